Source: an optimization exercise on an open RTL-to-GDS flow (aim: small area, a short achievable clock period and few clock cycles per item). Production flows keep margins and buffers that such runs may drop. At most, simulation tests tie the RTL to the original design; equivalence was not proved. The runs stand in the order in which they began. Some may have run side by side, so a run need not build on the results above it, and the first need not be the original design. Not every run is shown, and edits may drop behaviour that the tests do not exercise. For runs 1 to 3, 6 to 10 and 22, only the layout was checked, not whether the RTL still works. No activity file was given, so power comes from the tool's default toggle rates.

==> design.v <==
module cidr_core (
    input  wire         clk,
    input  wire         rst,
    input  wire         cmd_valid,
    output wire         cmd_ready,
    input  wire [31:0]  cmd_word,
    input  wire [127:0] cmd_addr,
    output wire         rsp_valid,
    input  wire         rsp_ready,
    output wire [2:0]   rsp_status,
    output wire         rsp_info,
    output wire         rsp_flag,
    output wire [128:0] rsp_data
);
    reg         slot_valid [0:3];
    reg         slot_fam   [0:3];    
    reg [127:0] slot_base  [0:3];    
    reg [7:0]   slot_plen  [0:3];
    assign cmd_ready = ~rst & rsp_ready;
    assign rsp_valid = ~rst & cmd_valid;
    wire accept = cmd_valid & cmd_ready;
    wire [3:0]  op     = cmd_word[31:28];
    wire [1:0]  fam    = cmd_word[27:26];
    wire [1:0]  rs     = cmd_word[25:24];
    wire [1:0]  rd     = cmd_word[23:22];
    wire [15:0] plen_f = cmd_word[15:0];
    wire zero_ok  = (cmd_word[21:16] == 6'd0);
    wire plen_z   = (plen_f == 16'd0);
    wire is_mask  = (op == 4'h1) & zero_ok & (rs == 2'd0) & (rd == 2'd0);
    wire is_load  = (op == 4'h2) & zero_ok & (rs == 2'd0);
    wire is_repfx = (op == 4'h3) & zero_ok & (fam == 2'd0);
    wire is_match = (op == 4'h4) & zero_ok & (rd == 2'd0) & plen_z;
    wire rd_ok    = zero_ok & (fam == 2'd0) & (rd == 2'd0) & plen_z;
    wire is_rdb   = (op == 4'h5) & rd_ok;
    wire is_rdp   = (op == 4'h6) & rd_ok;
    wire is_rdm   = (op == 4'h7) & rd_ok;
    wire is_bsz   = (op == 4'h8) & rd_ok;
    wire is_free  = (op == 4'h9) & zero_ok & (fam == 2'd0) & (rs == 2'd0) & plen_z;
    wire legal    = is_mask | is_load | is_repfx | is_match | is_rdb | is_rdp |
                    is_rdm | is_bsz | is_free;
    wire         src_valid = slot_valid[rs];
    wire         src_fam   = slot_fam[rs];
    wire [127:0] src_base  = slot_base[rs];
    wire [7:0]   src_plen  = slot_plen[rs];
    wire       p_sent  = (plen_f == 16'hFFFF);
    wire       p_small = ~plen_f[15] & (plen_f[14:8] == 7'd0);
    wire       p_le32  = p_small & (plen_f[7:6] == 2'd0) & (~plen_f[5] | (plen_f[4:0] == 5'd0));
    wire       p_le128 = p_small & (~plen_f[7] | (plen_f[6:0] == 7'd0));
    wire       op_fam  = (op == 4'h3) ? src_fam : fam[0];
    wire       p_in_w  = op_fam ? p_le128 : p_le32;
    wire       use_src = (op == 4'h4) | (op == 4'h7) | (op == 4'h8);
    wire [7:0] tin     = plen_f[7:0] | (src_plen & {8{use_src}});
    wire [127:0] therm;
    genvar gi;
    generate
        for (gi = 0; gi < 128; gi = gi + 1) begin : g_therm
            assign therm[127 - gi] = tin[7] | (tin[6:0] > gi);
        end
    endgenerate
    wire [127:0] addr_f = {cmd_addr[127:96], cmd_addr[95:0] & {96{fam[0]}}};
    wire         a_on   = (op != 4'h3);
    wire         b_on   = (op != 4'h2);
    wire [127:0] x      = (addr_f & {128{a_on}}) ^ (src_base & {128{b_on}});
    wire [127:0] sel    = therm ^ {128{op != 4'h4}};
    wire         z      = |(x & sel);
    wire unsup    = (is_mask | is_load) & fam[1];
    wire empty    = (is_repfx | is_match | is_rdb | is_rdp | is_rdm | is_bsz) & ~src_valid;
    wire con      = (is_load & ~fam[1]) | (is_repfx & src_valid);
    wire con_rng  = con & ~(p_sent | p_in_w);
    wire con_str  = con & (p_sent | p_in_w) & z;
    wire mask_err = is_mask & ~fam[1] & ~p_in_w;
    wire wr_en    = con & (p_sent | p_in_w) & ~z;
    wire ok_rd    = src_valid;
    assign rsp_status = ~legal            ? 3'd5 :
                        unsup             ? 3'd2 :
                        empty             ? 3'd4 :
                        mask_err          ? 3'd3 :
                        (con_rng | con_str) ? 3'd1 : 3'd0;
    assign rsp_info = con_str;
    assign rsp_flag = is_match & src_valid & (fam == {1'b0, src_fam}) & ~z;
    wire k_mask = (is_mask & ~fam[1] & p_in_w) | (is_rdm & ok_rd);
    wire k_base = is_rdb & ok_rd;
    wire k_plen = is_rdp & ok_rd;
    wire k_bsz  = is_bsz & ok_rd;
    wire [128:0] t_ext = {1'b1, therm};
    wire [128:0] oh    = t_ext & ~{therm, 1'b0};
    wire [128:0] bsz   = src_fam ? oh : {96'd0, oh[128:96]};
    assign rsp_data = ({129{k_mask}} & {1'b0, therm}) |
                      ({129{k_base}} & {1'b0, src_base}) |
                      ({129{k_plen}} & {121'd0, src_plen}) |
                      ({129{k_bsz}}  & bsz);
    wire [7:0] new_plen = p_sent ? (op_fam ? 8'd128 : 8'd32) : plen_f[7:0];
    integer s;
    always @(posedge clk) begin
        if (rst) begin
            for (s = 0; s < 4; s = s + 1)
                slot_valid[s] <= 1'b0;
        end else if (accept) begin
            if (wr_en)
                slot_valid[rd] <= 1'b1;
            else if (is_free)
                slot_valid[rd] <= 1'b0;
        end
    end
    always @(posedge clk) begin
        if (accept & wr_en) begin
            slot_fam[rd]  <= op_fam;
            slot_base[rd] <= x;
            slot_plen[rd] <= new_plen;
        end
    end
endmodule
==> run.sh <==
#!/bin/bash
# synth_recipe.tcl (not shown) runs the flow's synth.tcl, then flattens the netlist and writes it again
# the make line also repeats each setting of config.mk as NAME=value (left out here)
make -C /OpenROAD-flow-scripts/flow DESIGN_CONFIG=/design/flow/config.mk WORK_HOME=/design/flow/orfs CLKGATE_MAP_FILE= SYNTH_SCRIPT=/design/flow/synth_recipe.tcl finish
==> config.mk <==
export PLATFORM = sky130hd
export DESIGN_NAME = cidr_core
export DESIGN_NICKNAME = cidr_core
export VERILOG_FILES = /design/flow/design.v
export SDC_FILE = /design/flow/constraint.sdc
export NUM_CORES = 4
export LEC_CHECK = 0
export CAP_MARGIN = 20
export CORE_MARGIN = 2
export CORE_UTILIZATION = 40
export SLEW_MARGIN = 20
==> constraint.sdc <==
create_clock -name core_clock -period 6.0 [get_ports {clk}]
set_input_delay 1.2000 -clock core_clock [delete_from_list [all_inputs] [get_ports {clk}]]
set_output_delay 1.2000 -clock core_clock [all_outputs]
set_load 0.01 [all_outputs]
==> qor.yml, run 1 <==
synth_edf_count: 552
worstSetupEndpointType: "output port"
async_reset_ff_share_pct: 0
cts_made_buffers: 55
max_freq_mhz: 147
wl_mm: 171
p_seq_share_pct: 40.1
swShare_pct: 28.7
netlist_top_cells_area: "edfxtp_1 (55%), mux4_2 (10%), nand2_1 (5.3%)"
p_leak_nw: 18.7
required_ns: 4.80
cts.sinks: 552
min_from: "slot_base[3][15]"
first_pass_iters: 7
cp.arrival_ns: 5.61
multiInputGateArea_sq_mm: 0.0142
worst_pin_slew_ns: 1.15
maxCapViolations: 0
dieHeight_um: 280
hpwl_mm: 134
first_iter_violations: 3967
vias_per_cell: 6.16
fin_crit_sh_pct: 113
syn_area_sq_mm: 0.0304
antenna_found_initial: 10
r2r_start: "slot_plen[2][0]"
vdd_drop_max_mv: 0.326
row_count: 101
finalSetupViolCount: 24
clk_path_buf_depth: 3
drive_above_1_share_pct: 45.1
so.violations: "negative setup slack"
cts_tree: "done"
h-tree-depth: 2
layout.nets: 4032
fillCellCount: 6041
crit_type: "input port to output port"
power_density_mw_per_mm2: 228
grt_pass1_wl_mm: 232
power_frac_comb_pct: 25.9
grt_start_max_net_pins: 59
postSynthAreaPerCell_sq_um: 12.3
synth_most_common_cell: "edfxtp_1"
slew_violations: 0
clock-root-buffer: "clkbuf_16"
core_sq_mm: 0.0756
status: "complete, but fails checks"
synth_largest_area_cell: "edfxtp_1"
start_kind: "input port"
gp_congestion: 1.10
synth.top_cell.area_share_pct: 54.6
synth-seq-area-share_pct: 54.6
crit_path_max_fanout: 10
ys_warn_count: 1
fin_util_pct: 62.5
num_io_pins: 300
die_x_um: 280
p_int_w: 0.00767
skew_ns: 0.0165
fin_crit_ns: 6.81
clkPwrFrac_pct: 34.0
min_path_type: "flop to flop"
ys_seq_elements: 552
synthFlopType: "edfxtp_1"
vias: 30200
yosysUniqueCellTypes: 95
grt_pass1_vias: 29900
worstSetupStartpoint: "cmd_word[24]"
die_area_sq_mm: 0.0781
syn_nets: 2638
gr-total-overflow: 0
worst_slack_ns: -0.807
area_growth_pct: 55.5
portBuffers: 299
ant_nets: 0
synth_cells: 2474
regArea_sq_mm: 0.0166
drc: 0
timing.hold.ws_ns: 0.963
slew_headroom_pct: 22.9
grt_util_all_layers_pct: 42.9
insertion_delay_ns: 0.64
path_clk_slew_ns: 0.06
hold_viol_final: 0
grt_setup_unrepaired: "yes"
wl_per_cell_um: 34.9
ys_top_cells_by_count: "edfxtp_1 (552), nand2_1 (426), mux4_2 (137)"
ctsHoldBuffers: 0
switching_power_w: 0.00309
start_util_pct: 40.2
layout make-up:
type	instances	area share [%]
sequential	552	35.1
multi-input combinational	1712	30.1
timing repair buffer	1519	27.9
clock buffer	64	3.03
tap	978	2.59
clock inverter	38	1.02
inverter	28	0.223
antenna	4	0.0212
kinds of logic (layout without fill, tap and decap cells):
| group | Yosys count | count (layout) | synth area share, % |
|---|---|---|---|
| compound gates | 601 | 601 | 14.1 |
| other cells | 0 | 4 | 0 |
| simple gates | 741 | 741 | 10.9 |
| buf+inv | 210 | 1649 | 3.31 |
| mux | 165 | 165 | 11.1 |
| xor+xnor | 205 | 205 | 5.97 |
| flops | 552 | 552 | 54.6 |
metrics by stage:
stage	area [sq um]	setup slack [ns]	total power (W)	TNS (ns)	cells
floorplan	30600	-1.99	0.00528	-1090.01	2474
global placement	43200	-2.16	0.00685	-721.60	4679
detailed placement	43200	-2.12	0.00686	-699.21	4679
CTS	46600	-0.721	0.0106	-1.79	4858
global route	47200	-0.771	0.0110	-4.19	4891
finish	47200	-0.807	0.0108	-2.49	4895
flip-flops by register name (all words and copies together) (netlist names):
register	cells
slot_fam	4
slot_plen	32
slot_base	512
slot_valid	4
worst max-delay path, cell delays in order:
cell and delay, ns:
buf_12 0.12, mux4_2 0.59, nor2_2 0.15, buf_4 0.13, o21a_1 0.18, buf_12 0.15, buf_4 0.12, buf_4 0.11
nor4_4 0.04, buf_4 0.18, o21ai_0 0.37, xnor2_1 0.19, a21oi_1 0.19, nand4_1 0.36, nor4_4 0.35, nand4_1 0.42
buf_4 0.31, a221o_1 0.31, buf_2 0.14
per-layer routing:
| metal | global-route usage, % | wire [um] | vias up |
|---|---|---|---|
| met5 | 0 | 23 | - |
| met4 | 22.6 | 11500 | 4 |
| met3 | 8.96 | 18000 | 469 |
| met2 | 64.4 | 73600 | 2192 |
| met1 | 58.7 | 67400 | 15100 |
| li1 | - | - | 12400 |
power by group through the flow:
| stage | sequential, W | combinational, W | clock, W |
|---|---|---|---|
| 2_1_floorplan | 0.00440 | 0.000885 | 0 |
| 3_3_place_gp | 0.00440 | 0.00245 | 0 |
| 3_5_place_dp | 0.00440 | 0.00246 | 0 |
| 4_1_cts | 0.00432 | 0.00261 | 0.00369 |
| 5_1_grt | 0.00431 | 0.00283 | 0.00382 |
| 6_report | 0.00432 | 0.00278 | 0.00366 |
layout by cell type, fill, tap and decap left out, drive strengths merged, types with 22 or more instances in the layout:
cell | netlist | final
nor2 | 113 | 113
mux4 | 137 | 137
nor3 | 40 | 40
clkbuf | 97 | 116
buf | 85 | 1236
nand4 | 34 | 34
inv | 28 | 29
a31oi | 29 | 29
o21ai | 140 | 140
a22o | 46 | 46
a211oi | 24 | 24
o211ai | 22 | 22
edfxtp | 552 | 552
nand3 | 26 | 26
clkdlybuf4s50 | 0 | 154
nor4 | 25 | 25
nand2 | 431 | 431
xor2 | 120 | 120
a22oi | 50 | 50
a21oi | 116 | 116
clkinv | 0 | 25
mux2i | 27 | 27
xnor2 | 85 | 85
dlygate4sd2 | 0 | 59
final timing paths:
kind	end	slack, ns	depth (start not counted)
max	rsp_status[0]	-0.81	19
min	slot_base[1][15]	0.96	4
max reg2reg	slot_base[0][40]	0.68	22
min reg2reg	slot_base[1][15]	0.96	4
repair_timing:
item,CTS,global route
setup buffers,73,34
cloned,5,1
pin swaps,67,57
resized for setup,439,233
setup endpoints to repair,681,123
==> run 2, diff against run 1 <==
==> design.v (replaced) <==
module cidr_core (
    input  wire         clk,
    input  wire         rst,
    input  wire         cmd_valid,
    output wire         cmd_ready,
    input  wire [31:0]  cmd_word,
    input  wire [127:0] cmd_addr,
    output wire         rsp_valid,
    input  wire         rsp_ready,
    output wire [2:0]   rsp_status,
    output wire         rsp_info,
    output wire         rsp_flag,
    output wire [128:0] rsp_data
);
    genvar gi;
    reg         slot_valid [0:3];
    reg         slot_fam   [0:3];    
    reg [127:0] slot_base  [0:3];    
    reg [7:0]   slot_plen  [0:3];
    reg         slot_any   [0:3];    
    reg [6:0]   slot_last  [0:3];    
    reg  a_v;                        
    reg  rsp_v;                      
    wire adv   = ~rsp_v | rsp_ready;         
    wire a_en  = ~a_v | adv;                 
    wire a_go  = a_v & adv;                  
    assign cmd_ready = ~rst & a_en;
    assign rsp_valid = ~rst & rsp_v;
    wire [3:0]  op     = cmd_word[31:28];
    wire [1:0]  fam    = cmd_word[27:26];
    wire [1:0]  rs     = cmd_word[25:24];
    wire [1:0]  rd     = cmd_word[23:22];
    wire [15:0] plen_f = cmd_word[15:0];
    wire zero_ok  = (cmd_word[21:16] == 6'd0);
    wire plen_z   = (plen_f == 16'd0);
    wire rd_ok    = zero_ok & (fam == 2'd0) & (rd == 2'd0) & plen_z;
    wire d_mask   = (op == 4'h1) & zero_ok & (rs == 2'd0) & (rd == 2'd0);
    wire d_load   = (op == 4'h2) & zero_ok & (rs == 2'd0);
    wire d_repfx  = (op == 4'h3) & zero_ok & (fam == 2'd0);
    wire d_match  = (op == 4'h4) & zero_ok & (rd == 2'd0) & plen_z;
    wire d_rdb    = (op == 4'h5) & rd_ok;
    wire d_rdp    = (op == 4'h6) & rd_ok;
    wire d_rdm    = (op == 4'h7) & rd_ok;
    wire d_bsz    = (op == 4'h8) & rd_ok;
    wire d_free   = (op == 4'h9) & zero_ok & (fam == 2'd0) & (rs == 2'd0) & plen_z;
    wire d_sent  = (plen_f == 16'hFFFF);
    wire p_small = ~plen_f[15] & (plen_f[14:8] == 7'd0);
    wire d_le32  = p_small & (plen_f[7:6] == 2'd0) & (~plen_f[5] | (plen_f[4:0] == 5'd0));
    wire d_le128 = p_small & (~plen_f[7] | (plen_f[6:0] == 7'd0));
    wire [127:0] d_addr = {cmd_addr[127:96] & {32{~d_repfx}},
                           cmd_addr[95:0] & {96{fam[0] & ~d_repfx}}};
    wire [127:0] d_therm;
    generate
        for (gi = 0; gi < 128; gi = gi + 1) begin : g_dtherm
            assign d_therm[127 - gi] = plen_f[7] | (plen_f[6:0] > gi);
        end
    endgenerate
    wire [127:0] d_stray = cmd_addr & ~d_therm & {{32{1'b1}}, {96{fam[0]}}};
    wire [15:0]  d_lsp;
    generate
        for (gi = 0; gi < 16; gi = gi + 1) begin : g_lsp
            assign d_lsp[gi] = |d_stray[gi*8 +: 8];
        end
    endgenerate
    reg [127:0] a_addr;
    reg [15:0]  a_lsp;
    reg         a_mask, a_load, a_repfx, a_match, a_rdb, a_rdp, a_rdm, a_bsz, a_free;
    reg [1:0]   a_fam;
    reg [3:0]   a_rs;                
    reg [3:0]   a_bs;                
    reg [3:0]   a_rd;                
    reg [7:0]   a_p;
    reg         a_sent, a_le32, a_le128;
    always @(posedge clk) begin
        if (rst)
            a_v <= 1'b0;
        else if (a_en)
            a_v <= cmd_valid;
    end
    always @(posedge clk) begin
        if (a_en) begin
            a_addr  <= d_addr;
            a_lsp   <= d_lsp;
            a_mask  <= d_mask;
            a_load  <= d_load;
            a_repfx <= d_repfx;
            a_match <= d_match;
            a_rdb   <= d_rdb;
            a_rdp   <= d_rdp;
            a_rdm   <= d_rdm;
            a_bsz   <= d_bsz;
            a_free  <= d_free;
            a_fam   <= fam;
            a_rs    <= {rs == 2'd3, rs == 2'd2, rs == 2'd1, rs == 2'd0};
            a_bs    <= {rs == 2'd3, rs == 2'd2, rs == 2'd1, rs == 2'd0} & {4{~d_load}};
            a_rd    <= {rd == 2'd3, rd == 2'd2, rd == 2'd1, rd == 2'd0};
            a_p     <= plen_f[7:0];
            a_sent  <= d_sent;
            a_le32  <= d_le32;
            a_le128 <= d_le128;
        end
    end
    wire a_legal = a_mask | a_load | a_repfx | a_match | a_rdb | a_rdp |
                   a_rdm | a_bsz | a_free;
    wire         src_valid = (a_rs[0] & slot_valid[0]) | (a_rs[1] & slot_valid[1]) |
                             (a_rs[2] & slot_valid[2]) | (a_rs[3] & slot_valid[3]);
    wire         src_fam   = (a_rs[0] & slot_fam[0]) | (a_rs[1] & slot_fam[1]) |
                             (a_rs[2] & slot_fam[2]) | (a_rs[3] & slot_fam[3]);
    wire         src_any   = (a_rs[0] & slot_any[0]) | (a_rs[1] & slot_any[1]) |
                             (a_rs[2] & slot_any[2]) | (a_rs[3] & slot_any[3]);
    wire [7:0]   src_plen  = ({8{a_rs[0]}} & slot_plen[0]) | ({8{a_rs[1]}} & slot_plen[1]) |
                             ({8{a_rs[2]}} & slot_plen[2]) | ({8{a_rs[3]}} & slot_plen[3]);
    wire [6:0]   src_last  = ({7{a_rs[0]}} & slot_last[0]) | ({7{a_rs[1]}} & slot_last[1]) |
                             ({7{a_rs[2]}} & slot_last[2]) | ({7{a_rs[3]}} & slot_last[3]);
    wire [127:0] src_base  = ({128{a_bs[0]}} & slot_base[0]) | ({128{a_bs[1]}} & slot_base[1]) |
                             ({128{a_bs[2]}} & slot_base[2]) | ({128{a_bs[3]}} & slot_base[3]);
    wire [127:0] x = a_addr ^ src_base;
    wire op_fam   = a_repfx ? src_fam : a_fam[0];
    wire p_in_w   = op_fam ? a_le128 : a_le32;
    wire rng_ok   = a_sent | p_in_w;
    wire l_stray  = |a_lsp;
    wire r_stray  = src_any & ~a_p[7] & (src_last >= a_p[6:0]);
    wire con      = (a_load & ~a_fam[1]) | (a_repfx & src_valid);
    wire con_rng  = con & ~rng_ok;
    wire con_str  = con & rng_ok & (a_load ? l_stray : r_stray);
    wire wr_ok    = con & rng_ok & ~(a_load ? l_stray : r_stray);
    wire [127:0] m_therm;
    generate
        for (gi = 0; gi < 128; gi = gi + 1) begin : g_mtherm
            assign m_therm[127 - gi] = src_plen[7] | (src_plen[6:0] > gi);
        end
    endgenerate
    wire [127:0] mm = x & m_therm;
    wire [15:0]  n_mm;
    generate
        for (gi = 0; gi < 16; gi = gi + 1) begin : g_mm
            assign n_mm[gi] = |mm[gi*8 +: 8];
        end
    endgenerate
    wire n_mok = a_match & src_valid & (a_fam == {1'b0, src_fam});
    wire unsup    = (a_mask | a_load) & a_fam[1];
    wire empty    = (a_repfx | a_match | a_rdb | a_rdp | a_rdm | a_bsz) & ~src_valid;
    wire mask_err = a_mask & ~a_fam[1] & ~(a_fam[0] ? a_le128 : a_le32);
    wire [2:0] n_status = ~a_legal           ? 3'd5 :
                          unsup              ? 3'd2 :
                          empty              ? 3'd4 :
                          mask_err           ? 3'd3 :
                          (con_rng | con_str) ? 3'd1 : 3'd0;
    wire [127:0] lb_any0;
    generate
        for (gi = 0; gi < 128; gi = gi + 1) begin : g_lb0
            assign lb_any0[gi] = a_addr[127 - gi];
        end
    endgenerate
    wire [63:0]  lb_any1;  wire [63:0]  lb_pos1;
    wire [31:0]  lb_any2;  wire [63:0]  lb_pos2;
    wire [15:0]  lb_any3;  wire [47:0]  lb_pos3;
    wire [7:0]   lb_any4;  wire [31:0]  lb_pos4;
    wire [3:0]   lb_any5;  wire [19:0]  lb_pos5;
    wire [1:0]   lb_any6;  wire [11:0]  lb_pos6;
    wire         lb_any7;  wire [6:0]   lb_pos7;
    generate
        for (gi = 0; gi < 64; gi = gi + 1) begin : g_lb1
            assign lb_any1[gi] = lb_any0[2*gi] | lb_any0[2*gi+1];
            assign lb_pos1[gi] = lb_any0[2*gi+1];
        end
        for (gi = 0; gi < 32; gi = gi + 1) begin : g_lb2
            assign lb_any2[gi] = lb_any1[2*gi] | lb_any1[2*gi+1];
            assign lb_pos2[2*gi +: 2] = lb_any1[2*gi+1] ? {1'b1, lb_pos1[2*gi+1]} : {1'b0, lb_pos1[2*gi]};
        end
        for (gi = 0; gi < 16; gi = gi + 1) begin : g_lb3
            assign lb_any3[gi] = lb_any2[2*gi] | lb_any2[2*gi+1];
            assign lb_pos3[3*gi +: 3] = lb_any2[2*gi+1] ? {1'b1, lb_pos2[2*(2*gi+1) +: 2]} : {1'b0, lb_pos2[2*(2*gi) +: 2]};
        end
        for (gi = 0; gi < 8; gi = gi + 1) begin : g_lb4
            assign lb_any4[gi] = lb_any3[2*gi] | lb_any3[2*gi+1];
            assign lb_pos4[4*gi +: 4] = lb_any3[2*gi+1] ? {1'b1, lb_pos3[3*(2*gi+1) +: 3]} : {1'b0, lb_pos3[3*(2*gi) +: 3]};
        end
        for (gi = 0; gi < 4; gi = gi + 1) begin : g_lb5
            assign lb_any5[gi] = lb_any4[2*gi] | lb_any4[2*gi+1];
            assign lb_pos5[5*gi +: 5] = lb_any4[2*gi+1] ? {1'b1, lb_pos4[4*(2*gi+1) +: 4]} : {1'b0, lb_pos4[4*(2*gi) +: 4]};
        end
        for (gi = 0; gi < 2; gi = gi + 1) begin : g_lb6
            assign lb_any6[gi] = lb_any5[2*gi] | lb_any5[2*gi+1];
            assign lb_pos6[6*gi +: 6] = lb_any5[2*gi+1] ? {1'b1, lb_pos5[5*(2*gi+1) +: 5]} : {1'b0, lb_pos5[5*(2*gi) +: 5]};
        end
    endgenerate
    assign lb_any7 = lb_any6[0] | lb_any6[1];
    assign lb_pos7 = lb_any6[1] ? {1'b1, lb_pos6[11:6]} : {1'b0, lb_pos6[5:0]};
    wire       wr_en    = a_go & wr_ok;
    wire       free_en  = a_go & a_free;
    wire [7:0] new_plen = a_sent ? (op_fam ? 8'd128 : 8'd32) : a_p;
    wire       new_any  = a_repfx ? src_any  : lb_any7;
    wire [6:0] new_last = a_repfx ? src_last : lb_pos7;
    integer s;
    always @(posedge clk) begin
        if (rst) begin
            for (s = 0; s < 4; s = s + 1)
                slot_valid[s] <= 1'b0;
        end else begin
            for (s = 0; s < 4; s = s + 1) begin
                if (wr_en & a_rd[s])
                    slot_valid[s] <= 1'b1;
                else if (free_en & a_rd[s])
                    slot_valid[s] <= 1'b0;
            end
        end
    end
    always @(posedge clk) begin
        for (s = 0; s < 4; s = s + 1) begin
            if (wr_en & a_rd[s]) begin
                slot_fam[s]  <= op_fam;
                slot_base[s] <= x;
                slot_plen[s] <= new_plen;
                slot_any[s]  <= new_any;
                slot_last[s] <= new_last;
            end
        end
    end
    reg [2:0]   q_status;
    reg         q_info;
    reg         q_mok;       
    reg [15:0]  q_mm;
    reg         q_mask;      
    reg [3:0]   q_base;      
    reg         q_plen;      
    reg         q_bsz;       
    reg         q_fam;
    reg [7:0]   q_p;
    wire ok_rd = src_valid;
    always @(posedge clk) begin
        if (rst)
            rsp_v <= 1'b0;
        else if (adv)
            rsp_v <= a_v;
    end
    always @(posedge clk) begin
        if (a_go) begin
            q_status <= n_status;
            q_info   <= con_str;
            q_mok    <= n_mok;
            q_mm     <= n_mm;
            q_mask   <= (a_mask & ~a_fam[1] & (a_fam[0] ? a_le128 : a_le32)) | (a_rdm & ok_rd);
            q_base   <= a_rs & {4{a_rdb & ok_rd}};
            q_plen   <= a_rdp & ok_rd;
            q_bsz    <= a_bsz & ok_rd;
            q_fam    <= src_fam;
            q_p      <= a_mask ? a_p : src_plen;
        end
    end
    assign rsp_status = q_status;
    assign rsp_info   = q_info;
    assign rsp_flag   = q_mok & ~|q_mm;
    wire [127:0] o_therm;
    generate
        for (gi = 0; gi < 128; gi = gi + 1) begin : g_otherm
            assign o_therm[127 - gi] = q_p[7] | (q_p[6:0] > gi);
        end
    endgenerate
    wire [128:0] o_oh  = {1'b1, o_therm} & ~{o_therm, 1'b0};
    wire [128:0] o_bsz = q_fam ? o_oh : {96'd0, o_oh[128:96]};
    wire [127:0] o_base = ({128{q_base[0]}} & slot_base[0]) |
                          ({128{q_base[1]}} & slot_base[1]) |
                          ({128{q_base[2]}} & slot_base[2]) |
                          ({128{q_base[3]}} & slot_base[3]);
    assign rsp_data = ({129{q_mask}} & {1'b0, o_therm}) |
                      {1'b0, o_base} |
                      ({129{q_plen}} & {121'd0, q_p}) |
                      ({129{q_bsz}}  & o_bsz);
endmodule
==> run 2 against run 1 <==
Net effect: total power increased by 27%; maximum frequency increased by 22%; highest routed layer unchanged; area after synthesis increased by 35%; the run now finishes clean; register-to-register slack improved by 0.63 ns; cell area increased by 2.8%; clock power increased by 42%; die area increased by 34%.
==> qor.yml, run 2 <==
syn_nets: 3771  # was 2638
final_area_sq_mm: 0.0485  # was 0.0472 sq mm
portBuffers: 299  # unchanged
synth.top_cell.area_share_pct: 58.1  # was 54.6%
skew_ns: 0.0238  # was 0.0165 ns
vias_per_cell: 6.63  # was 6.16
crit_family: "compound AO/OA/AOI/OAI gates"  # was simple AND/OR/NAND/NOR gates
synth_largest_area_cell: "edfxtp_1"  # unchanged
syn_area_sq_mm: 0.0410  # was 0.0304 sq mm
gr-usage-met1_pct: 47.7  # was 58.7%
first_pass_iters: 8  # was 7
row_count: 117  # was 101
start_kind: "flop"  # was input port
layout.nets: 4017  # was 4032
layout_commonest_cell: "edfxtp_1"  # was buf_4
async_reset_ff_share_pct: 0  # unchanged
cts.sinks: 798  # was 552
clk_path_buf_depth: 3  # unchanged
placed_cell_area_sq_mm: 0.0458  # was 0.0432 sq mm
netlist_top_cells_area: "edfxtp_1 (58%), a22oi_1 (4.9%), a22o_1 (3.0%)"  # was edfxtp_1 (55%), mux4_2 (10%), nand2_1 (5.3%)
core_sq_mm: 0.102  # was 0.0756 sq mm
synth_edf_count: 792  # was 552
slew_violations: 0  # unchanged
worst_slack_ns: 0.433  # was -0.807 ns
grt_busiest_layer: "met2"  # unchanged
h-tree-depth: 3  # was 2
crit_path_max_fanout: 17  # was 10
cp_num_buf_inv: 2  # was 8
max_freq_mhz: 180  # was 147 MHz
start_util_pct: 40.3  # was 40.2%
post_cts_resized: 0  # was 439
grt_util_all_layers_pct: 33.8  # was 42.9%
required_ns: 4.80  # about the same
gr-total-overflow: 0  # unchanged
first_iter_violations: 6032  # was 3967
num_io_pins: 300  # unchanged
final_cell_mix: "edfxtp_1 (792), clkdlybuf4s50_1 (298), a22oi_1 (265)"  # was buf_4 (1089), edfxtp_1 (552), nand2_1 (414)
finalSetupViolCount: 0  # was 24
p_leak_nw: 16.0  # was 18.7 nW
min_path_type: "flop to flop"  # unchanged
hold_viol_final: 0  # unchanged
dp_worst_setup_slack_ns: 1.17  # was -2.12 ns
dp_cells: 5129  # was 4679
grt_pass1_wl_mm: 250  # was 232 mm
met2_usage_pct: 50.3  # was 64.4%
final_cells: 5284  # was 4895
hpwl_mm: 136  # was 134 mm
die_x_um: 324  # was 280 um
cp.arrival_ns: 4.37  # was 5.61 ns
fin_crit_ns: 5.57  # was 6.81 ns
ys_seq_elements: 798  # was 552
cts_tree: "done"  # unchanged
gp_congestion: 1.05  # was 1.10
grt_start_max_net_pins: 96  # was 59
wl_per_cell_um: 34.3  # was 34.9 um
grt_setup_unrepaired: "no"  # was yes
path_clk_slew_ns: 0.07  # was 0.06 ns
synthFlopType: "edfxtp_1"  # unchanged
area_growth_pct: 18.5  # was 55.5%
grt_pass1_vias: 32500  # was 29900
ys_top_cells_by_count: "edfxtp_1 (792), a22oi_1 (265), nor2_1 (249)"  # was edfxtp_1 (552), nand2_1 (426), mux4_2 (137)
antenna_found_initial: 11  # was 10
crit_type: "flop to output port"  # was input port to output port
clock-root-buffer: "clkbuf_16"  # unchanged
die_area_sq_mm: 0.105  # was 0.0781 sq mm
worstPathCellList: "buf_4, nor2_1, nand2_1, a21oi_1, a21oi_1, o311ai_0, clkdlybuf4s50_1"  # was buf_12, mux4_2, nor2_2, buf_4, o21a_1, buf_12, buf_4, buf_4, nor4_4, buf_4, o21ai_0, xnor2_1, a21oi_1, nand4_1, nor4_4, nand4_1, buf_4, a221o_1, buf_2
ys_warn_count: 7  # was 1
cts_made_buffers: 83  # was 55
cpPeakStageDelay_ns: 0.70  # was 0.59 ns
post_cts_buffers: 0  # was 73
fin_crit_sh_pct: 92.8  # was 113%
worst_pin_slew_ns: 1.15  # about the same
ant_nets: 0  # unchanged
cp_common_cell: "a21oi_1"  # was buf_4
regMostFlops: "slot_base"  # unchanged
dieHeight_um: 324  # was 280 um
grtUsageMet3_pct: 6.28  # was 8.96%
ctsHoldBuffers: 0  # unchanged
drive_above_1_share_pct: 7.75  # was 45.1%
yosysUniqueCellTypes: 86  # was 95
status: "no timing/DRC/antenna violations"  # was complete, but fails checks
maxCapViolations: 0  # unchanged
synth-seq-area-share_pct: 58.4  # was 54.6%
largestRegisters: "slot_base (512), a_addr (128), slot_plen (32)"  # was slot_base (512), slot_plen (32)
largest_reg_flops: 512  # unchanged
postSynthAreaPerCell_sq_um: 11.4  # was 12.3 sq um
rrSetupSlack_ns: 1.31  # was 0.68 ns
vias: 35000  # was 30200
slowest_stage: "o311ai_0"  # was mux4_2
slew_headroom_pct: 22.3  # was 22.9%
synth_most_common_cell: "edfxtp_1"  # unchanged
wl_mm: 181  # was 171 mm
drc: 0  # unchanged
fin_tns_setup_ns: 0  # was -2.49 ns
worstSetupEndpointType: "output port"  # unchanged
insertion_delay_ns: 0.66  # was 0.64 ns
vdd_drop_max_mv: 0.194  # was 0.326 mV
power_density_mw_per_mm2: 281  # was 228 mW/mm^2
fin_util_pct: 47.8  # was 62.5%
synth_cells: 3600  # was 2474
[run 2: cell count changes after synthesis, sizes merged, moves of 82 or more]
cell,delta
a221oi,+126
nand3,+90
a22oi,+215
xor2,-96
a21oi,+82
mux4,-137
edfxtp,+240
a22o,+92
nand2,-216
and2,+143
clkbuf,+109
nor2,+138
[run 2: final cells by class]
cell class / instances / area, sq um
Fill cell: 9265 / 53100
Inverter: 59 / 221
Antenna cell: 6 / 15.0
Tap cell: 1368 / 1710
Clock inverter: 49 / 531
Multi-Input combinational cell: 2468 / 15700
Timing Repair Buffer: 436 / 4220
Clock buffer: 100 / 2190
Sequential cell: 798 / 23900
[run 2: logic make-up (layout without fill, tap and decap cells)]
kind of cell	Yosys count	count (layout)	share of synthesized area, %
AOI/OAI and AO/OA	1270	1270	22.1
and+or+nand+nor	1043	1043	12.8
buffers and inverters	334	644	3.28
other	0	6	0
DFF	798	798	58.4
xor gates and xnor gates	131	131	2.80
adders and majority gates	9	9	0.263
muxes	15	15	0.388
[run 2: metal layers]
layer | vias up | wire length [um] | share of wire [%]
li1 | 14800 | - | -
met1 | 17300 | 73000 | 40
met2 | 2527 | 78700 | 43
met3 | 366 | 20100 | 11
met4 | 10 | 9340 | 5.2
met5 | - | 63 | 0.035
[run 2: path summary, 6_finish.rpt]
kind / from / endpoint / cells after the start
max: q_p[2] / rsp_data[95] / 7
min: slot_valid[3] / slot_valid[3] / 2
max reg2reg: a_rs[2] / slot_base[2][115] / 10
min reg2reg: slot_valid[3] / slot_valid[3] / 2
[run 2: through the flow]
stage | power, W | hold slack, ns
after detailed placement | 0.00846 | 0.483
after global placement | 0.00846 | 0.477
after CTS | 0.0136 | 0.492
after floorplan | 0.00751 | 0.459
after global routing | 0.0139 | 0.527
final | 0.0136 | 0.489
[run 2: worst reg2reg max path, stage by stage, from the launching register on]
cell and delay (ns):
edfxtp_1 0.68, a221oi_1 0.50, ha_1 0.31, nand2b_1 0.14, a21o_1 0.18, a21o_1 0.17
a21oi_1 0.19, o21ai_0 0.23, a211oi_1 0.80, and2_4 0.75, buf_4 0.42
[run 2: power breakdown]
group	switching, W	total, W	leakage (nW)	internal (W)
registers	0.000184	0.00651	7.51	0.00632
logic	0.00127	0.00191	7.20	0.000635
clock network	0.00217	0.00521	1.33	0.00304
total	0.00363	0.0136	16.0	0.0100
==> run 3, diff against run 2 <==
--- a/config.mk
+++ b/config.mk
@@ -5,7 +5,9 @@
 export SDC_FILE = /design/flow/constraint.sdc
 export NUM_CORES = 4
 export LEC_CHECK = 0
+export ABC_CLOCK_PERIOD_IN_PS = 3000
 export CAP_MARGIN = 20
 export CORE_MARGIN = 2
 export CORE_UTILIZATION = 40
+export SETUP_SLACK_MARGIN = 2.5
 export SLEW_MARGIN = 20
==> run 3 against run 2 <==
Net effect: still clean on timing, DRC and antenna; setup slack better by 1.3 ns; first-iteration DRC count is 15% higher; combinational power grew 34%; sequential cell count unchanged.
==> qor.yml, run 3 <==
worstPathCellList: "buf_12, buf_16, a222oi_1, nand4_1, buf_2"  # was buf_4, nor2_1, nand2_1, a21oi_1, a21oi_1, o311ai_0, clkdlybuf4s50_1
cts_made_buffers: 83  # unchanged
hold_viol_final: 0  # unchanged
cp_num_buf_inv: 3  # was 2
final_cell_mix: "edfxtp_1 (792), buf_4 (317), a22oi_1 (240)"  # was edfxtp_1 (792), clkdlybuf4s50_1 (298), a22oi_1 (265)
clk_path_buf_depth: 3  # unchanged
drc: 0  # unchanged
switching_power_w: 0.00401  # was 0.00363 W
dp_worst_setup_slack_ns: 1.27  # was 1.17 ns
p_seq_share_pct: 45.4  # was 47.8%
reg2reg_depth: 10  # unchanged
crit_path_max_fanout: 6  # was 17
p_leak_nw: 20.4  # was 16.0 nW
finalSetupViolCount: 0  # unchanged
synth_cells: 3600  # unchanged
antenna_found_initial: 10  # was 11
regMostFlops: "slot_base"  # unchanged
fin_tns_setup_ns: 0  # unchanged
first_iter_violations: 6945  # was 6032
grt_start_max_net_pins: 121  # was 96
crit_family: "compound AO/OA/AOI/OAI gates"  # unchanged
ys_seq_elements: 798  # unchanged
power_frac_comb_pct: 17.9  # was 14.0%
r2r_start: "a_bs[1]"  # was a_rs[2]
worstSetupEndpointType: "output port"  # unchanged
swShare_pct: 28.0  # was 26.6%
clkPwrFrac_pct: 36.7  # was 38.2%
synth_fa_ha_area_share_pct: 0.263  # unchanged
area_growth_pct: 43.3  # was 18.5%
layout.nets: 4508  # was 4017
dieHeight_um: 324  # unchanged
fillCellCount: 8150  # was 9265
endpoint: "rsp_data[24]"  # was rsp_data[95]
die_area_sq_mm: 0.105  # unchanged
layout_commonest_cell: "edfxtp_1"  # unchanged
largest_reg_flops: 512  # unchanged
slew_violations: 0  # unchanged
synth.top_cell.area_share_pct: 58.1  # unchanged
async_reset_ff_share_pct: 0  # unchanged
netlist_top_cells_area: "edfxtp_1 (58%), a22oi_1 (4.9%), a22o_1 (3.0%)"  # unchanged
fin_crit_sh_pct: 70.3  # was 92.8%
die_x_um: 324  # unchanged
grt_pass1_wl_mm: 271  # was 250 mm
max_freq_mhz: 237  # was 180 MHz
synth_largest_area_cell: "edfxtp_1"  # unchanged
maxCapViolations: 0  # unchanged
num_io_pins: 300  # unchanged
start_util_pct: 40.3  # unchanged
worst_slack_ns: 1.78  # was 0.433 ns
fin_util_pct: 57.8  # was 47.8%
insertion_delay_ns: 0.68  # was 0.66 ns
cpPeakStageDelay_ns: 0.96  # was 0.70 ns
wl_per_cell_um: 36.6  # was 34.3 um
synth-seq-area-share_pct: 58.4  # unchanged
p_total_w: 0.0143  # was 0.0136 W
slowest_stage: "a222oi_1"  # was o311ai_0
p_int_w: 0.0103  # was 0.0100 W
worstSetupStartpoint: "q_base[0]"  # was q_p[2]
hpwl_mm: 135  # was 136 mm
min_path_type: "flop to flop"  # unchanged
required_ns: 4.80  # about the same
gp_congestion: 1.02  # was 1.05
vdd_drop_max_mv: 0.211  # was 0.194 mV
synth_most_common_cell: "edfxtp_1"  # unchanged
critical_path_depth: 5  # was 7
drive_above_1_share_pct: 32.7  # was 7.75%
start_kind: "flop"  # unchanged
worst_pin_slew_ns: 1.12  # was 1.15 ns
wl_mm: 211  # was 181 mm
core_sq_mm: 0.102  # unchanged
syn_nets: 3771  # unchanged
reg2reg_to: "q_mm[9]"  # was slot_base[2][115]
syn_area_sq_mm: 0.0410  # unchanged
ant_nets: 0  # unchanged
synth-xor-area-share_pct: 2.80  # unchanged
path_clk_slew_ns: 0.06  # was 0.07 ns
status: "no timing/DRC/antenna violations"  # unchanged
grt_setup_unrepaired: "yes"  # was no
synthSimpleGateAreaFrac_pct: 12.8  # unchanged
synth-compound-area-share_pct: 22.1  # unchanged
crit_type: "flop to output port"  # unchanged
row_count: 117  # unchanged
ys_top_cells_by_count: "edfxtp_1 (792), a22oi_1 (265), nor2_1 (249)"  # unchanged
power_density_mw_per_mm2: 244  # was 281 mW/mm^2
fin_crit_ns: 4.22  # was 5.57 ns
portBuffers: 299  # unchanged
muxShareOfSynthArea_pct: 0.388  # unchanged
synth_comb_area_leader: "compound AO/OA/AOI/OAI gates"  # unchanged
skew_ns: 0.0390  # was 0.0238 ns
cts.sinks: 798  # unchanged
rrSetupSlack_ns: 2.39  # was 1.31 ns
cts_tree: "done"  # unchanged
vias_per_cell: 6.88  # was 6.63
cp.arrival_ns: 3.02  # was 4.37 ns
first_pass_iters: 9  # was 8
largestRegisters: "slot_base (512), a_addr (128), slot_plen (32)"  # unchanged
ys_warn_count: 7  # unchanged
postSynthAreaPerCell_sq_um: 11.4  # unchanged
clock-root-buffer: "clkbuf_16"  # unchanged
grt_util_all_layers_pct: 36.6  # was 33.8%
grt_pass1_vias: 35200  # was 32500
yosysUniqueCellTypes: 86  # unchanged
gr-total-overflow: 0  # unchanged
slew_headroom_pct: 25.3  # was 22.3%
synth_edf_count: 792  # unchanged
h-tree-depth: 3  # unchanged
synthFlopType: "edfxtp_1"  # unchanged
vias: 39700  # was 35000
-- run 3: routing by layer --
layer | vias up | part of all wire [%] | GRT usage, %
li1 | 15900 | - | -
met1 | 19400 | 36 | 49.6
met2 | 3685 | 42 | 54.7
met3 | 840 | 14 | 8.58
met4 | 6 | 7.7 | 19.0
met5 | - | 0.016 | 0
-- run 3: repair_timing --
item | CTS | global route
pin swaps | 195 | 238
resized for setup | 1286 | 496
setup endpoints to repair | 745 | 721
cloned | 29 | 41
hold buffers | 0 | 0
setup buffers | 262 | 160
-- run 3: layout make-up --
type / count / area, sq um / share of cell area [%]
clock inverters: 40 / 438 / 0.746
clock buffers: 107 / 2260 / 3.85
repair buffers: 923 / 10400 / 17.7
multi-input cells: 2472 / 19700 / 33.6
inverters: 59 / 228 / 0.388
diodes: 7 / 17.5 / 0.0298
well taps: 1368 / 1710 / 2.92
flip-flops and latches: 798 / 23900 / 40.7
-- run 3: logic make-up (layout without fill, tap and decap cells) --
logic type / after synthesis / in the layout
xor+xnor: 131 / 131
mux: 15 / 15
other cells: 0 / 7
compound gates: 1270 / 1270
buf+inv: 334 / 1129
flops: 798 / 798
fa+ha+maj: 9 / 9
simple gates: 1043 / 1047
-- run 3: power by group through the flow --
stage / clock (W) / combinational, W / sequential, W
2_1_floorplan: 0 / 0.00102 / 0.00649
3_3_place_gp: 0 / 0.00182 / 0.00662
3_5_place_dp: 0 / 0.00182 / 0.00662
4_1_cts: 0.00524 / 0.00221 / 0.00648
5_1_grt: 0.00547 / 0.00262 / 0.00649
6_report: 0.00525 / 0.00256 / 0.00650
-- run 3: worst min path at each step --
| stage | from | to | slack [ns] | cells past startpoint |
|---|---|---|---|---|
| finish | slot_valid[0] | slot_valid[0] | 0.49 | 2 |
| global route | slot_valid[2] | slot_valid[2] | 0.53 | 2 |
| CTS | slot_valid[2] | slot_valid[2] | 0.49 | 2 |
| detailed placement | slot_valid[2] | slot_valid[2] | 0.48 | 2 |
| global placement | slot_valid[2] | slot_valid[2] | 0.47 | 2 |
| floorplan | slot_valid[2] | slot_valid[2] | 0.46 | 2 |
-- run 3: metrics by stage --
| stage | instance area (sq um) | hold slack (ns) | instances |
|---|---|---|---|
| 5_1_grt | 58700 | 0.534 | 5768 |
| 3_3_place_gp | 45800 | 0.468 | 5128 |
| 3_5_place_dp | 45800 | 0.480 | 5128 |
| 6_report | 58700 | 0.486 | 5774 |
| 2_1_floorplan | 41000 | 0.459 | 3600 |
| 4_1_cts | 54500 | 0.489 | 5566 |
-- run 3: worst reg2reg max path, cell delays in order, from the launching register on --
cell,delay (ns)
edfxtp_1,0.51
buf_4,0.29
buf_12,0.24
a22oi_1,0.29
and2_1,0.17
buf_4,0.33
nand4_1,0.46
a21oi_1,0.51
a31o_2,0.22
and3_1,0.16
o211ai_1,0.13
==> run 4, diff against run 3 <==
--- a/design.v
+++ b/design.v
@@ -115,19 +115,35 @@
     wire [127:0] src_base  = ({128{a_bs[0]}} & slot_base[0]) | ({128{a_bs[1]}} & slot_base[1]) |
                              ({128{a_bs[2]}} & slot_base[2]) | ({128{a_bs[3]}} & slot_base[3]);
     wire [127:0] x = a_addr ^ src_base;
+    function ge7;
+        input [6:0] a;
+        input [6:0] b;
+        integer k;
+        reg gt, eq;
+        begin
+            gt = 1'b0;
+            eq = 1'b1;
+            for (k = 6; k >= 0; k = k - 1) begin
+                gt = gt | (eq & a[k] & ~b[k]);
+                eq = eq & ~(a[k] ^ b[k]);
+            end
+            ge7 = gt | eq;
+        end
+    endfunction
     wire op_fam   = a_repfx ? src_fam : a_fam[0];
     wire p_in_w   = op_fam ? a_le128 : a_le32;
     wire rng_ok   = a_sent | p_in_w;
     wire l_stray  = |a_lsp;
-    wire r_stray  = src_any & ~a_p[7] & (src_last >= a_p[6:0]);
+    wire r_stray  = src_any & ~a_p[7] & ge7(src_last, a_p[6:0]);
     wire con      = (a_load & ~a_fam[1]) | (a_repfx & src_valid);
     wire con_rng  = con & ~rng_ok;
     wire con_str  = con & rng_ok & (a_load ? l_stray : r_stray);
     wire wr_ok    = con & rng_ok & ~(a_load ? l_stray : r_stray);
+    wire [7:0]   tin = a_p | (src_plen & {8{~a_mask}});
     wire [127:0] m_therm;
     generate
         for (gi = 0; gi < 128; gi = gi + 1) begin : g_mtherm
-            assign m_therm[127 - gi] = src_plen[7] | (src_plen[6:0] > gi);
+            assign m_therm[127 - gi] = tin[7] | (tin[6:0] > gi);
         end
     endgenerate
     wire [127:0] mm = x & m_therm;
@@ -221,13 +237,18 @@
     reg         q_info;
     reg         q_mok;       
     reg [15:0]  q_mm;
-    reg         q_mask;      
-    reg [3:0]   q_base;      
-    reg         q_plen;      
-    reg         q_bsz;       
-    reg         q_fam;
-    reg [7:0]   q_p;
-    wire ok_rd = src_valid;
+    reg [128:0] q_data;
+    wire ok_rd  = src_valid;
+    wire k_mask = (a_mask & ~a_fam[1] & (a_fam[0] ? a_le128 : a_le32)) | (a_rdm & ok_rd);
+    wire k_base = a_rdb & ok_rd;
+    wire k_plen = a_rdp & ok_rd;
+    wire k_bsz  = a_bsz & ok_rd;
+    wire [128:0] oh  = {1'b1, m_therm} & ~{m_therm, 1'b0};
+    wire [128:0] bsz = src_fam ? oh : {96'd0, oh[128:96]};
+    wire [128:0] n_data = ({129{k_mask}} & {1'b0, m_therm}) |
+                          ({129{k_base}} & {1'b0, src_base}) |
+                          ({129{k_plen}} & {121'd0, src_plen}) |
+                          ({129{k_bsz}}  & bsz);
     always @(posedge clk) begin
         if (rst)
             rsp_v <= 1'b0;
@@ -240,31 +261,11 @@
             q_info   <= con_str;
             q_mok    <= n_mok;
             q_mm     <= n_mm;
-            q_mask   <= (a_mask & ~a_fam[1] & (a_fam[0] ? a_le128 : a_le32)) | (a_rdm & ok_rd);
-            q_base   <= a_rs & {4{a_rdb & ok_rd}};
-            q_plen   <= a_rdp & ok_rd;
-            q_bsz    <= a_bsz & ok_rd;
-            q_fam    <= src_fam;
-            q_p      <= a_mask ? a_p : src_plen;
+            q_data   <= n_data;
         end
     end
     assign rsp_status = q_status;
     assign rsp_info   = q_info;
     assign rsp_flag   = q_mok & ~|q_mm;
-    wire [127:0] o_therm;
-    generate
-        for (gi = 0; gi < 128; gi = gi + 1) begin : g_otherm
-            assign o_therm[127 - gi] = q_p[7] | (q_p[6:0] > gi);
-        end
-    endgenerate
-    wire [128:0] o_oh  = {1'b1, o_therm} & ~{o_therm, 1'b0};
-    wire [128:0] o_bsz = q_fam ? o_oh : {96'd0, o_oh[128:96]};
-    wire [127:0] o_base = ({128{q_base[0]}} & slot_base[0]) |
-                          ({128{q_base[1]}} & slot_base[1]) |
-                          ({128{q_base[2]}} & slot_base[2]) |
-                          ({128{q_base[3]}} & slot_base[3]);
-    assign rsp_data = ({129{q_mask}} & {1'b0, o_therm}) |
-                      {1'b0, o_base} |
-                      ({129{q_plen}} & {121'd0, q_p}) |
-                      ({129{q_bsz}}  & o_bsz);
+    assign rsp_data   = q_data;
 endmodule
==> run 4 against run 3 <==
Net effect: sequential power increased by 14%; core utilization down 8.6 points; sequential share of layout area grew 13 points; cell area fell by 13%; register-to-register slack improved by 0.06 ns; area after synthesis is 1.9% higher; clock-buffer cell count is 16 higher; cell count decreased by 11%; critical path depth is the same; worst hold slack worse by 0.0018 ns; die area up 1.9%; via count down 16%.
==> qor.yml, run 4 <==
synth_fa_ha_area_share_pct: 0.126  # was 0.263%
required_ns: 4.80  # about the same
grt_util_all_layers_pct: 33.1  # was 36.6%
drc: 0  # unchanged
dieHeight_um: 327  # was 324 um
final_cell_mix: "edfxtp_1 (905), clkdlybuf4s50_1 (293), nand2_1 (271)"  # was edfxtp_1 (792), buf_4 (317), a22oi_1 (240)
placed_cell_area_sq_mm: 0.0468  # was 0.0458 sq mm
ys_top_cells_by_count: "edfxtp_1 (905), nand2_1 (281), a22oi_1 (204)"  # was edfxtp_1 (792), a22oi_1 (265), nor2_1 (249)
finalSetupViolCount: 0  # unchanged
crit_path_max_fanout: 1  # was 6
synth-seq-area-share_pct: 65.4  # was 58.4%
h-tree-depth: 3  # unchanged
synth_largest_area_cell: "edfxtp_1"  # unchanged
fin_crit_ns: 3.62  # was 4.22 ns
whs_endpoint: "slot_valid[1]"  # was slot_valid[0]
path_clk_slew_ns: 0.06  # about the same
first_iter_violations: 5385  # was 6945
vias: 33200  # was 39700
reg2reg_depth: 9  # was 10
slew_headroom_pct: 24.0  # was 25.3%
ys_seq_elements: 911  # was 798
skew_ns: 0.0413  # was 0.0390 ns
synth_edf_count: 905  # was 792
syn_area_sq_mm: 0.0417  # was 0.0410 sq mm
area_growth_pct: 22.0  # was 43.3%
grt_pass1_vias: 30900  # was 35200
synth_most_common_cell: "edfxtp_1"  # unchanged
final_area_sq_mm: 0.0509  # was 0.0587 sq mm
synth_cells: 3277  # was 3600
grt_pass1_wl_mm: 248  # was 271 mm
largestRegisters: "slot_base (512), q_data (129), a_addr (128)"  # was slot_base (512), a_addr (128), slot_plen (32)
fin_util_pct: 49.2  # was 57.8%
core_sq_mm: 0.103  # was 0.102 sq mm
grt_start_max_net_pins: 123  # was 121
status: "no timing/DRC/antenna violations"  # unchanged
ant_nets: 0  # unchanged
die_area_sq_mm: 0.107  # was 0.105 sq mm
vias_per_cell: 6.48  # was 6.88
clock-root-buffer: "clkbuf_16"  # unchanged
wl_per_cell_um: 35.3  # was 36.6 um
synth_comb_area_leader: "compound AO/OA/AOI/OAI gates"  # unchanged
netlist_top_cells_area: "edfxtp_1 (65%), a22oi_1 (3.7%), nand2_1 (2.5%)"  # was edfxtp_1 (58%), a22oi_1 (4.9%), a22o_1 (3.0%)
max_freq_mhz: 276  # was 237 MHz
worstSetupEndpointType: "output port"  # unchanged
holdPathStages: 2  # unchanged
hold_viol_final: 0  # unchanged
rrSetupSlack_ns: 2.45  # was 2.39 ns
power_density_mw_per_mm2: 297  # was 244 mW/mm^2
synthSimpleGateAreaFrac_pct: 10.8  # was 12.8%
layout_commonest_cell: "edfxtp_1"  # unchanged
maxCapViolations: 0  # unchanged
muxShareOfSynthArea_pct: 0.225  # was 0.388%
die_x_um: 327  # was 324 um
layout.nets: 3833  # was 4508
syn_nets: 3442  # was 3771
ctsHoldBuffers: 0  # unchanged
synth-xor-area-share_pct: 2.75  # was 2.80%
cts_tree: "done"  # unchanged
min_path_type: "flop to flop"  # unchanged
reg2reg_to: "q_mm[5]"  # was q_mm[9]
drive_above_1_share_pct: 11.8  # was 32.7%
async_reset_ff_share_pct: 0  # unchanged
grt_setup_unrepaired: "yes"  # unchanged
synthFlopType: "edfxtp_1"  # unchanged
crit_type: "flop to output port"  # unchanged
synth.top_cell.area_share_pct: 65.1  # was 58.1%
p_leak_nw: 16.9  # was 20.4 nW
postSynthAreaPerCell_sq_um: 12.7  # was 11.4 sq um
cts_made_buffers: 95  # was 83
gp_congestion: 1.07  # was 1.02
gr-total-overflow: 0  # unchanged
fin_tns_setup_ns: 0  # unchanged
row_count: 118  # was 117
p_total_w: 0.0151  # was 0.0143 W
first_pass_iters: 7  # was 9
start_util_pct: 40.3  # about the same
start_kind: "flop"  # unchanged
cp.arrival_ns: 2.42  # was 3.02 ns
worst_pin_slew_ns: 1.13  # was 1.12 ns
ys_warn_count: 7  # unchanged
portBuffers: 299  # unchanged
cts.sinks: 911  # was 798
regMostFlops: "slot_base"  # unchanged
slew_violations: 0  # unchanged
insertion_delay_ns: 0.70  # was 0.68 ns
clk_path_buf_depth: 3  # unchanged
antenna_found_initial: 10  # unchanged
synth-compound-area-share_pct: 18.2  # was 22.1%
r2r_start: "a_rs[2]"  # was a_bs[1]
hpwl_mm: 133  # was 135 mm
vdd_drop_max_mv: 0.237  # was 0.211 mV
min_from: "slot_valid[1]"  # was slot_valid[0]
yosysUniqueCellTypes: 99  # was 86
wl_mm: 181  # was 211 mm
largest_reg_flops: 512  # unchanged
fin_crit_sh_pct: 60.4  # was 70.3%
num_io_pins: 300  # unchanged
[run 4: cell count changes after synthesis, moves of 47 or more]
cell      delta
a22oi_1     -61
clkbuf_1    -95
nor2_1      -54
nand3_1     -67
a221oi_1    -81
edfxtp_1   +113
a22o_1      -61
and2_1      -47
nand2_1     +66
[run 4: layout make-up]
class | count | area (sq um)
multi-input combinational | 2122 | 13800
antenna | 1 | 2.50
clock buffer | 123 | 2520
clock inverter | 51 | 607
tap | 1380 | 1730
timing repair buffer | 482 | 4740
fill | 9110 | 52600
sequential | 911 | 27300
inverter | 56 | 221
[run 4: power breakdown]
part           internal (W)  switching (W)  total [W]
clock network       0.00346        0.00253    0.00599
registers           0.00722       0.000195    0.00741
logic              0.000569        0.00117    0.00174
[run 4: how the worst max path moves through the flow]
stage / startpoint / to / cells past startpoint / slack (ns)
finish: q_mok / rsp_flag / 5 / 2.38
global route: q_mm[4] / rsp_flag / 5 / 2.34
detailed placement: cmd_word[1] / a_rdb / 9 / 1.68
floorplan: rsp_ready / slot_any[0] / 5 / 0.42
CTS: q_mok / rsp_flag / 5 / 2.34
global placement: a_rs[0] / q_data[117] / 9 / 1.39
[run 4: cell families (layout without fill, tap and decap cells)]
group                      after synthesis  count (layout)
DFF                                    911             911
xor gates and xnor gates               131             131
and+or+nand+nor                        897             900
AOI/OAI and AO/OA                     1077            1077
adders and majority gates                5               5
other                                    0               1
buffers and inverters                  247             712
muxes                                    9               9
[run 4: repair_timing]
action,CTS,global route
resized for setup,48,32
cloned,4,3
setup buffers,34,23
endpoints found under the setup margin,698,410
pin swaps,10,5
[run 4: worst max-delay path, cell delays in order, from the launching register on]
cell and delay [ns]:
edfxtp_1 0.46, nor4b_2 0.23, buf_4 0.21, nand4_1 0.27
nor4_2 0.37, buf_2 0.19
[run 4: metal layers]
| layer | GRT usage [%] | part of all wire, % | up-vias |
|---|---|---|---|
| li1 | - | - | 13800 |
| met1 | 44.9 | 39 | 16600 |
| met2 | 49.6 | 44 | 2445 |
| met3 | 8.88 | 12 | 439 |
| met4 | 15.0 | 5.5 | 4 |
| met5 | 0 | 0.019 | - |
[run 4: per-stage QoR]
stage	cells	hold slack, ns	worst slack, ns
floorplan	3277	0.453	0.421
global placement	4887	0.475	1.39
detailed placement	4887	0.477	1.68
CTS	5099	0.487	2.34
global route	5125	0.515	2.34
finish	5126	0.485	2.38
Testbench counts for the RTL of run 4, summed over its fixed seeds: cycles 4,816, items 4,800.
==> run 5, diff against run 4 <==
--- a/config.mk
+++ b/config.mk
@@ -5,9 +5,8 @@
 export SDC_FILE = /design/flow/constraint.sdc
 export NUM_CORES = 4
 export LEC_CHECK = 0
-export ABC_CLOCK_PERIOD_IN_PS = 3000
 export CAP_MARGIN = 20
 export CORE_MARGIN = 2
 export CORE_UTILIZATION = 40
-export SETUP_SLACK_MARGIN = 2.5
+export SETUP_SLACK_MARGIN = 3.0
 export SLEW_MARGIN = 20
==> run 5 against run 4 <==
Net effect: global-route usage up 3.5 points; register-to-register slack got worse by 0.07 ns; largest cell class unchanged; clock skew down 0.0068 ns; largest power group unchanged; critical endpoint is now q_data[117].
==> qor.yml, run 5 <==
worstSetupEndpointType: "flop"  # was output port
drive_above_1_share_pct: 30.3  # was 11.8%
die_area_sq_mm: 0.107  # unchanged
p_leak_nw: 21.0  # was 16.9 nW
required_ns: 6.38  # was 4.80 ns
grt_util_all_layers_pct: 36.6  # was 33.1%
synth.top_cell.area_share_pct: 65.1  # unchanged
insertion_delay_ns: 0.70  # about the same
cp_common_cell: "buf_6"
slew_violations: 0  # unchanged
cp_num_buf_inv: 9  # was 2
synth_largest_area_cell: "edfxtp_1"  # unchanged
path_clk_slew_ns: 0.06  # about the same
placed_cell_area_sq_mm: 0.0468  # unchanged
cpPeakStageDelay_ns: 0.50  # was 0.46 ns
gr-total-overflow: 0  # unchanged
cp.arrival_ns: 3.99  # was 2.42 ns
wl_mm: 206  # was 181 mm
h-tree-depth: 3  # unchanged
postSynthAreaPerCell_sq_um: 12.7  # unchanged
grt_pass1_wl_mm: 272  # was 248 mm
ant_nets: 0  # unchanged
layout.nets: 4288  # was 3833
synth-seq-area-share_pct: 65.4  # unchanged
fin_crit_sh_pct: 60.3  # was 60.4%
crit_path_max_fanout: 6  # was 1
power_density_mw_per_mm2: 258  # was 297 mW/mm^2
vdd_drop_max_mv: 0.244  # was 0.237 mV
start_kind: "flop"  # unchanged
ys_seq_elements: 911  # unchanged
power_frac_comb_pct: 14.0  # was 11.5%
largestRegisters: "slot_base (512), q_data (129), a_addr (128)"  # unchanged
async_reset_ff_share_pct: 0  # unchanged
start_util_pct: 40.3  # unchanged
grt_pass1_vias: 33500  # was 30900
worst_slack_ns: 2.38  # about the same
synthFlopType: "edfxtp_1"  # unchanged
dp_cells: 4887  # unchanged
crit_type: "flop to flop"  # was flop to output port
clkPwrFrac_pct: 38.6  # was 39.6%
worst_pin_slew_ns: 0.887  # was 1.13 ns
max_freq_mhz: 276  # about the same
slew_headroom_pct: 40.3  # was 24.0%
syn_nets: 3442  # unchanged
status: "no timing/DRC/antenna violations"  # unchanged
portBuffers: 299  # unchanged
num_io_pins: 300  # unchanged
area_growth_pct: 45.2  # was 22.0%
first_pass_iters: 9  # was 7
cts_made_buffers: 95  # unchanged
fin_util_pct: 58.5  # was 49.2%
fillCellCount: 8000  # was 9110
crit_family: "buffers and inverters"  # was simple AND/OR/NAND/NOR gates
largest_reg_flops: 512  # unchanged
skew_ns: 0.0346  # was 0.0413 ns
cts.sinks: 911  # unchanged
synth_cells: 3277  # unchanged
dieHeight_um: 327  # unchanged
fin_crit_ns: 3.62  # about the same
swShare_pct: 26.7  # was 25.7%
switching_power_w: 0.00417  # was 0.00389 W
core_sq_mm: 0.103  # unchanged
dp_worst_setup_slack_ns: 1.68  # unchanged
final_cell_mix: "edfxtp_1 (905), clkdlybuf4s50_1 (280), buf_4 (267)"  # was edfxtp_1 (905), clkdlybuf4s50_1 (293), nand2_1 (271)
grt_start_max_net_pins: 123  # unchanged
hold_viol_final: 0  # unchanged
vias_per_cell: 6.59  # was 6.48
ys_top_cells_by_count: "edfxtp_1 (905), nand2_1 (281), a22oi_1 (204)"  # unchanged
first_iter_violations: 5919  # was 5385
grt_setup_unrepaired: "yes"  # unchanged
fin_tns_setup_ns: 0  # unchanged
maxCapViolations: 0  # unchanged
layout_commonest_cell: "edfxtp_1"  # unchanged
finalSetupViolCount: 0  # unchanged
die_x_um: 327  # unchanged
slowest_stage: "edfxtp_1"  # unchanged
yosysUniqueCellTypes: 99  # unchanged
worstPathCellList: "buf_6, buf_6, buf_6, buf_6, a22oi_2, buf_4, a21o_1, buf_6, buf_4, nand4_1, buf_6, nor2_4, buf_6, o21ai_4, a22oi_2, o21ai_4"  # was nor4b_2, buf_4, nand4_1, nor4_2, buf_2
min_path_type: "flop to flop"  # unchanged
netlist_top_cells_area: "edfxtp_1 (65%), a22oi_1 (3.7%), nand2_1 (2.5%)"  # unchanged
drc: 0  # unchanged
vias: 36800  # was 33200
regMostFlops: "slot_base"  # unchanged
ys_warn_count: 7  # unchanged
regArea_sq_mm: 0.0273  # unchanged
clk_path_buf_depth: 3  # unchanged
hpwl_mm: 133  # unchanged
gp_congestion: 1.07  # unchanged
p_int_w: 0.0115  # was 0.0112 W
synth_most_common_cell: "edfxtp_1"  # unchanged
synth_edf_count: 905  # unchanged
antenna_found_initial: 15  # was 10
wl_per_cell_um: 36.9  # was 35.3 um
final_cells: 5586  # was 5126
final_area_sq_mm: 0.0606  # was 0.0509 sq mm
row_count: 118  # unchanged
syn_area_sq_mm: 0.0417  # unchanged
multiInputGateArea_sq_mm: 0.0167  # was 0.0138 sq mm
p_seq_share_pct: 47.4  # was 49.0%
clock-root-buffer: "clkbuf_16"  # unchanged
cts_tree: "done"  # unchanged
[run 5: cell counts after synthesis]
Identical to the previous run, type by type.
[run 5: what timing repair did]
action / in CTS / in global routing
hold buffers: 0 / 0
endpoints found under the setup margin: 906 / 784
pin swaps: 75 / 208
setup buffers: 249 / 184
cloned: 74 / 12
gates resized for setup: 585 / 576
[run 5: cell type report]
type | count | share of cell area [%]
Multi-Input combinational cell | 2126 | 27.6
Clock buffer | 123 | 4.17
Antenna cell | 6 | 0.0248
Tap cell | 1380 | 2.85
Clock inverter | 51 | 1.00
Timing Repair Buffer | 933 | 19.0
Sequential cell | 911 | 45.1
Inverter | 56 | 0.361
[run 5: tightest hold or removal path, cell delays in order (launching register included)]
cell      delay (ns)
dfxtp_1         0.32
nand3b_1        0.08
o21ai_1         0.05
[run 5: worst paths after layout]
kind                                 endpoint  slack, ns           from  cells past startpoint
worst max-delay path              q_data[117]       2.38        a_rs[2]                     16
worst min-delay path            slot_valid[1]       0.50  slot_valid[1]                      2
worst max register to register    q_data[117]       2.38        a_rs[2]                     16
worst min register to register  slot_valid[1]       0.50  slot_valid[1]                      2
[run 5: kinds of logic after synthesis]
| family | Yosys count | share of synthesized area (%) |
|---|---|---|
| AOI/OAI and AO/OA | 1077 | 18.2 |
| DFF | 911 | 65.4 |
| and+or+nand+nor | 897 | 10.8 |
| buffers and inverters | 247 | 2.50 |
| xor gates and xnor gates | 131 | 2.75 |
| muxes | 9 | 0.225 |
| adders and majority gates | 5 | 0.126 |
[run 5: power by group through the flow]
stage / Combinational (W) / Sequential, W / Clock, W
2_1_floorplan: 0.000850 / 0.00743 / 0
3_3_place_gp: 0.00162 / 0.00754 / 0
3_5_place_dp: 0.00162 / 0.00754 / 0
4_1_cts: 0.00182 / 0.00740 / 0.00605
5_1_grt: 0.00224 / 0.00741 / 0.00629
6_report: 0.00219 / 0.00741 / 0.00604
[run 5: per-stage QoR]
stage                     hold WS [ns]  total power, W
after CTS                        0.487          0.0153
after global placement           0.475         0.00915
final                            0.500          0.0156
after floorplan                  0.453         0.00828
after global routing             0.522          0.0159
after detailed placement         0.477         0.00916
[run 5: layer usage]
layer / GRT usage [%] / share of wire [%] / vias up
li1: - / - / 14800
met1: 47.4 / 36 / 18100
met2: 54.3 / 42 / 3108
met3: 11.4 / 14 / 828
met4: 21.2 / 8.0 / 6
met5: 0.0444 / 0.015 / -
==> run 6, diff against run 5 <==
--- a/design.v
+++ b/design.v
@@ -147,13 +147,13 @@
         end
     endgenerate
     wire [127:0] mm = x & m_therm;
-    wire [15:0]  n_mm;
-    generate
-        for (gi = 0; gi < 16; gi = gi + 1) begin : g_mm
-            assign n_mm[gi] = |mm[gi*8 +: 8];
-        end
-    endgenerate
-    wire n_mok = a_match & src_valid & (a_fam == {1'b0, src_fam});
+    wire         n_mok = a_match & src_valid & (a_fam == {1'b0, src_fam});
+    wire [3:0]   n_mm;
+    generate
+        for (gi = 0; gi < 4; gi = gi + 1) begin : g_mm
+            assign n_mm[gi] = ~n_mok | (|mm[gi*32 +: 32]);
+        end
+    endgenerate
     wire unsup    = (a_mask | a_load) & a_fam[1];
     wire empty    = (a_repfx | a_match | a_rdb | a_rdp | a_rdm | a_bsz) & ~src_valid;
     wire mask_err = a_mask & ~a_fam[1] & ~(a_fam[0] ? a_le128 : a_le32);
@@ -235,8 +235,7 @@
     end
     reg [2:0]   q_status;
     reg         q_info;
-    reg         q_mok;       
-    reg [15:0]  q_mm;
+    reg [3:0]   q_mm;        
     reg [128:0] q_data;
     wire ok_rd  = src_valid;
     wire k_mask = (a_mask & ~a_fam[1] & (a_fam[0] ? a_le128 : a_le32)) | (a_rdm & ok_rd);
@@ -259,13 +258,12 @@
         if (a_go) begin
             q_status <= n_status;
             q_info   <= con_str;
-            q_mok    <= n_mok;
             q_mm     <= n_mm;
             q_data   <= n_data;
         end
     end
     assign rsp_status = q_status;
     assign rsp_info   = q_info;
-    assign rsp_flag   = q_mok & ~|q_mm;
+    assign rsp_flag   = ~|q_mm;
     assign rsp_data   = q_data;
 endmodule
--- a/config.mk
+++ b/config.mk
@@ -8,5 +8,5 @@
 export CAP_MARGIN = 20
 export CORE_MARGIN = 2
 export CORE_UTILIZATION = 40
-export SETUP_SLACK_MARGIN = 3.0
+export SETUP_SLACK_MARGIN = 2.5
 export SLEW_MARGIN = 20
==> run 6 against run 5 <==
Net effect: first-iteration DRC count decreased by 12%; sequential power shrank 1%; global-route usage is 4.3 points lower; combinational power decreased by 19%; die area decreased by 1.5%; worst hold slack worse by 0.0035 ns; non-clock buffer count is 473 lower; sequential cell count decreased by 13; setup slack better by 0.047 ns; largest cell class unchanged.
==> qor.yml, run 6 <==
synth.top_cell.area_share_pct: 65.2  # was 65.1%
wl_mm: 177  # was 206 mm
min_path_type: "flop to flop"  # unchanged
gr-usage-met1_pct: 42.6  # was 47.4%
core_sq_mm: 0.102  # was 0.103 sq mm
fin_tns_setup_ns: 0  # unchanged
crit_path_max_fanout: 7  # was 6
first_pass_iters: 7  # was 9
power_frac_comb_pct: 12.2  # was 14.0%
maxCapViolations: 0  # unchanged
rrSetupSlack_ns: 2.43  # was 2.38 ns
clk_path_buf_depth: 3  # unchanged
path_clk_slew_ns: 0.06  # about the same
area_growth_pct: 21.7  # was 45.2%
regMostFlops: "slot_base"  # unchanged
vdd_drop_max_mv: 0.240  # was 0.244 mV
drc: 0  # unchanged
cp.arrival_ns: 4.11  # was 3.99 ns
holdPathStages: 2  # unchanged
row_count: 117  # was 118
ys_top_cells_by_count: "edfxtp_1 (892), nand2_1 (296), a21oi_1 (209)"  # was edfxtp_1 (905), nand2_1 (281), a22oi_1 (204)
grt_pass1_wl_mm: 242  # was 272 mm
finalSetupViolCount: 0  # unchanged
power_density_mw_per_mm2: 291  # was 258 mW/mm^2
skew_ns: 0.0396  # was 0.0346 ns
dieHeight_um: 325  # was 327 um
worstPathCellList: "buf_4, buf_4, a22oi_1, a21oi_2, nor2_2, nand2_1, nor3_1, buf_4, a31oi_1, a21oi_1, a221o_1"  # was buf_6, buf_6, buf_6, buf_6, a22oi_2, buf_4, a21o_1, buf_6, buf_4, nand4_1, buf_6, nor2_4, buf_6, o21ai_4, a22oi_2, o21ai_4
status: "no timing/DRC/antenna violations"  # unchanged
yosysUniqueCellTypes: 83  # was 99
synth_most_common_cell: "edfxtp_1"  # unchanged
reg2reg_depth: 11  # was 16
synth_largest_area_cell: "edfxtp_1"  # unchanged
grt_setup_unrepaired: "yes"  # unchanged
hpwl_mm: 129  # was 133 mm
clkPwrFrac_pct: 37.6  # was 38.6%
drive_above_1_share_pct: 11.5  # was 30.3%
cts_made_buffers: 92  # was 95
clock-root-buffer: "clkbuf_16"  # unchanged
cpPeakStageDelay_ns: 0.53  # was 0.50 ns
hold_viol_final: 0  # unchanged
postSynthAreaPerCell_sq_um: 12.5  # was 12.7 sq um
final_cells: 5075  # was 5586
layout_commonest_cell: "edfxtp_1"  # unchanged
num_io_pins: 300  # unchanged
die_x_um: 325  # was 327 um
ys_warn_count: 7  # unchanged
placed_cell_area_sq_mm: 0.0461  # was 0.0468 sq mm
multiInputGateArea_sq_mm: 0.0136  # was 0.0167 sq mm
h-tree-depth: 3  # unchanged
final_area_sq_mm: 0.0500  # was 0.0606 sq mm
synth-seq-area-share_pct: 65.5  # was 65.4%
cts.sinks: 898  # was 911
grt_pass1_vias: 31100  # was 33500
switching_power_w: 0.00384  # was 0.00417 W
synth_edf_count: 892  # was 905
crit_family: "simple AND/OR/NAND/NOR gates"  # was buffers and inverters
cp_num_buf_inv: 3  # was 9
vias: 33100  # was 36800
critical_path_depth: 11  # was 16
max_freq_mhz: 280  # was 276 MHz
slew_headroom_pct: 26.6  # was 40.3%
cts_tree: "done"  # unchanged
largest_reg_flops: 512  # unchanged
first_iter_violations: 5229  # was 5919
antenna_found_initial: 8  # was 15
grt_busiest_layer: "met2"  # unchanged
syn_area_sq_mm: 0.0411  # was 0.0417 sq mm
layout.nets: 3801  # was 4288
cp_common_cell: "buf_4"  # was buf_6
start_util_pct: 40.3  # about the same
syn_nets: 3447  # was 3442
insertion_delay_ns: 0.70  # about the same
largestRegisters: "slot_base (512), q_data (129), a_addr (128)"  # unchanged
fillCellCount: 9157  # was 8000
met2_usage_pct: 48.7  # was 54.3%
worst_pin_slew_ns: 1.10  # was 0.887 ns
worstSetupEndpointType: "flop"  # unchanged
vias_per_cell: 6.52  # was 6.59
grt_util_all_layers_pct: 32.3  # was 36.6%
gp_congestion: 1.03  # was 1.07
async_reset_ff_share_pct: 0  # unchanged
gr-total-overflow: 0  # unchanged
required_ns: 6.53  # was 6.38 ns
fin_util_pct: 49.1  # was 58.5%
fin_crit_sh_pct: 59.5  # was 60.3%
swShare_pct: 26.4  # was 26.7%
ant_nets: 0  # unchanged
synth_cells: 3282  # was 3277
synthFlopType: "edfxtp_1"  # unchanged
ctsHoldBuffers: 0  # unchanged
grt_start_max_net_pins: 121  # was 123
p_int_w: 0.0107  # was 0.0115 W
netlist_top_cells_area: "edfxtp_1 (65%), a22oi_1 (3.0%), nand2_1 (2.7%)"  # was edfxtp_1 (65%), a22oi_1 (3.7%), nand2_1 (2.5%)
final_cell_mix: "edfxtp_1 (892), clkdlybuf4s50_1 (293), nand2_1 (287)"  # was edfxtp_1 (905), clkdlybuf4s50_1 (280), buf_4 (267)
portBuffers: 299  # unchanged
slowest_stage: "nor3_1"  # was edfxtp_1
wl_per_cell_um: 34.9  # was 36.9 um
slew_violations: 0  # unchanged
dp_cells: 4865  # was 4887
ys_seq_elements: 898  # was 911
start_kind: "flop"  # unchanged
p_seq_share_pct: 50.2  # was 47.4%
crit_type: "flop to flop"  # unchanged
regArea_sq_mm: 0.0269  # was 0.0273 sq mm
fin_crit_ns: 3.57  # was 3.62 ns
die_area_sq_mm: 0.105  # was 0.107 sq mm
grtUsageMet3_pct: 10.0  # was 11.4%
p_leak_nw: 16.5  # was 21.0 nW
run 6: cell types whose count changed after synthesis, moves of 15 or more:
| cell | previous run | this run |
|---|---|---|
| a21oi_1 | 179 | 209 |
| a221oi_1 | 53 | 68 |
| a22o_1 | 77 | 93 |
| a22oi_1 | 204 | 165 |
| and2_1 | 102 | 122 |
| clkbuf_1 | 111 | 131 |
| inv_1 | 51 | 75 |
| nand2_1 | 281 | 296 |
| nor2b_1 | 50 | 15 |
| o21ai_0 | 173 | 191 |
| xnor2_1 | 66 | 82 |
| xor2_1 | 65 | 49 |
run 6: cells by family (layout without fill, tap and decap cells):
family	count (synthesis)	count (layout)	share of synthesized area (%)
buf+inv	277	699	2.81
simple gates	872	873	10.3
mux	8	8	0.204
other cells	0	1	0
flops	898	898	65.5
compound gates	1091	1092	18.3
fa+ha+maj	5	5	0.128
xor+xnor	131	131	2.79
run 6: timing repair:
action | 4_1_cts | 5_1_grt
pin swaps | 7 | 5
endpoints found under the setup margin | 698 | 607
gates resized for setup | 78 | 55
gates cloned | 4 | 7
setup buffers | 17 | 17
run 6: area by class of cell:
class,instances,area share (%)
antenna,1,0.00500
clock buffer,114,4.81
clock inverter,50,0.853
inverter,75,0.600
multi-input combinational,2109,27.2
sequential,898,53.8
tap,1368,3.42
timing repair buffer,460,9.37
run 6: path summary, 6_finish.rpt:
kind / endpoint / start
hold reg to reg: slot_valid[0] / slot_valid[0]
setup reg to reg: q_data[23] / a_rs[1]
hold / removal: slot_valid[0] / slot_valid[0]
setup / recovery: q_data[23] / a_rs[1]
run 6: layer usage:
metal | wire [um] | part of all wire [%] | up-vias
met5 | 68 | 0.038 | -
met4 | 10100 | 5.7 | 10
met3 | 23000 | 13 | 497
met2 | 77000 | 44 | 2656
met1 | 66800 | 38 | 16300
li1 | - | - | 13600
run 6: through the flow:
stage	power, W	hold slack (ns)	setup WS [ns]
2_1_floorplan	0.00819	0.439	1.31
3_3_place_gp	0.00907	0.488	1.43
3_5_place_dp	0.00907	0.494	1.39
4_1_cts	0.0145	0.504	2.38
5_1_grt	0.0149	0.541	2.38
6_report	0.0146	0.496	2.43
run 6: worst min-delay path: cells and delay by family (launching register included):
kind | cells | cell delay, ns
flip-flops | 1 | 0.33
AND/OR/NAND/NOR | 1 | 0.07
AO/OA/AOI/OAI | 1 | 0.05
run 6: power by group through the flow:
stage                     Sequential, W  Clock (W)  Combinational, W
after floorplan                 0.00733          0          0.000863
after global placement          0.00743          0           0.00163
after detailed placement        0.00743          0           0.00163
after CTS                       0.00730    0.00552           0.00168
after global routing            0.00731    0.00577           0.00183
final                           0.00731    0.00548           0.00177
==> run 7, diff against run 6 <==
--- a/config.mk
+++ b/config.mk
@@ -8,5 +8,5 @@
 export CAP_MARGIN = 20
 export CORE_MARGIN = 2
 export CORE_UTILIZATION = 40
-export SETUP_SLACK_MARGIN = 2.5
+export SETUP_SLACK_MARGIN = 2.0
 export SLEW_MARGIN = 20
==> run 7 against run 6 <==
Net effect: clock-buffer cell count decreased by 3; die area unchanged; register-to-register slack got worse by 0.60 ns; synthesized cell count unchanged; critical path type unchanged; critical endpoint is now q_data[1].
==> qor.yml, run 7 <==
status: "no timing/DRC/antenna violations"  # unchanged
synth_edf_count: 892  # unchanged
final_cells: 5014  # was 5075
finalSetupViolCount: 0  # unchanged
worstSetupEndpointType: "flop"  # unchanged
holdPathStages: 2  # unchanged
die_area_sq_mm: 0.105  # unchanged
die_x_um: 325  # unchanged
drive_above_1_share_pct: 8.23  # was 11.5%
vias: 32400  # was 33100
synthFlopType: "edfxtp_1"  # unchanged
ys_seq_elements: 898  # unchanged
worst_slack_ns: 1.83  # was 2.43 ns
vdd_drop_max_mv: 0.188  # was 0.240 mV
r2r_start: "a_rs[0]"  # was a_rs[1]
regMostFlops: "slot_base"  # unchanged
portBuffers: 299  # unchanged
power_density_mw_per_mm2: 299  # was 291 mW/mm^2
final_cell_mix: "edfxtp_1 (892), clkdlybuf4s50_1 (298), nand2_1 (293)"  # was edfxtp_1 (892), clkdlybuf4s50_1 (293), nand2_1 (287)
fin_crit_ns: 4.17  # was 3.57 ns
first_pass_iters: 9  # was 7
ys_top_cells_by_count: "edfxtp_1 (892), nand2_1 (296), a21oi_1 (209)"  # unchanged
grt_pass1_wl_mm: 236  # was 242 mm
start_util_pct: 40.3  # unchanged
syn_area_sq_mm: 0.0411  # unchanged
fin_util_pct: 48.0  # was 49.1%
synth_cells: 3282  # unchanged
synth_most_common_cell: "edfxtp_1"  # unchanged
core_sq_mm: 0.102  # unchanged
postSynthAreaPerCell_sq_um: 12.5  # unchanged
fin_crit_sh_pct: 69.5  # was 59.5%
gp_congestion: 1.06  # was 1.03
dp_cells: 4834  # was 4865
largestRegisters: "slot_base (512), q_data (129), a_addr (128)"  # unchanged
cp.arrival_ns: 4.55  # was 4.11 ns
swShare_pct: 26.0  # was 26.4%
vias_per_cell: 6.45  # was 6.52
fillCellCount: 9296  # was 9157
drc: 0  # unchanged
h-tree-depth: 3  # unchanged
synth.top_cell.area_share_pct: 65.2  # unchanged
path_clk_slew_ns: 0.06  # about the same
p_leak_nw: 16.0  # was 16.5 nW
slew_violations: 0  # unchanged
maxCapViolations: 0  # unchanged
switching_power_w: 0.00379  # was 0.00384 W
final_area_sq_mm: 0.0489  # was 0.0500 sq mm
clk_path_buf_depth: 3  # unchanged
min_path_type: "flop to flop"  # unchanged
multiInputGateArea_sq_mm: 0.0132  # was 0.0136 sq mm
p_seq_share_pct: 50.1  # was 50.2%
gr-total-overflow: 0  # unchanged
whs_endpoint: "slot_valid[3]"  # was slot_valid[0]
cts_tree: "done"  # unchanged
largest_reg_flops: 512  # unchanged
synth_largest_area_cell: "edfxtp_1"  # unchanged
wl_mm: 170  # was 177 mm
ys_warn_count: 7  # unchanged
required_ns: 6.38  # was 6.53 ns
p_int_w: 0.0108  # was 0.0107 W
insertion_delay_ns: 0.68  # was 0.70 ns
syn_nets: 3447  # unchanged
dieHeight_um: 325  # unchanged
reg2reg_to: "q_data[1]"  # was q_data[23]
placed_cell_area_sq_mm: 0.0458  # was 0.0461 sq mm
skew_ns: 0.0377  # was 0.0396 ns
reg2reg_depth: 9  # was 11
regArea_sq_mm: 0.0269  # unchanged
crit_type: "flop to flop"  # unchanged
wl_per_cell_um: 33.9  # was 34.9 um
synth-seq-area-share_pct: 65.5  # unchanged
antenna_found_initial: 6  # was 8
start_kind: "flop"  # unchanged
ctsHoldBuffers: 0  # unchanged
grt_start_max_net_pins: 146  # was 121
first_iter_violations: 5018  # was 5229
clkPwrFrac_pct: 38.3  # was 37.6%
async_reset_ff_share_pct: 0  # unchanged
clock-root-buffer: "clkbuf_16"  # unchanged
row_count: 117  # unchanged
area_growth_pct: 18.9  # was 21.7%
ant_nets: 0  # unchanged
yosysUniqueCellTypes: 83  # unchanged
worst_pin_slew_ns: 1.09  # was 1.10 ns
netlist_top_cells_area: "edfxtp_1 (65%), a22oi_1 (3.0%), nand2_1 (2.7%)"  # unchanged
num_io_pins: 300  # unchanged
min_from: "slot_valid[3]"  # was slot_valid[0]
layout_commonest_cell: "edfxtp_1"  # unchanged
cts.sinks: 898  # unchanged
cts_made_buffers: 92  # unchanged
dp_worst_setup_slack_ns: 1.48  # was 1.39 ns
grt_util_all_layers_pct: 31.4  # was 32.3%
fin_tns_setup_ns: 0  # unchanged
grt_pass1_vias: 30800  # was 31100
layout.nets: 3738  # was 3801
hold_viol_final: 0  # unchanged
rrSetupSlack_ns: 1.83  # was 2.43 ns
grt_setup_unrepaired: "yes"  # unchanged
slew_headroom_pct: 27.1  # was 26.6%
hpwl_mm: 124  # was 129 mm
power_frac_comb_pct: 11.6  # was 12.2%
max_freq_mhz: 240  # was 280 MHz
crit_path_max_fanout: 14  # was 7
run 7: cell counts after synthesis:
No cell type changed its count.
run 7: power groups by stage:
stage / registers [W] / logic, W / clock network [W]
floorplan: 0.00733 / 0.000863 / 0
CTS: 0.00730 / 0.00163 / 0.00565
finish: 0.00731 / 0.00169 / 0.00559
detailed placement: 0.00744 / 0.00161 / 0
global route: 0.00731 / 0.00175 / 0.00590
global placement: 0.00744 / 0.00160 / 0
run 7: logic make-up (layout without fill, tap and decap cells):
kind of cell	count (synthesis)	count (layout)	share of synthesized area, %
other	0	2	0
xor gates and xnor gates	131	131	2.79
and+or+nand+nor	872	872	10.3
adders and majority gates	5	5	0.128
muxes	8	8	0.204
buffers and inverters	277	639	2.81
AOI/OAI and AO/OA	1091	1091	18.3
DFF	898	898	65.5
run 7: cell type report:
class,count,area share [%]
inverter,75,0.615
timing repair inverter,1,0.0102
clock buffer,111,4.90
sequential,898,55.1
clock inverter,54,1.00
multi-input combinational,2107,26.9
tap,1368,3.50
timing repair buffer,398,7.98
antenna,2,0.0102
run 7: how the worst max path moves through the flow:
stage | startpoint | to | depth (start not counted)
floorplan | a_rs[2] | slot_any[1] | 14
global placement | cmd_word[2] | a_sent | 7
detailed placement | cmd_word[2] | a_sent | 7
CTS | a_rs[1] | q_data[1] | 8
global route | a_rs[0] | q_mm[3] | 11
finish | a_rs[0] | q_data[1] | 9
run 7: metal layers:
metal / track usage, % / up-vias / wire [um]
li1: - / 13500 / -
met4: 14.2 / 8 / 9200
met2: 46.8 / 2440 / 73400
met3: 10.8 / 462 / 22300
met5: 0 / - / 48
met1: 41.3 / 16000 / 65100
run 7: what timing repair did:
| action | in CTS | in global routing |
|---|---|---|
| setup buffers | 8 | 3 |
| gates cloned | 2 | 0 |
| pin swaps | 0 | 1 |
| gates resized for setup | 9 | 7 |
| setup endpoints to repair | 544 | 368 |
run 7: worst max-delay path, stage by stage, from the launching register on:
cell and delay [ns]:
edfxtp_1 0.43, buf_4 0.20, buf_4 0.18, a22oi_2 0.10, a21oi_2 0.50, nor2_2 0.29
buf_4 0.28, nor2_1 0.84, nand2_1 0.35, o221ai_1 0.70
run 7: metrics by stage:
| stage | hold slack, ns | total power [W] |
|---|---|---|
| 4_1_cts | 0.467 | 0.0146 |
| 3_5_place_dp | 0.458 | 0.00904 |
| 3_3_place_gp | 0.464 | 0.00903 |
| 6_report | 0.470 | 0.0146 |
| 2_1_floorplan | 0.439 | 0.00819 |
| 5_1_grt | 0.495 | 0.0150 |
==> run 8, diff against run 7 <==
--- a/config.mk
+++ b/config.mk
@@ -8,5 +8,6 @@
 export CAP_MARGIN = 20
 export CORE_MARGIN = 2
 export CORE_UTILIZATION = 40
-export SETUP_SLACK_MARGIN = 2.0
+export SETUP_SLACK_MARGIN = 3.0
 export SLEW_MARGIN = 20
+export TNS_END_PERCENT = 0
==> run 8 against run 7 <==
Net effect: sequential share of layout area fell by 2.4 points; core utilization grew 2.2 points; cell area grew 4.6%; first-iteration DRC count grew 5.8%; global-route usage is 1.6 points higher; highest routed layer unchanged; maximum frequency increased by 21%.
==> qor.yml, run 8 <==
worst_pin_slew_ns: 1.16  # was 1.09 ns
die_area_sq_mm: 0.105  # unchanged
cp_num_buf_inv: 3  # unchanged
first_iter_violations: 5307  # was 5018
vdd_drop_max_mv: 0.248  # was 0.188 mV
slowest_stage: "nor3_1"  # was nor2_1
power_density_mw_per_mm2: 295  # was 299 mW/mm^2
holdPathStages: 2  # unchanged
crit_type: "flop to flop"  # unchanged
finalSetupViolCount: 0  # unchanged
fin_crit_ns: 3.44  # was 4.17 ns
core_sq_mm: 0.102  # unchanged
ys_seq_elements: 898  # unchanged
reg2reg_to: "q_data[39]"  # was q_data[1]
synth-seq-area-share_pct: 65.5  # unchanged
drive_above_1_share_pct: 13.7  # was 8.23%
crit_path_max_fanout: 21  # was 14
synth_cells: 3282  # unchanged
fillCellCount: 9071  # was 9296
slew_headroom_pct: 22.4  # was 27.1%
wl_per_cell_um: 34.9  # was 33.9 um
start_kind: "flop"  # unchanged
r2r_start: "a_rs[2]"  # was a_rs[0]
dp_cells: 4857  # was 4834
synthFlopType: "edfxtp_1"  # unchanged
max_freq_mhz: 290  # was 240 MHz
skew_ns: 0.0471  # was 0.0377 ns
layout.nets: 3837  # was 3738
whs_endpoint: "slot_valid[1]"  # was slot_valid[3]
regMostFlops: "slot_base"  # unchanged
yosysUniqueCellTypes: 83  # unchanged
ys_warn_count: 7  # unchanged
synth_largest_area_cell: "edfxtp_1"  # unchanged
fin_crit_sh_pct: 57.4  # was 69.5%
final_cells: 5120  # was 5014
vias: 33200  # was 32400
first_pass_iters: 8  # was 9
gr-total-overflow: 0  # unchanged
grt_start_max_net_pins: 128  # was 146
syn_area_sq_mm: 0.0411  # unchanged
antenna_found_initial: 14  # was 6
required_ns: 6.47  # was 6.38 ns
grt_setup_unrepaired: "yes"  # unchanged
ctsHoldBuffers: 0  # unchanged
slew_violations: 0  # unchanged
final_cell_mix: "edfxtp_1 (892), clkdlybuf4s50_1 (291), nand2_1 (281)"  # was edfxtp_1 (892), clkdlybuf4s50_1 (298), nand2_1 (293)
grt_util_all_layers_pct: 33.0  # was 31.4%
async_reset_ff_share_pct: 0  # unchanged
crit_family: "compound AO/OA/AOI/OAI gates"  # was simple AND/OR/NAND/NOR gates
path_clk_slew_ns: 0.06  # about the same
fin_tns_setup_ns: 0  # unchanged
largestRegisters: "slot_base (512), q_data (129), a_addr (128)"  # unchanged
ys_top_cells_by_count: "edfxtp_1 (892), nand2_1 (296), a21oi_1 (209)"  # unchanged
syn_nets: 3447  # unchanged
hpwl_mm: 126  # was 124 mm
min_from: "slot_valid[1]"  # was slot_valid[3]
die_x_um: 325  # unchanged
cts_tree: "done"  # unchanged
grt_pass1_wl_mm: 246  # was 236 mm
wl_mm: 179  # was 170 mm
clock-root-buffer: "clkbuf_16"  # unchanged
row_count: 117  # unchanged
grt_pass1_vias: 31100  # was 30800
insertion_delay_ns: 0.69  # was 0.68 ns
netlist_top_cells_area: "edfxtp_1 (65%), a22oi_1 (3.0%), nand2_1 (2.7%)"  # unchanged
rrSetupSlack_ns: 2.56  # was 1.83 ns
start_util_pct: 40.3  # unchanged
layout_commonest_cell: "edfxtp_1"  # unchanged
cts.sinks: 898  # unchanged
drc: 0  # unchanged
area_growth_pct: 24.4  # was 18.9%
maxCapViolations: 0  # unchanged
cp.arrival_ns: 3.92  # was 4.55 ns
dieHeight_um: 325  # unchanged
h-tree-depth: 3  # unchanged
min_path_type: "flop to flop"  # unchanged
p_leak_nw: 17.0  # was 16.0 nW
worstSetupEndpointType: "flop"  # unchanged
ant_nets: 0  # unchanged
num_io_pins: 300  # unchanged
worstPathCellList: "buf_6, buf_4, a22oi_2, a21o_1, nand2_1, buf_4, nor3_1, a31oi_2, o22ai_1"  # was buf_4, buf_4, a22oi_2, a21oi_2, nor2_2, buf_4, nor2_1, nand2_1, o221ai_1
clk_path_buf_depth: 3  # unchanged
status: "no timing/DRC/antenna violations"  # unchanged
cpPeakStageDelay_ns: 0.95  # was 0.84 ns
reg2reg_depth: 9  # unchanged
postSynthAreaPerCell_sq_um: 12.5  # unchanged
synth.top_cell.area_share_pct: 65.2  # unchanged
largest_reg_flops: 512  # unchanged
vias_per_cell: 6.48  # was 6.45
cp_common_cell: "buf_4"  # unchanged
synth_most_common_cell: "edfxtp_1"  # unchanged
cts_made_buffers: 92  # unchanged
gp_congestion: 1.07  # was 1.06
synth_edf_count: 892  # unchanged
hold_viol_final: 0  # unchanged
portBuffers: 299  # unchanged
==> run 8: cell types whose count changed in the layout (fill, tap and decap cells not counted), sizes merged, moves of 3 or more <==
cell	before	now
buf	99	191
bufbuf	1	5
bufinv	7	13
clkbuf	111	106
clkdlybuf4s50	298	291
clkinvlp	11	15
diode	2	5
dlygate4sd2	0	4
==> run 8: cells by family after synthesis <==
| logic type | count (synthesis) | share of synthesized area (%) |
|---|---|---|
| AOI/OAI and AO/OA | 1091 | 18.3 |
| DFF | 898 | 65.5 |
| and+or+nand+nor | 872 | 10.3 |
| buffers and inverters | 277 | 2.81 |
| xor gates and xnor gates | 131 | 2.79 |
| muxes | 8 | 0.204 |
| adders and majority gates | 5 | 0.128 |
==> run 8: layout make-up <==
| cell class | instances | area (sq um) | area share (%) |
|---|---|---|---|
| sequential | 898 | 26900 | 52.6 |
| antenna | 5 | 12.5 | 0.0245 |
| tap | 1368 | 1710 | 3.35 |
| multi-input combinational | 2110 | 14000 | 27.3 |
| timing repair inverter | 2 | 15.0 | 0.0294 |
| timing repair buffer | 493 | 5120 | 10.0 |
| inverter | 75 | 304 | 0.595 |
| clock inverter | 64 | 716 | 1.40 |
| clock buffer | 105 | 2370 | 4.64 |
==> run 8: repair_timing <==
action,4_1_cts,5_1_grt
pin swaps,24,12
gates cloned,13,1
setup buffers,51,24
resized for setup,171,62
endpoints found under the setup margin,961,792
==> run 8: worst max path at each step <==
stage	from	end	slack (ns)	cells after the start
after floorplan	a_rs[2]	slot_any[0]	1.31	14
after global placement	a_rs[2]	q_data[30]	1.69	9
after detailed placement	cmd_word[2]	a_sent	1.67	6
after CTS	a_rs[2]	slot_base[3][24]	2.74	11
after global routing	a_rs[3]	q_data[24]	2.66	9
final	a_rs[2]	q_data[39]	2.56	9
==> run 8: power by group <==
part           internal, W  switching [W]
logic             0.000620        0.00122
registers          0.00711       0.000198
clock network      0.00342        0.00253
total               0.0112        0.00395
==> run 8: per-stage QoR <==
| step | total power [W] | util, % | cell area [sq um] | hold slack (ns) | setup slack, ns |
|---|---|---|---|---|---|
| 2_1_floorplan | 0.00819 | - | 41200 | 0.437 | 1.31 |
| 3_3_place_gp | 0.00903 | 45.2 | 46100 | 0.482 | 1.69 |
| 3_5_place_dp | 0.00904 | 45.2 | 46100 | 0.487 | 1.67 |
| 4_1_cts | 0.0150 | 49.7 | 50600 | 0.499 | 2.74 |
| 5_1_grt | 0.0154 | 50.2 | 51100 | 0.516 | 2.66 |
| 6_report | 0.0151 | 50.2 | 51100 | 0.502 | 2.56 |
==> run 8: metal layers <==
| metal | vias to the layer above | wire (um) | global-route usage, % | part of all wire [%] |
|---|---|---|---|---|
| met5 | - | 92 | 0 | 0.051 |
| met4 | 14 | 10800 | 16.8 | 6.0 |
| met3 | 512 | 23100 | 11.3 | 13 |
| met2 | 2586 | 76300 | 48.2 | 43 |
| met1 | 16400 | 68500 | 43.6 | 38 |
| li1 | 13700 | - | - | - |
==> run 8: worst min-delay path, delay by kind of cell, from the launching register on <==
| kind | cells | cell delay, ns |
|---|---|---|
| compound gates | 1 | 0.05 |
| flops | 1 | 0.34 |
| simple gates | 1 | 0.06 |
==> run 9, diff against run 8 <==
--- a/config.mk
+++ b/config.mk
@@ -8,6 +8,9 @@
 export CAP_MARGIN = 20
 export CORE_MARGIN = 2
 export CORE_UTILIZATION = 40
+export CTS_BUF_LIST = sky130_fd_sc_hd__clkbuf_16
+export CTS_CLUSTER_DIAMETER = 80
+export CTS_CLUSTER_SIZE = 24
 export SETUP_SLACK_MARGIN = 3.0
 export SLEW_MARGIN = 20
 export TNS_END_PERCENT = 0
==> run 9 against run 8 <==
Net effect: still clean on timing, DRC and antenna; non-clock buffer count increased by 30; clock power decreased by 37%; cell count decreased by 1.4%; worst hold slack improved by 0.014 ns; sequential cell count unchanged; critical path type unchanged; largest cell class unchanged; largest power group unchanged.
==> qor.yml, run 9 <==
clk_path_buf_depth: 3  # unchanged
largest_reg_flops: 512  # unchanged
final_cells: 5046  # was 5120
grt_pass1_vias: 30700  # was 31100
die_x_um: 325  # unchanged
synth-seq-area-share_pct: 65.5  # unchanged
h-tree-depth: 2  # was 3
cp.arrival_ns: 3.73  # was 3.92 ns
yosysUniqueCellTypes: 83  # unchanged
ys_warn_count: 7  # unchanged
netlist_top_cells_area: "edfxtp_1 (65%), a22oi_1 (3.0%), nand2_1 (2.7%)"  # unchanged
power_frac_comb_pct: 14.7  # was 12.2%
worst_pin_slew_ns: 1.10  # was 1.16 ns
hpwl_mm: 126  # unchanged
clkPwrFrac_pct: 29.0  # was 39.4%
insertion_delay_ns: 0.68  # was 0.69 ns
dieHeight_um: 325  # unchanged
min_path_type: "flop to flop"  # unchanged
layout.nets: 3825  # was 3837
crit_path_max_fanout: 9  # was 21
ant_nets: 0  # unchanged
slew_headroom_pct: 26.8  # was 22.4%
async_reset_ff_share_pct: 0  # unchanged
wl_per_cell_um: 35.5  # was 34.9 um
start_kind: "flop"  # unchanged
cts.sinks: 898  # unchanged
grt_start_max_net_pins: 128  # unchanged
multiInputGateArea_sq_mm: 0.0142  # was 0.0140 sq mm
dp_cells: 4857  # unchanged
row_count: 117  # unchanged
grt_util_all_layers_pct: 32.7  # was 33.0%
crit_type: "flop to flop"  # unchanged
ys_top_cells_by_count: "edfxtp_1 (892), nand2_1 (296), a21oi_1 (209)"  # unchanged
drc: 0  # unchanged
first_iter_violations: 5406  # was 5307
ys_seq_elements: 898  # unchanged
max_freq_mhz: 294  # was 290 MHz
synthFlopType: "edfxtp_1"  # unchanged
swShare_pct: 27.5  # was 26.1%
p_seq_share_pct: 56.3  # was 48.4%
finalSetupViolCount: 0  # unchanged
synth_largest_area_cell: "edfxtp_1"  # unchanged
final_area_sq_mm: 0.0501  # was 0.0511 sq mm
wl_mm: 179  # about the same
fin_tns_setup_ns: 0  # unchanged
switching_power_w: 0.00356  # was 0.00395 W
path_clk_slew_ns: 0.10  # was 0.06 ns
cts_made_buffers: 48  # was 92
fin_crit_ns: 3.40  # was 3.44 ns
core_sq_mm: 0.102  # unchanged
slew_violations: 0  # unchanged
cts_tree: "done"  # unchanged
skew_ns: 0.0385  # was 0.0471 ns
antenna_found_initial: 8  # was 14
die_area_sq_mm: 0.105  # unchanged
status: "no timing/DRC/antenna violations"  # unchanged
p_leak_nw: 16.5  # was 17.0 nW
final_cell_mix: "edfxtp_1 (892), clkdlybuf4s50_1 (291), nand2_1 (274)"  # was edfxtp_1 (892), clkdlybuf4s50_1 (291), nand2_1 (281)
fin_crit_sh_pct: 56.6  # was 57.4%
vias: 33100  # was 33200
portBuffers: 299  # unchanged
required_ns: 6.33  # was 6.47 ns
regMostFlops: "slot_base"  # unchanged
placed_cell_area_sq_mm: 0.0461  # unchanged
power_density_mw_per_mm2: 258  # was 295 mW/mm^2
synth.top_cell.area_share_pct: 65.2  # unchanged
p_int_w: 0.00939  # was 0.0112 W
start_util_pct: 40.3  # unchanged
fillCellCount: 9147  # was 9071
gr-total-overflow: 0  # unchanged
vias_per_cell: 6.56  # was 6.48
clock-root-buffer: "clkbuf_16"  # unchanged
synth_edf_count: 892  # unchanged
first_pass_iters: 7  # was 8
vdd_drop_max_mv: 0.197  # was 0.248 mV
syn_nets: 3447  # unchanged
hold_viol_final: 0  # unchanged
worstSetupEndpointType: "flop"  # unchanged
gp_congestion: 1.07  # unchanged
regArea_sq_mm: 0.0269  # unchanged
maxCapViolations: 0  # unchanged
grt_pass1_wl_mm: 244  # was 246 mm
postSynthAreaPerCell_sq_um: 12.5  # unchanged
layout_commonest_cell: "edfxtp_1"  # unchanged
synth_most_common_cell: "edfxtp_1"  # unchanged
synth_cells: 3282  # unchanged
syn_area_sq_mm: 0.0411  # unchanged
drive_above_1_share_pct: 13.8  # was 13.7%
area_growth_pct: 21.9  # was 24.4%
num_io_pins: 300  # unchanged
grt_setup_unrepaired: "yes"  # unchanged
largestRegisters: "slot_base (512), q_data (129), a_addr (128)"  # unchanged
fin_util_pct: 49.2  # was 50.2%
## run 9: cell types whose count changed in the layout (fill, tap and decap cells not counted), moves of 11 or more
cell       before  now
clkbuf_1       12    0
clkinv_1       22    1
clkbuf_16      94   53
buf_4         140  161
bufinv_16      13    2
clkinv_2       12    1
## run 9: worst paths after layout
kind	from	to	slack, ns	cells past startpoint
min reg2reg	slot_valid[2]	slot_valid[2]	0.52	2
max reg2reg	a_p[3]	q_data[49]	2.60	6
max	a_p[3]	q_data[49]	2.60	6
min	slot_valid[2]	slot_valid[2]	0.52	2
## run 9: cell type report
| type | instances | share of cell area [%] |
|---|---|---|
| sequential | 898 | 53.7 |
| multi-input combinational | 2112 | 28.4 |
| timing repair buffer | 523 | 10.9 |
| tap | 1368 | 3.42 |
| clock buffer | 50 | 2.50 |
| inverter | 75 | 0.607 |
| clock inverter | 16 | 0.472 |
| timing repair inverter | 2 | 0.0300 |
| antenna | 2 | 0.00999 |
## run 9: logic make-up after synthesis
| group | count (synthesis) | synth area share, % |
|---|---|---|
| compound gates | 1091 | 18.3 |
| xor+xnor | 131 | 2.79 |
| fa+ha+maj | 5 | 0.128 |
| buf+inv | 277 | 2.81 |
| flops | 898 | 65.5 |
| mux | 8 | 0.204 |
| simple gates | 872 | 10.3 |
## run 9: stage by stage
step	power [W]	setup slack, ns	hold slack (ns)
finish	0.0130	2.60	0.516
global route	0.0132	2.64	0.524
CTS	0.0128	2.67	0.500
detailed placement	0.00904	1.67	0.487
global placement	0.00903	1.69	0.482
floorplan	0.00819	1.31	0.437
## run 9: critical path, cell delays in order, from the launching register on
cell      delay [ns]
edfxtp_1        0.87
inv_1           0.28
a22oi_1         0.64
nand2_2         0.27
a21oi_1         0.31
o22ai_1         0.12
o21ai_1         0.55
## run 9: power by group through the flow
stage          logic, W  clock network, W  registers [W]
2_1_floorplan  0.000863                 0        0.00733
3_3_place_gp    0.00161                 0        0.00742
3_5_place_dp    0.00161                 0        0.00743
4_1_cts         0.00173           0.00378        0.00728
5_1_grt         0.00195           0.00399        0.00730
6_report        0.00190           0.00375        0.00730
## run 9: what timing repair did
| item | CTS | global route |
|---|---|---|
| endpoints found under the setup margin | 958 | 794 |
| cloned | 15 | 4 |
| hold buffers | 0 | 0 |
| endpoints found under the hold margin | 0 | 0 |
| setup buffers | 50 | 52 |
| pin swaps | 21 | 32 |
| resized for setup | 165 | 121 |
## run 9: per-layer routing
layer  global-route usage (%)  routed length, um  vias up
met5                   0.0453                 73        -
met4                     16.3              11600       10
met3                     10.3              22500      553
met2                     47.8              76100     2494
met1                     44.0              68800    16400
li1                         -                  -    13600
==> run 10, diff against run 9 <==
--- a/config.mk
+++ b/config.mk
@@ -8,9 +8,6 @@
 export CAP_MARGIN = 20
 export CORE_MARGIN = 2
 export CORE_UTILIZATION = 40
-export CTS_BUF_LIST = sky130_fd_sc_hd__clkbuf_16
-export CTS_CLUSTER_DIAMETER = 80
-export CTS_CLUSTER_SIZE = 24
-export SETUP_SLACK_MARGIN = 3.0
+export SETUP_SLACK_MARGIN = 3.5
 export SLEW_MARGIN = 20
 export TNS_END_PERCENT = 0
==> run 10 against run 9 <==
Net effect: largest cell class unchanged; largest power group unchanged; critical path depth rose by 2; sequential share of layout area fell by 2.4 points; first-iteration DRC count rose by 1.9%; register-to-register slack improved by 0.05 ns; synthesized cell count did not move; sequential power barely moved; total power rose by 17%; critical path type unchanged; combinational power barely moved; die area did not move; cell count rose by 2.8%.
==> qor.yml, run 10 <==
status: "no timing/DRC/antenna violations"  # unchanged
synth_cells: 3282  # unchanged
start_util_pct: 40.3  # unchanged
vias: 33700  # was 33100
min_from: "slot_valid[1]"  # was slot_valid[2]
wl_per_cell_um: 35.5  # about the same
layout.nets: 3905  # was 3825
slew_headroom_pct: 29.8  # was 26.8%
swShare_pct: 26.3  # was 27.5%
largestRegisters: "slot_base (512), q_data (129), a_addr (128)"  # unchanged
first_iter_violations: 5509  # was 5406
p_int_w: 0.0112  # was 0.00939 W
min_path_type: "flop to flop"  # unchanged
gr-total-overflow: 0  # unchanged
path_clk_slew_ns: 0.06  # was 0.10 ns
cp_num_buf_inv: 2  # was 1
drc: 0  # unchanged
first_pass_iters: 6  # was 7
switching_power_w: 0.00399  # was 0.00356 W
final_cells: 5187  # was 5046
largest_reg_flops: 512  # unchanged
gp_congestion: 1.07  # unchanged
area_growth_pct: 27.6  # was 21.9%
grt_util_all_layers_pct: 33.1  # was 32.7%
synth-seq-area-share_pct: 65.5  # unchanged
fin_crit_sh_pct: 55.8  # was 56.6%
worst_pin_slew_ns: 1.05  # was 1.10 ns
whs_endpoint: "slot_valid[1]"  # was slot_valid[2]
power_frac_comb_pct: 12.7  # was 14.7%
maxCapViolations: 0  # unchanged
grt_setup_unrepaired: "yes"  # unchanged
cp_common_cell: "a21oi_1"
reg2reg_to: "q_data[42]"  # was q_data[49]
ys_seq_elements: 898  # unchanged
clk_path_buf_depth: 3  # unchanged
postSynthAreaPerCell_sq_um: 12.5  # unchanged
cpPeakStageDelay_ns: 0.83  # was 0.87 ns
synth.top_cell.area_share_pct: 65.2  # unchanged
p_leak_nw: 17.5  # was 16.5 nW
crit_path_max_fanout: 11  # was 9
clock-root-buffer: "clkbuf_16"  # unchanged
drive_above_1_share_pct: 16.7  # was 13.8%
synth_largest_area_cell: "edfxtp_1"  # unchanged
max_freq_mhz: 299  # was 294 MHz
required_ns: 6.39  # was 6.33 ns
portBuffers: 299  # unchanged
clkPwrFrac_pct: 39.2  # was 29.0%
crit_family: "compound AO/OA/AOI/OAI gates"  # unchanged
num_io_pins: 300  # unchanged
p_seq_share_pct: 48.1  # was 56.3%
core_sq_mm: 0.102  # unchanged
row_count: 117  # unchanged
ant_nets: 0  # unchanged
insertion_delay_ns: 0.69  # was 0.68 ns
syn_nets: 3447  # unchanged
vias_per_cell: 6.51  # was 6.56
holdPathStages: 2  # unchanged
fin_crit_ns: 3.35  # was 3.40 ns
slowest_stage: "a222oi_1"  # was edfxtp_1
grt_start_max_net_pins: 128  # unchanged
regMostFlops: "slot_base"  # unchanged
slew_violations: 0  # unchanged
async_reset_ff_share_pct: 0  # unchanged
power_density_mw_per_mm2: 290  # was 258 mW/mm^2
r2r_start: "a_p[1]"  # was a_p[3]
worstSetupEndpointType: "flop"  # unchanged
cp.arrival_ns: 3.74  # was 3.73 ns
cts.sinks: 898  # unchanged
ys_top_cells_by_count: "edfxtp_1 (892), nand2_1 (296), a21oi_1 (209)"  # unchanged
antenna_found_initial: 11  # was 8
netlist_top_cells_area: "edfxtp_1 (65%), a22oi_1 (3.0%), nand2_1 (2.7%)"  # unchanged
rrSetupSlack_ns: 2.65  # was 2.60 ns
layout_commonest_cell: "edfxtp_1"  # unchanged
synth_most_common_cell: "edfxtp_1"  # unchanged
start_kind: "flop"  # unchanged
grt_pass1_wl_mm: 246  # was 244 mm
finalSetupViolCount: 0  # unchanged
synth_edf_count: 892  # unchanged
cts_made_buffers: 92  # was 48
reg2reg_depth: 8  # was 6
worstPathCellList: "inv_1, a222oi_1, buf_4, o21ai_0, a21oi_1, nor2_1, a21oi_1, o22ai_1"  # was inv_1, a22oi_1, nand2_2, a21oi_1, o22ai_1, o21ai_1
hpwl_mm: 126  # unchanged
grt_pass1_vias: 31300  # was 30700
skew_ns: 0.0408  # was 0.0385 ns
synthFlopType: "edfxtp_1"  # unchanged
cts_tree: "done"  # unchanged
vdd_drop_max_mv: 0.244  # was 0.197 mV
fin_tns_setup_ns: 0  # unchanged
dieHeight_um: 325  # unchanged
wl_mm: 184  # was 179 mm
syn_area_sq_mm: 0.0411  # unchanged
dp_cells: 4857  # unchanged
ys_warn_count: 7  # unchanged
yosysUniqueCellTypes: 83  # unchanged
hold_viol_final: 0  # unchanged
die_x_um: 325  # unchanged
h-tree-depth: 3  # was 2
crit_type: "flop to flop"  # unchanged
die_area_sq_mm: 0.105  # unchanged
final_cell_mix: "edfxtp_1 (892), clkdlybuf4s50_1 (289), nand2_1 (274)"  # was edfxtp_1 (892), clkdlybuf4s50_1 (291), nand2_1 (274)
fillCellCount: 8939  # was 9147
run 10: cell counts after synthesis:
No cell type changed its count.
run 10: logic make-up after synthesis:
logic type	share of synthesized area, %
AO/OA/AOI/OAI	18.3
flip-flops	65.5
AND/OR/NAND/NOR	10.3
buffers and inverters	2.81
XOR/XNOR	2.79
multiplexers	0.204
adder cells (fa/ha/maj)	0.128
run 10: through the flow:
step	setup slack (ns)	hold WS, ns	total power, W	util, %	cell area [sq um]
after floorplan	1.31	0.437	0.00819	-	41200
after global placement	1.69	0.482	0.00903	45.2	46100
after detailed placement	1.67	0.487	0.00904	45.2	46100
after CTS	2.82	0.499	0.0150	50.0	50900
after global routing	2.66	0.516	0.0155	51.4	52400
final	2.65	0.496	0.0152	51.5	52400
run 10: timing repair:
action / in CTS / in global routing
endpoints found under the setup margin: 1578 / 1169
pin swaps: 28 / 41
setup buffers: 65 / 55
hold buffers: 0 / 0
cloned: 15 / 22
resized for setup: 213 / 126
run 10: worst max-delay path by stage:
| stage | end | start | depth (start not counted) |
|---|---|---|---|
| 2_1_floorplan | slot_any[0] | a_rs[2] | 14 |
| 3_3_place_gp | q_data[30] | a_rs[2] | 9 |
| 3_5_place_dp | a_sent | cmd_word[2] | 6 |
| 4_1_cts | q_mm[3] | a_rs[2] | 12 |
| 5_1_grt | q_mm[1] | a_rs[2] | 12 |
| 6_report | q_data[42] | a_p[1] | 8 |
run 10: layer usage:
metal  share of wire [%]  global-route usage, %  up-vias
met3                  14                   11.5      578
met1                  37                   43.7    16600
li1                    -                      -    13800
met5               0.050                      0        -
met4                 6.6                   17.0       14
met2                  42                   48.3     2713
run 10: tightest hold or removal path, delay by kind of cell (launching register included):
| kind | cells | cell delay, ns |
|---|---|---|
| simple gates | 1 | 0.06 |
| flops | 1 | 0.33 |
| compound gates | 1 | 0.05 |
run 10: final cells by class:
type	instances	area (sq um)	share of cell area [%]
tap	1368	1710	3.26
clock buffer	105	2370	4.52
multi-input combinational	2110	14300	27.3
sequential	898	26900	51.3
antenna	4	10.0	0.0191
timing repair inverter	2	15.0	0.0286
inverter	75	308	0.587
clock inverter	64	716	1.37
timing repair buffer	561	6060	11.6
run 10: power groups by stage:
stage	clock network (W)	logic, W	registers, W
CTS	0.00598	0.00175	0.00729
floorplan	0	0.000863	0.00733
detailed placement	0	0.00161	0.00743
finish	0.00595	0.00192	0.00731
global route	0.00623	0.00197	0.00730
global placement	0	0.00161	0.00742
==> run 11, diff against run 10 <==
--- a/design.v
+++ b/design.v
@@ -68,6 +68,7 @@
     reg [1:0]   a_fam;
     reg [3:0]   a_rs;                
     reg [3:0]   a_bs;                
+    reg [3:0]   a_rm;                
     reg [3:0]   a_rd;                
     reg [7:0]   a_p;
     reg         a_sent, a_le32, a_le128;
@@ -93,6 +94,7 @@
             a_fam   <= fam;
             a_rs    <= {rs == 2'd3, rs == 2'd2, rs == 2'd1, rs == 2'd0};
             a_bs    <= {rs == 2'd3, rs == 2'd2, rs == 2'd1, rs == 2'd0} & {4{~d_load}};
+            a_rm    <= {rs == 2'd3, rs == 2'd2, rs == 2'd1, rs == 2'd0} & {4{~d_mask}};
             a_rd    <= {rd == 2'd3, rd == 2'd2, rd == 2'd1, rd == 2'd0};
             a_p     <= plen_f[7:0];
             a_sent  <= d_sent;
@@ -139,11 +141,27 @@
     wire con_rng  = con & ~rng_ok;
     wire con_str  = con & rng_ok & (a_load ? l_stray : r_stray);
     wire wr_ok    = con & rng_ok & ~(a_load ? l_stray : r_stray);
-    wire [7:0]   tin = a_p | (src_plen & {8{~a_mask}});
+    function [31:0] pdec;
+        input [7:0] p;
+        integer k;
+        begin
+            for (k = 0; k < 8; k = k + 1) begin
+                pdec[k]     = p[7] | (p[6:4] > k);
+                pdec[8 + k] = ~p[7] & (p[6:4] == k);
+            end
+            for (k = 0; k < 16; k = k + 1)
+                pdec[16 + k] = p[3:0] > k;
+        end
+    endfunction
+    wire [31:0] pd_sel = ({32{a_rm[0]}} & pdec(slot_plen[0])) |
+                         ({32{a_rm[1]}} & pdec(slot_plen[1])) |
+                         ({32{a_rm[2]}} & pdec(slot_plen[2])) |
+                         ({32{a_rm[3]}} & pdec(slot_plen[3])) |
+                         ({32{a_mask}}  & pdec(a_p));
     wire [127:0] m_therm;
     generate
         for (gi = 0; gi < 128; gi = gi + 1) begin : g_mtherm
-            assign m_therm[127 - gi] = tin[7] | (tin[6:0] > gi);
+            assign m_therm[127 - gi] = pd_sel[gi / 16] | (pd_sel[8 + gi / 16] & pd_sel[16 + gi % 16]);
         end
     endgenerate
     wire [127:0] mm = x & m_therm;
@@ -242,12 +260,14 @@
     wire k_base = a_rdb & ok_rd;
     wire k_plen = a_rdp & ok_rd;
     wire k_bsz  = a_bsz & ok_rd;
-    wire [128:0] oh  = {1'b1, m_therm} & ~{m_therm, 1'b0};
-    wire [128:0] bsz = src_fam ? oh : {96'd0, oh[128:96]};
+    wire [128:0] oh   = {1'b1, m_therm} & ~{m_therm, 1'b0};
+    wire         k_b6 = k_bsz & src_fam;
+    wire         k_b4 = k_bsz & ~src_fam;
     wire [128:0] n_data = ({129{k_mask}} & {1'b0, m_therm}) |
                           ({129{k_base}} & {1'b0, src_base}) |
                           ({129{k_plen}} & {121'd0, src_plen}) |
-                          ({129{k_bsz}}  & bsz);
+                          ({129{k_b6}}   & oh) |
+                          ({129{k_b4}}   & {96'd0, oh[128:96]});
     always @(posedge clk) begin
         if (rst)
             rsp_v <= 1'b0;
--- a/config.mk
+++ b/config.mk
@@ -8,6 +8,9 @@
 export CAP_MARGIN = 20
 export CORE_MARGIN = 2
 export CORE_UTILIZATION = 40
+export CTS_BUF_LIST = sky130_fd_sc_hd__clkbuf_16
+export CTS_CLUSTER_DIAMETER = 80
+export CTS_CLUSTER_SIZE = 24
 export SETUP_SLACK_MARGIN = 3.5
 export SLEW_MARGIN = 20
 export TNS_END_PERCENT = 0
==> run 11 against run 10 <==
Net effect: still clean; core utilization is 3.2 points lower; sequential share of layout area is 3.3 points higher; wire length is 11% lower; total power is 16% lower; worst hold slack better by 0.016 ns; global-route usage is 3.1 points lower; via count is 3.1% lower; cell area is 5.9% lower; combinational power is 12% lower; non-clock buffer count is 63 lower; clock power is 37% lower; critical path type unchanged.
==> qor.yml, run 11 <==
grt_pass1_vias: 30500  # was 31300
grt_pass1_wl_mm: 229  # was 246 mm
first_pass_iters: 7  # was 6
fin_crit_ns: 3.43  # was 3.35 ns
finalSetupViolCount: 0  # unchanged
cts.sinks: 899  # was 898
grt_util_all_layers_pct: 30.0  # was 33.1%
holdPathStages: 2  # unchanged
grt_busiest_layer: "met2"  # unchanged
slew_violations: 0  # unchanged
clock-root-buffer: "clkbuf_16"  # unchanged
die_x_um: 325  # about the same
vdd_drop_max_mv: 0.239  # was 0.244 mV
met2_usage_pct: 43.3  # was 48.3%
synth_largest_area_cell: "edfxtp_1"  # unchanged
ys_seq_elements: 899  # was 898
hold_viol_final: 0  # unchanged
p_leak_nw: 16.5  # was 17.5 nW
timing.hold.ws_ns: 0.512  # was 0.496 ns
p_total_w: 0.0127  # was 0.0152 W
first_iter_violations: 5676  # was 5509
start_util_pct: 40.4  # was 40.3%
slowest_stage: "o221ai_1"  # was a222oi_1
synth.top_cell.area_share_pct: 64.9  # was 65.2%
muxShareOfSynthArea_pct: 0.0242  # was 0.204%
layout.nets: 3806  # was 3905
core_sq_mm: 0.102  # about the same
crit_type: "flop to flop"  # unchanged
synth-seq-area-share_pct: 65.2  # was 65.5%
crit_family: "simple AND/OR/NAND/NOR gates"  # was compound AO/OA/AOI/OAI gates
ys_top_cells_by_count: "edfxtp_1 (893), o21ai_0 (293), nand2_1 (257)"  # was edfxtp_1 (892), nand2_1 (296), a21oi_1 (209)
drc: 0  # unchanged
worstPathCellList: "buf_6, buf_12, buf_4, a22oi_1, nand2_2, nand2_1, nor2_1, nand2_1, o221ai_1"  # was inv_1, a222oi_1, buf_4, o21ai_0, a21oi_1, nor2_1, a21oi_1, o22ai_1
power_density_mw_per_mm2: 258  # was 290 mW/mm^2
gp_congestion: 1.01  # was 1.07
rrSetupSlack_ns: 2.57  # was 2.65 ns
synth_comb_area_leader: "compound AO/OA/AOI/OAI gates"  # unchanged
synth_fa_ha_area_share_pct: 0.151  # was 0.128%
max_freq_mhz: 292  # was 299 MHz
status: "no timing/DRC/antenna violations"  # unchanged
start_kind: "flop"  # unchanged
cts_tree: "done"  # unchanged
postSynthAreaPerCell_sq_um: 12.5  # about the same
reg2reg_to: "q_data[8]"  # was q_data[42]
cts_made_buffers: 48  # was 92
grt_start_max_net_pins: 118  # was 128
die_area_sq_mm: 0.106  # was 0.105 sq mm
vias: 32700  # was 33700
clk_path_buf_depth: 3  # unchanged
worst_pin_slew_ns: 1.12  # was 1.05 ns
fin_crit_sh_pct: 57.1  # was 55.8%
path_clk_slew_ns: 0.09  # was 0.06 ns
yosysUniqueCellTypes: 85  # was 83
area_growth_pct: 19.3  # was 27.6%
ys_warn_count: 7  # unchanged
synthSimpleGateAreaFrac_pct: 10.5  # was 10.3%
cpPeakStageDelay_ns: 0.74  # was 0.83 ns
cp.arrival_ns: 3.80  # was 3.74 ns
insertion_delay_ns: 0.68  # was 0.69 ns
wl_per_cell_um: 32.6  # was 35.5 um
cp_common_cell: "nand2_1"  # was a21oi_1
skew_ns: 0.0283  # was 0.0408 ns
wl_mm: 164  # was 184 mm
syn_nets: 3471  # was 3447
worstSetupStartpoint: "a_rs[3]"  # was a_p[1]
final_cell_mix: "edfxtp_1 (893), clkdlybuf4s50_1 (287), o21ai_0 (278)"  # was edfxtp_1 (892), clkdlybuf4s50_1 (289), nand2_1 (274)
gr-usage-met1_pct: 41.9  # was 43.7%
fin_tns_setup_ns: 0  # unchanged
slew_headroom_pct: 24.6  # was 29.8%
synth_cells: 3306  # was 3282
r2r_start: "a_rs[3]"  # was a_p[1]
reg2reg_depth: 9  # was 8
cp_num_buf_inv: 3  # was 2
regMostFlops: "slot_base"  # unchanged
synth_most_common_cell: "edfxtp_1"  # unchanged
ant_nets: 0  # unchanged
min_path_type: "flop to flop"  # unchanged
n_antenna_cell: 0  # was 4
maxCapViolations: 0  # unchanged
whs_endpoint: "slot_valid[3]"  # was slot_valid[1]
gr-total-overflow: 0  # unchanged
largestRegisters: "slot_base (512), q_data (129), a_addr (128)"  # unchanged
syn_area_sq_mm: 0.0413  # was 0.0411 sq mm
portBuffers: 299  # unchanged
synth-compound-area-share_pct: 18.3  # about the same
num_io_pins: 300  # unchanged
h-tree-depth: 2  # was 3
netlist_top_cells_area: "edfxtp_1 (65%), o21ai_0 (3.5%), a22oi_1 (3.4%)"  # was edfxtp_1 (65%), a22oi_1 (3.0%), nand2_1 (2.7%)
ctsHoldBuffers: 0  # unchanged
synth-xor-area-share_pct: 2.78  # was 2.79%
async_reset_ff_share_pct: 0  # unchanged
antenna_found_initial: 5  # was 11
synthFlopType: "edfxtp_1"  # unchanged
worstSetupEndpointType: "flop"  # unchanged
layout_commonest_cell: "edfxtp_1"  # unchanged
dieHeight_um: 325  # about the same
drive_above_1_share_pct: 11.4  # was 16.7%
hpwl_mm: 113  # was 126 mm
min_from: "slot_valid[3]"  # was slot_valid[1]
grt_setup_unrepaired: "yes"  # unchanged
grtUsageMet3_pct: 9.63  # was 11.5%
required_ns: 6.37  # was 6.39 ns
synth_edf_count: 893  # was 892
crit_path_max_fanout: 12  # was 11
vias_per_cell: 6.50  # was 6.51
largest_reg_flops: 512  # unchanged
row_count: 117  # unchanged
[run 11: cell types whose count changed after synthesis, sizes merged, moves of 12 or more]
cell,before,now
nand2,296,258
nor4,58,41
clkbuf,131,145
a21oi,212,101
a22oi,167,185
a222oi,4,20
o22ai,62,35
a211o,3,15
o21ai,198,305
and3,10,27
a221oi,74,98
[run 11: cell type report]
| type | count | area, sq um |
|---|---|---|
| clock inverter | 20 | 243 |
| tap | 1368 | 1710 |
| fill | 9218 | 52900 |
| clock buffer | 50 | 1250 |
| inverter | 85 | 319 |
| sequential | 899 | 26900 |
| timing repair buffer | 498 | 4930 |
| multi-input combinational | 2109 | 13900 |
[run 11: how the worst max path moves through the flow]
stage | to | slack, ns | depth (start not counted)
floorplan | slot_any[0] | 0.69 | 5
global placement | a_rdb | 1.45 | 8
detailed placement | slot_base[1][53] | 1.43 | 10
CTS | slot_base[0][127] | 2.78 | 11
global route | q_mm[1] | 2.65 | 10
finish | q_data[8] | 2.57 | 9
[run 11: tightest hold or removal path: cells and delay by family, from the launching register on]
| family | cells | cell delay (ns) |
|---|---|---|
| flip-flops | 1 | 0.34 |
| AND/OR/NAND/NOR | 1 | 0.07 |
| AO/OA/AOI/OAI | 1 | 0.06 |
[run 11: kinds of logic (layout without fill, tap and decap cells)]
family                     Yosys count  count (layout)
xor gates and xnor gates           131             131
and+or+nand+nor                    879             888
muxes                                1               1
DFF                                899             899
AOI/OAI and AO/OA                 1080            1083
adders and majority gates            6               6
buffers and inverters              310             653
[run 11: metal layers]
metal  up-vias  routed length (um)
met1     16200               65100
met4         6                7690
met5         -                  39
met3       407               22100
met2      2494               69100
li1      13600                   -
[run 11: metrics by stage]
stage	setup WS (ns)	utilization (%)	instances	area, sq um
after CTS	2.78	47.9	5003	48900
final	2.57	48.3	5029	49300
after floorplan	0.687	-	3306	41400
after detailed placement	1.43	44.8	4822	45800
after global routing	2.65	48.3	5029	49300
after global placement	1.45	44.8	4822	45800
[run 11: power breakdown]
part / switching (W) / leakage [nW] / internal, W
combinational: 0.00108 / 7.35 / 0.000617
clock: 0.00209 / 0.739 / 0.00164
sequential: 0.000186 / 8.44 / 0.00711
[run 11: repair_timing]
action,in CTS,in global routing
setup buffers,95,26
gates cloned,16,0
resized for setup,149,34
endpoints found under the setup margin,1628,1169
pin swaps,31,11
Testbench counts for the RTL of run 11, summed over its fixed seeds: cycles 4,816, items 4,800.
==> run 12, diff against run 11 <==
--- a/config.mk
+++ b/config.mk
@@ -11,6 +11,6 @@
 export CTS_BUF_LIST = sky130_fd_sc_hd__clkbuf_16
 export CTS_CLUSTER_DIAMETER = 80
 export CTS_CLUSTER_SIZE = 24
-export SETUP_SLACK_MARGIN = 3.5
+export SETUP_SLACK_MARGIN = 3.0
 export SLEW_MARGIN = 20
 export TNS_END_PERCENT = 0
==> run 12 against run 11 <==
Net effect: setup slack gained 0.059 ns; cell count is the same; register-to-register slack gained 0.06 ns; non-clock buffer count decreased by 2; sequential power about the same; synthesized cell count unchanged; die area unchanged; largest cell class unchanged.
==> qor.yml, run 12 <==
die_area_sq_mm: 0.106  # unchanged
maxCapViolations: 0  # unchanged
regMostFlops: "slot_base"  # unchanged
gr-total-overflow: 0  # unchanged
status: "no timing/DRC/antenna violations"  # unchanged
ys_seq_elements: 899  # unchanged
grt_busiest_layer: "met2"  # unchanged
synth_largest_area_cell: "edfxtp_1"  # unchanged
cpPeakStageDelay_ns: 0.62  # was 0.74 ns
timing.hold.ws_ns: 0.516  # was 0.512 ns
fin_crit_sh_pct: 56.2  # was 57.1%
ys_top_cells_by_count: "edfxtp_1 (893), o21ai_0 (293), nand2_1 (257)"  # unchanged
switching_power_w: 0.00336  # was 0.00335 W
area_growth_pct: 19.3  # about the same
hold_viol_final: 0  # unchanged
clk_path_buf_depth: 3  # unchanged
gr-usage-met1_pct: 41.8  # was 41.9%
fin_tns_setup_ns: 0  # unchanged
num_io_pins: 300  # unchanged
ys_warn_count: 7  # unchanged
synth.top_cell.area_share_pct: 64.9  # unchanged
placed_cell_area_sq_mm: 0.0458  # unchanged
dieHeight_um: 325  # unchanged
portBuffers: 299  # unchanged
gp_congestion: 1.01  # unchanged
synth-seq-area-share_pct: 65.2  # unchanged
first_pass_iters: 7  # unchanged
start_kind: "flop"  # unchanged
crit_type: "flop to flop"  # unchanged
p_seq_share_pct: 57.4  # about the same
insertion_delay_ns: 0.67  # was 0.68 ns
p_int_w: 0.00936  # was 0.00937 W
grt_util_all_layers_pct: 30.0  # about the same
min_path_type: "flop to flop"  # unchanged
vias: 32600  # was 32700
finalSetupViolCount: 0  # unchanged
wl_mm: 164  # about the same
max_freq_mhz: 297  # was 292 MHz
h-tree-depth: 2  # unchanged
fin_crit_ns: 3.37  # was 3.43 ns
required_ns: 6.39  # was 6.37 ns
fillCellCount: 9251  # was 9218
clkPwrFrac_pct: 29.4  # was 29.3%
path_clk_slew_ns: 0.09  # about the same
largestRegisters: "slot_base (512), q_data (129), a_addr (128)"  # unchanged
layout.nets: 3804  # was 3806
vias_per_cell: 6.49  # was 6.50
slew_violations: 0  # unchanged
synthFlopType: "edfxtp_1"  # unchanged
ctsHoldBuffers: 0  # unchanged
largest_reg_flops: 512  # unchanged
cts_made_buffers: 48  # unchanged
grt_setup_unrepaired: "yes"  # unchanged
layout_commonest_cell: "edfxtp_1"  # unchanged
hpwl_mm: 113  # unchanged
synth_cells: 3306  # unchanged
slowest_stage: "o21ai_0"  # was o221ai_1
slew_headroom_pct: 23.9  # was 24.6%
start_util_pct: 40.4  # unchanged
postSynthAreaPerCell_sq_um: 12.5  # unchanged
p_leak_nw: 16.5  # about the same
antenna_found_initial: 4  # was 5
first_iter_violations: 5732  # was 5676
worstPathCellList: "buf_12, buf_4, or3b_2, nor3_1, or4_1, nand2_1, o21ai_0"  # was buf_6, buf_12, buf_4, a22oi_1, nand2_2, nand2_1, nor2_1, nand2_1, o221ai_1
multiInputGateArea_sq_mm: 0.0139  # about the same
die_x_um: 325  # unchanged
grtUsageMet3_pct: 9.40  # was 9.63%
cts.sinks: 899  # unchanged
syn_nets: 3471  # unchanged
crit_path_max_fanout: 23  # was 12
skew_ns: 0.0262  # was 0.0283 ns
swShare_pct: 26.4  # about the same
async_reset_ff_share_pct: 0  # unchanged
worstSetupEndpointType: "flop"  # unchanged
yosysUniqueCellTypes: 85  # unchanged
netlist_top_cells_area: "edfxtp_1 (65%), o21ai_0 (3.5%), a22oi_1 (3.4%)"  # unchanged
regArea_sq_mm: 0.0269  # unchanged
grt_pass1_vias: 30500  # about the same
power_frac_comb_pct: 13.3  # about the same
worst_pin_slew_ns: 1.13  # was 1.12 ns
final_area_sq_mm: 0.0493  # about the same
grt_start_max_net_pins: 118  # unchanged
clock-root-buffer: "clkbuf_16"  # unchanged
cp.arrival_ns: 3.76  # was 3.80 ns
grt_pass1_wl_mm: 229  # about the same
drc: 0  # unchanged
power_density_mw_per_mm2: 258  # about the same
cts_tree: "done"  # unchanged
synth_most_common_cell: "edfxtp_1"  # unchanged
final_cells: 5029  # unchanged
ant_nets: 0  # unchanged
synth_edf_count: 893  # unchanged
core_sq_mm: 0.102  # unchanged
wl_per_cell_um: 32.6  # about the same
row_count: 117  # unchanged
met2_usage_pct: 43.5  # was 43.3%
syn_area_sq_mm: 0.0413  # unchanged
vdd_drop_max_mv: 0.236  # was 0.239 mV
drive_above_1_share_pct: 11.3  # was 11.4%
final_cell_mix: "edfxtp_1 (893), clkdlybuf4s50_1 (288), o21ai_0 (274)"  # was edfxtp_1 (893), clkdlybuf4s50_1 (287), o21ai_0 (278)
dp_cells: 4822  # unchanged
==> run 12: worst max-delay path: cells and delay by family, from the launching register on <==
family / cells / cell delay (ns)
simple gates: 4 / 1.60
flops: 1 / 0.39
buf+inv: 2 / 0.47
compound gates: 1 / 0.62
==> run 12: path summary, 6_finish.rpt <==
kind                 startpoint             to  slack, ns  depth (start not counted)
setup / recovery        a_rs[2]     q_data[12]       2.63                          7
setup reg to reg        a_rs[2]     q_data[12]       2.63                          7
hold / removal    slot_valid[3]  slot_valid[3]       0.52                          2
hold reg to reg   slot_valid[3]  slot_valid[3]       0.52                          2
==> run 12: metrics by stage <==
step                worst slack, ns  util, %  total power (W)
floorplan                     0.687        -          0.00815
global placement               1.45     44.8          0.00888
detailed placement             1.43     44.8          0.00889
CTS                            2.71     47.7           0.0126
global route                   2.64     48.2           0.0130
finish                         2.63     48.2           0.0127
==> run 12: area by class of cell <==
| class | instances | share of cell area [%] |
|---|---|---|
| flip-flops and latches | 899 | 54.7 |
| multi-input cells | 2109 | 28.2 |
| repair buffers | 496 | 9.94 |
| well taps | 1368 | 3.47 |
| clock buffers | 50 | 2.54 |
| inverters | 85 | 0.647 |
| clock inverters | 20 | 0.493 |
| diodes | 2 | 0.0102 |
==> run 12: kinds of logic (layout without fill, tap and decap cells) <==
logic type / Yosys count / in the layout / share of synthesized area (%)
compound gates: 1080 / 1083 / 18.3
flops: 899 / 899 / 65.2
simple gates: 879 / 888 / 10.5
buf+inv: 310 / 651 / 3.09
xor+xnor: 131 / 131 / 2.78
fa+ha+maj: 6 / 6 / 0.151
mux: 1 / 1 / 0.0242
other cells: 0 / 2 / 0
==> run 12: routing by layer <==
metal	part of all wire [%]	vias up
li1	-	13600
met1	40	16100
met2	42	2473
met3	13	398
met4	4.6	2
met5	0.0073	-
==> run 12: power by group through the flow <==
stage	Combinational [W]	Sequential [W]	Clock (W)
global placement	0.00144	0.00744	0
floorplan	0.000811	0.00733	0
global route	0.00176	0.00730	0.00396
finish	0.00169	0.00729	0.00374
detailed placement	0.00145	0.00744	0
CTS	0.00159	0.00728	0.00377
==> run 12: repair_timing <==
action                                  in CTS  in global routing
pin swaps                                   24                 22
endpoints found under the setup margin    1068                789
gates cloned                                16                  0
gates resized for setup                    124                 59
setup buffers                               82                 37
==> run 13, diff against run 12 <==
--- a/config.mk
+++ b/config.mk
@@ -7,7 +7,7 @@
 export LEC_CHECK = 0
 export CAP_MARGIN = 20
 export CORE_MARGIN = 2
-export CORE_UTILIZATION = 40
+export CORE_UTILIZATION = 48
 export CTS_BUF_LIST = sky130_fd_sc_hd__clkbuf_16
 export CTS_CLUSTER_DIAMETER = 80
 export CTS_CLUSTER_SIZE = 24
==> run 13 against run 12 <==
Net effect: non-clock buffer count rose by 39; cell count decreased by 3.9%; setup slack got worse by 0.11 ns; critical path type unchanged; critical endpoint is now q_mm[1]; highest routed layer unchanged.
==> qor.yml, run 13 <==
clkPwrFrac_pct: 28.8  # was 29.4%
core_sq_mm: 0.0853  # was 0.102 sq mm
min_path_type: "flop to flop"  # unchanged
synth_edf_count: 893  # unchanged
grt_setup_unrepaired: "yes"  # unchanged
portBuffers: 299  # unchanged
worst_slack_ns: 2.52  # was 2.63 ns
ctsHoldBuffers: 0  # unchanged
swShare_pct: 26.5  # was 26.4%
slew_headroom_pct: 31.3  # was 23.9%
grt_start_max_net_pins: 125  # was 118
layout_commonest_cell: "edfxtp_1"  # unchanged
dieHeight_um: 297  # was 325 um
fin_crit_sh_pct: 58.0  # was 56.2%
worst_pin_slew_ns: 1.03  # was 1.13 ns
first_pass_iters: 8  # was 7
maxCapViolations: 0  # unchanged
drc: 0  # unchanged
gr-total-overflow: 0  # unchanged
area_growth_pct: 20.9  # was 19.3%
layout.nets: 3833  # was 3804
reg2reg_depth: 11  # was 7
die_area_sq_mm: 0.0885  # was 0.106 sq mm
p_leak_nw: 16.8  # was 16.5 nW
regMostFlops: "slot_base"  # unchanged
cts_made_buffers: 48  # unchanged
worstSetupEndpointType: "flop"  # unchanged
vias: 33300  # was 32600
crit_type: "flop to flop"  # unchanged
grt_pass1_vias: 31000  # was 30500
power_frac_comb_pct: 13.4  # was 13.3%
clk_path_buf_depth: 3  # unchanged
synth_cells: 3306  # unchanged
first_iter_violations: 5480  # was 5732
cts.sinks: 899  # unchanged
wl_mm: 170  # was 164 mm
p_int_w: 0.00929  # was 0.00936 W
timing.hold.ws_ns: 0.511  # was 0.516 ns
max_freq_mhz: 287  # was 297 MHz
synth-compound-area-share_pct: 18.3  # unchanged
fin_tns_setup_ns: 0  # unchanged
h-tree-depth: 2  # unchanged
final_cell_mix: "edfxtp_1 (893), clkdlybuf4s50_1 (289), o21ai_0 (265)"  # was edfxtp_1 (893), clkdlybuf4s50_1 (288), o21ai_0 (274)
status: "no timing/DRC/antenna violations"  # unchanged
gp_congestion: 1.02  # was 1.01
synth-seq-area-share_pct: 65.2  # unchanged
slew_violations: 0  # unchanged
cts_tree: "done"  # unchanged
largest_reg_flops: 512  # unchanged
n_antenna_cell: 0  # was 2
required_ns: 6.39  # about the same
synth-xor-area-share_pct: 2.78  # unchanged
synth_fa_ha_area_share_pct: 0.151  # unchanged
cp.arrival_ns: 3.87  # was 3.76 ns
row_count: 107  # was 117
die_x_um: 297  # was 325 um
skew_ns: 0.0399  # was 0.0262 ns
path_clk_slew_ns: 0.09  # about the same
start_util_pct: 48.5  # was 40.4%
vias_per_cell: 6.88  # was 6.49
p_seq_share_pct: 57.7  # was 57.4%
start_kind: "flop"  # unchanged
muxShareOfSynthArea_pct: 0.0242  # unchanged
hpwl_mm: 114  # was 113 mm
grt_util_all_layers_pct: 36.4  # was 30.0%
syn_area_sq_mm: 0.0413  # unchanged
ys_seq_elements: 899  # unchanged
synthSimpleGateAreaFrac_pct: 10.5  # unchanged
min_from: "slot_valid[0]"  # was slot_valid[3]
postSynthAreaPerCell_sq_um: 12.5  # unchanged
syn_nets: 3471  # unchanged
fin_crit_ns: 3.48  # was 3.37 ns
wl_per_cell_um: 35.2  # was 32.6 um
ant_nets: 0  # unchanged
synth.top_cell.area_share_pct: 64.9  # unchanged
clock-root-buffer: "clkbuf_16"  # unchanged
ys_top_cells_by_count: "edfxtp_1 (893), o21ai_0 (293), nand2_1 (257)"  # unchanged
rrSetupSlack_ns: 2.52  # was 2.63 ns
crit_path_max_fanout: 21  # was 23
reg2reg_to: "q_mm[1]"  # was q_data[12]
synth_largest_area_cell: "edfxtp_1"  # unchanged
synthFlopType: "edfxtp_1"  # unchanged
holdPathStages: 2  # unchanged
finalSetupViolCount: 0  # unchanged
grt_pass1_wl_mm: 231  # was 229 mm
async_reset_ff_share_pct: 0  # unchanged
antenna_found_initial: 3  # was 4
vdd_drop_max_mv: 0.199  # was 0.236 mV
dp_worst_setup_slack_ns: 1.36  # was 1.43 ns
switching_power_w: 0.00334  # was 0.00336 W
largestRegisters: "slot_base (512), q_data (129), a_addr (128)"  # unchanged
power_density_mw_per_mm2: 253  # was 258 mW/mm^2
insertion_delay_ns: 0.67  # about the same
netlist_top_cells_area: "edfxtp_1 (65%), o21ai_0 (3.5%), a22oi_1 (3.4%)"  # unchanged
drive_above_1_share_pct: 12.2  # was 11.3%
yosysUniqueCellTypes: 85  # unchanged
hold_viol_final: 0  # unchanged
synth_most_common_cell: "edfxtp_1"  # unchanged
num_io_pins: 300  # unchanged
r2r_start: "a_mask"  # was a_rs[2]
synth_comb_area_leader: "compound AO/OA/AOI/OAI gates"  # unchanged
ys_warn_count: 7  # unchanged
whs_endpoint: "slot_valid[0]"  # was slot_valid[3]
==> run 13: layout make-up <==
type	instances	area (sq um)
fill	6930	35300
sequential	899	26900
multi-input combinational	2099	13800
timing repair buffer	535	6030
tap	1144	1430
clock buffer	49	1230
inverter	85	319
clock inverter	22	221
==> run 13: cell families (layout without fill, tap and decap cells) <==
family	Yosys count	after routing
buf+inv	310	691
compound gates	1080	1080
simple gates	879	881
xor+xnor	131	131
flops	899	899
fa+ha+maj	6	6
mux	1	1
==> run 13: worst max-delay path by stage <==
stage,start,to,depth (start not counted)
after floorplan,rsp_ready,slot_any[0],5
after global placement,cmd_word[1],a_rdb,7
after detailed placement,cmd_word[1],a_rdb,7
after CTS,a_rs[2],slot_base[1][32],12
after global routing,a_mask,q_mm[1],11
final,a_mask,q_mm[1],11
==> run 13: critical path: stages, from the launching register on <==
cell and delay [ns]:
edfxtp_1 0.56, buf_6 0.26, and3_1 0.25, and3_1 0.27
nor4_4 0.27, buf_4 0.19, buf_6 0.12, buf_4 0.15
o21ai_0 0.18, a222oi_1 0.35, nand3_1 0.20, or4_1 0.43
==> run 13: per-layer routing <==
layer | up-vias | global-route usage, % | share of wire (%)
li1 | 13600 | - | -
met1 | 16600 | 50.5 | 38
met2 | 2587 | 52.6 | 42
met3 | 451 | 11.3 | 14
met4 | 4 | 16.2 | 5.9
met5 | - | 0 | 0.018
==> run 13: timing repair <==
| action | 4_1_cts | 5_1_grt |
|---|---|---|
| gates cloned | 17 | 23 |
| setup endpoints to repair | 946 | 851 |
| pin swaps | 21 | 42 |
| gates resized for setup | 121 | 112 |
| setup buffers | 84 | 37 |
==> run 13: power by group through the flow <==
stage | clock network, W | registers [W] | logic, W
2_1_floorplan | 0 | 0.00733 | 0.000811
3_3_place_gp | 0 | 0.00743 | 0.00144
3_5_place_dp | 0 | 0.00744 | 0.00147
4_1_cts | 0.00367 | 0.00728 | 0.00157
5_1_grt | 0.00387 | 0.00730 | 0.00176
6_report | 0.00364 | 0.00730 | 0.00170
==> run 13: per-stage QoR <==
stage	power [W]	area, sq um	utilization [%]	cells
floorplan	0.00815	41400	-	3306
global placement	0.00888	45600	53.5	4601
detailed placement	0.00891	45600	53.5	4601
CTS	0.0125	48800	57.2	4773
global route	0.0129	49900	58.6	4833
finish	0.0126	49900	58.6	4833
==> run 14, diff against run 13 <==
==> flow/run.sh (new file) <==
#!/bin/bash
# The standard layout (standard.sh, unchanged steps and settings), except
# that each input and output port is buffered with a plain buf_2 rather
# than the delay cell buffer_ports picks by default. make's full output
# goes to flow.log here; each ORFS step also keeps its own log under
# orfs/logs/.
set -euo pipefail
export BUFFER_PORTS_ARGS="-buffer_cell sky130_fd_sc_hd__buf_2"
bash standard.sh > flow.log 2>&1
==> standard.sh (new file) <==
#!/bin/bash
# synth_recipe.tcl (not shown) runs the flow's synth.tcl, then flattens the netlist and writes it again
# the make line also repeats each setting of config.mk as NAME=value (left out here)
make -C /OpenROAD-flow-scripts/flow DESIGN_CONFIG=/design/flow/config.mk WORK_HOME=/design/flow/orfs CLKGATE_MAP_FILE= SYNTH_SCRIPT=/design/flow/synth_recipe.tcl "${@:-finish}"
--- a/config.mk
+++ b/config.mk
@@ -7,7 +7,7 @@
 export LEC_CHECK = 0
 export CAP_MARGIN = 20
 export CORE_MARGIN = 2
-export CORE_UTILIZATION = 48
+export CORE_UTILIZATION = 40
 export CTS_BUF_LIST = sky130_fd_sc_hd__clkbuf_16
 export CTS_CLUSTER_DIAMETER = 80
 export CTS_CLUSTER_SIZE = 24
removed: run.sh
==> run 14 against run 13 <==
Net effect: combinational power hardly changed; wire length is 0.56% lower; register-to-register slack better by 0.11 ns; first-iteration DRC count is 9.6% higher; via count is 0.45% lower; largest power group unchanged; highest routed layer unchanged.
==> qor.yml, run 14 <==
min_path_type: "flop to flop"  # unchanged
synth-xor-area-share_pct: 2.78  # unchanged
slowest_stage: "edfxtp_1"  # unchanged
core_sq_mm: 0.102  # was 0.0853 sq mm
die_x_um: 325  # was 297 um
worst_slack_ns: 2.63  # was 2.52 ns
cp_num_buf_inv: 4  # unchanged
layout.nets: 3837  # was 3833
largest_reg_flops: 512  # unchanged
cp_common_cell: "buf_4"
largestRegisters: "slot_base (512), q_data (129), a_addr (128)"  # unchanged
synth_most_common_cell: "edfxtp_1"  # unchanged
r2r_start: "a_rs[2]"  # was a_mask
syn_nets: 3471  # unchanged
synth.top_cell.area_share_pct: 64.9  # unchanged
synthFlopType: "edfxtp_1"  # unchanged
worstSetupEndpointType: "flop"  # unchanged
crit_type: "flop to flop"  # unchanged
h-tree-depth: 2  # unchanged
timing.hold.ws_ns: 0.508  # was 0.511 ns
cts.sinks: 899  # unchanged
num_io_pins: 300  # unchanged
first_pass_iters: 9  # was 8
gp_congestion: 1.01  # was 1.02
row_count: 117  # was 107
antenna_found_initial: 10  # was 3
synth_comb_area_leader: "compound AO/OA/AOI/OAI gates"  # unchanged
final_cells: 5059  # was 4833
reg2reg_to: "q_mm[0]"  # was q_mm[1]
clock-root-buffer: "clkbuf_16"  # unchanged
fin_crit_sh_pct: 56.2  # was 58.0%
wl_per_cell_um: 33.5  # was 35.2 um
regMostFlops: "slot_base"  # unchanged
maxCapViolations: 0  # unchanged
cpPeakStageDelay_ns: 0.52  # was 0.56 ns
syn_area_sq_mm: 0.0413  # unchanged
synth_fa_ha_area_share_pct: 0.151  # unchanged
worstPathCellList: "buf_8, bufbuf_16, nand4b_1, nor2_1, nor3_2, buf_4, buf_4, o21ai_0, a22oi_1, nand4_1, or4_1"  # was buf_6, and3_1, and3_1, nor4_4, buf_4, buf_6, buf_4, o21ai_0, a222oi_1, nand3_1, or4_1
vias: 33100  # was 33300
grt_pass1_wl_mm: 232  # was 231 mm
drive_above_1_share_pct: 20.5  # was 12.2%
hold_viol_final: 0  # unchanged
area_growth_pct: 17.4  # was 20.9%
min_from: "slot_valid[3]"  # was slot_valid[0]
max_freq_mhz: 297  # was 287 MHz
netlist_top_cells_area: "edfxtp_1 (65%), o21ai_0 (3.5%), a22oi_1 (3.4%)"  # unchanged
hpwl_mm: 114  # about the same
final_cell_mix: "edfxtp_1 (893), buf_2 (301), o21ai_0 (264)"  # was edfxtp_1 (893), clkdlybuf4s50_1 (289), o21ai_0 (265)
finalSetupViolCount: 0  # unchanged
worst_pin_slew_ns: 1.29  # was 1.03 ns
cts_made_buffers: 46  # was 48
muxShareOfSynthArea_pct: 0.0242  # unchanged
synth-compound-area-share_pct: 18.3  # unchanged
cp.arrival_ns: 3.76  # was 3.87 ns
vdd_drop_max_mv: 0.194  # was 0.199 mV
synthSimpleGateAreaFrac_pct: 10.5  # unchanged
async_reset_ff_share_pct: 0  # unchanged
holdPathStages: 2  # unchanged
rrSetupSlack_ns: 2.63  # was 2.52 ns
ys_seq_elements: 899  # unchanged
gr-total-overflow: 0  # unchanged
dp_worst_setup_slack_ns: 1.80  # was 1.36 ns
synth_cells: 3306  # unchanged
start_kind: "flop"  # unchanged
layout_commonest_cell: "edfxtp_1"  # unchanged
synth-seq-area-share_pct: 65.2  # unchanged
first_iter_violations: 6006  # was 5480
reg2reg_depth: 11  # unchanged
skew_ns: 0.0382  # was 0.0399 ns
synth_largest_area_cell: "edfxtp_1"  # unchanged
slew_headroom_pct: 11.2  # was 31.3%
dieHeight_um: 325  # was 297 um
fin_crit_ns: 3.37  # was 3.48 ns
start_util_pct: 40.4  # was 48.5%
ys_warn_count: 7  # unchanged
grt_pass1_vias: 30400  # was 31000
slew_violations: 0  # unchanged
fin_tns_setup_ns: 0  # unchanged
ys_top_cells_by_count: "edfxtp_1 (893), o21ai_0 (293), nand2_1 (257)"  # unchanged
p_total_w: 0.0125  # was 0.0126 W
portBuffers: 299  # unchanged
drc: 0  # unchanged
ctsHoldBuffers: 0  # unchanged
dp_cells: 4809  # was 4601
yosysUniqueCellTypes: 85  # unchanged
clk_path_buf_depth: 3  # unchanged
crit_path_max_fanout: 32  # was 21
wl_mm: 169  # was 170 mm
postSynthAreaPerCell_sq_um: 12.5  # unchanged
die_area_sq_mm: 0.106  # was 0.0885 sq mm
grt_setup_unrepaired: "yes"  # unchanged
status: "no timing/DRC/antenna violations"  # unchanged
crit_family: "simple AND/OR/NAND/NOR gates"  # unchanged
p_leak_nw: 16.8  # about the same
ant_nets: 0  # unchanged
whs_endpoint: "slot_valid[3]"  # was slot_valid[0]
power_density_mw_per_mm2: 258  # was 253 mW/mm^2
synth_edf_count: 893  # unchanged
grt_start_max_net_pins: 124  # was 125
cts_tree: "done"  # unchanged
path_clk_slew_ns: 0.09  # about the same
vias_per_cell: 6.54  # was 6.88
insertion_delay_ns: 0.68  # was 0.67 ns
required_ns: 6.39  # about the same
grt_util_all_layers_pct: 30.4  # was 36.4%
==> run 14: cell counts after synthesis <==
Identical to the previous run, type by type.
==> run 14: layout make-up <==
class / instances / area (sq um)
clock inverter: 16 / 154
clock buffer: 47 / 1180
multi-input combinational: 2113 / 14100
timing repair buffer: 527 / 4140
tap: 1368 / 1710
antenna: 4 / 10.0
fill: 9214 / 53700
sequential: 899 / 26900
inverter: 85 / 319
==> run 14: cells by family after synthesis <==
| logic type | count (synthesis) |
|---|---|
| XOR/XNOR | 131 |
| adder cells (fa/ha/maj) | 6 |
| AND/OR/NAND/NOR | 879 |
| buffers and inverters | 310 |
| flip-flops | 899 |
| AO/OA/AOI/OAI | 1080 |
| multiplexers | 1 |
==> run 14: metrics by stage <==
| step | util [%] | cell area, sq um |
|---|---|---|
| 6_report | 47.5 | 48500 |
| 5_1_grt | 47.5 | 48500 |
| 4_1_cts | 46.5 | 47500 |
| 3_5_place_dp | 43.3 | 44300 |
| 3_3_place_gp | 43.3 | 44300 |
| 2_1_floorplan | - | 41400 |
==> run 14: layer usage <==
metal | wire length [um] | share of wire (%) | vias to the layer above | track usage [%]
li1 | - | - | 13700 | -
met5 | 107 | 0.063 | - | 0
met1 | 67700 | 40 | 16400 | 43.4
met2 | 70900 | 42 | 2545 | 43.7
met4 | 7780 | 4.6 | 14 | 11.0
met3 | 22900 | 14 | 385 | 9.18
==> run 14: report_power, final <==
group	switching, W	internal, W	leakage, nW
clock network	0.00205	0.00146	0.672
logic	0.00113	0.000565	7.64
registers	0.000200	0.00711	8.44
total	0.00338	0.00913	16.8
==> run 14: repair_timing <==
item / CTS / global route
pin swaps: 33 / 41
cloned: 26 / 8
endpoints found under the setup margin: 837 / 769
setup buffers: 97 / 52
resized for setup: 124 / 91
==> run 14: worst max path at each step <==
stage | startpoint | endpoint | cells after the start
after floorplan | rsp_ready | slot_any[0] | 5
after detailed placement | a_rs[3] | q_mm[3] | 8
after global routing | a_rs[1] | q_mm[0] | 9
final | a_rs[2] | q_mm[0] | 11
after global placement | a_rs[3] | q_mm[3] | 8
after CTS | a_rs[1] | q_mm[0] | 12
==> run 14: worst reg2reg max path: stages (launching register included) <==
cell,delay (ns)
edfxtp_1,0.52
buf_8,0.22
bufbuf_16,0.33
nand4b_1,0.17
nor2_1,0.07
nor3_2,0.29
buf_4,0.25
buf_4,0.17
o21ai_0,0.23
a22oi_1,0.26
nand4_1,0.16
or4_1,0.43
==> run 15, diff against run 14 <==
--- a/config.mk
+++ b/config.mk
@@ -5,6 +5,7 @@
 export SDC_FILE = /design/flow/constraint.sdc
 export NUM_CORES = 4
 export LEC_CHECK = 0
+export ABC_AREA = 1
 export CAP_MARGIN = 20
 export CORE_MARGIN = 2
 export CORE_UTILIZATION = 40
==> run 15 against run 14 <==
Net effect: still clean; register-to-register slack improved by 0.23 ns; global-route usage decreased by 2.4 points; cell area increased by 0.18%; die area increased by 5.0%; critical path type unchanged; largest power group unchanged.
==> qor.yml, run 15 <==
core_sq_mm: 0.107  # was 0.102 sq mm
p_leak_nw: 19.3  # was 16.8 nW
grt_pass1_vias: 31400  # was 30400
final_cells: 6071  # was 5059
hpwl_mm: 114  # about the same
synth_largest_area_cell: "edfxtp_1"  # unchanged
crit_path_max_fanout: 38  # was 32
antenna_found_initial: 5  # was 10
crit_family: "simple AND/OR/NAND/NOR gates"  # unchanged
slew_violations: 0  # unchanged
max_freq_mhz: 318  # was 297 MHz
ctsHoldBuffers: 0  # unchanged
die_x_um: 334  # was 325 um
maxCapViolations: 0  # unchanged
wl_mm: 162  # was 169 mm
fin_tns_setup_ns: 0  # unchanged
synthFlopType: "edfxtp_1"  # unchanged
required_ns: 6.40  # was 6.39 ns
final_cell_mix: "nand2_1 (1388), edfxtp_1 (893), nor2_1 (399)"  # was edfxtp_1 (893), buf_2 (301), o21ai_0 (264)
ys_seq_elements: 899  # unchanged
timing.hold.ws_ns: 0.486  # was 0.508 ns
grt_util_all_layers_pct: 28.1  # was 30.4%
gr-total-overflow: 0  # unchanged
layout_commonest_cell: "nand2_1"  # was edfxtp_1
layout.nets: 4809  # was 3837
synth_edf_count: 893  # unchanged
vias: 34400  # was 33100
syn_nets: 4541  # was 3471
clk_path_buf_depth: 3  # unchanged
power_density_mw_per_mm2: 257  # was 258 mW/mm^2
synth_cells: 4376  # was 3306
cts_tree: "done"  # unchanged
start_util_pct: 40.5  # was 40.4%
vias_per_cell: 5.67  # was 6.54
status: "no timing/DRC/antenna violations"  # unchanged
skew_ns: 0.0367  # was 0.0382 ns
cp.arrival_ns: 3.54  # was 3.76 ns
syn_area_sq_mm: 0.0434  # was 0.0413 sq mm
async_reset_ff_share_pct: 0  # unchanged
ys_warn_count: 7  # unchanged
ant_nets: 0  # unchanged
row_count: 120  # was 117
cts_made_buffers: 48  # was 46
gp_congestion: 0.985  # was 1.01
synth-seq-area-share_pct: 62.0  # was 65.2%
drc: 0  # unchanged
synth.top_cell.area_share_pct: 61.7  # was 64.9%
drive_above_1_share_pct: 12.0  # was 20.5%
area_growth_pct: 11.9  # was 17.4%
min_path_type: "flop to flop"  # unchanged
grt_pass1_wl_mm: 225  # was 232 mm
grt_setup_unrepaired: "yes"  # unchanged
netlist_top_cells_area: "edfxtp_1 (62%), nand2_1 (12%), nor2_1 (3.5%)"  # was edfxtp_1 (65%), o21ai_0 (3.5%), a22oi_1 (3.4%)
ys_top_cells_by_count: "nand2_1 (1393), edfxtp_1 (893), nor2_1 (400)"  # was edfxtp_1 (893), o21ai_0 (293), nand2_1 (257)
dp_cells: 5949  # was 4809
fin_crit_ns: 3.14  # was 3.37 ns
slowest_stage: "nor2_1"  # was edfxtp_1
portBuffers: 299  # unchanged
cts.sinks: 899  # unchanged
die_area_sq_mm: 0.111  # was 0.106 sq mm
synth_most_common_cell: "nand2_1"  # was edfxtp_1
wl_per_cell_um: 26.8  # was 33.5 um
cpPeakStageDelay_ns: 0.75  # was 0.52 ns
largestRegisters: "slot_base (512), q_data (129), a_addr (128)"  # unchanged
fin_crit_sh_pct: 52.4  # was 56.2%
hold_viol_final: 0  # unchanged
first_pass_iters: 6  # was 9
num_io_pins: 300  # unchanged
grt_start_max_net_pins: 174  # was 124
vdd_drop_max_mv: 0.193  # was 0.194 mV
first_iter_violations: 5394  # was 6006
clock-root-buffer: "clkbuf_16"  # unchanged
start_kind: "flop"  # unchanged
h-tree-depth: 2  # unchanged
slew_headroom_pct: 31.2  # was 11.2%
largest_reg_flops: 512  # unchanged
crit_type: "flop to flop"  # unchanged
cp_num_buf_inv: 2  # was 4
postSynthAreaPerCell_sq_um: 9.92  # was 12.5 sq um
dieHeight_um: 334  # was 325 um
worst_pin_slew_ns: 1.03  # was 1.29 ns
finalSetupViolCount: 0  # unchanged
insertion_delay_ns: 0.68  # about the same
regMostFlops: "slot_base"  # unchanged
worstSetupEndpointType: "flop"  # unchanged
worstPathCellList: "clkbuf_8, nand2_1, nand4_1, inv_1, nor2_1, o21ai_0, o2111ai_1"  # was buf_8, bufbuf_16, nand4b_1, nor2_1, nor3_2, buf_4, buf_4, o21ai_0, a22oi_1, nand4_1, or4_1
path_clk_slew_ns: 0.10  # was 0.09 ns
yosysUniqueCellTypes: 58  # was 85
-- run 15: changes by cell type after synthesis, sizes merged, moves of 63 or more --
cell	before	now
o211ai	15	82
nand3	43	183
inv	84	412
xnor2	88	16
nor2	208	432
a22oi	185	3
clkbuf	145	53
xor2	43	106
a221oi	98	1
and2	126	1
nand2	258	1405
o21ai	305	182
-- run 15: stage by stage --
| step | cell area, sq um | setup slack [ns] | total power [W] | util, % |
|---|---|---|---|---|
| after CTS | 48200 | 2.83 | 0.0125 | 44.9 |
| after global routing | 48600 | 2.78 | 0.0129 | 45.3 |
| after floorplan | 43500 | 1.43 | 0.00821 | - |
| final | 48600 | 2.86 | 0.0125 | 45.3 |
| after detailed placement | 46200 | 2.25 | 0.00886 | 43.1 |
| after global placement | 46200 | 2.33 | 0.00885 | 43.1 |
-- run 15: cell type report --
class                      count  area, sq um
sequential                   899        26900
tap                         1403         1760
multi-input combinational   2900        14100
timing repair inverter         1         7.51
clock buffer                  50         1250
antenna                        1         2.50
clock inverter                23          229
inverter                     413         1580
fill                       10200        58800
timing repair buffer         381         2690
-- run 15: cell families (layout without fill, tap and decap cells) --
logic type	Yosys count	after routing	share of synthesized area (%)
compound gates	622	622	9.42
xor+xnor	122	122	2.46
fa+ha+maj	1	1	0.0288
buf+inv	578	868	5.71
flops	899	899	62.0
other cells	0	1	0
simple gates	2154	2155	20.4
-- run 15: final timing paths --
path / from / endpoint / slack (ns) / depth (start not counted)
worst min register to register: slot_valid[0] / slot_valid[0] / 0.49 / 2
worst max-delay path: a_rs[1] / q_data[0] / 2.86 / 7
worst min-delay path: slot_valid[0] / slot_valid[0] / 0.49 / 2
worst max register to register: a_rs[1] / q_data[0] / 2.86 / 7
-- run 15: repair_timing --
item	CTS	global route
setup buffers	17	16
cloned	7	8
pin swaps	0	2
setup endpoints to repair	712	692
gates resized for setup	25	24
-- run 15: where the power goes --
part,switching (W),internal (W),total [W]
Combinational,0.00116,0.000406,0.00156
Sequential,0.000129,0.00711,0.00724
Clock,0.00211,0.00160,0.00370
-- run 15: worst reg2reg max path, stage by stage (launching register included) --
cell and delay, ns:
edfxtp_1 0.41, clkbuf_8 0.34, nand2_1 0.11, nand4_1 0.22, inv_1 0.18, nor2_1 0.75
o21ai_0 0.46, o2111ai_1 0.41
-- run 15: metal layers --
metal,track usage [%],share of wire [%],up-vias
met1,40.8,42,16600
met5,0,0.0080,-
met2,41.6,42,2148
li1,-,-,15400
met4,8.40,3.5,2
met3,6.63,12,261
==> run 16, diff against run 15 <==
--- a/design.v
+++ b/design.v
@@ -69,6 +69,7 @@
     reg [3:0]   a_rs;                
     reg [3:0]   a_bs;                
     reg [3:0]   a_rm;                
+    reg         a_mask_ok;           
     reg [3:0]   a_rd;                
     reg [7:0]   a_p;
     reg         a_sent, a_le32, a_le128;
@@ -95,6 +96,7 @@
             a_rs    <= {rs == 2'd3, rs == 2'd2, rs == 2'd1, rs == 2'd0};
             a_bs    <= {rs == 2'd3, rs == 2'd2, rs == 2'd1, rs == 2'd0} & {4{~d_load}};
             a_rm    <= {rs == 2'd3, rs == 2'd2, rs == 2'd1, rs == 2'd0} & {4{~d_mask}};
+            a_mask_ok <= d_mask & ~fam[1] & (fam[0] ? d_le128 : d_le32);
             a_rd    <= {rd == 2'd3, rd == 2'd2, rd == 2'd1, rd == 2'd0};
             a_p     <= plen_f[7:0];
             a_sent  <= d_sent;
@@ -104,18 +106,21 @@
     end
     wire a_legal = a_mask | a_load | a_repfx | a_match | a_rdb | a_rdp |
                    a_rdm | a_bsz | a_free;
+    wire [3:0]   bs_v = a_bs & {slot_valid[3], slot_valid[2], slot_valid[1], slot_valid[0]};
+    wire [3:0]   rs_v = a_rs & {slot_valid[3], slot_valid[2], slot_valid[1], slot_valid[0]};
+    wire [3:0]   rm_v = a_rm & {slot_valid[3], slot_valid[2], slot_valid[1], slot_valid[0]};
     wire         src_valid = (a_rs[0] & slot_valid[0]) | (a_rs[1] & slot_valid[1]) |
                              (a_rs[2] & slot_valid[2]) | (a_rs[3] & slot_valid[3]);
-    wire         src_fam   = (a_rs[0] & slot_fam[0]) | (a_rs[1] & slot_fam[1]) |
-                             (a_rs[2] & slot_fam[2]) | (a_rs[3] & slot_fam[3]);
+    wire         src_fam   = (rs_v[0] & slot_fam[0]) | (rs_v[1] & slot_fam[1]) |
+                             (rs_v[2] & slot_fam[2]) | (rs_v[3] & slot_fam[3]);
     wire         src_any   = (a_rs[0] & slot_any[0]) | (a_rs[1] & slot_any[1]) |
                              (a_rs[2] & slot_any[2]) | (a_rs[3] & slot_any[3]);
-    wire [7:0]   src_plen  = ({8{a_rs[0]}} & slot_plen[0]) | ({8{a_rs[1]}} & slot_plen[1]) |
-                             ({8{a_rs[2]}} & slot_plen[2]) | ({8{a_rs[3]}} & slot_plen[3]);
+    wire [7:0]   src_plen  = ({8{rs_v[0]}} & slot_plen[0]) | ({8{rs_v[1]}} & slot_plen[1]) |
+                             ({8{rs_v[2]}} & slot_plen[2]) | ({8{rs_v[3]}} & slot_plen[3]);
     wire [6:0]   src_last  = ({7{a_rs[0]}} & slot_last[0]) | ({7{a_rs[1]}} & slot_last[1]) |
                              ({7{a_rs[2]}} & slot_last[2]) | ({7{a_rs[3]}} & slot_last[3]);
-    wire [127:0] src_base  = ({128{a_bs[0]}} & slot_base[0]) | ({128{a_bs[1]}} & slot_base[1]) |
-                             ({128{a_bs[2]}} & slot_base[2]) | ({128{a_bs[3]}} & slot_base[3]);
+    wire [127:0] src_base  = ({128{bs_v[0]}} & slot_base[0]) | ({128{bs_v[1]}} & slot_base[1]) |
+                             ({128{bs_v[2]}} & slot_base[2]) | ({128{bs_v[3]}} & slot_base[3]);
     wire [127:0] x = a_addr ^ src_base;
     function ge7;
         input [6:0] a;
@@ -153,10 +158,21 @@
                 pdec[16 + k] = p[3:0] > k;
         end
     endfunction
-    wire [31:0] pd_sel = ({32{a_rm[0]}} & pdec(slot_plen[0])) |
-                         ({32{a_rm[1]}} & pdec(slot_plen[1])) |
-                         ({32{a_rm[2]}} & pdec(slot_plen[2])) |
-                         ({32{a_rm[3]}} & pdec(slot_plen[3])) |
+    function [7:0] blen;
+        input       bsz;
+        input       f;
+        input [7:0] p;
+        begin
+            if (bsz & ~f)
+                blen = {p[5], ~p[5], ~p[5], p[4:0]};    
+            else
+                blen = p;
+        end
+    endfunction
+    wire [31:0] pd_sel = ({32{rm_v[0]}} & pdec(blen(a_bsz, slot_fam[0], slot_plen[0]))) |
+                         ({32{rm_v[1]}} & pdec(blen(a_bsz, slot_fam[1], slot_plen[1]))) |
+                         ({32{rm_v[2]}} & pdec(blen(a_bsz, slot_fam[2], slot_plen[2]))) |
+                         ({32{rm_v[3]}} & pdec(blen(a_bsz, slot_fam[3], slot_plen[3]))) |
                          ({32{a_mask}}  & pdec(a_p));
     wire [127:0] m_therm;
     generate
@@ -255,19 +271,11 @@
     reg         q_info;
     reg [3:0]   q_mm;        
     reg [128:0] q_data;
-    wire ok_rd  = src_valid;
-    wire k_mask = (a_mask & ~a_fam[1] & (a_fam[0] ? a_le128 : a_le32)) | (a_rdm & ok_rd);
-    wire k_base = a_rdb & ok_rd;
-    wire k_plen = a_rdp & ok_rd;
-    wire k_bsz  = a_bsz & ok_rd;
-    wire [128:0] oh   = {1'b1, m_therm} & ~{m_therm, 1'b0};
-    wire         k_b6 = k_bsz & src_fam;
-    wire         k_b4 = k_bsz & ~src_fam;
-    wire [128:0] n_data = ({129{k_mask}} & {1'b0, m_therm}) |
-                          ({129{k_base}} & {1'b0, src_base}) |
-                          ({129{k_plen}} & {121'd0, src_plen}) |
-                          ({129{k_b6}}   & oh) |
-                          ({129{k_b4}}   & {96'd0, oh[128:96]});
+    wire [128:0] oh = {src_valid, m_therm} & ~{m_therm, 1'b0};
+    wire [128:0] n_data = ({129{a_mask_ok | a_rdm}} & {1'b0, m_therm}) |
+                          ({129{a_rdb}} & {1'b0, src_base}) |
+                          ({129{a_rdp}} & {121'd0, src_plen}) |
+                          ({129{a_bsz}} & oh);
     always @(posedge clk) begin
         if (rst)
             rsp_v <= 1'b0;
==> run 16 against run 15 <==
Net effect: wire length down 4.1%; critical path depth rose by 7; worst hold slack better by 0.045 ns; area after synthesis is 2.2% lower; setup slack improved by 0.051 ns; non-clock buffer count up 13; via count decreased by 3.5%; register-to-register slack better by 0.05 ns; total power is 6.5% lower; global-route usage about the same.
==> qor.yml, run 16 <==
wl_per_cell_um: 26.6  # was 26.8 um
synth-xor-area-share_pct: 2.64  # was 2.46%
synth_edf_count: 894  # was 893
synth_comb_area_leader: "simple AND/OR/NAND/NOR gates"  # unchanged
clkPwrFrac_pct: 32.1  # was 29.6%
largest_reg_flops: 512  # unchanged
worst_pin_slew_ns: 1.23  # was 1.03 ns
min_from: "slot_valid[3]"  # was slot_valid[0]
cts_tree: "done"  # unchanged
grt_setup_unrepaired: "yes"  # unchanged
drive_above_1_share_pct: 12.2  # was 12.0%
worst_slack_ns: 2.91  # was 2.86 ns
muxShareOfSynthArea_pct: 0  # unchanged
insertion_delay_ns: 0.66  # was 0.68 ns
reg2reg_to: "q_mm[0]"  # was q_data[0]
area_growth_pct: 13.3  # was 11.9%
finalSetupViolCount: 0  # unchanged
grt_pass1_vias: 30900  # was 31400
regMostFlops: "slot_base"  # unchanged
min_path_type: "flop to flop"  # unchanged
p_leak_nw: 18.7  # was 19.3 nW
drc: 0  # unchanged
ys_top_cells_by_count: "nand2_1 (1089), edfxtp_1 (894), inv_1 (430)"  # was nand2_1 (1393), edfxtp_1 (893), nor2_1 (400)
power_density_mw_per_mm2: 243  # was 257 mW/mm^2
largestRegisters: "slot_base (512), q_data (129), a_addr (128)"  # unchanged
p_int_w: 0.00886  # was 0.00911 W
hpwl_mm: 111  # was 114 mm
start_util_pct: 40.3  # was 40.5%
gp_congestion: 0.992  # was 0.985
cp_common_cell: "nand2_1"
slew_violations: 0  # unchanged
swShare_pct: 24.2  # was 27.1%
vdd_drop_max_mv: 0.171  # was 0.193 mV
dp_worst_setup_slack_ns: 1.73  # was 2.25 ns
synth-compound-area-share_pct: 10.7  # was 9.42%
fin_crit_ns: 3.09  # was 3.14 ns
synth_largest_area_cell: "edfxtp_1"  # unchanged
final_area_sq_mm: 0.0481  # was 0.0486 sq mm
yosysUniqueCellTypes: 57  # was 58
grt_pass1_wl_mm: 219  # was 225 mm
whs_endpoint: "slot_valid[3]"  # was slot_valid[0]
worstSetupEndpointType: "flop"  # unchanged
first_pass_iters: 9  # was 6
path_clk_slew_ns: 0.09  # was 0.10 ns
synthFlopType: "edfxtp_1"  # unchanged
cp.arrival_ns: 3.50  # was 3.54 ns
row_count: 119  # was 120
ant_nets: 0  # unchanged
p_seq_share_pct: 61.0  # was 57.9%
synth.top_cell.area_share_pct: 63.2  # was 61.7%
crit_family: "simple AND/OR/NAND/NOR gates"  # unchanged
die_area_sq_mm: 0.109  # was 0.111 sq mm
placed_cell_area_sq_mm: 0.0455  # was 0.0462 sq mm
hold_viol_final: 0  # unchanged
netlist_top_cells_area: "edfxtp_1 (63%), nand2_1 (9.6%), inv_1 (3.8%)"  # was edfxtp_1 (62%), nand2_1 (12%), nor2_1 (3.5%)
fin_crit_sh_pct: 51.5  # was 52.4%
first_iter_violations: 4765  # was 5394
maxCapViolations: 0  # unchanged
dieHeight_um: 330  # was 334 um
synth_most_common_cell: "nand2_1"  # unchanged
synthSimpleGateAreaFrac_pct: 17.7  # was 20.4%
fillCellCount: 9971  # was 10200
power_frac_comb_pct: 7.0  # was 12.5%
postSynthAreaPerCell_sq_um: 10.2  # was 9.92 sq um
final_cell_mix: "nand2_1 (1075), edfxtp_1 (894), inv_1 (422)"  # was nand2_1 (1388), edfxtp_1 (893), nor2_1 (399)
grt_util_all_layers_pct: 28.0  # was 28.1%
cp_num_buf_inv: 1  # was 2
async_reset_ff_share_pct: 0  # unchanged
start_kind: "flop"  # unchanged
rrSetupSlack_ns: 2.91  # was 2.86 ns
ys_seq_elements: 900  # was 899
layout_commonest_cell: "nand2_1"  # unchanged
cts.sinks: 900  # was 899
slew_headroom_pct: 17.7  # was 31.2%
worstPathCellList: "nand2_4, inv_8, nand2_1, nor2_1, nor3_1, nand2_2, nand2_1, nand2_1, nand2_1, nand2_1, nor2_1, nand2_1, nor2_1, nand2_1"  # was clkbuf_8, nand2_1, nand4_1, inv_1, nor2_1, o21ai_0, o2111ai_1
slowest_stage: "edfxtp_1"  # was nor2_1
skew_ns: 0.0354  # was 0.0367 ns
required_ns: 6.41  # was 6.40 ns
crit_type: "flop to flop"  # unchanged
vias_per_cell: 5.67  # about the same
num_io_pins: 300  # unchanged
r2r_start: "a_rs[1]"  # unchanged
cts_made_buffers: 49  # was 48
status: "no timing/DRC/antenna violations"  # unchanged
vias: 33200  # was 34400
syn_nets: 4317  # was 4541
reg2reg_depth: 14  # was 7
crit_path_max_fanout: 35  # was 38
fin_util_pct: 45.7  # was 45.3%
switching_power_w: 0.00283  # was 0.00339 W
cpPeakStageDelay_ns: 0.50  # was 0.75 ns
fin_tns_setup_ns: 0  # unchanged
clk_path_buf_depth: 3  # unchanged
syn_area_sq_mm: 0.0425  # was 0.0434 sq mm
synth_cells: 4152  # was 4376
clock-root-buffer: "clkbuf_16"  # unchanged
holdPathStages: 2  # unchanged
antenna_found_initial: 3  # was 5
wl_mm: 156  # was 162 mm
ys_warn_count: 7  # unchanged
core_sq_mm: 0.105  # was 0.107 sq mm
synth-seq-area-share_pct: 63.5  # was 62.0%
gr-total-overflow: 0  # unchanged
synth_fa_ha_area_share_pct: 0.0295  # was 0.0288%
max_freq_mhz: 324  # was 318 MHz
layout.nets: 4612  # was 4809
grt_start_max_net_pins: 179  # was 174
die_x_um: 330  # was 334 um
portBuffers: 299  # unchanged
worstSetupStartpoint: "a_rs[1]"  # unchanged
h-tree-depth: 2  # unchanged
[run 16: cell count changes in the layout (fill, tap and decap cells not counted), sizes merged, moves of 10 or more]
cell / delta
nand2: -312
a22o: +47
nand3: +46
nor2: -44
o211ai: -44
o21ai: +44
and3: -33
inv: +23
buf: +20
a211oi: +16
nor3: +16
xnor2: +10
[run 16: repair_timing]
item,in CTS,in global routing
gates cloned,3,1
hold buffers,0,0
setup buffers,45,10
gates resized for setup,58,56
pin swaps,8,2
setup endpoints to repair,1121,715
[run 16: metrics by stage]
stage	hold WS, ns	power (W)	cells
6_report	0.531	0.0117	5858
5_1_grt	0.554	0.0120	5856
4_1_cts	0.527	0.0117	5845
3_5_place_dp	0.476	0.00805	5728
3_3_place_gp	0.471	0.00804	5728
2_1_floorplan	0.444	0.00762	4152
[run 16: logic make-up (layout without fill, tap and decap cells)]
group	after synthesis	in the layout
adders and majority gates	1	1
and+or+nand+nor	1837	1837
xor gates and xnor gates	128	128
AOI/OAI and AO/OA	698	698
other	0	2
buffers and inverters	588	901
DFF	900	900
[run 16: area by class of cell]
type	count	area (sq um)	area share (%)
multi-input cells	2664	13500	28.0
diodes	2	5.00	0.0104
clock buffers	49	1230	2.55
clock inverters	20	256	0.533
inverters	438	1740	3.62
flip-flops and latches	900	27000	56.1
well taps	1391	1740	3.62
repair buffers	394	2680	5.58
[run 16: worst max-delay path by stage]
stage	end	depth (start not counted)
final	q_mm[0]	14
after global routing	q_mm[2]	14
after CTS	a_free	10
after detailed placement	q_mm[2]	13
after global placement	q_mm[2]	13
after floorplan	slot_any[0]	12
[run 16: worst reg2reg max path: cells and delay by family (launching register included)]
family,cells,cell delay (ns)
buffers and inverters,1,0.16
and+or+nand+nor,13,2.18
DFF,1,0.50
[run 16: routing by layer]
metal / vias to the layer above / GRT usage (%) / share of wire [%]
li1: 14900 / - / -
met1: 16100 / 40.2 / 42
met2: 1949 / 41.6 / 43
met3: 264 / 6.19 / 11
met4: 2 / 10.5 / 4.4
met5: - / 0 / 0.036
[run 16: power groups by stage]
stage / Combinational [W] / Clock (W) / Sequential (W)
2_1_floorplan: 0.000390 / 0 / 0.00723
3_3_place_gp: 0.000772 / 0 / 0.00727
3_5_place_dp: 0.000773 / 0 / 0.00727
4_1_cts: 0.000790 / 0.00380 / 0.00712
5_1_grt: 0.000873 / 0.00400 / 0.00714
6_report: 0.000816 / 0.00375 / 0.00713
Testbench counts for the RTL of run 16, summed over its fixed seeds: cycles 4,816, items 4,800.
==> run 17, diff against run 16 <==
==> design.v: back to that of run 11 <==
--- a/config.mk
+++ b/config.mk
@@ -12,6 +12,6 @@
 export CTS_BUF_LIST = sky130_fd_sc_hd__clkbuf_16
 export CTS_CLUSTER_DIAMETER = 80
 export CTS_CLUSTER_SIZE = 24
-export SETUP_SLACK_MARGIN = 3.0
+export SETUP_SLACK_MARGIN = 3.5
 export SLEW_MARGIN = 20
 export TNS_END_PERCENT = 0
==> run 17 against run 16 <==
Net effect: setup slack gained 0.16 ns; largest power group unchanged; sequential share of layout area shrank 1.5 points; sequential cell count shrank 1; largest cell class unchanged; critical path type is now input port to flop.
==> qor.yml, run 17 <==
first_pass_iters: 8  # was 9
timing.hold.ws_ns: 0.487  # was 0.531 ns
cp_num_buf_inv: 3  # was 1
p_seq_share_pct: 57.6  # was 61.0%
grt_start_max_net_pins: 174  # was 179
ys_warn_count: 7  # unchanged
swShare_pct: 27.2  # was 24.2%
layout_commonest_cell: "nand2_1"  # unchanged
drc: 0  # unchanged
ys_top_cells_by_count: "nand2_1 (1393), edfxtp_1 (893), nor2_1 (400)"  # was nand2_1 (1089), edfxtp_1 (894), inv_1 (430)
grt_setup_unrepaired: "yes"  # unchanged
grt_pass1_wl_mm: 230  # was 219 mm
largestRegisters: "slot_base (512), q_data (129), a_addr (128)"  # unchanged
synth_cells: 4376  # was 4152
skew_ns: 0.0352  # was 0.0354 ns
start_kind: "input port"  # was flop
postSynthAreaPerCell_sq_um: 9.92  # was 10.2 sq um
drive_above_1_share_pct: 13.1  # was 12.2%
min_path_type: "flop to flop"  # unchanged
p_leak_nw: 19.6  # was 18.7 nW
cts_made_buffers: 48  # was 49
clk_path_buf_depth: 3  # unchanged
syn_nets: 4541  # was 4317
cts.sinks: 899  # was 900
worstPathCellList: "buf_2, nor2_1, buf_4, nand2_1, inv_1, o211ai_1, o21ai_0, nor4_1, nor2_1"  # was nand2_4, inv_8, nand2_1, nor2_1, nor3_1, nand2_2, nand2_1, nand2_1, nand2_1, nand2_1, nor2_1, nand2_1, nor2_1, nand2_1
h-tree-depth: 2  # unchanged
grt_util_all_layers_pct: 28.7  # was 28.0%
yosysUniqueCellTypes: 58  # was 57
max_freq_mhz: 341  # was 324 MHz
gr-total-overflow: 0  # unchanged
largest_reg_flops: 512  # unchanged
synth_edf_count: 893  # was 894
fin_tns_setup_ns: 0  # unchanged
finalSetupViolCount: 0  # unchanged
crit_family: "simple AND/OR/NAND/NOR gates"  # unchanged
vias_per_cell: 5.72  # was 5.67
start_util_pct: 40.5  # was 40.3%
slew_headroom_pct: 30.0  # was 17.7%
first_iter_violations: 5970  # was 4765
wl_mm: 165  # was 156 mm
num_io_pins: 300  # unchanged
core_sq_mm: 0.107  # was 0.105 sq mm
cp.arrival_ns: 3.35  # was 3.50 ns
syn_area_sq_mm: 0.0434  # was 0.0425 sq mm
clock-root-buffer: "clkbuf_16"  # unchanged
die_x_um: 334  # was 330 um
fin_crit_ns: 2.94  # was 3.09 ns
power_frac_comb_pct: 12.9  # was 7.0%
antenna_found_initial: 6  # was 3
hpwl_mm: 114  # was 111 mm
synth-seq-area-share_pct: 62.0  # was 63.5%
p_int_w: 0.00915  # was 0.00886 W
dieHeight_um: 334  # was 330 um
dp_cells: 5949  # was 5728
synth.top_cell.area_share_pct: 61.7  # was 63.2%
crit_path_max_fanout: 11  # was 35
ys_seq_elements: 899  # was 900
hold_viol_final: 0  # unchanged
synth_most_common_cell: "nand2_1"  # unchanged
grt_pass1_vias: 31800  # was 30900
row_count: 120  # was 119
layout.nets: 4845  # was 4612
cts_tree: "done"  # unchanged
vdd_drop_max_mv: 0.193  # was 0.171 mV
status: "no timing/DRC/antenna violations"  # unchanged
slew_violations: 0  # unchanged
clkPwrFrac_pct: 29.5  # was 32.1%
worst_pin_slew_ns: 1.05  # was 1.23 ns
wl_per_cell_um: 27.0  # was 26.6 um
synth_largest_area_cell: "edfxtp_1"  # unchanged
cp_common_cell: "nor2_1"  # was nand2_1
crit_type: "input port to flop"  # was flop to flop
dp_worst_setup_slack_ns: 2.25  # was 1.73 ns
gp_congestion: 0.985  # was 0.992
ant_nets: 0  # unchanged
required_ns: 6.41  # about the same
netlist_top_cells_area: "edfxtp_1 (62%), nand2_1 (12%), nor2_1 (3.5%)"  # was edfxtp_1 (63%), nand2_1 (9.6%), inv_1 (3.8%)
switching_power_w: 0.00342  # was 0.00283 W
maxCapViolations: 0  # unchanged
vias: 34900  # was 33200
final_cell_mix: "nand2_1 (1384), edfxtp_1 (893), nor2_1 (391)"  # was nand2_1 (1075), edfxtp_1 (894), inv_1 (422)
final_cells: 6108  # was 5858
regMostFlops: "slot_base"  # unchanged
insertion_delay_ns: 0.68  # was 0.66 ns
die_area_sq_mm: 0.111  # was 0.109 sq mm
cpPeakStageDelay_ns: 0.42  # was 0.50 ns
power_density_mw_per_mm2: 255  # was 243 mW/mm^2
fin_crit_sh_pct: 48.9  # was 51.5%
worst_slack_ns: 3.06  # was 2.91 ns
worstSetupEndpointType: "flop"  # unchanged
path_clk_slew_ns: 0.10  # was 0.09 ns
synthFlopType: "edfxtp_1"  # unchanged
ctsHoldBuffers: 0  # unchanged
area_growth_pct: 13.7  # was 13.3%
portBuffers: 299  # unchanged
async_reset_ff_share_pct: 0  # unchanged
slowest_stage: "inv_1"  # was edfxtp_1
[run 17: cell types whose count changed after synthesis, moves of 41 or more]
cell	delta
nand2_1	+304
o21ai_0	-57
nand3_1	-50
a22o_1	-47
o211ai_1	+44
inv_1	-41
[run 17: metal layers]
metal	wire, um	up-vias	global-route usage (%)
met4	6250	2	8.99
met3	19900	291	6.17
met1	68800	16800	42.0
met5	13	-	0
met2	70000	2264	42.6
li1	-	15500	-
[run 17: through the flow]
step / total power [W] / area, sq um / util [%]
floorplan: 0.00821 / 43500 / -
global placement: 0.00885 / 46200 / 43.1
detailed placement: 0.00886 / 46200 / 43.1
CTS: 0.0125 / 49000 / 45.6
global route: 0.0129 / 49400 / 46.0
finish: 0.0126 / 49400 / 46.0
[run 17: worst reg2reg max path: cells and delay by family (launching register included)]
| family | cells | cell delay [ns] |
|---|---|---|
| flops | 1 | 0.54 |
| compound gates | 1 | 0.26 |
| simple gates | 10 | 1.86 |
[run 17: layout make-up]
cell class | instances | area [sq um]
antenna | 2 | 5.00
fill | 10100 | 58000
inverter | 413 | 1590
timing repair buffer | 416 | 3310
timing repair inverter | 1 | 7.51
clock inverter | 23 | 229
tap | 1403 | 1760
multi-input combinational | 2901 | 14300
clock buffer | 50 | 1250
sequential | 899 | 26900
[run 17: logic make-up after synthesis]
kind of cell / count (synthesis) / share of synthesized area, %
buffers and inverters: 578 / 5.71
AOI/OAI and AO/OA: 622 / 9.42
DFF: 899 / 62.0
adders and majority gates: 1 / 0.0288
and+or+nand+nor: 2154 / 20.4
xor gates and xnor gates: 122 / 2.46
[run 17: power by group through the flow]
stage | logic (W) | registers [W] | clock network (W)
5_1_grt | 0.00173 | 0.00725 | 0.00394
6_report | 0.00162 | 0.00724 | 0.00371
4_1_cts | 0.00154 | 0.00723 | 0.00375
2_1_floorplan | 0.000893 | 0.00732 | 0
3_5_place_dp | 0.00148 | 0.00738 | 0
3_3_place_gp | 0.00148 | 0.00738 | 0
[run 17: path summary, 6_finish.rpt]
check	startpoint	to	slack (ns)	cells past startpoint
worst max-delay path	cmd_word[2]	a_lsp[6]	3.06	9
worst min-delay path	slot_valid[0]	slot_valid[0]	0.49	2
worst max register to register	a_p[1]	q_data[0]	3.08	11
worst min register to register	slot_valid[0]	slot_valid[0]	0.49	2
[run 17: timing repair]
action / in CTS / in global routing
setup buffers: 46 / 15
setup endpoints to repair: 1283 / 977
gates resized for setup: 64 / 33
gates cloned: 19 / 4
pin swaps: 4 / 15
Testbench counts for the RTL of run 17, summed over its fixed seeds: cycles 4,816, items 4,800.
==> run 18, diff against run 17 <==
==> design.v: back to that of run 16 <==
--- a/config.mk
+++ b/config.mk
@@ -12,6 +12,6 @@
 export CTS_BUF_LIST = sky130_fd_sc_hd__clkbuf_16
 export CTS_CLUSTER_DIAMETER = 80
 export CTS_CLUSTER_SIZE = 24
-export SETUP_SLACK_MARGIN = 3.5
+export SETUP_SLACK_MARGIN = 4.0
 export SLEW_MARGIN = 20
 export TNS_END_PERCENT = 0
==> run 18 against run 17 <==
Net effect: core utilization up 0.73 points; worst hold slack better by 0.040 ns; die area down 2.2%; global-route usage down 0.43 points; wire length down 1.6%; cell count down 3.2%; clock power up 1%; synthesized cell count down 5.1%; critical path depth up 5; sequential share of layout area up 0.27 points; largest cell class unchanged.
==> qor.yml, run 18 <==
switching_power_w: 0.00284  # was 0.00342 W
maxCapViolations: 0  # unchanged
layout_commonest_cell: "nand2_1"  # unchanged
whs_endpoint: "slot_valid[3]"  # was slot_valid[0]
synth_edf_count: 894  # was 893
wl_met3_mm: 19.3  # was 19.9 mm
status: "no timing/DRC/antenna violations"  # unchanged
wl_met1_mm: 65.9  # was 68.8 mm
vdd_drop_max_mv: 0.171  # was 0.193 mV
layout.nets: 4667  # was 4845
die_x_um: 330  # was 334 um
row_count: 119  # was 120
synth-seq-area-share_pct: 63.5  # was 62.0%
path_clk_slew_ns: 0.09  # was 0.10 ns
fillCellCount: 9853  # was 10100
async_reset_ff_share_pct: 0  # unchanged
grt_setup_unrepaired: "yes"  # unchanged
synthFlopType: "edfxtp_1"  # unchanged
ant_nets: 0  # unchanged
core_sq_mm: 0.105  # was 0.107 sq mm
num_io_pins: 300  # unchanged
portBuffers: 299  # unchanged
rrSetupSlack_ns: 3.08  # about the same
synth_most_common_cell: "nand2_1"  # unchanged
area_growth_pct: 15.8  # was 13.7%
fin_crit_ns: 2.92  # was 2.94 ns
min_path_type: "flop to flop"  # unchanged
cp.arrival_ns: 3.31  # was 3.35 ns
reg2reg_to: "slot_base[2][23]"  # was q_data[0]
skew_ns: 0.0344  # was 0.0352 ns
syn_area_sq_mm: 0.0425  # was 0.0434 sq mm
required_ns: 6.38  # was 6.41 ns
ys_seq_elements: 900  # was 899
cts_tree: "done"  # unchanged
worst_pin_slew_ns: 1.21  # was 1.05 ns
swShare_pct: 24.3  # was 27.2%
grt_util_all_layers_pct: 28.3  # was 28.7%
p_leak_nw: 19.3  # was 19.6 nW
first_iter_violations: 5499  # was 5970
p_seq_share_pct: 60.9  # was 57.6%
gr-total-overflow: 0  # unchanged
final_cell_mix: "nand2_1 (1065), edfxtp_1 (894), inv_1 (420)"  # was nand2_1 (1384), edfxtp_1 (893), nor2_1 (391)
cts_made_buffers: 49  # was 48
placed_cell_area_sq_mm: 0.0455  # was 0.0462 sq mm
yosysUniqueCellTypes: 57  # was 58
grt_pass1_wl_mm: 221  # was 230 mm
finalSetupViolCount: 0  # unchanged
drive_above_1_share_pct: 14.1  # was 13.1%
antenna_found_initial: 5  # was 6
clkPwrFrac_pct: 32.0  # was 29.5%
max_freq_mhz: 342  # was 341 MHz
reg2reg_depth: 14  # was 11
r2r_start: "a_rs[1]"  # was a_p[1]
fin_crit_sh_pct: 48.7  # was 48.9%
slew_violations: 0  # unchanged
syn_nets: 4317  # was 4541
synth_cells: 4152  # was 4376
ctsHoldBuffers: 0  # unchanged
largest_reg_flops: 512  # unchanged
worstSetupEndpointType: "flop"  # unchanged
synth.top_cell.area_share_pct: 63.2  # was 61.7%
first_pass_iters: 8  # unchanged
start_kind: "flop"  # was input port
gp_congestion: 0.992  # was 0.985
largestRegisters: "slot_base (512), q_data (129), a_addr (128)"  # unchanged
holdPathStages: 2  # unchanged
regMostFlops: "slot_base"  # unchanged
wl_per_cell_um: 27.5  # was 27.0 um
start_util_pct: 40.3  # was 40.5%
vias: 34000  # was 34900
slew_headroom_pct: 19.2  # was 30.0%
synth_largest_area_cell: "edfxtp_1"  # unchanged
drc: 0  # unchanged
dieHeight_um: 330  # was 334 um
timing.hold.ws_ns: 0.527  # was 0.487 ns
clock-root-buffer: "clkbuf_16"  # unchanged
fin_tns_setup_ns: 0  # unchanged
power_frac_comb_pct: 7.1  # was 12.9%
insertion_delay_ns: 0.66  # was 0.68 ns
hpwl_mm: 111  # was 114 mm
h-tree-depth: 2  # unchanged
ys_top_cells_by_count: "nand2_1 (1089), edfxtp_1 (894), inv_1 (430)"  # was nand2_1 (1393), edfxtp_1 (893), nor2_1 (400)
power_density_mw_per_mm2: 238  # was 255 mW/mm^2
fin_util_pct: 46.7  # was 46.0%
netlist_top_cells_area: "edfxtp_1 (63%), nand2_1 (9.6%), inv_1 (3.8%)"  # was edfxtp_1 (62%), nand2_1 (12%), nor2_1 (3.5%)
final_cells: 5914  # was 6108
wl_mm: 162  # was 165 mm
clk_path_buf_depth: 3  # unchanged
die_area_sq_mm: 0.109  # was 0.111 sq mm
hold_viol_final: 0  # unchanged
final_area_sq_mm: 0.0492  # was 0.0494 sq mm
grt_pass1_vias: 31000  # was 31800
crit_path_max_fanout: 22  # was 11
crit_type: "flop to flop"  # was input port to flop
vias_per_cell: 5.74  # was 5.72
p_int_w: 0.00887  # was 0.00915 W
dp_cells: 5728  # was 5949
min_from: "slot_valid[3]"  # was slot_valid[0]
grt_start_max_net_pins: 179  # was 174
postSynthAreaPerCell_sq_um: 10.2  # was 9.92 sq um
wl_met2_mm: 69.2  # was 70.0 mm
ys_warn_count: 7  # unchanged
cts.sinks: 900  # was 899
dr.max_layer_used: "met4"  # was met5
run 18: cell types whose count changed after synthesis, sizes merged, moves of 16 or more:
cell    change
nand2     -311
a22o       +47
nand3      +46
nor2       -44
o211ai     -44
o21ai      +44
buf        -40
and3       -33
clkbuf     +25
inv        +21
a211oi     +16
nor3       +16
run 18: timing repair:
item | 4_1_cts | 5_1_grt
setup buffers | 57 | 29
gates cloned | 6 | 22
pin swaps | 14 | 14
resized for setup | 119 | 81
endpoints found under the hold margin | 0 | 0
setup endpoints to repair | 1601 | 1617
run 18: final cells by class:
type                    count  area (sq um)  share of cell area [%]
diodes                      3          7.51                  0.0153
clock buffers              49          1230                    2.49
clock inverters            20           256                   0.522
inverters                 438          1740                    3.53
multi-input cells        2665         13700                    27.9
flip-flops and latches    900         27000                    54.8
well taps                1391          1740                    3.54
repair buffers            447          3530                    7.18
repair inverters            1          8.76                  0.0178
run 18: worst max path at each step:
stage	cells after the start	slack (ns)	startpoint	end
floorplan	12	1.67	a_rs[1]	slot_any[0]
global placement	13	1.78	a_rs[3]	q_mm[2]
detailed placement	13	1.73	a_rs[3]	q_mm[2]
CTS	2	3.09	q_mm[1]	rsp_flag
global route	14	3.00	a_rs[1]	slot_base[2][35]
finish	14	3.08	a_rs[1]	slot_base[2][23]
run 18: stage by stage:
| stage | setup WS [ns] | power [W] |
|---|---|---|
| global route | 3.00 | 0.0120 |
| CTS | 3.09 | 0.0117 |
| global placement | 1.78 | 0.00804 |
| detailed placement | 1.73 | 0.00805 |
| finish | 3.08 | 0.0117 |
| floorplan | 1.67 | 0.00762 |
run 18: critical path, stage by stage (launching register included):
cell and delay, ns:
edfxtp_1 0.46, a22o_1 0.29, a221oi_2 0.19, inv_2 0.08, ha_4 0.27, nand2_1 0.06, nor3_2 0.17, nand2_1 0.08
nand2_2 0.09, nand2_4 0.07, nand4_1 0.20, clkinvlp_4 0.14, buf_4 0.15, buf_12 0.17, buf_16 0.19
run 18: power groups by stage:
stage | Clock, W | Combinational, W | Sequential [W]
floorplan | 0 | 0.000390 | 0.00723
global placement | 0 | 0.000772 | 0.00727
detailed placement | 0 | 0.000773 | 0.00727
CTS | 0.00380 | 0.000796 | 0.00712
global route | 0.00400 | 0.000888 | 0.00714
finish | 0.00375 | 0.000835 | 0.00713
run 18: cell families after synthesis:
| kind of cell | Yosys count | share of synthesized area (%) |
|---|---|---|
| flops | 900 | 63.5 |
| xor+xnor | 128 | 2.64 |
| compound gates | 698 | 10.7 |
| fa+ha+maj | 1 | 0.0295 |
| buf+inv | 588 | 5.40 |
| simple gates | 1837 | 17.7 |
run 18: routing by layer:
| metal | vias to the layer above | global-route usage, % |
|---|---|---|
| li1 | 15100 | - |
| met4 | 0 | 10.6 |
| met2 | 2155 | 42.2 |
| met3 | 310 | 5.64 |
| met5 | - | 0 |
| met1 | 16400 | 40.8 |
Testbench counts for the RTL of run 18, summed over its fixed seeds: cycles 4,816, items 4,800.
==> run 19, diff against run 18 <==
--- a/config.mk
+++ b/config.mk
@@ -12,6 +12,6 @@
 export CTS_BUF_LIST = sky130_fd_sc_hd__clkbuf_16
 export CTS_CLUSTER_DIAMETER = 80
 export CTS_CLUSTER_SIZE = 24
-export SETUP_SLACK_MARGIN = 4.0
+export SETUP_SLACK_MARGIN = 3.5
 export SLEW_MARGIN = 20
 export TNS_END_PERCENT = 0
==> run 19 against run 18 <==
Net effect: cell count did not move; die area did not move; global-route usage did not move.
==> qor.yml, run 19 <==
synth_edf_count: 894  # unchanged
slowest_stage: "edfxtp_1"  # unchanged
cts_made_buffers: 49  # unchanged
layout_commonest_cell: "nand2_1"  # unchanged
hold_viol_final: 0  # unchanged
antenna_found_initial: 5  # unchanged
final_cell_mix: "nand2_1 (1065), edfxtp_1 (894), inv_1 (420)"  # unchanged
slew_violations: 0  # unchanged
crit_family: "buffers and inverters"  # unchanged
cts.sinks: 900  # unchanged
ys_top_cells_by_count: "nand2_1 (1089), edfxtp_1 (894), inv_1 (430)"  # unchanged
largestRegisters: "slot_base (512), q_data (129), a_addr (128)"  # unchanged
cts_tree: "done"  # unchanged
clock-root-buffer: "clkbuf_16"  # unchanged
ctsHoldBuffers: 0  # unchanged
drive_above_1_share_pct: 14.1  # unchanged
endpoint: "slot_base[2][23]"  # unchanged
start_kind: "flop"  # unchanged
cp.arrival_ns: 3.31  # about the same
skew_ns: 0.0344  # unchanged
portBuffers: 299  # unchanged
reg2reg_to: "slot_base[2][23]"  # unchanged
core_sq_mm: 0.105  # unchanged
worstSetupStartpoint: "a_rs[1]"  # unchanged
multiInputGateArea_sq_mm: 0.0137  # unchanged
insertion_delay_ns: 0.66  # about the same
yosysUniqueCellTypes: 57  # unchanged
num_io_pins: 300  # unchanged
first_pass_iters: 8  # unchanged
required_ns: 6.38  # about the same
synth_most_common_cell: "nand2_1"  # unchanged
synth_cells: 4152  # unchanged
dp_worst_setup_slack_ns: 1.73  # unchanged
finalSetupViolCount: 0  # unchanged
clk_path_buf_depth: 3  # unchanged
async_reset_ff_share_pct: 0  # unchanged
ys_seq_elements: 900  # unchanged
worst_pin_slew_ns: 1.21  # unchanged
ys_warn_count: 7  # unchanged
grt_setup_unrepaired: "yes"  # unchanged
regArea_sq_mm: 0.0270  # unchanged
min_path_type: "flop to flop"  # unchanged
die_area_sq_mm: 0.109  # unchanged
netlist_top_cells_area: "edfxtp_1 (63%), nand2_1 (9.6%), inv_1 (3.8%)"  # unchanged
synth-seq-area-share_pct: 63.5  # unchanged
grt_pass1_vias: 31000  # unchanged
area_growth_pct: 15.8  # unchanged
regMostFlops: "slot_base"  # unchanged
cp_common_cell: "nand2_1"  # unchanged
worstPathCellList: "a22o_1, a221oi_2, inv_2, ha_4, nand2_1, nor3_2, nand2_1, nand2_2, nand2_4, nand4_1, clkinvlp_4, buf_4, buf_12, buf_16"  # unchanged
synth_largest_area_cell: "edfxtp_1"  # unchanged
wl_per_cell_um: 27.5  # unchanged
vdd_drop_max_mv: 0.171  # unchanged
maxCapViolations: 0  # unchanged
reg2reg_depth: 14  # unchanged
critical_path_depth: 14  # unchanged
first_iter_violations: 5499  # unchanged
row_count: 119  # unchanged
syn_nets: 4317  # unchanged
cpPeakStageDelay_ns: 0.46  # about the same
start_util_pct: 40.3  # unchanged
hpwl_mm: 111  # unchanged
p_leak_nw: 19.3  # unchanged
fin_tns_setup_ns: 0  # unchanged
syn_area_sq_mm: 0.0425  # unchanged
path_clk_slew_ns: 0.09  # about the same
drc: 0  # unchanged
vias: 34000  # unchanged
crit_path_max_fanout: 22  # unchanged
vias_per_cell: 5.74  # unchanged
worst_slack_ns: 3.08  # unchanged
synth.top_cell.area_share_pct: 63.2  # unchanged
worstSetupEndpointType: "flop"  # unchanged
layout.nets: 4667  # unchanged
grt_pass1_wl_mm: 221  # unchanged
crit_type: "flop to flop"  # unchanged
fin_crit_ns: 2.92  # unchanged
power_density_mw_per_mm2: 238  # unchanged
status: "no timing/DRC/antenna violations"  # unchanged
postSynthAreaPerCell_sq_um: 10.2  # unchanged
wl_mm: 162  # unchanged
dieHeight_um: 330  # unchanged
fillCellCount: 9853  # unchanged
fin_crit_sh_pct: 48.7  # unchanged
grt_util_all_layers_pct: 28.3  # unchanged
max_freq_mhz: 342  # unchanged
gp_congestion: 0.992  # unchanged
r2r_start: "a_rs[1]"  # unchanged
slew_headroom_pct: 19.2  # unchanged
synthFlopType: "edfxtp_1"  # unchanged
gr-total-overflow: 0  # unchanged
die_x_um: 330  # unchanged
grt_start_max_net_pins: 179  # unchanged
largest_reg_flops: 512  # unchanged
ant_nets: 0  # unchanged
h-tree-depth: 2  # unchanged
cp_num_buf_inv: 5  # unchanged
rrSetupSlack_ns: 3.08  # about the same
-- run 19: cell counts after synthesis --
Identical to the previous run, type by type.
-- run 19: timing repair --
item	in CTS	in global routing
setup endpoints to repair	1305	837
gates cloned	6	22
gates resized for setup	119	81
setup buffers	57	29
pin swaps	14	14
-- run 19: area by class of cell --
cell class / count / share of cell area, %
diodes: 3 / 0.0153
clock buffers: 49 / 2.49
clock inverters: 20 / 0.522
inverters: 438 / 3.53
multi-input cells: 2665 / 27.9
flip-flops and latches: 900 / 54.8
well taps: 1391 / 3.54
repair buffers: 447 / 7.18
repair inverters: 1 / 0.0178
-- run 19: worst min path at each step --
stage,start,cells past startpoint,endpoint
after global routing,slot_valid[3],2,slot_valid[3]
after CTS,slot_valid[3],2,slot_valid[3]
after floorplan,slot_valid[3],2,slot_valid[3]
after detailed placement,slot_valid[3],2,slot_valid[3]
final,slot_valid[3],2,slot_valid[3]
after global placement,slot_valid[3],2,slot_valid[3]
-- run 19: worst min-delay path, cell delays in order, from the launching register on --
cell	delay (ns)
dfxtp_1	0.34
nand2_1	0.08
a21oi_1	0.06
-- run 19: logic make-up after synthesis --
logic type	count (synthesis)	share of synthesized area [%]
fa+ha+maj	1	0.0295
simple gates	1837	17.7
buf+inv	588	5.40
xor+xnor	128	2.64
compound gates	698	10.7
flops	900	63.5
-- run 19: per-layer routing --
| metal | vias up | wire length, um | track usage (%) |
|---|---|---|---|
| met5 | - | 0 | 0 |
| met4 | 0 | 8010 | 10.6 |
| met3 | 310 | 19300 | 5.64 |
| met1 | 16400 | 65900 | 40.8 |
| li1 | 15100 | - | - |
| met2 | 2155 | 69200 | 42.2 |
-- run 19: power breakdown --
group          total, W  internal, W  switching (W)
combinational  0.000835     0.000222       0.000613
clock           0.00375      0.00162        0.00213
sequential      0.00713      0.00703       0.000102
total            0.0117      0.00887        0.00284
-- run 19: stage by stage --
stage               util (%)  hold WS [ns]  cell area [sq um]  instances  total power, W
floorplan                  -         0.444              42500       4152         0.00762
global placement        43.2         0.471              45500       5728         0.00804
detailed placement      43.2         0.476              45500       5728         0.00805
CTS                     45.8         0.527              48200       5860          0.0117
global route            46.7         0.553              49200       5911          0.0120
finish                  46.7         0.527              49200       5914          0.0117
==> run 20, diff against run 19 <==
--- a/config.mk
+++ b/config.mk
@@ -8,7 +8,7 @@
 export ABC_AREA = 1
 export CAP_MARGIN = 20
 export CORE_MARGIN = 2
-export CORE_UTILIZATION = 40
+export CORE_UTILIZATION = 35
 export CTS_BUF_LIST = sky130_fd_sc_hd__clkbuf_16
 export CTS_CLUSTER_DIAMETER = 80
 export CTS_CLUSTER_SIZE = 24
==> run 20 against run 19 <==
Net effect: highest routed layer is now met5; sequential power about the same; still clean on timing, DRC and antenna; via count increased by 0.72%; critical path depth decreased by 6; sequential cell count unchanged; die area increased by 14%; sequential share of layout area decreased by 0.14 points; largest power group unchanged; synthesized cell count unchanged.
==> qor.yml, run 20 <==
grt_pass1_wl_mm: 233  # was 221 mm
gr-total-overflow: 0  # unchanged
clock-root-buffer: "clkbuf_16"  # unchanged
grt_pass1_vias: 31500  # was 31000
cp.arrival_ns: 3.54  # was 3.31 ns
postSynthAreaPerCell_sq_um: 10.2  # unchanged
synth-compound-area-share_pct: 10.7  # unchanged
worst_pin_slew_ns: 1.14  # was 1.21 ns
maxCapViolations: 0  # unchanged
crit_type: "input port to flop"  # was flop to flop
layout.nets: 4669  # was 4667
skew_ns: 0.0421  # was 0.0344 ns
cpPeakStageDelay_ns: 0.54  # was 0.46 ns
synth_edf_count: 894  # unchanged
clk_path_buf_depth: 3  # unchanged
row_count: 127  # was 119
cp_common_cell: "nor2_1"  # was nand2_1
worstSetupEndpointType: "flop"  # unchanged
slew_violations: 0  # unchanged
h-tree-depth: 2  # unchanged
vdd_drop_max_mv: 0.217  # was 0.171 mV
fin_crit_ns: 2.99  # was 2.92 ns
ant_nets: 0  # unchanged
hpwl_mm: 117  # was 111 mm
netlist_top_cells_area: "edfxtp_1 (63%), nand2_1 (9.6%), inv_1 (3.8%)"  # unchanged
status: "no timing/DRC/antenna violations"  # unchanged
path_clk_slew_ns: 0.09  # about the same
portBuffers: 299  # unchanged
synthFlopType: "edfxtp_1"  # unchanged
finalSetupViolCount: 0  # unchanged
vias: 34200  # was 34000
cts_made_buffers: 51  # was 49
ys_top_cells_by_count: "nand2_1 (1089), edfxtp_1 (894), inv_1 (430)"  # unchanged
syn_nets: 4317  # unchanged
drc: 0  # unchanged
largestRegisters: "slot_base (512), q_data (129), a_addr (128)"  # unchanged
synth.top_cell.area_share_pct: 63.2  # unchanged
dieHeight_um: 352  # was 330 um
grt_util_all_layers_pct: 26.0  # was 28.3%
slew_headroom_pct: 24.3  # was 19.2%
synth_fa_ha_area_share_pct: 0.0295  # unchanged
wl_per_cell_um: 27.4  # was 27.5 um
p_leak_nw: 19.2  # was 19.3 nW
async_reset_ff_share_pct: 0  # unchanged
num_io_pins: 300  # unchanged
first_iter_violations: 5223  # was 5499
grt_setup_unrepaired: "yes"  # unchanged
timing.hold.ws_ns: 0.526  # was 0.527 ns
min_path_type: "flop to flop"  # unchanged
slowest_stage: "nor2_1"  # was edfxtp_1
start_util_pct: 35.3  # was 40.3%
cp_num_buf_inv: 2  # was 5
synth_comb_area_leader: "simple AND/OR/NAND/NOR gates"  # unchanged
ys_warn_count: 7  # unchanged
area_growth_pct: 16.1  # was 15.8%
fin_tns_setup_ns: 0  # unchanged
antenna_found_initial: 5  # unchanged
final_cells: 6139  # was 5914
synth_cells: 4152  # unchanged
start_kind: "input port"  # was flop
grt_start_max_net_pins: 167  # was 179
p_total_w: 0.0118  # was 0.0117 W
cts_tree: "done"  # unchanged
hold_viol_final: 0  # unchanged
die_area_sq_mm: 0.124  # was 0.109 sq mm
synthSimpleGateAreaFrac_pct: 17.7  # unchanged
muxShareOfSynthArea_pct: 0  # unchanged
crit_family: "simple AND/OR/NAND/NOR gates"  # was buffers and inverters
cts.sinks: 900  # unchanged
final_cell_mix: "nand2_1 (1063), edfxtp_1 (894), inv_1 (420)"  # was nand2_1 (1065), edfxtp_1 (894), inv_1 (420)
ys_seq_elements: 900  # unchanged
max_freq_mhz: 334  # was 342 MHz
die_x_um: 352  # was 330 um
regMostFlops: "slot_base"  # unchanged
layout_commonest_cell: "nand2_1"  # unchanged
core_sq_mm: 0.120  # was 0.105 sq mm
rrSetupSlack_ns: 3.01  # was 3.08 ns
first_pass_iters: 6  # was 8
gp_congestion: 0.964  # was 0.992
wl_mm: 168  # was 162 mm
power_density_mw_per_mm2: 239  # was 238 mW/mm^2
largest_reg_flops: 512  # unchanged
syn_area_sq_mm: 0.0425  # unchanged
insertion_delay_ns: 0.69  # was 0.66 ns
synth_largest_area_cell: "edfxtp_1"  # unchanged
synth_most_common_cell: "nand2_1"  # unchanged
yosysUniqueCellTypes: 57  # unchanged
required_ns: 6.55  # was 6.38 ns
synth-xor-area-share_pct: 2.64  # unchanged
drive_above_1_share_pct: 14.1  # about the same
vias_per_cell: 5.57  # was 5.74
crit_path_max_fanout: 11  # was 22
worstPathCellList: "buf_2, nor2_1, buf_4, nand2_1, nor2_1, o21ai_0, nor2_1, o2111a_1"  # was a22o_1, a221oi_2, inv_2, ha_4, nand2_1, nor3_2, nand2_1, nand2_2, nand2_4, nand4_1, clkinvlp_4, buf_4, buf_12, buf_16
dp_cells: 5951  # was 5728
fin_crit_sh_pct: 49.9  # was 48.7%
synth-seq-area-share_pct: 63.5  # unchanged
run 20: cell type report:
type / count / area, sq um
diodes: 3 / 7.51
clock buffers: 51 / 1280
clock inverters: 22 / 256
fillers: 11700 / 70800
inverters: 438 / 1740
multi-input cells: 2665 / 13700
flip-flops and latches: 900 / 27000
well taps: 1612 / 2020
repair buffers: 446 / 3340
repair inverters: 2 / 16.3
run 20: final timing paths:
| path | start | cells past startpoint | endpoint |
|---|---|---|---|
| hold reg to reg | slot_valid[1] | 2 | slot_valid[1] |
| setup reg to reg | a_rs[0] | 12 | slot_base[2][26] |
| hold / removal | slot_valid[1] | 2 | slot_valid[1] |
| setup / recovery | cmd_word[2] | 8 | a_mask_ok |
run 20: routing by layer:
layer	GRT usage, %	up-vias	part of all wire, %
met5	0	-	0.0071
met4	10.6	2	4.6
met3	4.46	312	10
met2	39.0	2128	43
met1	37.1	16700	42
li1	-	15100	-
run 20: logic make-up after synthesis:
logic type | count (synthesis)
AOI/OAI and AO/OA | 698
xor gates and xnor gates | 128
adders and majority gates | 1
buffers and inverters | 588
DFF | 900
and+or+nand+nor | 1837
run 20: timing repair:
| item | in CTS | in global routing |
|---|---|---|
| hold endpoints to repair | 0 | 0 |
| pin swaps | 12 | 13 |
| hold buffers | 0 | 0 |
| setup buffers | 59 | 33 |
| gates resized for setup | 89 | 79 |
| cloned | 13 | 7 |
| endpoints found under the setup margin | 1308 | 935 |
run 20: per-stage QoR:
| stage | utilization (%) | worst slack, ns | instance area (sq um) |
|---|---|---|---|
| 4_1_cts | 40.5 | 3.02 | 48700 |
| 3_3_place_gp | 38.1 | 1.84 | 45800 |
| 5_1_grt | 41.0 | 2.92 | 49300 |
| 6_report | 41.0 | 3.01 | 49300 |
| 3_5_place_dp | 38.1 | 1.87 | 45800 |
| 2_1_floorplan | - | 1.67 | 42500 |
run 20: worst register-to-register path: stages, from the launching register on:
cell        delay [ns]
edfxtp_1          0.46
buf_4             0.17
a22o_1            0.20
a221oi_2          0.17
inv_1             0.09
ha_1              0.31
a31oi_1           0.19
nand2_1           0.08
nand2_2           0.12
nand4_1           0.19
clkinvlp_4        0.22
buf_12            0.17
buf_16            0.21
run 20: power breakdown:
group / internal [W] / switching [W]
Combinational: 0.000220 / 0.000618
Sequential: 0.00703 / 0.000105
Clock: 0.00162 / 0.00222
Total: 0.00886 / 0.00294
==> run 21, diff against run 20 <==
==> flow/run.sh (replaced) <==
#!/bin/bash
# The standard layout (standard.sh, unchanged steps and settings), except
# that each input and output port is buffered with a plain buf_1 rather
# than the delay cell buffer_ports picks by default. make's full output
# goes to flow.log here; each ORFS step also keeps its own log under
# orfs/logs/.
set -euo pipefail
export BUFFER_PORTS_ARGS="-buffer_cell sky130_fd_sc_hd__buf_1"
bash standard.sh > flow.log 2>&1
--- a/config.mk
+++ b/config.mk
@@ -8,7 +8,7 @@
 export ABC_AREA = 1
 export CAP_MARGIN = 20
 export CORE_MARGIN = 2
-export CORE_UTILIZATION = 35
+export CORE_UTILIZATION = 40
 export CTS_BUF_LIST = sky130_fd_sc_hd__clkbuf_16
 export CTS_CLUSTER_DIAMETER = 80
 export CTS_CLUSTER_SIZE = 24
==> run 21 against run 20 <==
Net effect: critical path type is now flop to flop; highest routed layer is now met4; critical endpoint is now q_data[8]; largest power group unchanged; via count is 0.98% lower; sequential power about the same; critical path depth increased by 6; area after synthesis is the same; combinational power fell by 3.8%; sequential share of layout area rose by 0.94 points; global-route usage rose by 2.4 points; sequential cell count stayed put; wire length decreased by 4.9%; total power fell by 0.84%; clock power fell by 2%; die area shrank 12%.
==> qor.yml, run 21 <==
gp_congestion: 0.993  # was 0.964
area_growth_pct: 14.2  # was 16.1%
gr-usage-met1_pct: 41.1  # was 37.1%
dp_worst_setup_slack_ns: 1.69  # was 1.87 ns
wl_per_cell_um: 27.0  # was 27.4 um
crit_type: "flop to flop"  # was input port to flop
skew_ns: 0.0349  # was 0.0421 ns
vias_per_cell: 5.73  # was 5.57
cp.arrival_ns: 3.17  # was 3.54 ns
layout.nets: 4655  # was 4669
postSynthAreaPerCell_sq_um: 10.2  # unchanged
switching_power_w: 0.00284  # was 0.00294 W
met2_usage_pct: 41.4  # was 39.0%
worst_slack_ns: 3.04  # was 3.01 ns
fin_crit_ns: 2.96  # was 2.99 ns
largest_reg_flops: 512  # unchanged
grt_setup_unrepaired: "yes"  # unchanged
ys_warn_count: 7  # unchanged
worstSetupEndpointType: "flop"  # unchanged
multiInputGateArea_sq_mm: 0.0136  # was 0.0137 sq mm
antenna_found_initial: 4  # was 5
die_area_sq_mm: 0.109  # was 0.124 sq mm
die_x_um: 330  # was 352 um
drc: 0  # unchanged
num_io_pins: 300  # unchanged
syn_area_sq_mm: 0.0425  # unchanged
vdd_drop_max_mv: 0.200  # was 0.217 mV
synth_edf_count: 894  # unchanged
timing.hold.ws_ns: 0.532  # was 0.526 ns
wl_mm: 160  # was 168 mm
cts_made_buffers: 49  # was 51
ys_top_cells_by_count: "nand2_1 (1089), edfxtp_1 (894), inv_1 (430)"  # unchanged
first_pass_iters: 6  # unchanged
yosysUniqueCellTypes: 57  # unchanged
synth-seq-area-share_pct: 63.5  # unchanged
synth_largest_area_cell: "edfxtp_1"  # unchanged
vias: 33900  # was 34200
maxCapViolations: 0  # unchanged
p_total_w: 0.0117  # was 0.0118 W
path_clk_slew_ns: 0.09  # about the same
drive_above_1_share_pct: 7.13  # was 14.1%
hold_viol_final: 0  # unchanged
crit_path_max_fanout: 15  # was 11
clkPwrFrac_pct: 32.2  # was 32.5%
swShare_pct: 24.3  # was 24.9%
ant_nets: 0  # unchanged
fin_crit_sh_pct: 49.4  # was 49.9%
gr-total-overflow: 0  # unchanged
row_count: 119  # was 127
final_cell_mix: "nand2_1 (1068), edfxtp_1 (894), inv_1 (421)"  # was nand2_1 (1063), edfxtp_1 (894), inv_1 (420)
largestRegisters: "slot_base (512), q_data (129), a_addr (128)"  # unchanged
slew_violations: 0  # unchanged
placed_cell_area_sq_mm: 0.0453  # was 0.0458 sq mm
layout_commonest_cell: "nand2_1"  # unchanged
min_path_type: "flop to flop"  # unchanged
syn_nets: 4317  # unchanged
regArea_sq_mm: 0.0270  # about the same
clk_path_buf_depth: 3  # unchanged
power_density_mw_per_mm2: 241  # was 239 mW/mm^2
status: "no timing/DRC/antenna violations"  # unchanged
worst_pin_slew_ns: 1.11  # was 1.14 ns
p_leak_nw: 18.3  # was 19.2 nW
start_kind: "flop"  # was input port
synth.top_cell.area_share_pct: 63.2  # unchanged
netlist_top_cells_area: "edfxtp_1 (63%), nand2_1 (9.6%), inv_1 (3.8%)"  # unchanged
start_util_pct: 40.3  # was 35.3%
fin_tns_setup_ns: 0  # unchanged
ys_seq_elements: 900  # unchanged
grt_start_max_net_pins: 155  # was 167
insertion_delay_ns: 0.66  # was 0.69 ns
clock-root-buffer: "clkbuf_16"  # unchanged
grt_util_all_layers_pct: 28.3  # was 26.0%
max_freq_mhz: 338  # was 334 MHz
grtUsageMet3_pct: 5.69  # was 4.46%
required_ns: 6.21  # was 6.55 ns
final_area_sq_mm: 0.0485  # was 0.0493 sq mm
grt_pass1_wl_mm: 220  # was 233 mm
grt_pass1_vias: 30900  # was 31500
p_int_w: 0.00886  # about the same
power_frac_comb_pct: 6.9  # was 7.1%
core_sq_mm: 0.105  # was 0.120 sq mm
fillCellCount: 9881  # was 11700
cts_tree: "done"  # unchanged
dieHeight_um: 330  # was 352 um
async_reset_ff_share_pct: 0  # unchanged
cts.sinks: 900  # unchanged
regMostFlops: "slot_base"  # unchanged
grt_busiest_layer: "met2"  # unchanged
hpwl_mm: 112  # was 117 mm
portBuffers: 299  # unchanged
slew_headroom_pct: 25.9  # was 24.3%
first_iter_violations: 5219  # was 5223
synthFlopType: "edfxtp_1"  # unchanged
synth_cells: 4152  # unchanged
synth_most_common_cell: "nand2_1"  # unchanged
p_seq_share_pct: 60.9  # was 60.4%
h-tree-depth: 2  # unchanged
finalSetupViolCount: 0  # unchanged
run 21: kinds of logic (layout without fill, tap and decap cells):
group | count (synthesis) | after routing | share of synthesized area (%)
AO/OA/AOI/OAI | 698 | 698 | 10.7
XOR/XNOR | 128 | 128 | 2.64
adder cells (fa/ha/maj) | 1 | 1 | 0.0295
buffers and inverters | 588 | 949 | 5.40
flip-flops | 900 | 900 | 63.5
other | 0 | 4 | 0
AND/OR/NAND/NOR | 1837 | 1838 | 17.7
run 21: worst paths after layout:
path                  from       endpoint  slack, ns  cells past startpoint
max                a_rs[2]      q_data[8]       3.04                     14
min          slot_valid[3]  slot_valid[3]       0.53                      2
max reg2reg        a_rs[2]      q_data[8]       3.04                     14
min reg2reg  slot_valid[3]  slot_valid[3]       0.53                      2
run 21: layout make-up:
type,count,area share (%)
inverters,438,3.55
diodes,4,0.0207
flip-flops and latches,900,55.6
repair inverters,5,0.0774
repair buffers,431,5.88
clock buffers,51,2.63
well taps,1391,3.59
multi-input cells,2665,28.1
clock inverters,24,0.509
run 21: what timing repair did:
item                       4_1_cts  5_1_grt
setup endpoints to repair     1415      922
gates cloned                     8        8
setup buffers                   55       18
resized for setup               91       75
hold buffers                     0        0
pin swaps                       14        9
run 21: power groups by stage:
stage | registers, W | clock network, W | logic (W)
after floorplan | 0.00723 | 0 | 0.000390
after global placement | 0.00727 | 0 | 0.000747
after detailed placement | 0.00727 | 0 | 0.000749
after CTS | 0.00712 | 0.00383 | 0.000770
after global routing | 0.00714 | 0.00403 | 0.000857
final | 0.00713 | 0.00377 | 0.000806
run 21: metal layers:
layer	part of all wire, %	up-vias
met3	11	285
met5	0	-
li1	-	15100
met2	43	2103
met4	4.5	0
met1	41	16400
run 21: worst max-delay path, cell delays in order, from the launching register on:
cell      delay, ns
edfxtp_1       0.44
nand2_4        0.12
buf_8          0.19
nor2_1         0.24
nand2_1        0.11
nor2_1         0.18
nand2_1        0.09
nand2_1        0.06
nor2_1         0.05
nand2_2        0.25
nand2_1        0.10
nand2_1        0.13
nand2_1        0.06
nand3_1        0.09
o21ai_0        0.38
run 21: metrics by stage:
stage / util [%] / instances
floorplan: - / 4152
global placement: 43.0 / 5741
detailed placement: 43.0 / 5741
CTS: 45.4 / 5879
global route: 46.0 / 5905
finish: 46.0 / 5909
==> run 22, diff against run 21 <==
--- a/design.v
+++ b/design.v
@@ -49,17 +49,20 @@
     wire d_le128 = p_small & (~plen_f[7] | (plen_f[6:0] == 7'd0));
     wire [127:0] d_addr = {cmd_addr[127:96] & {32{~d_repfx}},
                            cmd_addr[95:0] & {96{fam[0] & ~d_repfx}}};
-    wire [127:0] d_therm;
-    generate
-        for (gi = 0; gi < 128; gi = gi + 1) begin : g_dtherm
-            assign d_therm[127 - gi] = plen_f[7] | (plen_f[6:0] > gi);
-        end
-    endgenerate
-    wire [127:0] d_stray = cmd_addr & ~d_therm & {{32{1'b1}}, {96{fam[0]}}};
+    wire [127:0] d_op = cmd_addr & {{32{1'b1}}, {96{fam[0]}}};
     wire [15:0]  d_lsp;
     generate
         for (gi = 0; gi < 16; gi = gi + 1) begin : g_lsp
-            assign d_lsp[gi] = |d_stray[gi*8 +: 8];
+            wire [7:0] grp  = {d_op[127 - gi*8 - 7], d_op[127 - gi*8 - 6],
+                               d_op[127 - gi*8 - 5], d_op[127 - gi*8 - 4],
+                               d_op[127 - gi*8 - 3], d_op[127 - gi*8 - 2],
+                               d_op[127 - gi*8 - 1], d_op[127 - gi*8]};
+            wire [7:0] tail = {8{plen_f[7:3] == gi}} &
+                              {plen_f[2:0] <= 3'd7, plen_f[2:0] <= 3'd6,
+                               plen_f[2:0] <= 3'd5, plen_f[2:0] <= 3'd4,
+                               plen_f[2:0] <= 3'd3, plen_f[2:0] <= 3'd2,
+                               plen_f[2:0] <= 3'd1, plen_f[2:0] == 3'd0};
+            assign d_lsp[gi] = ((plen_f[7:3] < gi) & (|grp)) | (|(grp & tail));
         end
     endgenerate
     reg [127:0] a_addr;
==> flow/run.sh (replaced) <==
#!/bin/bash
# The standard layout (standard.sh, unchanged steps and settings), except
# that each input and output port is buffered with a plain buf_2 rather
# than the delay cell buffer_ports picks by default. make's full output
# goes to flow.log here; each ORFS step also keeps its own log under
# orfs/logs/.
set -euo pipefail
export BUFFER_PORTS_ARGS="-buffer_cell sky130_fd_sc_hd__buf_2"
bash standard.sh > flow.log 2>&1
==> run 22 against run 21 <==
Net effect: worst hold slack worse by 0.0054 ns; wire length is 4.2% lower; via count is 3.9% lower; still clean.
==> qor.yml, run 22 <==
grt_setup_unrepaired: "yes"  # unchanged
worst_slack_ns: 2.92  # was 3.04 ns
insertion_delay_ns: 0.67  # was 0.66 ns
endpoint: "a_lsp[0]"  # was q_data[8]
maxCapViolations: 0  # unchanged
grt_pass1_vias: 30200  # was 30900
drc: 0  # unchanged
ys_warn_count: 7  # unchanged
die_x_um: 329  # was 330 um
hpwl_mm: 108  # was 112 mm
layout_commonest_cell: "nand2_1"  # unchanged
largest_reg_flops: 512  # unchanged
crit_path_max_fanout: 13  # was 15
final_cell_mix: "nand2_1 (985), edfxtp_1 (894), inv_1 (406)"  # was nand2_1 (1068), edfxtp_1 (894), inv_1 (421)
start_kind: "input port"  # was flop
vdd_drop_max_mv: 0.225  # was 0.200 mV
portBuffers: 299  # unchanged
async_reset_ff_share_pct: 0  # unchanged
ys_seq_elements: 900  # unchanged
grt_pass1_wl_mm: 215  # was 220 mm
cts_tree: "done"  # unchanged
netlist_top_cells_area: "edfxtp_1 (63%), nand2_1 (8.8%), a22o_1 (4.1%)"  # was edfxtp_1 (63%), nand2_1 (9.6%), inv_1 (3.8%)
fin_crit_ns: 3.08  # was 2.96 ns
ant_nets: 0  # unchanged
skew_ns: 0.0439  # was 0.0349 ns
min_from: "a_v"  # was slot_valid[3]
hold_viol_final: 0  # unchanged
max_freq_mhz: 325  # was 338 MHz
synth.top_cell.area_share_pct: 63.5  # was 63.2%
rrSetupSlack_ns: 3.01  # was 3.04 ns
wl_per_cell_um: 26.7  # was 27.0 um
core_sq_mm: 0.105  # about the same
gp_congestion: 0.981  # was 0.993
timing.hold.ws_ns: 0.527  # was 0.532 ns
synth_most_common_cell: "nand2_1"  # unchanged
cpPeakStageDelay_ns: 0.47  # was 0.44 ns
cp_common_cell: "buf_4"  # was nand2_1
clkPwrFrac_pct: 32.3  # was 32.2%
vias: 32500  # was 33900
power_density_mw_per_mm2: 244  # was 241 mW/mm^2
first_iter_violations: 4759  # was 5219
r2r_start: "slot_valid[0]"  # was a_rs[2]
clock-root-buffer: "clkbuf_16"  # unchanged
first_pass_iters: 9  # was 6
row_count: 119  # unchanged
cp.arrival_ns: 3.46  # was 3.17 ns
vias_per_cell: 5.68  # was 5.73
fillCellCount: 10000  # was 9881
grt_util_all_layers_pct: 27.4  # was 28.3%
postSynthAreaPerCell_sq_um: 10.5  # was 10.2 sq um
synth_largest_area_cell: "edfxtp_1"  # unchanged
dp_worst_setup_slack_ns: 1.80  # was 1.69 ns
p_int_w: 0.00885  # was 0.00886 W
die_area_sq_mm: 0.108  # was 0.109 sq mm
regMostFlops: "slot_base"  # unchanged
fin_crit_sh_pct: 51.3  # was 49.4%
synth_edf_count: 894  # unchanged
slew_violations: 0  # unchanged
p_seq_share_pct: 60.9  # about the same
finalSetupViolCount: 0  # unchanged
p_leak_nw: 18.7  # was 18.3 nW
power_frac_comb_pct: 6.7  # was 6.9%
dieHeight_um: 329  # was 330 um
crit_type: "input port to flop"  # was flop to flop
swShare_pct: 24.2  # was 24.3%
cp_num_buf_inv: 4  # was 1
start_util_pct: 40.2  # was 40.3%
worst_pin_slew_ns: 1.23  # was 1.11 ns
status: "no timing/DRC/antenna violations"  # unchanged
yosysUniqueCellTypes: 64  # was 57
wl_mm: 153  # was 160 mm
cts.sinks: 900  # unchanged
antenna_found_initial: 8  # was 4
gr-total-overflow: 0  # unchanged
n_antenna_cell: 0  # was 4
crit_family: "buffers and inverters"  # was simple AND/OR/NAND/NOR gates
layout.nets: 4482  # was 4655
path_clk_slew_ns: 0.10  # was 0.09 ns
ctsHoldBuffers: 0  # unchanged
reg2reg_depth: 12  # was 14
syn_area_sq_mm: 0.0423  # was 0.0425 sq mm
clk_path_buf_depth: 3  # unchanged
h-tree-depth: 2  # unchanged
worstSetupEndpointType: "flop"  # unchanged
synthFlopType: "edfxtp_1"  # unchanged
syn_nets: 4182  # was 4317
ys_top_cells_by_count: "nand2_1 (996), edfxtp_1 (894), inv_1 (419)"  # was nand2_1 (1089), edfxtp_1 (894), inv_1 (430)
reg2reg_to: "q_mm[1]"  # was q_data[8]
fin_tns_setup_ns: 0  # unchanged
min_path_type: "flop to flop"  # unchanged
final_cells: 5732  # was 5909
critical_path_depth: 8  # was 14
num_io_pins: 300  # unchanged
cts_made_buffers: 49  # unchanged
slowest_stage: "a221oi_1"  # was edfxtp_1
worstPathCellList: "buf_2, nand2_1, buf_4, nor2_1, buf_4, inv_1, a221oi_1, a21oi_1"  # was nand2_4, buf_8, nor2_1, nand2_1, nor2_1, nand2_1, nand2_1, nor2_1, nand2_2, nand2_1, nand2_1, nand2_1, nand3_1, o21ai_0
area_growth_pct: 13.1  # was 14.2%
slew_headroom_pct: 17.2  # was 25.9%
dp_cells: 5603  # was 5741
grt_start_max_net_pins: 168  # was 155
largestRegisters: "slot_base (512), q_data (129), a_addr (128)"  # unchanged
switching_power_w: 0.00283  # was 0.00284 W
worstSetupStartpoint: "cmd_word[1]"  # was a_rs[2]
drive_above_1_share_pct: 13.4  # was 7.13%
required_ns: 6.38  # was 6.21 ns
synth-seq-area-share_pct: 63.8  # was 63.5%
synth_cells: 4017  # was 4152
-- run 22: layout make-up --
| class | count | area [sq um] | share of cell area, % |
|---|---|---|---|
| flip-flops and latches | 900 | 27000 | 56.4 |
| clock inverters | 25 | 253 | 0.528 |
| well taps | 1391 | 1740 | 3.64 |
| repair buffers | 398 | 2680 | 5.60 |
| inverters | 430 | 1720 | 3.59 |
| multi-input cells | 2538 | 13200 | 27.7 |
| clock buffers | 50 | 1250 | 2.62 |
-- run 22: cells by family (layout without fill, tap and decap cells) --
| logic type | after synthesis | count (layout) | synth area share (%) |
|---|---|---|---|
| buf+inv | 579 | 903 | 5.56 |
| simple gates | 1716 | 1716 | 17.0 |
| xor+xnor | 128 | 128 | 2.65 |
| compound gates | 693 | 693 | 11.0 |
| flops | 900 | 900 | 63.8 |
| fa+ha+maj | 1 | 1 | 0.0296 |
-- run 22: worst min-delay path by stage --
stage / end / slack (ns) / cells past startpoint
2_1_floorplan: slot_valid[1] / 0.46 / 2
3_5_place_dp: slot_valid[1] / 0.50 / 2
6_report: a_v / 0.53 / 2
5_1_grt: a_v / 0.58 / 2
3_3_place_gp: slot_valid[0] / 0.49 / 2
4_1_cts: slot_valid[0] / 0.54 / 2
-- run 22: through the flow --
step	area, sq um	power, W	util (%)
after floorplan	42300	0.00761	-
after global placement	45300	0.00801	43.1
after detailed placement	45300	0.00801	43.1
after CTS	47400	0.0117	45.1
after global routing	47800	0.0120	45.5
final	47800	0.0117	45.5
-- run 22: timing repair --
action / 4_1_cts / 5_1_grt
setup buffers: 30 / 18
gates cloned: 1 / 5
gates resized for setup: 58 / 45
setup endpoints to repair: 1374 / 1083
pin swaps: 8 / 5
-- run 22: per-layer routing --
layer	track usage (%)	routed length, um
met3	5.70	16900
met5	0	13
met1	40.2	64500
met4	9.00	6310
met2	40.6	65200
-- run 22: power groups by stage --
stage / combinational, W / sequential [W] / clock (W)
detailed placement: 0.000749 / 0.00726 / 0
floorplan: 0.000379 / 0.00723 / 0
global placement: 0.000744 / 0.00726 / 0
global route: 0.000848 / 0.00712 / 0.00402
CTS: 0.000762 / 0.00712 / 0.00381
finish: 0.000788 / 0.00711 / 0.00377
-- run 22: worst reg2reg max path: cells and delay by family, from the launching register on --
kind,cells,cell delay [ns]
AO/OA/AOI/OAI,1,0.24
flip-flops,1,0.43
AND/OR/NAND/NOR,8,1.08
XOR/XNOR,1,0.25
buffers and inverters,2,0.73

==> afterwards: timing with drivers on the ports <==
How much do the figures lean on ideal ports? The routed layouts below were timed once more, with nothing changed but the port constraints.
Step 1 sets driving cells, clkbuf_16 on the clock port and buf_2 on the other inputs (assumed; they add their load-dependent delay and slew).
Step 2 also shifts input and output timing later by t, the mid clock arrival at the registers, as if the neighbouring blocks saw the same clock.
a / b / c = no drivers / after step 1 / after step 2; a / b = the first two.
run | t (ns) | slack for setup (ns) | worst hold slack (ns) | worst setup path after step 2
run 1 | 0.700 | -0.807 / -0.896 / -0.896 | 0.963 / 0.963 / 0.963 | input to output
run 2 | 0.712 | 0.433 / 0.366 / 1.078 | 0.489 / 0.489 / 0.489 | register to output
run 3 | 0.735 | 1.782 / 1.706 / 1.874 | 0.486 / 0.486 / 0.486 | input to register
run 4 | 0.751 | 2.376 / 2.302 / 1.847 | 0.485 / 0.485 / 0.485 | input to register
run 5 | 0.766 | 2.381 / 2.366 / 2.335 | 0.500 / 0.500 / 0.500 | input to register
run 6 | 0.756 | 2.427 / 2.427 / 1.868 | 0.496 / 0.496 / 0.496 | input to register
run 7 | 0.742 | 1.832 / 1.832 / 1.552 | 0.470 / 0.470 / 0.470 | input to register
run 8 | 0.752 | 2.556 / 2.556 / 2.076 | 0.502 / 0.502 / 0.502 | input to register
run 9 | 0.732 | 2.602 / 2.602 / 2.098 | 0.516 / 0.516 / 0.516 | input to register
run 10 | 0.748 | 2.652 / 2.652 / 2.060 | 0.496 / 0.496 / 0.496 | input to register
run 11 | 0.735 | 2.572 / 2.572 / 2.212 | 0.512 / 0.512 / 0.512 | input to register
run 12 | 0.732 | 2.631 / 2.631 / 2.091 | 0.516 / 0.516 / 0.516 | input to register
run 13 | 0.718 | 2.518 / 2.518 / 1.949 | 0.511 / 0.511 / 0.511 | input to register
run 14 | 0.731 | 2.630 / 2.630 / 2.138 | 0.508 / 0.508 / 0.508 | input to register
run 15 | 0.736 | 2.858 / 2.858 / 2.347 | 0.486 / 0.486 / 0.486 | input to register
run 16 | 0.711 | 2.909 / 2.894 / 2.245 | 0.531 / 0.531 / 0.531 | input to register
run 17 | 0.741 | 3.064 / 3.041 / 2.332 | 0.487 / 0.487 / 0.487 | input to register
run 18 | 0.710 | 3.077 / 3.054 / 2.454 | 0.527 / 0.527 / 0.527 | input to register
run 19 | 0.710 | 3.077 / 3.054 / 2.454 | 0.527 / 0.527 / 0.527 | input to register
run 20 | 0.751 | 3.007 / 3.008 / 2.308 | 0.526 / 0.526 / 0.526 | input to register
run 21 | 0.714 | 3.039 / 2.987 / 2.383 | 0.532 / 0.532 / 0.532 | input to register
run 22 | 0.716 | 2.922 / 2.872 / 2.248 | 0.527 / 0.527 / 0.527 | input to register
The setup slack of run 17, which loses most, moves by -0.023 ns with the drivers and by -0.732 ns with both steps.
